From an optimization exercise on the open Yosys and OpenROAD flow, aimed at small area, a short achievable clock period and few clock cycles; shortcuts taken in it are not production practice.
At most, simulation tests tie the RTL to the original design; equivalence was not proved.
Runs are listed by start time; runs that overlapped did not see each other's results, and the first one shown may already differ from the original design.
Some runs may be left out. An edit can pass the tests and still lose a function that they never use.
The RTL of runs 3 and 4 was laid out without a check of its function.

**run.sh**
```bash
#!/bin/bash
# synth_recipe.tcl (not shown) runs the flow's synth.tcl, then flattens the netlist and writes it again
# the make line also repeats each setting of config.mk as NAME=value (left out here)
make -C /OpenROAD-flow-scripts/flow DESIGN_CONFIG=/design/flow/config.mk WORK_HOME=/design/flow/orfs CLKGATE_MAP_FILE= SYNTH_SCRIPT=/design/flow/synth_recipe.tcl finish
```
**config.mk**
```make
export PLATFORM = sky130hd
export DESIGN_NAME = sbcore
export DESIGN_NICKNAME = sbcore
export VERILOG_FILES = /design/flow/design.v
export SDC_FILE = /design/flow/constraint.sdc
export NUM_CORES = 4
export LEC_CHECK = 0
export CAP_MARGIN = 20
export CORE_MARGIN = 2
export CORE_UTILIZATION = 40
export PLACE_DENSITY = 0.6
export SLEW_MARGIN = 20
```
**constraint.sdc**
```tcl
create_clock -name core_clock -period 10.0 [get_ports {clk}]
set_input_delay 2.0000 -clock core_clock [delete_from_list [all_inputs] [get_ports {clk}]]
set_output_delay 2.0000 -clock core_clock [all_outputs]
set_load 0.01 [all_outputs]
```
**design.v**
```verilog
module sbcore #(
    parameter [31:0] UART_BASE     = 32'h4000_C000,
    parameter [11:0] UART_DR_OFF   = 12'h000,
    parameter [11:0] UART_FR_OFF   = 12'h018,
    parameter [11:0] UART_IBRD_OFF = 12'h024,
    parameter [11:0] UART_FBRD_OFF = 12'h028,
    parameter [11:0] UART_LCR_OFF  = 12'h02C,
    parameter [11:0] UART_CR_OFF   = 12'h030,
    parameter integer FR_TXFF_BIT  = 5,
    parameter integer FR_RXFE_BIT  = 4
) (
    input  wire        clk,
    input  wire        rst,
    input  wire        host_we,
    input  wire [7:0]  host_addr,
    input  wire [31:0] host_wdata,
    output reg  [31:0] host_rdata,
    output reg         i2c_req,
    output reg  [2:0]  i2c_op,
    output reg  [7:0]  i2c_wdata,
    output reg         i2c_last,
    input  wire        i2c_ack,
    input  wire        i2c_nack,
    input  wire [7:0]  i2c_rdata,
    output reg         spi_req,
    output reg  [1:0]  spi_op,
    output reg  [7:0]  spi_wdata,
    input  wire        spi_ack,
    input  wire [7:0]  spi_rdata,
    output reg         uart_req,
    output reg         uart_we,
    output reg  [31:0] uart_addr,
    output reg  [31:0] uart_wdata,
    input  wire        uart_ack,
    input  wire [31:0] uart_rdata
);
    localparam [4:0] OP_NOP       = 5'h00,
                     OP_BAUD_CALC = 5'h01,
                     OP_UART_INIT = 5'h02,
                     OP_UART_WR   = 5'h03,
                     OP_UART_RD   = 5'h04,
                     OP_I2C_WR    = 5'h05,
                     OP_I2C_RD    = 5'h06,
                     OP_SPI_WR    = 5'h07,
                     OP_SPI_RD    = 5'h08,
                     OP_SPI_CMD   = 5'h09,
                     OP_SPI_CMDR  = 5'h0A,
                     OP_ASM16     = 5'h0B,
                     OP_ASM_SMP   = 5'h0C,
                     OP_POLL_INIT = 5'h0D,
                     OP_POLL_STEP = 5'h0E,
                     OP_POLL_RUN  = 5'h0F;
    localparam [3:0] R_OK = 4'd0, R_TIMEOUT = 4'd1, R_INV_LEN = 4'd2,
                     R_BUS_FAULT = 4'd3, R_INV_CFG = 4'd4, R_ILLEGAL = 4'd5;
    localparam [2:0] P_IDLE = 3'd0, P_EVAL = 3'd1, P_READY = 3'd2,
                     P_RETRY = 3'd3, P_TIMEOUT = 3'd4, P_FAULT = 3'd5;
    localparam [2:0] I2C_START = 3'd0, I2C_RSTART = 3'd1, I2C_WRITE = 3'd2,
                     I2C_READ = 3'd3, I2C_STOP = 3'd4;
    localparam [1:0] SPI_CSA = 2'd0, SPI_XFER = 2'd1, SPI_CSD = 2'd2;
    localparam [4:0] S_IDLE     = 5'd0,
                     S_DECODE   = 5'd1,
                     S_COMPLETE = 5'd2,
                     S_DIV      = 5'd3,
                     S_DIV_END  = 5'd4,
                     S_U_IBRD   = 5'd5,
                     S_U_FBRD   = 5'd6,
                     S_U_LCR    = 5'd7,
                     S_U_CR     = 5'd8,
                     S_U_FR     = 5'd9,
                     S_U_DR_WR  = 5'd10,
                     S_U_DR_RD  = 5'd11,
                     S_I_START  = 5'd12,
                     S_I_AW     = 5'd13,
                     S_I_REG    = 5'd14,
                     S_I_DATA   = 5'd15,
                     S_I_RSTART = 5'd16,
                     S_I_AR     = 5'd17,
                     S_I_READ   = 5'd18,
                     S_I_STOP   = 5'd19,
                     S_S_CSA    = 5'd20,
                     S_S_INSTR  = 5'd21,
                     S_S_ADDRH  = 5'd22,
                     S_S_ADDRL  = 5'd23,
                     S_S_WDATA  = 5'd24,
                     S_S_RDATA  = 5'd25,
                     S_S_CSD    = 5'd26,
                     S_TXN_END  = 5'd27,
                     S_P_TRANS  = 5'd28;
    function legal;
        input [31:0] w;
        begin
            case (w[4:0])
                OP_NOP, OP_BAUD_CALC, OP_UART_INIT, OP_ASM_SMP,
                OP_POLL_INIT, OP_POLL_STEP, OP_POLL_RUN:
                    legal = (w[31:5] == 27'd0);
                OP_UART_WR:
                    legal = (w[7:5] == 3'd0) && (w[15:8] == 8'd0) && (w[31:24] == 8'd0);
                OP_UART_RD:
                    legal = (w[7:5] == 3'd0) && (w[23:8] == 16'd0) && (w[31:29] == 3'd0);
                OP_I2C_WR, OP_SPI_WR:
                    legal = (w[7:5] == 3'd0) && (w[31:24] == 8'd0);
                OP_I2C_RD, OP_SPI_RD, OP_SPI_CMDR:
                    legal = (w[7:5] == 3'd0) && (w[23:16] == 8'd0) && (w[31:29] == 3'd0);
                OP_SPI_CMD, OP_ASM16:
                    legal = (w[7:5] == 3'd0) && (w[31:16] == 16'd0);
                default:
                    legal = 1'b0;
            endcase
        end
    endfunction
    reg [31:0] cur;
    reg        busy, done, reject, cs, held;
    reg [3:0]  result;
    reg [6:0]  i2c_dev;
    reg [15:0] maddr;
    reg [31:0] clk_hz, baud;
    reg [15:0] ibrd;
    reg [5:0]  fbrd;
    reg [31:0] uart_lcr, uart_cr;
    reg [31:0] poll_cfg, poll_txn;
    reg [7:0]  p_last;
    reg [2:0]  p_state;
    reg [15:0] p_attempts;
    reg [15:0] asmv;
    reg [15:0] ch0, ch1, ch2, ch3, ch4, ch5;
    reg [7:0]  rxbuf [0:15];
    reg [4:0]  state;
    reg [4:0]  x_op;        
    reg [7:0]  x_a8;
    reg [4:0]  x_len;
    reg [4:0]  idx;         
    reg        in_poll;     
    reg        poll_run;    
    reg        fault;       
    reg [3:0]  code;        
    reg [35:0] d_num;       
    reg [33:0] d_rem;
    reg [35:0] d_quo;
    reg [5:0]  d_cnt;
    wire [4:0]  c_op  = cur[4:0];
    wire [7:0]  c_a8  = cur[15:8];
    wire [7:0]  c_d8  = cur[23:16];
    wire [4:0]  c_len = cur[28:24];
    wire [7:0]  p_mask  = poll_cfg[7:0];
    wire [7:0]  p_match = poll_cfg[15:8];
    wire [15:0] p_max   = poll_cfg[31:16];
    wire [4:0]  t_op  = poll_txn[4:0];
    wire        txn_ok = legal(poll_txn) && (poll_txn[28:24] == 5'd1) &&
                         ((t_op == OP_SPI_RD) || (t_op == OP_SPI_CMDR) ||
                          (t_op == OP_UART_RD) ||
                          ((t_op == OP_I2C_RD) && (i2c_dev != 7'd0)));
    wire        len_bad = (c_len == 5'd0) || (c_len > 5'd16);
    wire        p_terminal = (p_state == P_READY) || (p_state == P_TIMEOUT) ||
                             (p_state == P_FAULT);
    wire        p_ready_now = ((p_last & p_mask) == p_match);
    wire [7:0]  addr_w = {i2c_dev, 1'b0};
    wire [7:0]  addr_r = {i2c_dev, 1'b1};
    wire [33:0] d_shift = {d_rem[32:0], d_num[35]};
    wire [34:0] d_diff  = {1'b0, d_shift} - {1'b0, baud, 1'b0};
    wire        d_ge    = ~d_diff[34];
    wire        div_ok = (d_quo >= 36'd64) && (d_quo <= 36'd4194240);
    function [3:0] code_of;
        input [2:0] s;
        begin
            case (s)
                P_TIMEOUT: code_of = R_TIMEOUT;
                P_FAULT:   code_of = R_BUS_FAULT;
                default:   code_of = R_OK;
            endcase
        end
    endfunction
    function [4:0] txn_first;
        input [4:0] op;
        begin
            case (op)
                OP_UART_WR, OP_UART_RD:           txn_first = S_U_FR;
                OP_I2C_WR, OP_I2C_RD:             txn_first = S_I_START;
                default:                          txn_first = S_S_CSA;
            endcase
        end
    endfunction
    always @(*) begin
        case (host_addr[7:2])
            6'h00: host_rdata = cur;
            6'h01: host_rdata = {20'd0, result, 3'd0, held, cs, reject, done, busy};
            6'h02: host_rdata = {25'd0, i2c_dev};
            6'h03: host_rdata = {16'd0, maddr};
            6'h04: host_rdata = clk_hz;
            6'h05: host_rdata = baud;
            6'h06: host_rdata = {10'd0, fbrd, ibrd};
            6'h07: host_rdata = uart_lcr;
            6'h08: host_rdata = uart_cr;
            6'h09: host_rdata = poll_cfg;
            6'h0A: host_rdata = poll_txn;
            6'h0B: host_rdata = {p_attempts, 5'd0, p_state, p_last};
            6'h0C: host_rdata = {{16{asmv[15]}}, asmv};
            6'h0D: host_rdata = {ch1, ch0};
            6'h0E: host_rdata = {ch3, ch2};
            6'h0F: host_rdata = {ch5, ch4};
            6'h10: host_rdata = {rxbuf[3],  rxbuf[2],  rxbuf[1],  rxbuf[0]};
            6'h11: host_rdata = {rxbuf[7],  rxbuf[6],  rxbuf[5],  rxbuf[4]};
            6'h12: host_rdata = {rxbuf[11], rxbuf[10], rxbuf[9],  rxbuf[8]};
            6'h13: host_rdata = {rxbuf[15], rxbuf[14], rxbuf[13], rxbuf[12]};
            default: host_rdata = 32'd0;
        endcase
    end
    always @(*) begin
        i2c_req = 1'b0; i2c_op = I2C_START; i2c_wdata = 8'd0; i2c_last = 1'b0;
        spi_req = 1'b0; spi_op = SPI_CSA; spi_wdata = 8'd0;
        uart_req = 1'b0; uart_we = 1'b0; uart_addr = 32'd0; uart_wdata = 32'd0;
        case (state)
            S_U_IBRD: begin
                uart_req = 1'b1; uart_we = 1'b1;
                uart_addr = UART_BASE + {20'd0, UART_IBRD_OFF};
                uart_wdata = {16'd0, ibrd};
            end
            S_U_FBRD: begin
                uart_req = 1'b1; uart_we = 1'b1;
                uart_addr = UART_BASE + {20'd0, UART_FBRD_OFF};
                uart_wdata = {26'd0, fbrd};
            end
            S_U_LCR: begin
                uart_req = 1'b1; uart_we = 1'b1;
                uart_addr = UART_BASE + {20'd0, UART_LCR_OFF};
                uart_wdata = uart_lcr;
            end
            S_U_CR: begin
                uart_req = 1'b1; uart_we = 1'b1;
                uart_addr = UART_BASE + {20'd0, UART_CR_OFF};
                uart_wdata = uart_cr;
            end
            S_U_FR: begin
                uart_req = 1'b1;
                uart_addr = UART_BASE + {20'd0, UART_FR_OFF};
            end
            S_U_DR_WR: begin
                uart_req = 1'b1; uart_we = 1'b1;
                uart_addr = UART_BASE + {20'd0, UART_DR_OFF};
                uart_wdata = {24'd0, c_d8};
            end
            S_U_DR_RD: begin
                uart_req = 1'b1;
                uart_addr = UART_BASE + {20'd0, UART_DR_OFF};
            end
            S_I_START:  begin i2c_req = 1'b1; i2c_op = I2C_START; end
            S_I_AW:     begin i2c_req = 1'b1; i2c_op = I2C_WRITE; i2c_wdata = addr_w; end
            S_I_REG:    begin i2c_req = 1'b1; i2c_op = I2C_WRITE; i2c_wdata = x_a8; end
            S_I_DATA:   begin i2c_req = 1'b1; i2c_op = I2C_WRITE; i2c_wdata = c_d8; end
            S_I_RSTART: begin i2c_req = 1'b1; i2c_op = I2C_RSTART; end
            S_I_AR:     begin i2c_req = 1'b1; i2c_op = I2C_WRITE; i2c_wdata = addr_r; end
            S_I_READ: begin
                i2c_req = 1'b1; i2c_op = I2C_READ;
                i2c_last = ({1'b0, idx} + 6'd1 == {1'b0, x_len});
            end
            S_I_STOP:   begin i2c_req = 1'b1; i2c_op = I2C_STOP; end
            S_S_CSA:    begin spi_req = 1'b1; spi_op = SPI_CSA; end
            S_S_INSTR:  begin spi_req = 1'b1; spi_op = SPI_XFER; spi_wdata = x_a8; end
            S_S_ADDRH:  begin spi_req = 1'b1; spi_op = SPI_XFER; spi_wdata = maddr[15:8]; end
            S_S_ADDRL:  begin spi_req = 1'b1; spi_op = SPI_XFER; spi_wdata = maddr[7:0]; end
            S_S_WDATA:  begin spi_req = 1'b1; spi_op = SPI_XFER; spi_wdata = c_d8; end
            S_S_RDATA:  begin spi_req = 1'b1; spi_op = SPI_XFER; spi_wdata = 8'h00; end
            S_S_CSD:    begin spi_req = 1'b1; spi_op = SPI_CSD; end
            default: ;
        endcase
    end
    integer i;
    always @(posedge clk) begin
        if (rst) begin
            cur <= 32'd0;
            busy <= 1'b0; done <= 1'b0; reject <= 1'b0; cs <= 1'b0; held <= 1'b0;
            result <= R_OK;
            i2c_dev <= 7'd0; maddr <= 16'd0; clk_hz <= 32'd0; baud <= 32'd0;
            ibrd <= 16'd0; fbrd <= 6'd0; uart_lcr <= 32'd0; uart_cr <= 32'd0;
            poll_cfg <= 32'd0; poll_txn <= 32'd0;
            p_last <= 8'd0; p_state <= P_IDLE; p_attempts <= 16'd0;
            asmv <= 16'd0;
            ch0 <= 16'd0; ch1 <= 16'd0; ch2 <= 16'd0;
            ch3 <= 16'd0; ch4 <= 16'd0; ch5 <= 16'd0;
            for (i = 0; i < 16; i = i + 1) rxbuf[i] <= 8'd0;
            state <= S_IDLE;
            x_op <= 5'd0; x_a8 <= 8'd0; x_len <= 5'd0; idx <= 5'd0;
            in_poll <= 1'b0; poll_run <= 1'b0; fault <= 1'b0; code <= R_OK;
            d_num <= 36'd0; d_rem <= 34'd0; d_quo <= 36'd0; d_cnt <= 6'd0;
        end else begin
            if (host_we) begin
                case (host_addr[7:2])
                    6'h00: begin
                        if (!busy) begin
                            cur <= host_wdata;
                            busy <= 1'b1;
                            done <= 1'b0;
                            reject <= 1'b0;
                        end else begin
                            reject <= 1'b1;
                        end
                    end
                    6'h02, 6'h03, 6'h04, 6'h05, 6'h07, 6'h08, 6'h09, 6'h0A: begin
                        if (busy) begin
                            reject <= 1'b1;
                        end else begin
                            case (host_addr[7:2])
                                6'h02: i2c_dev  <= host_wdata[6:0];
                                6'h03: maddr    <= host_wdata[15:0];
                                6'h04: clk_hz   <= host_wdata;
                                6'h05: baud     <= host_wdata;
                                6'h07: uart_lcr <= host_wdata;
                                6'h08: uart_cr  <= host_wdata;
                                6'h09: poll_cfg <= host_wdata;
                                default: poll_txn <= host_wdata;
                            endcase
                        end
                    end
                    default: ;
                endcase
            end
            case (state)
                S_IDLE: begin
                    if (host_we && host_addr[7:2] == 6'h00 && !busy)
                        state <= S_DECODE;
                end
                S_DECODE: begin
                    in_poll <= 1'b0;
                    fault <= 1'b0;
                    idx <= 5'd0;
                    x_op <= c_op;
                    x_a8 <= c_a8;
                    x_len <= c_len;
                    if (!legal(cur)) begin
                        code <= R_ILLEGAL;
                        state <= S_COMPLETE;
                    end else begin
                        case (c_op)
                            OP_NOP: begin
                                code <= R_OK;
                                state <= S_COMPLETE;
                            end
                            OP_BAUD_CALC, OP_UART_INIT: begin
                                if (baud == 32'd0) begin
                                    code <= R_INV_CFG;
                                    state <= S_COMPLETE;
                                end else begin
                                    d_num <= {1'b0, clk_hz, 3'b000} + {4'd0, baud};
                                    d_rem <= 34'd0;
                                    d_quo <= 36'd0;
                                    d_cnt <= 6'd0;
                                    state <= S_DIV;
                                end
                            end
                            OP_UART_WR: begin
                                state <= S_U_FR;
                            end
                            OP_UART_RD, OP_SPI_RD, OP_SPI_CMDR: begin
                                if (len_bad) begin
                                    code <= R_INV_LEN;
                                    state <= S_COMPLETE;
                                end else begin
                                    state <= txn_first(c_op);
                                end
                            end
                            OP_I2C_WR: begin
                                if (i2c_dev == 7'd0) begin
                                    code <= R_INV_CFG;
                                    state <= S_COMPLETE;
                                end else begin
                                    state <= S_I_START;
                                end
                            end
                            OP_I2C_RD: begin
                                if (i2c_dev == 7'd0) begin
                                    code <= R_INV_CFG;
                                    state <= S_COMPLETE;
                                end else if (len_bad) begin
                                    code <= R_INV_LEN;
                                    state <= S_COMPLETE;
                                end else begin
                                    state <= S_I_START;
                                end
                            end
                            OP_SPI_WR, OP_SPI_CMD: begin
                                state <= S_S_CSA;
                            end
                            OP_ASM16: begin
                                if (c_a8 > 8'd14) begin
                                    code <= R_INV_LEN;
                                end else begin
                                    asmv <= {rxbuf[c_a8[3:0]], rxbuf[c_a8[3:0] + 4'd1]};
                                    code <= R_OK;
                                end
                                state <= S_COMPLETE;
                            end
                            OP_ASM_SMP: begin
                                ch0 <= {rxbuf[0],  rxbuf[1]};
                                ch1 <= {rxbuf[2],  rxbuf[3]};
                                ch2 <= {rxbuf[4],  rxbuf[5]};
                                ch3 <= {rxbuf[8],  rxbuf[9]};
                                ch4 <= {rxbuf[10], rxbuf[11]};
                                ch5 <= {rxbuf[12], rxbuf[13]};
                                code <= R_OK;
                                state <= S_COMPLETE;
                            end
                            OP_POLL_INIT: begin
                                if (!txn_ok) begin
                                    code <= R_INV_CFG;
                                end else begin
                                    p_state <= P_IDLE;
                                    p_attempts <= 16'd0;
                                    p_last <= 8'd0;
                                    code <= R_OK;
                                end
                                state <= S_COMPLETE;
                            end
                            OP_POLL_STEP: begin
                                poll_run <= 1'b0;
                                if (p_terminal) begin
                                    code <= code_of(p_state);
                                    state <= S_COMPLETE;
                                end else if (p_state == P_IDLE && p_attempts < p_max && !txn_ok) begin
                                    code <= R_INV_CFG;
                                    state <= S_COMPLETE;
                                end else begin
                                    state <= S_P_TRANS;
                                end
                            end
                            default: begin  
                                poll_run <= 1'b1;
                                if (!txn_ok) begin
                                    code <= R_INV_CFG;
                                    state <= S_COMPLETE;
                                end else begin
                                    p_state <= P_IDLE;
                                    p_attempts <= 16'd0;
                                    p_last <= 8'd0;
                                    state <= S_P_TRANS;
                                end
                            end
                        endcase
                    end
                end
                S_DIV: begin
                    d_num <= {d_num[34:0], 1'b0};
                    if (d_ge) begin
                        d_rem <= d_diff[33:0];
                        d_quo <= {d_quo[34:0], 1'b1};
                    end else begin
                        d_rem <= d_shift;
                        d_quo <= {d_quo[34:0], 1'b0};
                    end
                    d_cnt <= d_cnt + 6'd1;
                    if (d_cnt == 6'd35)
                        state <= S_DIV_END;
                end
                S_DIV_END: begin
                    if (!div_ok) begin
                        code <= R_INV_CFG;
                        state <= S_COMPLETE;
                    end else begin
                        ibrd <= d_quo[21:6];
                        fbrd <= d_quo[5:0];
                        if (x_op == OP_UART_INIT) begin
                            state <= S_U_IBRD;
                        end else begin
                            code <= R_OK;
                            state <= S_COMPLETE;
                        end
                    end
                end
                S_U_IBRD: if (uart_ack) state <= S_U_FBRD;
                S_U_FBRD: if (uart_ack) state <= S_U_LCR;
                S_U_LCR:  if (uart_ack) state <= S_U_CR;
                S_U_CR: begin
                    if (uart_ack) begin
                        code <= R_OK;
                        state <= S_COMPLETE;
                    end
                end
                S_U_FR: begin
                    if (uart_ack) begin
                        if (x_op == OP_UART_WR) begin
                            if (!uart_rdata[FR_TXFF_BIT])
                                state <= S_U_DR_WR;
                        end else begin
                            if (!uart_rdata[FR_RXFE_BIT])
                                state <= S_U_DR_RD;
                        end
                    end
                end
                S_U_DR_WR: begin
                    if (uart_ack) begin
                        code <= R_OK;
                        state <= S_COMPLETE;
                    end
                end
                S_U_DR_RD: begin
                    if (uart_ack) begin
                        rxbuf[idx[3:0]] <= uart_rdata[7:0];
                        idx <= idx + 5'd1;
                        if (idx + 5'd1 == x_len)
                            state <= S_TXN_END;
                        else
                            state <= S_U_FR;
                    end
                end
                S_I_START: begin
                    if (i2c_ack) begin
                        held <= 1'b1;
                        state <= S_I_AW;
                    end
                end
                S_I_AW: begin
                    if (i2c_ack) begin
                        if (i2c_nack) begin
                            fault <= 1'b1;
                            state <= S_I_STOP;
                        end else begin
                            state <= S_I_REG;
                        end
                    end
                end
                S_I_REG: begin
                    if (i2c_ack) begin
                        if (i2c_nack) begin
                            fault <= 1'b1;
                            state <= S_I_STOP;
                        end else if (x_op == OP_I2C_WR) begin
                            state <= S_I_DATA;
                        end else begin
                            state <= S_I_RSTART;
                        end
                    end
                end
                S_I_DATA: begin
                    if (i2c_ack) begin
                        if (i2c_nack)
                            fault <= 1'b1;
                        state <= S_I_STOP;
                    end
                end
                S_I_RSTART: if (i2c_ack) state <= S_I_AR;
                S_I_AR: begin
                    if (i2c_ack) begin
                        if (i2c_nack) begin
                            fault <= 1'b1;
                            state <= S_I_STOP;
                        end else begin
                            state <= S_I_READ;
                        end
                    end
                end
                S_I_READ: begin
                    if (i2c_ack) begin
                        rxbuf[idx[3:0]] <= i2c_rdata;
                        idx <= idx + 5'd1;
                        if (idx + 5'd1 == x_len)
                            state <= S_I_STOP;
                    end
                end
                S_I_STOP: begin
                    if (i2c_ack) begin
                        held <= 1'b0;
                        state <= S_TXN_END;
                    end
                end
                S_S_CSA: begin
                    if (spi_ack) begin
                        cs <= 1'b1;
                        state <= S_S_INSTR;
                    end
                end
                S_S_INSTR: begin
                    if (spi_ack) begin
                        case (x_op)
                            OP_SPI_WR, OP_SPI_RD: state <= S_S_ADDRH;
                            OP_SPI_CMDR:          state <= S_S_RDATA;
                            default:              state <= S_S_CSD;
                        endcase
                    end
                end
                S_S_ADDRH: if (spi_ack) state <= S_S_ADDRL;
                S_S_ADDRL: begin
                    if (spi_ack) begin
                        if (x_op == OP_SPI_WR)
                            state <= S_S_WDATA;
                        else
                            state <= S_S_RDATA;
                    end
                end
                S_S_WDATA: if (spi_ack) state <= S_S_CSD;
                S_S_RDATA: begin
                    if (spi_ack) begin
                        rxbuf[idx[3:0]] <= spi_rdata;
                        idx <= idx + 5'd1;
                        if (idx + 5'd1 == x_len)
                            state <= S_S_CSD;
                    end
                end
                S_S_CSD: begin
                    if (spi_ack) begin
                        cs <= 1'b0;
                        state <= S_TXN_END;
                    end
                end
                S_TXN_END: begin
                    if (!in_poll) begin
                        code <= fault ? R_BUS_FAULT : R_OK;
                        state <= S_COMPLETE;
                    end else begin
                        in_poll <= 1'b0;
                        p_attempts <= p_attempts + 16'd1;
                        if (fault) begin
                            p_state <= P_FAULT;
                            code <= R_BUS_FAULT;
                            state <= S_COMPLETE;
                        end else begin
                            p_last <= rxbuf[0];
                            p_state <= P_EVAL;
                            if (poll_run) begin
                                state <= S_P_TRANS;
                            end else begin
                                code <= R_OK;
                                state <= S_COMPLETE;
                            end
                        end
                    end
                end
                S_P_TRANS: begin
                    case (p_state)
                        P_IDLE: begin
                            if (p_attempts >= p_max) begin
                                p_state <= P_TIMEOUT;
                                code <= R_TIMEOUT;
                                state <= S_COMPLETE;
                            end else begin
                                in_poll <= 1'b1;
                                fault <= 1'b0;
                                idx <= 5'd0;
                                x_op <= poll_txn[4:0];
                                x_a8 <= poll_txn[15:8];
                                x_len <= 5'd1;
                                state <= txn_first(poll_txn[4:0]);
                            end
                        end
                        P_EVAL: begin
                            if (p_ready_now) begin
                                p_state <= P_READY;
                                code <= R_OK;
                                state <= S_COMPLETE;
                            end else if (p_attempts >= p_max) begin
                                p_state <= P_TIMEOUT;
                                code <= R_TIMEOUT;
                                state <= S_COMPLETE;
                            end else begin
                                p_state <= P_RETRY;
                                if (!poll_run) begin
                                    code <= R_OK;
                                    state <= S_COMPLETE;
                                end
                            end
                        end
                        P_RETRY: begin
                            p_state <= P_IDLE;
                            if (!poll_run) begin
                                code <= R_OK;
                                state <= S_COMPLETE;
                            end
                        end
                        default: begin
                            code <= code_of(p_state);
                            state <= S_COMPLETE;
                        end
                    endcase
                end
                S_COMPLETE: begin
                    result <= code;
                    busy <= 1'b0;
                    done <= 1'b1;
                    state <= S_IDLE;
                end
                default: state <= S_IDLE;
            endcase
        end
    end
endmodule
```
==> results of run 1 <==
cells by family (layout without fill, tap and decap cells):
logic type               Yosys count  count (layout)  synth area share, %
AO/OA/AOI/OAI                   1203            1203                 20.9
XOR/XNOR                          88              88                 2.07
adder cells (fa/ha/maj)           88              88                 3.00
buffers and inverters            453             485                 4.99
flip-flops                       691             691                 40.6
multiplexers                     183             183                 7.67
other                              1              26               0.0101
AND/OR/NAND/NOR                 1784            1784                 20.7
area by class of cell:
type	count	area [sq um]	share of cell area (%)
Antenna cell	1	2.50	0.00590
Clock buffer	115	2310	5.44
Clock inverter	28	338	0.796
Inverter	88	330	0.779
Multi-Input combinational cell	3371	20400	48.1
Sequential cell	691	15100	35.6
Tap cell	1243	1560	3.67
Timing Repair Buffer	254	2340	5.53
cells in the mapped netlist, types with 44 or more instances:
cell,count
inv_1,85
nand2_1,966
a22oi_1,148
mux4_2,81
clkbuf_1,271
o21ai_0,109
nor2_1,398
ha_1,86
nand3_1,133
dfxtp_1,563
nor3_1,47
a22o_1,69
mux2i_1,95
edfxtp_1,128
a21oi_1,531
xnor2_1,56
nand4_1,44
worst max-delay path, stage by stage:
cell and delay [ns]:
clkdlybuf4s50_1 0.78, or2_2 0.56, nor3b_1 0.23, buf_4 0.25, nand2b_1 0.31, nor2_1 0.93, a222oi_1 0.19, and3_1 0.22
nand4_1 0.28, clkdlybuf4s50_1 0.61
layer usage:
| metal | global-route usage [%] | up-vias | routed length, um |
|---|---|---|---|
| li1 | - | 16113 | - |
| met1 | 47.5 | 17788 | 66900 |
| met2 | 50.0 | 2485 | 71000 |
| met3 | 8.12 | 494 | 21000 |
| met4 | 22.6 | 6 | 13200 |
| met5 | 0 | - | 41 |
metrics by stage:
stage	worst slack [ns]	hold WS [ns]	std cells	utilization, %
after floorplan	3.93	0.412	4515	-
after global placement	1.88	0.439	5647	43.2
after detailed placement	1.91	0.445	5647	43.2
after CTS	1.88	0.451	5790	46.1
after global routing	1.60	0.464	5790	46.1
final	1.61	0.450	5791	46.1
registers in the layout, indices dropped and copies added, names as in the netlist, 32 cells and up:
signal    flops
clk_hz       32
uart_cr      32
rxbuf       128
cur          32
d_quo        36
d_num        36
uart_lcr     32
poll_cfg     32
poll_txn     32
d_rem        33
baud         32
layout by cell type (no fill, tap or decap), types with 19 or more instances in the layout:
master / n
clkbuf_1: 21
a31oi_1: 19
dfxtp_1: 561
nor4_1: 37
edfxtp_1: 128
inv_1: 85
nand2_1: 963
a222oi_1: 39
xor2_1: 32
nand2b_1: 21
nor2_1: 386
nor3_1: 44
conb_1: 25
mux2i_1: 95
buf_4: 87
a22o_1: 69
a311oi_1: 21
a211oi_1: 43
nand4_1: 44
a22oi_1: 148
and3_1: 28
nor2b_1: 20
nand3_1: 132
ha_1: 86
mux4_2: 81
o22ai_1: 21
o21ai_0: 109
xnor2_1: 56
a221oi_1: 42
a21o_1: 30
clkbuf_16: 83
a21oi_1: 531
clkdlybuf4s50_1: 163
worst max-delay path by stage:
stage	cells past startpoint	slack (ns)	from	endpoint
finish	10	1.61	host_addr[4]	host_rdata[8]
CTS	10	1.88	host_addr[4]	host_rdata[8]
floorplan	10	3.93	host_addr[5]	host_rdata[9]
global placement	10	1.88	host_addr[4]	host_rdata[8]
global route	10	1.60	host_addr[4]	host_rdata[8]
detailed placement	10	1.91	host_addr[4]	host_rdata[8]
==> results.sh, run 1 <==
export IMPL_status="no timing/DRC/antenna violations"
export IMPL_grt_pass1_vias=32754
export IMPL_synth_top_area_share_pct=30.3
export IMPL_num_io_pins=217
export IMPL_finalCritPeriodShare_pct=83.9
export IMPL_worst_pin_slew_ns=1.35
export IMPL_wire_per_inst_um=29.7
export IMPL_clock_latency_ns=0.67
export IMPL_min_period_ns=8.39
export IMPL_hp_start="ch2[13]$_SDFFE_PP0P_"
export IMPL_clock_sinks=691
export IMPL_final_area_sq_mm=0.0424
export IMPL_path_clk_slew_ns=0.06
export IMPL_postRouteAntennaNets=0
export IMPL_grt_ovfl_total=0
export IMPL_postCtsSetupBuffers=0
export IMPL_core_area_sq_mm=0.0919
export IMPL_fin_nets=4670
export IMPL_timing_rr_end="rxbuf[5][6]$_SDFFCE_PN0P_"
export IMPL_fill_cells=9151
export IMPL_num_vias=36886
export IMPL_max_cap_viol_count=0
export IMPL_yosysTopAreaCell="dfxtp_1"
export IMPL_syn_to_final_growth_pct=14.0
export IMPL_r2r_start="state[4]$_SDFFE_PP0P_"
export IMPL_hold_path_cell_count=2
export IMPL_globalplace_congestion=1.01
export IMPL_place_area_sq_mm=0.0398
export IMPL_post_dp_hpwl_mm=126
export IMPL_relSlewSlack_pct=8.85
export IMPL_grt_antenna_before_repair=5
export IMPL_tns_ns=0
export IMPL_cts_root_buffer="clkbuf_16"
export IMPL_r2r_cells=8
export IMPL_drive_above_1_share_pct=7.90
export IMPL_max_freq_ghz=0.119
export IMPL_setup_viol=0
export IMPL_min_to="ch2[13]$_SDFFE_PP0P_"
export IMPL_rsz0062_at_grt="false"
export IMPL_ys_flop_type="dfxtp_1"
export IMPL_fin_skew_ns=0.0396
export IMPL_ys_seq_area_share_pct=40.6
export IMPL_cts_resized=0
export IMPL_cp_end_kind="output pin"
export IMPL_ys_types=90
export IMPL_h_tree_depth=3
export IMPL_start_util_pct=40.5
export IMPL_port_buffers=165
export IMPL_synth_edf_count=128
export IMPL_rrSetupSlack_ns=5.46
export IMPL_syn_avg_cell_area_sq_um=8.28
export IMPL_ys_ff_latch=691
export IMPL_hold_path_class="flop to flop"
export IMPL_synth_top_cells_by_area="dfxtp_1, edfxtp_1, nand2_1"
export IMPL_netlist_instances=4491
export IMPL_postCtsHoldBufs=0
export IMPL_die_w_um=309
export IMPL_dieHeight_um=309
export IMPL_ys_warn_count=1
export IMPL_drc=0
export IMPL_cts_buffer_depth=3
export IMPL_cts_buffers=81
export IMPL_arrival_ns=6.39
export IMPL_critPathKind="input port to output pin"
export IMPL_start_kind="input port"
export IMPL_finalHoldViolations=0
export IMPL_tritoncts="built"
export IMPL_rows=111
export IMPL_syn_cell_area_sq_mm=0.0372
export IMPL_grt_max_degree=194
export IMPL_drv_slew=0
export IMPL_viasPerCell=6.37
export IMPL_cp_data_required_time_ns=8.00
export IMPL_worstPathMaxFanout=9
export IMPL_drtIter0Drc=6365
export IMPL_grt_pass1_wl_mm=241
export IMPL_wirelength_mm=172
export IMPL_ys_async_sr_fraction_pct=0
export IMPL_die_area_sq_mm=0.0955
export IMPL_first_pass_iters=10
export IMPL_track_usage_pct=35.1
Testbench counts, summed over its fixed seeds: cycles 15,664.
Power of run 1 is not shown: the default activity estimate is doubtful for this run.
==> run 2: changes to the inputs <==
==> design.v (replaced) <==
module sbcore #(
    parameter [31:0] UART_BASE     = 32'h4000_C000,
    parameter [11:0] UART_DR_OFF   = 12'h000,
    parameter [11:0] UART_FR_OFF   = 12'h018,
    parameter [11:0] UART_IBRD_OFF = 12'h024,
    parameter [11:0] UART_FBRD_OFF = 12'h028,
    parameter [11:0] UART_LCR_OFF  = 12'h02C,
    parameter [11:0] UART_CR_OFF   = 12'h030,
    parameter integer FR_TXFF_BIT  = 5,
    parameter integer FR_RXFE_BIT  = 4
) (
    input  wire        clk,
    input  wire        rst,
    input  wire        host_we,
    input  wire [7:0]  host_addr,
    input  wire [31:0] host_wdata,
    output reg  [31:0] host_rdata,
    output reg         i2c_req,
    output reg  [2:0]  i2c_op,
    output reg  [7:0]  i2c_wdata,
    output reg         i2c_last,
    input  wire        i2c_ack,
    input  wire        i2c_nack,
    input  wire [7:0]  i2c_rdata,
    output reg         spi_req,
    output reg  [1:0]  spi_op,
    output reg  [7:0]  spi_wdata,
    input  wire        spi_ack,
    input  wire [7:0]  spi_rdata,
    output reg         uart_req,
    output reg         uart_we,
    output reg  [31:0] uart_addr,
    output reg  [31:0] uart_wdata,
    input  wire        uart_ack,
    input  wire [31:0] uart_rdata
);
    localparam [4:0] OP_NOP       = 5'h00,
                     OP_BAUD_CALC = 5'h01,
                     OP_UART_INIT = 5'h02,
                     OP_UART_WR   = 5'h03,
                     OP_UART_RD   = 5'h04,
                     OP_I2C_WR    = 5'h05,
                     OP_I2C_RD    = 5'h06,
                     OP_SPI_WR    = 5'h07,
                     OP_SPI_RD    = 5'h08,
                     OP_SPI_CMD   = 5'h09,
                     OP_SPI_CMDR  = 5'h0A,
                     OP_ASM16     = 5'h0B,
                     OP_ASM_SMP   = 5'h0C,
                     OP_POLL_INIT = 5'h0D,
                     OP_POLL_STEP = 5'h0E,
                     OP_POLL_RUN  = 5'h0F;
    localparam [3:0] R_OK = 4'd0, R_TIMEOUT = 4'd1, R_INV_LEN = 4'd2,
                     R_BUS_FAULT = 4'd3, R_INV_CFG = 4'd4, R_ILLEGAL = 4'd5;
    localparam [2:0] P_IDLE = 3'd0, P_EVAL = 3'd1, P_READY = 3'd2,
                     P_RETRY = 3'd3, P_TIMEOUT = 3'd4, P_FAULT = 3'd5;
    localparam [2:0] I2C_START = 3'd0, I2C_RSTART = 3'd1, I2C_WRITE = 3'd2,
                     I2C_READ = 3'd3, I2C_STOP = 3'd4;
    localparam [1:0] SPI_CSA = 2'd0, SPI_XFER = 2'd1, SPI_CSD = 2'd2;
    localparam [4:0] PH_QUICK   = 5'd0,    
                     PH_DIV     = 5'd1,    
                     PH_DIVEND  = 5'd2,    
                     PH_U_FBRD  = 5'd3,
                     PH_U_LCR   = 5'd4,
                     PH_U_CR    = 5'd5,
                     PH_U_FR    = 5'd6,
                     PH_U_DRW   = 5'd7,
                     PH_U_DRR   = 5'd8,
                     PH_I_START = 5'd9,
                     PH_I_AW    = 5'd10,
                     PH_I_REG   = 5'd11,
                     PH_I_DATA  = 5'd12,
                     PH_I_RSTART= 5'd13,
                     PH_I_AR    = 5'd14,
                     PH_I_READ  = 5'd15,
                     PH_I_STOP  = 5'd16,
                     PH_I_STOPF = 5'd17,   
                     PH_S_CSA   = 5'd18,
                     PH_S_INSTR = 5'd19,
                     PH_S_ADDRH = 5'd20,
                     PH_S_ADDRL = 5'd21,
                     PH_S_WDATA = 5'd22,
                     PH_S_RDATA = 5'd23,
                     PH_S_CSD   = 5'd24;
    localparam integer STAGES = 2;
    localparam integer DIV_CYC = 24 / STAGES;    
    function legal;
        input [31:0] w;
        begin
            case (w[4:0])
                OP_NOP, OP_BAUD_CALC, OP_UART_INIT, OP_ASM_SMP,
                OP_POLL_INIT, OP_POLL_STEP, OP_POLL_RUN:
                    legal = (w[31:5] == 27'd0);
                OP_UART_WR:
                    legal = (w[7:5] == 3'd0) && (w[15:8] == 8'd0) && (w[31:24] == 8'd0);
                OP_UART_RD:
                    legal = (w[7:5] == 3'd0) && (w[23:8] == 16'd0) && (w[31:29] == 3'd0);
                OP_I2C_WR, OP_SPI_WR:
                    legal = (w[7:5] == 3'd0) && (w[31:24] == 8'd0);
                OP_I2C_RD, OP_SPI_RD, OP_SPI_CMDR:
                    legal = (w[7:5] == 3'd0) && (w[23:16] == 8'd0) && (w[31:29] == 3'd0);
                OP_SPI_CMD, OP_ASM16:
                    legal = (w[7:5] == 3'd0) && (w[31:16] == 16'd0);
                default:
                    legal = 1'b0;
            endcase
        end
    endfunction
    function [4:0] txn_first;
        input [4:0] op;
        begin
            case (op)
                OP_UART_WR, OP_UART_RD: txn_first = PH_U_FR;
                OP_I2C_WR, OP_I2C_RD:   txn_first = PH_I_START;
                default:                txn_first = PH_S_CSA;
            endcase
        end
    endfunction
    function [3:0] code_of;
        input [2:0] s;
        begin
            case (s)
                P_TIMEOUT: code_of = R_TIMEOUT;
                P_FAULT:   code_of = R_BUS_FAULT;
                default:   code_of = R_OK;
            endcase
        end
    endfunction
    reg [31:0] cur;
    reg        busy, done, reject, cs, held;
    reg [3:0]  result;
    reg [6:0]  i2c_dev;
    reg [15:0] maddr;
    reg [31:0] clk_hz, baud;
    reg [15:0] ibrd;
    reg [5:0]  fbrd;
    reg [31:0] uart_lcr, uart_cr;
    reg [31:0] poll_cfg, poll_txn;
    reg [7:0]  p_last;
    reg [2:0]  p_state;
    reg [15:0] p_attempts;
    reg [15:0] asmv;
    reg [15:0] ch0, ch1, ch2, ch3, ch4, ch5;
    reg [7:0]  rxbuf [0:15];
    reg [4:0]  phase;
    reg [3:0]  idx;         
    reg        in_poll;     
    reg        poll_run;    
    reg [3:0]  code;        
    reg [28:0] d_rem;
    reg [23:0] d_quo;
    wire [7:0]  p_mask  = poll_cfg[7:0];
    wire [7:0]  p_match = poll_cfg[15:8];
    wire [15:0] p_max   = poll_cfg[31:16];
    wire [4:0]  t_op  = poll_txn[4:0];
    wire        txn_ok = legal(poll_txn) && (poll_txn[28:24] == 5'd1) &&
                         ((t_op == OP_SPI_RD) || (t_op == OP_SPI_CMDR) ||
                          (t_op == OP_UART_RD) ||
                          ((t_op == OP_I2C_RD) && (i2c_dev != 7'd0)));
    wire        p_terminal = (p_state == P_READY) || (p_state == P_TIMEOUT) ||
                             (p_state == P_FAULT);
    wire        att_ge_max = (p_attempts >= p_max);
    wire [15:0] att_inc    = p_attempts + 16'd1;
    wire [4:0]  x_op  = in_poll ? t_op : cur[4:0];
    wire [7:0]  x_a8  = in_poll ? poll_txn[15:8] : cur[15:8];
    wire [3:0]  x_lm1 = in_poll ? 4'd0 : (cur[27:24] - 4'd1);   
    wire        x_last = (idx == x_lm1);
    wire [7:0]  c_d8  = cur[23:16];
    reg [28:0] dv_r [0:STAGES];
    reg [23:0] dv_q [0:STAGES];
    reg [29:0] dv_t;
    reg [29:0] dv_d;
    integer s;
    always @(*) begin
        if (busy) begin
            dv_r[0] = d_rem;
            dv_q[0] = d_quo;
        end else begin
            dv_r[0] = {17'd0, clk_hz[31:20]};
            dv_q[0] = {clk_hz[19:0], 4'd0};
        end
        for (s = 0; s < STAGES; s = s + 1) begin
            dv_t = {dv_r[s], dv_q[s][23]};
            dv_d = dv_t - {1'b0, baud[28:0]};
            if (!dv_d[29]) begin
                dv_r[s+1] = dv_d[28:0];
                dv_q[s+1] = {dv_q[s][22:0], 1'b1};
            end else begin
                dv_r[s+1] = dv_t[28:0];
                dv_q[s+1] = {dv_q[s][22:0], 1'b0};
            end
        end
    end
    wire [22:0] div_n   = {1'b0, d_quo[23:2]} + {22'd0, d_quo[1]};
    wire        div_ovf = (baud[28:12] == 17'd0) && (clk_hz[31:20] >= baud[11:0]);
    wire        div_ok  = !div_ovf && !div_n[22] && (div_n[21:6] != 16'd0) &&
                          !((div_n[21:6] == 16'hFFFF) && (div_n[5:0] != 6'd0));
    wire        baud_bad = (baud == 32'd0) || (baud[31:29] != 3'd0);
    always @(*) begin
        case (host_addr[7:2])
            6'h00: host_rdata = cur;
            6'h01: host_rdata = {20'd0, result, 3'd0, held, cs, reject, done, busy};
            6'h02: host_rdata = {25'd0, i2c_dev};
            6'h03: host_rdata = {16'd0, maddr};
            6'h04: host_rdata = clk_hz;
            6'h05: host_rdata = baud;
            6'h06: host_rdata = {10'd0, fbrd, ibrd};
            6'h07: host_rdata = uart_lcr;
            6'h08: host_rdata = uart_cr;
            6'h09: host_rdata = poll_cfg;
            6'h0A: host_rdata = poll_txn;
            6'h0B: host_rdata = {p_attempts, 5'd0, p_state, p_last};
            6'h0C: host_rdata = {{16{asmv[15]}}, asmv};
            6'h0D: host_rdata = {ch1, ch0};
            6'h0E: host_rdata = {ch3, ch2};
            6'h0F: host_rdata = {ch5, ch4};
            6'h10: host_rdata = {rxbuf[3],  rxbuf[2],  rxbuf[1],  rxbuf[0]};
            6'h11: host_rdata = {rxbuf[7],  rxbuf[6],  rxbuf[5],  rxbuf[4]};
            6'h12: host_rdata = {rxbuf[11], rxbuf[10], rxbuf[9],  rxbuf[8]};
            6'h13: host_rdata = {rxbuf[15], rxbuf[14], rxbuf[13], rxbuf[12]};
            default: host_rdata = 32'd0;
        endcase
    end
    always @(*) begin
        i2c_req = 1'b0; i2c_op = I2C_START; i2c_wdata = 8'd0; i2c_last = 1'b0;
        spi_req = 1'b0; spi_op = SPI_CSA; spi_wdata = 8'd0;
        uart_req = 1'b0; uart_we = 1'b0; uart_addr = 32'd0; uart_wdata = 32'd0;
        if (busy) begin
            case (phase)
                PH_DIVEND: begin
                    uart_req = cur[1] && div_ok;    
                    uart_we = 1'b1;
                    uart_addr = UART_BASE + {20'd0, UART_IBRD_OFF};
                    uart_wdata = {16'd0, div_n[21:6]};
                end
                PH_U_FBRD: begin
                    uart_req = 1'b1; uart_we = 1'b1;
                    uart_addr = UART_BASE + {20'd0, UART_FBRD_OFF};
                    uart_wdata = {26'd0, fbrd};
                end
                PH_U_LCR: begin
                    uart_req = 1'b1; uart_we = 1'b1;
                    uart_addr = UART_BASE + {20'd0, UART_LCR_OFF};
                    uart_wdata = uart_lcr;
                end
                PH_U_CR: begin
                    uart_req = 1'b1; uart_we = 1'b1;
                    uart_addr = UART_BASE + {20'd0, UART_CR_OFF};
                    uart_wdata = uart_cr;
                end
                PH_U_FR: begin
                    uart_req = 1'b1;
                    uart_addr = UART_BASE + {20'd0, UART_FR_OFF};
                end
                PH_U_DRW: begin
                    uart_req = 1'b1; uart_we = 1'b1;
                    uart_addr = UART_BASE + {20'd0, UART_DR_OFF};
                    uart_wdata = {24'd0, c_d8};
                end
                PH_U_DRR: begin
                    uart_req = 1'b1;
                    uart_addr = UART_BASE + {20'd0, UART_DR_OFF};
                end
                PH_I_START:  begin i2c_req = 1'b1; i2c_op = I2C_START; end
                PH_I_AW:     begin i2c_req = 1'b1; i2c_op = I2C_WRITE; i2c_wdata = {i2c_dev, 1'b0}; end
                PH_I_REG:    begin i2c_req = 1'b1; i2c_op = I2C_WRITE; i2c_wdata = x_a8; end
                PH_I_DATA:   begin i2c_req = 1'b1; i2c_op = I2C_WRITE; i2c_wdata = c_d8; end
                PH_I_RSTART: begin i2c_req = 1'b1; i2c_op = I2C_RSTART; end
                PH_I_AR:     begin i2c_req = 1'b1; i2c_op = I2C_WRITE; i2c_wdata = {i2c_dev, 1'b1}; end
                PH_I_READ:   begin i2c_req = 1'b1; i2c_op = I2C_READ; i2c_last = x_last; end
                PH_I_STOP, PH_I_STOPF:
                             begin i2c_req = 1'b1; i2c_op = I2C_STOP; end
                PH_S_CSA:    begin spi_req = 1'b1; spi_op = SPI_CSA; end
                PH_S_INSTR:  begin spi_req = 1'b1; spi_op = SPI_XFER; spi_wdata = x_a8; end
                PH_S_ADDRH:  begin spi_req = 1'b1; spi_op = SPI_XFER; spi_wdata = maddr[15:8]; end
                PH_S_ADDRL:  begin spi_req = 1'b1; spi_op = SPI_XFER; spi_wdata = maddr[7:0]; end
                PH_S_WDATA:  begin spi_req = 1'b1; spi_op = SPI_XFER; spi_wdata = c_d8; end
                PH_S_RDATA:  begin spi_req = 1'b1; spi_op = SPI_XFER; end
                PH_S_CSD:    begin spi_req = 1'b1; spi_op = SPI_CSD; end
                default: ;
            endcase
        end
    end
    wire        acc   = host_we && (host_addr[7:2] == 6'h00) && !busy;
    wire [31:0] w     = host_wdata;
    wire [4:0]  w_op  = w[4:0];
    wire        w_lg  = legal(w);
    wire        w_lbad = (w[28:24] == 5'd0) || (w[28:24] > 5'd16);
    reg  [4:0]  n_phase;
    reg  [3:0]  n_code;
    reg         n_poll;
    always @(*) begin
        n_phase = PH_QUICK;
        n_code = R_OK;
        n_poll = 1'b0;
        if (!w_lg) begin
            n_code = R_ILLEGAL;
        end else begin
            case (w_op)
                OP_BAUD_CALC, OP_UART_INIT: begin
                    if (baud_bad) n_code = R_INV_CFG;
                    else          n_phase = PH_DIV;
                end
                OP_UART_WR: n_phase = PH_U_FR;
                OP_UART_RD, OP_SPI_RD, OP_SPI_CMDR: begin
                    if (w_lbad) n_code = R_INV_LEN;
                    else        n_phase = txn_first(w_op);
                end
                OP_I2C_WR: begin
                    if (i2c_dev == 7'd0) n_code = R_INV_CFG;
                    else                 n_phase = PH_I_START;
                end
                OP_I2C_RD: begin
                    if (i2c_dev == 7'd0) n_code = R_INV_CFG;
                    else if (w_lbad)     n_code = R_INV_LEN;
                    else                 n_phase = PH_I_START;
                end
                OP_SPI_WR, OP_SPI_CMD: n_phase = PH_S_CSA;
                OP_ASM16: if (w[15:8] > 8'd14) n_code = R_INV_LEN;
                OP_POLL_INIT: if (!txn_ok) n_code = R_INV_CFG;
                OP_POLL_STEP: begin
                    case (p_state)
                        P_IDLE: begin
                            if (att_ge_max)   n_code = R_TIMEOUT;
                            else if (!txn_ok) n_code = R_INV_CFG;
                            else begin
                                n_phase = txn_first(t_op);
                                n_poll = 1'b1;
                            end
                        end
                        P_EVAL: if (!((p_last & p_mask) == p_match) && att_ge_max)
                                    n_code = R_TIMEOUT;
                        default: n_code = code_of(p_state);
                    endcase
                end
                OP_POLL_RUN: begin
                    if (!txn_ok)                n_code = R_INV_CFG;
                    else if (p_max == 16'd0)    n_code = R_TIMEOUT;
                    else begin
                        n_phase = txn_first(t_op);
                        n_poll = 1'b1;
                    end
                end
                default: ;
            endcase
        end
    end
    wire [3:0]  w_k   = w[11:8];
    wire [2:0]  k_oj  = w_k[3:1];
    wire [2:0]  k_ej  = w_k[3:1] + {2'd0, w_k[0]};
    wire [7:0]  k_o   = rxbuf[{k_oj, 1'b1}];
    wire [7:0]  k_e   = rxbuf[{k_ej, 1'b0}];
    wire [15:0] k_pair = w_k[0] ? {k_o, k_e} : {k_e, k_o};
    wire        tx_rd   = (phase == PH_U_DRR) || (phase == PH_I_READ) || (phase == PH_S_RDATA);
    reg  [7:0]  rx_byte;
    always @(*) begin
        case (phase)
            PH_U_DRR:   rx_byte = uart_rdata[7:0];
            PH_I_READ:  rx_byte = i2c_rdata;
            default:    rx_byte = spi_rdata;
        endcase
    end
    wire [7:0]  poll_byte = (phase == PH_U_DRR) ? uart_rdata[7:0] : rxbuf[0];
    wire        poll_hit  = ((poll_byte & p_mask) == p_match);
    integer i;
    always @(posedge clk) begin
        if (rst) begin
            cur <= 32'd0;
            busy <= 1'b0; done <= 1'b0; reject <= 1'b0; cs <= 1'b0; held <= 1'b0;
            result <= R_OK;
            i2c_dev <= 7'd0; maddr <= 16'd0; clk_hz <= 32'd0; baud <= 32'd0;
            ibrd <= 16'd0; fbrd <= 6'd0; uart_lcr <= 32'd0; uart_cr <= 32'd0;
            poll_cfg <= 32'd0; poll_txn <= 32'd0;
            p_last <= 8'd0; p_state <= P_IDLE; p_attempts <= 16'd0;
            asmv <= 16'd0;
            ch0 <= 16'd0; ch1 <= 16'd0; ch2 <= 16'd0;
            ch3 <= 16'd0; ch4 <= 16'd0; ch5 <= 16'd0;
            for (i = 0; i < 16; i = i + 1) rxbuf[i] <= 8'd0;
            phase <= PH_QUICK; idx <= 4'd0;
            in_poll <= 1'b0; poll_run <= 1'b0; code <= R_OK;
            d_rem <= 29'd0; d_quo <= 24'd0;
        end else begin
            if (host_we) begin
                case (host_addr[7:2])
                    6'h00: begin
                        if (!busy) begin
                            cur <= host_wdata;
                            busy <= 1'b1;
                            done <= 1'b0;
                            reject <= 1'b0;
                        end else begin
                            reject <= 1'b1;
                        end
                    end
                    6'h02, 6'h03, 6'h04, 6'h05, 6'h07, 6'h08, 6'h09, 6'h0A: begin
                        if (busy) begin
                            reject <= 1'b1;
                        end else begin
                            case (host_addr[7:2])
                                6'h02: i2c_dev  <= host_wdata[6:0];
                                6'h03: maddr    <= host_wdata[15:0];
                                6'h04: clk_hz   <= host_wdata;
                                6'h05: baud     <= host_wdata;
                                6'h07: uart_lcr <= host_wdata;
                                6'h08: uart_cr  <= host_wdata;
                                6'h09: poll_cfg <= host_wdata;
                                default: poll_txn <= host_wdata;
                            endcase
                        end
                    end
                    default: ;
                endcase
            end
            if (!busy || phase == PH_DIV) begin
                d_rem <= dv_r[STAGES];
                d_quo <= dv_q[STAGES];
            end
            if (acc) begin
                phase <= n_phase;
                code <= n_code;
                in_poll <= n_poll;
                poll_run <= (w_op == OP_POLL_RUN);
                idx <= 4'd0;
                if (w_lg) begin
                    case (w_op)
                        OP_ASM16: if (w[15:8] <= 8'd14) asmv <= k_pair;
                        OP_ASM_SMP: begin
                            ch0 <= {rxbuf[0],  rxbuf[1]};
                            ch1 <= {rxbuf[2],  rxbuf[3]};
                            ch2 <= {rxbuf[4],  rxbuf[5]};
                            ch3 <= {rxbuf[8],  rxbuf[9]};
                            ch4 <= {rxbuf[10], rxbuf[11]};
                            ch5 <= {rxbuf[12], rxbuf[13]};
                        end
                        OP_POLL_INIT: if (txn_ok) begin
                            p_state <= P_IDLE;
                            p_attempts <= 16'd0;
                            p_last <= 8'd0;
                        end
                        OP_POLL_RUN: if (txn_ok) begin
                            p_state <= (p_max == 16'd0) ? P_TIMEOUT : P_IDLE;
                            p_attempts <= 16'd0;
                            p_last <= 8'd0;
                        end
                        OP_POLL_STEP: begin
                            case (p_state)
                                P_IDLE:  if (att_ge_max) p_state <= P_TIMEOUT;
                                P_EVAL: begin
                                    if ((p_last & p_mask) == p_match) p_state <= P_READY;
                                    else if (att_ge_max)              p_state <= P_TIMEOUT;
                                    else                              p_state <= P_RETRY;
                                end
                                P_RETRY: p_state <= P_IDLE;
                                default: ;
                            endcase
                        end
                        default: ;
                    endcase
                end
            end
            if (busy) begin : seq
                reg fin, tend;
                reg [3:0] fcode;
                fin = 1'b0; tend = 1'b0; fcode = R_OK;
                case (phase)
                    PH_QUICK: begin fin = 1'b1; fcode = code; end
                    PH_DIV: begin
                        idx <= idx + 4'd1;
                        if (idx == DIV_CYC - 2) phase <= PH_DIVEND;
                    end
                    PH_DIVEND: begin
                        if (!div_ok) begin
                            fin = 1'b1; fcode = R_INV_CFG;
                        end else begin
                            ibrd <= div_n[21:6];
                            fbrd <= div_n[5:0];
                            if (!cur[1]) fin = 1'b1;
                            else if (uart_ack) phase <= PH_U_FBRD;
                        end
                    end
                    PH_U_FBRD: if (uart_ack) phase <= PH_U_LCR;
                    PH_U_LCR:  if (uart_ack) phase <= PH_U_CR;
                    PH_U_CR:   if (uart_ack) fin = 1'b1;
                    PH_U_FR: begin
                        if (uart_ack) begin
                            if (x_op == OP_UART_WR) begin
                                if (!uart_rdata[FR_TXFF_BIT]) phase <= PH_U_DRW;
                            end else begin
                                if (!uart_rdata[FR_RXFE_BIT]) phase <= PH_U_DRR;
                            end
                        end
                    end
                    PH_U_DRW: if (uart_ack) fin = 1'b1;
                    PH_U_DRR: begin
                        if (uart_ack) begin
                            if (x_last) tend = 1'b1;
                            else        phase <= PH_U_FR;
                        end
                    end
                    PH_I_START: begin
                        if (i2c_ack) begin
                            held <= 1'b1;
                            phase <= PH_I_AW;
                        end
                    end
                    PH_I_AW: begin
                        if (i2c_ack) phase <= i2c_nack ? PH_I_STOPF : PH_I_REG;
                    end
                    PH_I_REG: begin
                        if (i2c_ack) begin
                            if (i2c_nack)               phase <= PH_I_STOPF;
                            else if (x_op == OP_I2C_WR) phase <= PH_I_DATA;
                            else                        phase <= PH_I_RSTART;
                        end
                    end
                    PH_I_DATA: begin
                        if (i2c_ack) phase <= i2c_nack ? PH_I_STOPF : PH_I_STOP;
                    end
                    PH_I_RSTART: if (i2c_ack) phase <= PH_I_AR;
                    PH_I_AR: begin
                        if (i2c_ack) phase <= i2c_nack ? PH_I_STOPF : PH_I_READ;
                    end
                    PH_I_READ: begin
                        if (i2c_ack && x_last) phase <= PH_I_STOP;
                    end
                    PH_I_STOP, PH_I_STOPF: begin
                        if (i2c_ack) begin
                            held <= 1'b0;
                            tend = 1'b1;
                        end
                    end
                    PH_S_CSA: begin
                        if (spi_ack) begin
                            cs <= 1'b1;
                            phase <= PH_S_INSTR;
                        end
                    end
                    PH_S_INSTR: begin
                        if (spi_ack) begin
                            case (x_op)
                                OP_SPI_WR, OP_SPI_RD: phase <= PH_S_ADDRH;
                                OP_SPI_CMDR:          phase <= PH_S_RDATA;
                                default:              phase <= PH_S_CSD;
                            endcase
                        end
                    end
                    PH_S_ADDRH: if (spi_ack) phase <= PH_S_ADDRL;
                    PH_S_ADDRL: begin
                        if (spi_ack) phase <= (x_op == OP_SPI_WR) ? PH_S_WDATA : PH_S_RDATA;
                    end
                    PH_S_WDATA: if (spi_ack) phase <= PH_S_CSD;
                    PH_S_RDATA: begin
                        if (spi_ack && x_last) phase <= PH_S_CSD;
                    end
                    PH_S_CSD: begin
                        if (spi_ack) begin
                            cs <= 1'b0;
                            tend = 1'b1;
                        end
                    end
                    default: fin = 1'b1;
                endcase
                if (tx_rd && (i2c_ack || spi_ack || uart_ack)) begin
                    rxbuf[idx] <= rx_byte;
                    idx <= idx + 4'd1;
                end
                if (tend) begin
                    if (!in_poll) begin
                        fin = 1'b1;
                        fcode = (phase == PH_I_STOPF) ? R_BUS_FAULT : R_OK;
                    end else begin
                        p_attempts <= att_inc;
                        if (phase == PH_I_STOPF) begin
                            p_state <= P_FAULT;
                            fin = 1'b1; fcode = R_BUS_FAULT;
                        end else begin
                            p_last <= poll_byte;
                            if (!poll_run) begin
                                p_state <= P_EVAL;
                                fin = 1'b1;
                            end else if (poll_hit) begin
                                p_state <= P_READY;
                                fin = 1'b1;
                            end else if (att_inc == p_max) begin
                                p_state <= P_TIMEOUT;
                                fin = 1'b1; fcode = R_TIMEOUT;
                            end else begin
                                p_state <= P_IDLE;
                                idx <= 4'd0;
                                phase <= txn_first(t_op);
                            end
                        end
                    end
                end
                if (fin) begin
                    result <= fcode;
                    busy <= 1'b0;
                    done <= 1'b1;
                end
            end
        end
    end
endmodule
==> results.sh, run 2 <==
export IMPL_rows=110
export IMPL_globalplace_congestion=1.07
export IMPL_yosysMostFrequentCell="nand2_1"
export IMPL_top_register="rxbuf"
export IMPL_post_dp_hpwl_mm=132
export IMPL_critPathKind="input port to output pin"
export IMPL_postCtsSetupBuffers=0
export IMPL_max_freq_ghz=0.124
export IMPL_ys_async_sr_fraction_pct=0
export IMPL_port_buffers=165
export IMPL_worstPathMaxFanout=15
export IMPL_tns_ns=0
export IMPL_dieHeight_um=304
export IMPL_cts_buffers=72
export IMPL_start_kind="input port"
export IMPL_netlist_instances=4579
export IMPL_worst_pin_slew_ns=1.35
export IMPL_grt_pass1_wl_mm=253
export IMPL_dr_wl_met2_mm=72.9
export IMPL_clock_latency_ns=0.66
export IMPL_drv_slew=0
export IMPL_place_ws_ns=2.23
export IMPL_max_cap_viol_count=0
export IMPL_grt_ovfl_total=0
export IMPL_largest_reg_flops=128
export IMPL_fill_cells=9050
export IMPL_ys_types=87
export IMPL_cts_buffer_depth=3
export IMPL_num_io_pins=217
export IMPL_worst_path_largest_cell_delay_ns=1.00
export IMPL_setup_viol=0
export IMPL_grt_antenna_before_repair=7
export IMPL_wire_per_inst_um=31.2
export IMPL_route_met3_wl_mm=22.8
export IMPL_path_clk_slew_ns=0.06
export IMPL_dpl_cell_count=5660
export IMPL_die_area_sq_mm=0.0925
export IMPL_synth_edf_count=128
export IMPL_fin_nets=4753
export IMPL_ys_flop_type="dfxtp_1"
export IMPL_cp_data_required_time_ns=8.00
export IMPL_ys_ff_latch=611
export IMPL_synthTopCellsByCount="nand2_1, a21oi_1, dfxtp_1"
export IMPL_grt_pass1_vias=33806
export IMPL_rsz0062_at_grt="false"
export IMPL_fin_skew_ns=0.0182
export IMPL_drc=0
export IMPL_cts_resized=0
export IMPL_grt_max_degree=102
export IMPL_ys_seq_area_share_pct=37.5
export IMPL_core_area_sq_mm=0.0896
export IMPL_finalHoldViolations=0
export IMPL_cp_end_kind="output pin"
export IMPL_timing_hold_ws_ns=0.453
export IMPL_min_period_ns=8.03
export IMPL_relSlewSlack_pct=9.28
export IMPL_yosysTopAreaCell="dfxtp_1"
export IMPL_crit_slowest_cell="nor2_2"
export IMPL_wl_met1_mm=69.3
export IMPL_wirelength_mm=181
export IMPL_layout_common_cells="nand2_1, a21oi_1, dfxtp_1"
export IMPL_syn_to_final_growth_pct=13.7
export IMPL_postCtsHoldBufs=0
export IMPL_arrival_ns=6.03
export IMPL_critPathBufInv=4
export IMPL_syn_avg_cell_area_sq_um=7.87
export IMPL_final_common_cell="nand2_1"
export IMPL_viasPerCell=6.49
export IMPL_crit_family="simple AND/OR/NAND/NOR gates"
export IMPL_start_util_pct=40.2
export IMPL_postLayoutSetupSlackWorst_ns=1.97
export IMPL_first_pass_iters=10
export IMPL_synth_top_cells_by_area="dfxtp_1, edfxtp_1, nand2_1"
export IMPL_track_usage_pct=37.8
export IMPL_path_cells="clkdlybuf4s50_1 > nor2_1 > nand3b_1 > nor2_2 > buf_4 > buf_4 > a222oi_1 > and4_1 > nand3_1 > clkdlybuf4s50_1"
export IMPL_routed_top_layer="met5"
export IMPL_syn_cell_area_sq_mm=0.0360
export IMPL_stdcell_count=5798
export IMPL_drtIter0Drc=6347
export IMPL_h_tree_depth=3
export IMPL_drive_above_1_share_pct=7.85
export IMPL_rrSetupSlack_ns=2.20
export IMPL_postRouteAntennaNets=0
export IMPL_num_vias=37652
export IMPL_ys_warn_count=3
export IMPL_die_w_um=304
export IMPL_finalCritPeriodShare_pct=80.3
export IMPL_synth_top_area_share_pct=26.8
export IMPL_cts_root_buffer="clkbuf_16"
export IMPL_clock_sinks=611
export IMPL_status="no timing/DRC/antenna violations"
export IMPL_hold_path_class="flop to flop"
export IMPL_tritoncts="built"
## run 2: logic make-up after synthesis
logic type	share of synthesized area, %
flops	37.5
other cells	0.0104
mux	5.68
compound gates	22.0
xor+xnor	2.85
fa+ha+maj	3.51
simple gates	22.9
buf+inv	5.54
## run 2: routing by layer
metal / vias up / global-route usage, %
met2: 2649 / 53.0
met5: - / 0
met4: 6 / 28.1
met3: 578 / 8.64
met1: 18111 / 50.4
li1: 16308 / -
## run 2: path summary, 6_finish.rpt
check                                         start                    end  depth (start not counted)
worst max-delay path                   host_addr[5]         host_rdata[28]                         10
worst min-delay path            ch0[1]$_SDFFE_PP0P_    ch0[1]$_SDFFE_PP0P_                          2
worst max register to register      busy$_SDFF_PP0_  d_rem[9]$_SDFFE_PP0P_                         23
worst min register to register  ch0[1]$_SDFFE_PP0P_    ch0[1]$_SDFFE_PP0P_                          2
## run 2: cell type report
type	instances	area, sq um	area share [%]
multi-input combinational	3503	20800	50.7
sequential	611	13500	33.0
timing repair buffer	271	2460	6.01
clock buffer	99	2040	4.99
tap	1176	1470	3.59
inverter	99	372	0.907
clock inverter	31	327	0.797
antenna	8	20.0	0.0488
## run 2: worst min-delay path, stage by stage (launching register included)
cell	delay, ns
dfxtp_1	0.31
nand2_1	0.05
a21oi_1	0.05
## run 2: stage by stage
stage / utilization (%) / cell area [sq um]
3_3_place_gp: 43.0 / 38600
5_1_grt: 45.7 / 41000
2_1_floorplan: - / 36100
4_1_cts: 45.7 / 41000
3_5_place_dp: 43.1 / 38600
6_report: 45.7 / 41000
Testbench counts for the RTL of run 2, summed over its fixed seeds: cycles 9,558.
Power of run 2 is not shown: the default activity estimate is doubtful for this run.
==> run 3: changes to the inputs <==
==> design.v (replaced) <==
module sbcore #(
    parameter [31:0] UART_BASE     = 32'h4000_C000,
    parameter [11:0] UART_DR_OFF   = 12'h000,
    parameter [11:0] UART_FR_OFF   = 12'h018,
    parameter [11:0] UART_IBRD_OFF = 12'h024,
    parameter [11:0] UART_FBRD_OFF = 12'h028,
    parameter [11:0] UART_LCR_OFF  = 12'h02C,
    parameter [11:0] UART_CR_OFF   = 12'h030,
    parameter integer FR_TXFF_BIT  = 5,
    parameter integer FR_RXFE_BIT  = 4
) (
    input  wire        clk,
    input  wire        rst,
    input  wire        host_we,
    input  wire [7:0]  host_addr,
    input  wire [31:0] host_wdata,
    output reg  [31:0] host_rdata,
    output reg         i2c_req,
    output reg  [2:0]  i2c_op,
    output reg  [7:0]  i2c_wdata,
    output reg         i2c_last,
    input  wire        i2c_ack,
    input  wire        i2c_nack,
    input  wire [7:0]  i2c_rdata,
    output reg         spi_req,
    output reg  [1:0]  spi_op,
    output reg  [7:0]  spi_wdata,
    input  wire        spi_ack,
    input  wire [7:0]  spi_rdata,
    output reg         uart_req,
    output reg         uart_we,
    output reg  [31:0] uart_addr,
    output reg  [31:0] uart_wdata,
    input  wire        uart_ack,
    input  wire [31:0] uart_rdata
);
    localparam [4:0] OP_NOP       = 5'h00,
                     OP_BAUD_CALC = 5'h01,
                     OP_UART_INIT = 5'h02,
                     OP_UART_WR   = 5'h03,
                     OP_UART_RD   = 5'h04,
                     OP_I2C_WR    = 5'h05,
                     OP_I2C_RD    = 5'h06,
                     OP_SPI_WR    = 5'h07,
                     OP_SPI_RD    = 5'h08,
                     OP_SPI_CMD   = 5'h09,
                     OP_SPI_CMDR  = 5'h0A,
                     OP_ASM16     = 5'h0B,
                     OP_ASM_SMP   = 5'h0C,
                     OP_POLL_INIT = 5'h0D,
                     OP_POLL_STEP = 5'h0E,
                     OP_POLL_RUN  = 5'h0F;
    localparam [3:0] R_OK = 4'd0, R_TIMEOUT = 4'd1, R_INV_LEN = 4'd2,
                     R_BUS_FAULT = 4'd3, R_INV_CFG = 4'd4, R_ILLEGAL = 4'd5;
    localparam [2:0] P_IDLE = 3'd0, P_EVAL = 3'd1, P_READY = 3'd2,
                     P_RETRY = 3'd3, P_TIMEOUT = 3'd4, P_FAULT = 3'd5;
    localparam [4:0] PH_QUICK    = 5'b00_000,   
                     PH_I_START  = 5'b01_000,
                     PH_I_RSTART = 5'b01_001,
                     PH_I_AW     = 5'b01_010,
                     PH_I_READ   = 5'b01_011,
                     PH_I_STOP   = 5'b01_100,
                     PH_I_AR     = 5'b01_101,
                     PH_I_REG    = 5'b01_110,
                     PH_I_DATA   = 5'b01_111,
                     PH_S_CSA    = 5'b10_000,
                     PH_S_INSTR  = 5'b10_001,
                     PH_S_CSD    = 5'b10_010,
                     PH_S_ADDRH  = 5'b10_011,
                     PH_S_RDATA  = 5'b10_100,
                     PH_S_ADDRL  = 5'b10_101,
                     PH_S_WDATA  = 5'b10_111,
                     PH_U_DIV    = 5'b11_000,   
                     PH_U_FBRD   = 5'b11_001,
                     PH_U_LCR    = 5'b11_010,
                     PH_U_CR     = 5'b11_011,
                     PH_U_FR     = 5'b11_100,
                     PH_U_DRW    = 5'b11_101,
                     PH_U_DRR    = 5'b11_110;
    function legal;
        input [31:0] w;
        begin
            case (w[4:0])
                OP_NOP, OP_BAUD_CALC, OP_UART_INIT, OP_ASM_SMP,
                OP_POLL_INIT, OP_POLL_STEP, OP_POLL_RUN:
                    legal = (w[31:5] == 27'd0);
                OP_UART_WR:
                    legal = (w[7:5] == 3'd0) && (w[15:8] == 8'd0) && (w[31:24] == 8'd0);
                OP_UART_RD:
                    legal = (w[7:5] == 3'd0) && (w[23:8] == 16'd0) && (w[31:29] == 3'd0);
                OP_I2C_WR, OP_SPI_WR:
                    legal = (w[7:5] == 3'd0) && (w[31:24] == 8'd0);
                OP_I2C_RD, OP_SPI_RD, OP_SPI_CMDR:
                    legal = (w[7:5] == 3'd0) && (w[23:16] == 8'd0) && (w[31:29] == 3'd0);
                OP_SPI_CMD, OP_ASM16:
                    legal = (w[7:5] == 3'd0) && (w[31:16] == 16'd0);
                default:
                    legal = 1'b0;
            endcase
        end
    endfunction
    function [4:0] txn_first;
        input [4:0] op;
        begin
            case (op)
                OP_UART_WR, OP_UART_RD: txn_first = PH_U_FR;
                OP_I2C_WR, OP_I2C_RD:   txn_first = PH_I_START;
                default:                txn_first = PH_S_CSA;
            endcase
        end
    endfunction
    function [3:0] code_of;
        input [2:0] s;
        begin
            case (s)
                P_TIMEOUT: code_of = R_TIMEOUT;
                P_FAULT:   code_of = R_BUS_FAULT;
                default:   code_of = R_OK;
            endcase
        end
    endfunction
    reg [31:0] cur;
    reg        busy, done, reject, cs, held;
    reg [3:0]  result;
    reg [6:0]  i2c_dev;
    reg [15:0] maddr;
    reg [31:0] clk_hz, baud;
    reg [15:0] ibrd;
    reg [5:0]  fbrd;
    reg [31:0] uart_lcr, uart_cr;
    reg [31:0] poll_cfg, poll_txn;
    reg [7:0]  p_last;
    reg [2:0]  p_state;
    reg [15:0] p_attempts;
    reg [15:0] asmv;
    reg [15:0] ch0, ch1, ch2, ch3, ch4, ch5;
    reg [7:0]  rxbuf [0:15];
    reg [4:0]  phase;
    reg [3:0]  idx;         
    reg        fault;       
    reg [28:0] d_rem;
    reg [23:0] d_quo;
    reg [3:0]  d_cnt;
    reg        d_fresh;     
    wire [7:0]  p_mask  = poll_cfg[7:0];
    wire [7:0]  p_match = poll_cfg[15:8];
    wire [15:0] p_max   = poll_cfg[31:16];
    wire [4:0]  t_op  = poll_txn[4:0];
    wire        txn_ok = legal(poll_txn) && (poll_txn[28:24] == 5'd1) &&
                         ((t_op == OP_SPI_RD) || (t_op == OP_SPI_CMDR) ||
                          (t_op == OP_UART_RD) ||
                          ((t_op == OP_I2C_RD) && (i2c_dev != 7'd0)));
    wire        att_ge_max = (p_attempts >= p_max);
    wire [15:0] att_inc    = p_attempts + 16'd1;
    wire        in_poll  = (cur[4:1] == 4'b0111);
    wire        poll_run = cur[0];
    wire [4:0]  x_op  = in_poll ? t_op : cur[4:0];
    wire [7:0]  x_a8  = in_poll ? poll_txn[15:8] : cur[15:8];
    wire [3:0]  x_lm1 = in_poll ? 4'd0 : (cur[27:24] - 4'd1);   
    wire        x_last = (idx == x_lm1);
    wire [7:0]  c_d8  = cur[23:16];
    wire [1:0]  ph_port = phase[4:3];
    wire [2:0]  ph_step = phase[2:0];
    wire        ack = (ph_port == 2'd1) ? i2c_ack :
                      (ph_port == 2'd2) ? spi_ack : uart_ack;
    wire [28:0] dv_r0 = d_fresh ? {17'd0, clk_hz[31:20]} : d_rem;
    wire [23:0] dv_q0 = d_fresh ? {clk_hz[19:0], 4'd0} : d_quo;
    wire [29:0] dv_t1 = {dv_r0, dv_q0[23]};
    wire [30:0] dv_d1 = {1'b0, dv_t1} - {2'd0, baud[28:0]};
    wire        dv_g1 = !dv_d1[30];
    wire [28:0] dv_r1 = dv_g1 ? dv_d1[28:0] : dv_t1[28:0];
    wire [29:0] dv_t2 = {dv_r1, dv_q0[22]};
    wire [30:0] dv_d2 = {1'b0, dv_t2} - {2'd0, baud[28:0]};
    wire        dv_g2 = !dv_d2[30];
    wire [28:0] dv_r2 = dv_g2 ? dv_d2[28:0] : dv_t2[28:0];
    wire [23:0] dv_q2 = {dv_q0[21:0], dv_g1, dv_g2};
    wire        dv_done = (d_cnt == 4'd12);
    wire        dv_step = d_fresh || !dv_done;
    wire [21:0] dv_y    = d_quo[23:2];
    wire        dv_rb   = d_quo[1];
    wire        n_small = (dv_y[21:6] == 16'd0) && !((dv_y[5:0] == 6'h3F) && dv_rb);
    wire        n_big   = (dv_y[21:6] == 16'hFFFF) && (dv_rb || (dv_y[5:0] != 6'd0));
    wire        div_ovf = (baud[28:12] == 17'd0) && (clk_hz[31:20] >= baud[11:0]);
    wire        div_ok  = !div_ovf && !n_small && !n_big;
    wire [21:0] div_n   = dv_y + {21'd0, dv_rb};
    wire        baud_bad = (baud == 32'd0) || (baud[31:29] != 3'd0);
    always @(*) begin
        case (host_addr[7:2])
            6'h00: host_rdata = cur;
            6'h01: host_rdata = {20'd0, result, 3'd0, held, cs, reject, done, busy};
            6'h02: host_rdata = {25'd0, i2c_dev};
            6'h03: host_rdata = {16'd0, maddr};
            6'h04: host_rdata = clk_hz;
            6'h05: host_rdata = baud;
            6'h06: host_rdata = {10'd0, fbrd, ibrd};
            6'h07: host_rdata = uart_lcr;
            6'h08: host_rdata = uart_cr;
            6'h09: host_rdata = poll_cfg;
            6'h0A: host_rdata = poll_txn;
            6'h0B: host_rdata = {p_attempts, 5'd0, p_state, p_last};
            6'h0C: host_rdata = {{16{asmv[15]}}, asmv};
            6'h0D: host_rdata = {ch1, ch0};
            6'h0E: host_rdata = {ch3, ch2};
            6'h0F: host_rdata = {ch5, ch4};
            6'h10: host_rdata = {rxbuf[3],  rxbuf[2],  rxbuf[1],  rxbuf[0]};
            6'h11: host_rdata = {rxbuf[7],  rxbuf[6],  rxbuf[5],  rxbuf[4]};
            6'h12: host_rdata = {rxbuf[11], rxbuf[10], rxbuf[9],  rxbuf[8]};
            6'h13: host_rdata = {rxbuf[15], rxbuf[14], rxbuf[13], rxbuf[12]};
            default: host_rdata = 32'd0;
        endcase
    end
    always @(*) begin
        i2c_req = busy && (ph_port == 2'd1);
        i2c_op = (ph_step[2] && ph_step[1:0] != 2'd0) ? 3'd2 : ph_step;
        i2c_last = x_last;
        case (ph_step)
            3'b010:  i2c_wdata = {i2c_dev, 1'b0};    
            3'b101:  i2c_wdata = {i2c_dev, 1'b1};    
            3'b110:  i2c_wdata = x_a8;               
            3'b111:  i2c_wdata = c_d8;               
            default: i2c_wdata = 8'd0;
        endcase
        if (ph_step != 3'b011) i2c_last = 1'b0;
        spi_req = busy && (ph_port == 2'd2);
        spi_op = (ph_step[0] || ph_step[2]) ? 2'd1 : ph_step[1:0];
        case (ph_step)
            3'b001:  spi_wdata = x_a8;            
            3'b011:  spi_wdata = maddr[15:8];     
            3'b101:  spi_wdata = maddr[7:0];      
            3'b111:  spi_wdata = c_d8;            
            default: spi_wdata = 8'd0;
        endcase
        uart_req = busy && (ph_port == 2'd3) &&
                   ((ph_step != 3'b000) || (cur[1] && dv_done && div_ok));
        uart_we = !ph_step[2] || (ph_step == 3'b101);
        case (ph_step)
            3'b000:  uart_addr = UART_BASE + {20'd0, UART_IBRD_OFF};
            3'b001:  uart_addr = UART_BASE + {20'd0, UART_FBRD_OFF};
            3'b010:  uart_addr = UART_BASE + {20'd0, UART_LCR_OFF};
            3'b011:  uart_addr = UART_BASE + {20'd0, UART_CR_OFF};
            3'b100:  uart_addr = UART_BASE + {20'd0, UART_FR_OFF};
            default: uart_addr = UART_BASE + {20'd0, UART_DR_OFF};
        endcase
        case (ph_step)
            3'b000:  uart_wdata = {16'd0, div_n[21:6]};
            3'b001:  uart_wdata = {26'd0, fbrd};
            3'b010:  uart_wdata = uart_lcr;
            3'b011:  uart_wdata = uart_cr;
            default: uart_wdata = {24'd0, c_d8};
        endcase
    end
    wire        wr_cmd = host_we && (host_addr[7:2] == 6'h00);
    wire        wr_rw  = host_we && ((host_addr[7:2] == 6'h02) || (host_addr[7:2] == 6'h03) ||
                                     (host_addr[7:2] == 6'h04) || (host_addr[7:2] == 6'h05) ||
                                     (host_addr[7:2] == 6'h07) || (host_addr[7:2] == 6'h08) ||
                                     (host_addr[7:2] == 6'h09) || (host_addr[7:2] == 6'h0A));
    wire        acc   = wr_cmd && !busy;
    wire        cfg_w = host_we && !busy;
    wire [31:0] w     = host_wdata;
    wire [4:0]  w_op  = w[4:0];
    wire        w_lg  = legal(w);
    wire        w_lbad = (w[28:24] == 5'd0) || (w[28:24] > 5'd16);
    wire        p_hit = ((p_last & p_mask) == p_match);
    reg  [4:0]  n_phase;
    reg  [3:0]  n_code;
    always @(*) begin
        n_phase = PH_QUICK;
        n_code = R_OK;
        if (!w_lg) begin
            n_code = R_ILLEGAL;
        end else begin
            case (w_op)
                OP_BAUD_CALC, OP_UART_INIT: begin
                    if (baud_bad) n_code = R_INV_CFG;
                    else          n_phase = PH_U_DIV;
                end
                OP_UART_WR: n_phase = PH_U_FR;
                OP_UART_RD, OP_SPI_RD, OP_SPI_CMDR: begin
                    if (w_lbad) n_code = R_INV_LEN;
                    else        n_phase = txn_first(w_op);
                end
                OP_I2C_WR: begin
                    if (i2c_dev == 7'd0) n_code = R_INV_CFG;
                    else                 n_phase = PH_I_START;
                end
                OP_I2C_RD: begin
                    if (i2c_dev == 7'd0) n_code = R_INV_CFG;
                    else if (w_lbad)     n_code = R_INV_LEN;
                    else                 n_phase = PH_I_START;
                end
                OP_SPI_WR, OP_SPI_CMD: n_phase = PH_S_CSA;
                OP_ASM16: if (w[15:8] > 8'd14) n_code = R_INV_LEN;
                OP_POLL_INIT: if (!txn_ok) n_code = R_INV_CFG;
                OP_POLL_STEP: begin
                    case (p_state)
                        P_IDLE: begin
                            if (att_ge_max)   n_code = R_TIMEOUT;
                            else if (!txn_ok) n_code = R_INV_CFG;
                            else              n_phase = txn_first(t_op);
                        end
                        P_EVAL: if (!p_hit && att_ge_max) n_code = R_TIMEOUT;
                        default: n_code = code_of(p_state);
                    endcase
                end
                OP_POLL_RUN: begin
                    if (!txn_ok)             n_code = R_INV_CFG;
                    else if (p_max == 16'd0) n_code = R_TIMEOUT;
                    else                     n_phase = txn_first(t_op);
                end
                default: ;
            endcase
        end
    end
    wire [3:0]  w_k   = w[11:8];
    wire [2:0]  k_oj  = w_k[3:1];
    wire [2:0]  k_ej  = w_k[3:1] + {2'd0, w_k[0]};
    wire [7:0]  k_o   = rxbuf[{k_oj, 1'b1}];
    wire [7:0]  k_e   = rxbuf[{k_ej, 1'b0}];
    wire [15:0] k_pair = w_k[0] ? {k_o, k_e} : {k_e, k_o};
    wire        is_rd   = (phase == PH_U_DRR) || (phase == PH_I_READ) || (phase == PH_S_RDATA);
    wire        rx_we   = busy && is_rd && ack;
    wire [7:0]  rx_byte = (ph_port == 2'd3) ? uart_rdata[7:0] :
                          (ph_port == 2'd1) ? i2c_rdata : spi_rdata;
    wire [7:0]  poll_byte = (ph_port == 2'd3) ? uart_rdata[7:0] : rxbuf[0];
    wire        poll_hit  = ((poll_byte & p_mask) == p_match);
    reg  [4:0]  s_phase;    
    reg         s_fin;      
    reg  [3:0]  s_code;
    reg         s_tend;     
    always @(*) begin
        s_phase = phase;
        s_fin = 1'b0;
        s_code = R_OK;
        s_tend = 1'b0;
        case (phase)
            PH_U_DIV: begin
                if (dv_done) begin
                    if (!div_ok) begin
                        s_fin = 1'b1; s_code = R_INV_CFG;
                    end else if (!cur[1]) begin
                        s_fin = 1'b1;
                    end else if (ack) begin
                        s_phase = PH_U_FBRD;
                    end
                end
            end
            PH_U_FBRD: if (ack) s_phase = PH_U_LCR;
            PH_U_LCR:  if (ack) s_phase = PH_U_CR;
            PH_U_CR:   if (ack) s_fin = 1'b1;
            PH_U_FR: begin
                if (ack) begin
                    if (x_op == OP_UART_WR) begin
                        if (!uart_rdata[FR_TXFF_BIT]) s_phase = PH_U_DRW;
                    end else begin
                        if (!uart_rdata[FR_RXFE_BIT]) s_phase = PH_U_DRR;
                    end
                end
            end
            PH_U_DRW: if (ack) s_fin = 1'b1;
            PH_U_DRR: begin
                if (ack) begin
                    if (x_last) s_tend = 1'b1;
                    else        s_phase = PH_U_FR;
                end
            end
            PH_I_START:  if (ack) s_phase = PH_I_AW;
            PH_I_AW:     if (ack) s_phase = i2c_nack ? PH_I_STOP : PH_I_REG;
            PH_I_REG: begin
                if (ack) begin
                    if (i2c_nack)               s_phase = PH_I_STOP;
                    else if (x_op == OP_I2C_WR) s_phase = PH_I_DATA;
                    else                        s_phase = PH_I_RSTART;
                end
            end
            PH_I_DATA:   if (ack) s_phase = PH_I_STOP;
            PH_I_RSTART: if (ack) s_phase = PH_I_AR;
            PH_I_AR:     if (ack) s_phase = i2c_nack ? PH_I_STOP : PH_I_READ;
            PH_I_READ:   if (ack && x_last) s_phase = PH_I_STOP;
            PH_I_STOP:   if (ack) s_tend = 1'b1;
            PH_S_CSA:    if (ack) s_phase = PH_S_INSTR;
            PH_S_INSTR: begin
                if (ack) begin
                    case (x_op)
                        OP_SPI_WR, OP_SPI_RD: s_phase = PH_S_ADDRH;
                        OP_SPI_CMDR:          s_phase = PH_S_RDATA;
                        default:              s_phase = PH_S_CSD;
                    endcase
                end
            end
            PH_S_ADDRH:  if (ack) s_phase = PH_S_ADDRL;
            PH_S_ADDRL:  if (ack) s_phase = (x_op == OP_SPI_WR) ? PH_S_WDATA : PH_S_RDATA;
            PH_S_WDATA:  if (ack) s_phase = PH_S_CSD;
            PH_S_RDATA:  if (ack && x_last) s_phase = PH_S_CSD;
            PH_S_CSD:    if (ack) s_tend = 1'b1;
            default:     s_fin = 1'b1;      
        endcase
        if (s_tend) begin
            if (!in_poll || fault) begin
                s_fin = 1'b1;
                s_code = fault ? R_BUS_FAULT : R_OK;
            end else if (!poll_run || poll_hit) begin
                s_fin = 1'b1;
            end else if (att_inc == p_max) begin
                s_fin = 1'b1; s_code = R_TIMEOUT;
            end else begin
                s_phase = txn_first(t_op);    
            end
        end
    end
    wire        s_poll_end = busy && s_tend && in_poll;
    wire        s_restart  = s_poll_end && !s_fin;
    wire        nrst = !rst;
    function [31:0] upd;
        input        ld;
        input [31:0] nx;
        input [31:0] q;
        begin
            upd = ({32{ld && nrst}} & nx) | ({32{!ld && nrst}} & q);
        end
    endfunction
    wire [5:0]  wa = host_addr[7:2];
    always @(posedge clk) begin
        cur      <= upd(acc, w, cur);
        i2c_dev  <= upd(cfg_w && wa == 6'h02, w, {25'd0, i2c_dev});
        maddr    <= upd(cfg_w && wa == 6'h03, w, {16'd0, maddr});
        clk_hz   <= upd(cfg_w && wa == 6'h04, w, clk_hz);
        baud     <= upd(cfg_w && wa == 6'h05, w, baud);
        uart_lcr <= upd(cfg_w && wa == 6'h07, w, uart_lcr);
        uart_cr  <= upd(cfg_w && wa == 6'h08, w, uart_cr);
        poll_cfg <= upd(cfg_w && wa == 6'h09, w, poll_cfg);
        poll_txn <= upd(cfg_w && wa == 6'h0A, w, poll_txn);
    end
    wire        div_commit = busy && (phase == PH_U_DIV) && dv_done && div_ok;
    always @(posedge clk) begin
        {ibrd, fbrd} <= upd(div_commit, {10'd0, div_n}, {10'd0, ibrd, fbrd});
        {d_rem, d_quo[23:21]} <= upd(dv_step, {dv_r2, dv_q2[23:21]}, {d_rem, d_quo[23:21]});
        d_quo[20:0] <= upd(dv_step, dv_q2[20:0], d_quo[20:0]);
        if (rst) begin
            d_cnt <= 4'd0;
            d_fresh <= 1'b0;
        end else begin
            d_fresh <= cfg_w && (wa == 6'h04 || wa == 6'h05);
            if (d_fresh)      d_cnt <= 4'd1;
            else if (dv_step) d_cnt <= d_cnt + 4'd1;
        end
    end
    wire        asm_ld = acc && w_lg && (w_op == OP_ASM16) && (w[15:8] <= 8'd14);
    wire        smp_ld = acc && w_lg && (w_op == OP_ASM_SMP);
    always @(posedge clk) begin
        asmv <= upd(asm_ld, k_pair, asmv);
        {ch1, ch0} <= upd(smp_ld, {rxbuf[2],  rxbuf[3],  rxbuf[0],  rxbuf[1]},  {ch1, ch0});
        {ch3, ch2} <= upd(smp_ld, {rxbuf[8],  rxbuf[9],  rxbuf[4],  rxbuf[5]},  {ch3, ch2});
        {ch5, ch4} <= upd(smp_ld, {rxbuf[12], rxbuf[13], rxbuf[10], rxbuf[11]}, {ch5, ch4});
    end
    integer i;
    always @(posedge clk) begin
        for (i = 0; i < 16; i = i + 1)
            rxbuf[i] <= upd(rx_we && idx == i, rx_byte, rxbuf[i]);
    end
    wire        pinit = acc && w_lg && txn_ok &&
                        ((w_op == OP_POLL_INIT) || (w_op == OP_POLL_RUN));
    wire        pstep = acc && w_lg && (w_op == OP_POLL_STEP);
    reg  [2:0]  p_state_nx;
    always @(*) begin
        p_state_nx = p_state;
        if (pinit) begin
            p_state_nx = (w_op == OP_POLL_RUN && p_max == 16'd0) ? P_TIMEOUT : P_IDLE;
        end else if (pstep) begin
            case (p_state)
                P_IDLE:  if (att_ge_max) p_state_nx = P_TIMEOUT;
                P_EVAL:  p_state_nx = p_hit ? P_READY : att_ge_max ? P_TIMEOUT : P_RETRY;
                P_RETRY: p_state_nx = P_IDLE;
                default: ;
            endcase
        end else if (s_poll_end) begin
            if (fault)                          p_state_nx = P_FAULT;
            else if (!poll_run)                 p_state_nx = P_EVAL;
            else if (poll_hit)                  p_state_nx = P_READY;
            else if (att_inc == p_max)          p_state_nx = P_TIMEOUT;
            else                                p_state_nx = P_IDLE;
        end
    end
    always @(posedge clk) begin
        p_attempts <= upd(pinit || s_poll_end, pinit ? 16'd0 : att_inc, p_attempts);
        p_last <= upd(pinit || (s_poll_end && !fault), pinit ? 8'd0 : poll_byte, p_last);
        p_state <= rst ? P_IDLE : p_state_nx;
    end
    always @(posedge clk) begin
        if (rst) begin
            busy <= 1'b0; done <= 1'b0; reject <= 1'b0; cs <= 1'b0; held <= 1'b0;
            result <= R_OK;
            phase <= PH_QUICK; idx <= 4'd0; fault <= 1'b0;
        end else begin
            if (host_we && busy && (wr_cmd || wr_rw)) reject <= 1'b1;
            if (acc) begin
                busy <= 1'b1;
                done <= 1'b0;
                reject <= 1'b0;
                result <= n_code;       
                phase <= n_phase;
                idx <= 4'd0;
                fault <= 1'b0;
            end else if (busy) begin
                phase <= s_phase;
                if (rx_we) idx <= idx + 4'd1;
                if (s_restart) begin
                    idx <= 4'd0;
                    fault <= 1'b0;
                end
                if (ph_port == 2'd1 && ph_step[1] && !ph_step[0] && ack && i2c_nack)
                    fault <= 1'b1;     
                if (ph_port == 2'd1 && (ph_step == 3'b101 || ph_step == 3'b111) && ack && i2c_nack)
                    fault <= 1'b1;     
                if (phase == PH_I_START && ack) held <= 1'b1;
                if (phase == PH_I_STOP && ack)  held <= 1'b0;
                if (phase == PH_S_CSA && ack)   cs <= 1'b1;
                if (phase == PH_S_CSD && ack)   cs <= 1'b0;
                if (s_fin) begin
                    busy <= 1'b0;
                    done <= 1'b1;
                    if (phase != PH_QUICK) result <= s_code;
                end
            end
        end
    end
endmodule
--- a/config.mk
+++ b/config.mk
@@ -7,2 +7,3 @@
 export LEC_CHECK = 0
+export ABC_AREA = 1
 export CAP_MARGIN = 20
==> results.sh, run 3 <==
export IMPL_crit_slowest_cell="nor4_1"
export IMPL_ys_flop_type="dfxtp_1"
export IMPL_start_util_pct=40.2
export IMPL_drtIter0Drc=5131
export IMPL_syn_cell_area_sq_mm=0.0335
export IMPL_h_tree_depth=3
export IMPL_ys_types=67
export IMPL_rsz0062_at_grt="false"
export IMPL_postLayoutSetupSlackWorst_ns=1.73
export IMPL_drv_slew=0
export IMPL_netlist_instances=4686
export IMPL_rows=106
export IMPL_grt_pass1_vias=32630
export IMPL_yosysTopAreaCell="dfxtp_1"
export IMPL_core_area_sq_mm=0.0833
export IMPL_post_dp_hpwl_mm=117
export IMPL_synth_top_area_share_pct=36.6
export IMPL_cts_root_buffer="clkbuf_16"
export IMPL_drc=0
export IMPL_timing_hold_ws_ns=0.455
export IMPL_die_area_sq_mm=0.0860
export IMPL_critPathKind="input port to output pin"
export IMPL_clock_latency_ns=0.64
export IMPL_synth_top_cells_by_area="dfxtp_1, o22ai_1, nand2_1"
export IMPL_hold_path_class="flop to flop"
export IMPL_fill_cells=8492
export IMPL_min_period_ns=8.27
export IMPL_ys_warn_count=2
export IMPL_cts_buffers=72
export IMPL_grt_antenna_before_repair=1
export IMPL_final_common_cell="nand2_1"
export IMPL_tns_ns=0
export IMPL_place_ws_ns=1.83
export IMPL_cts_resized=0
export IMPL_cp_data_required_time_ns=8.00
export IMPL_drive_above_1_share_pct=5.54
export IMPL_clock_sinks=612
export IMPL_final_area_sq_mm=0.0384
export IMPL_grt_max_degree=97
export IMPL_yosysMostFrequentCell="nand2_1"
export IMPL_globalplace_congestion=1.03
export IMPL_top_register="rxbuf"
export IMPL_port_buffers=162
export IMPL_max_freq_ghz=0.121
export IMPL_finalHoldViolations=0
export IMPL_path_clk_slew_ns=0.06
export IMPL_syn_avg_cell_area_sq_um=7.14
export IMPL_layout_common_cells="nand2_1, inv_1, o22ai_1"
export IMPL_first_pass_iters=7
export IMPL_cts_buffer_depth=3
export IMPL_status="no timing/DRC/antenna violations"
export IMPL_die_w_um=293
export IMPL_postRouteAntennaNets=0
export IMPL_start_kind="input port"
export IMPL_relSlewSlack_pct=19.0
export IMPL_ys_ff_latch=612
export IMPL_worst_pin_slew_ns=1.22
export IMPL_wirelength_mm=156
export IMPL_fin_nets=4987
export IMPL_critPathBufInv=7
export IMPL_max_cap_viol_count=0
export IMPL_ys_async_sr_fraction_pct=0
export IMPL_grt_pass1_wl_mm=223
export IMPL_path_cells="clkdlybuf4s50_1 > nor2_1 > inv_1 > nor2_1 > inv_1 > nor2_1 > buf_4 > inv_1 > buf_4 > o22ai_1 > nor4_1 > o2111ai_1 > clkdlybuf4s50_1"
export IMPL_viasPerCell=6.14
export IMPL_arrival_ns=6.27
export IMPL_num_io_pins=217
export IMPL_postCtsHoldBufs=0
export IMPL_track_usage_pct=34.9
export IMPL_postCtsSetupBuffers=0
export IMPL_worst_path_largest_cell_delay_ns=0.80
export IMPL_crit_family="buffers and inverters"
export IMPL_num_vias=36372
export IMPL_worstPathMaxFanout=16
export IMPL_syn_to_final_growth_pct=14.8
export IMPL_wire_per_inst_um=26.3
export IMPL_setup_viol=0
export IMPL_synthTopCellsByCount="nand2_1, inv_1, o22ai_1"
export IMPL_cp_end_kind="output pin"
export IMPL_synth_edf_count=0
export IMPL_ys_seq_area_share_pct=36.6
export IMPL_tritoncts="built"
export IMPL_largest_reg_flops=128
export IMPL_fin_skew_ns=0.0407
export IMPL_finalCritPeriodShare_pct=82.7
export IMPL_place_area_sq_mm=0.0361
export IMPL_dieHeight_um=293
export IMPL_grt_ovfl_total=0
-- run 3: per-stage QoR --
step	utilization, %	instances
final	46.1	5922
after floorplan	-	4712
after detailed placement	43.3	5794
after global placement	43.3	5794
after global routing	46.1	5921
after CTS	46.1	5921
-- run 3: final cells by class --
class / instances / area [sq um] / area share, %
Multi-Input combinational cell: 3081 / 17400 / 45.2
Clock buffer: 103 / 2040 / 5.31
Inverter: 791 / 2970 / 7.73
Antenna cell: 1 / 2.50 / 0.00652
Timing Repair Buffer: 230 / 2130 / 5.55
Tap cell: 1080 / 1350 / 3.52
Clock inverter: 24 / 305 / 0.795
Sequential cell: 612 / 12300 / 31.9
-- run 3: cells by family after synthesis --
kind of cell,share of synthesized area [%]
buf+inv,12.0
compound gates,25.1
mux,0.0299
other cells,0.0225
simple gates,20.3
xor+xnor,1.97
fa+ha+maj,3.93
flops,36.6
-- run 3: layer usage --
metal  wire (um)  GRT usage (%)
met5           9              0
met4        9110           18.2
met3       18800           8.05
met2       64000           50.7
met1       64000           47.9
-- run 3: worst paths after layout --
path                            slack, ns          startpoint           endpoint  depth (start not counted)
worst max-delay path                 1.73        host_addr[7]     host_rdata[18]                         13
worst min-delay path                 0.45   d_rem[25]$_DFF_P_  d_rem[25]$_DFF_P_                          2
worst max register to register       2.79  d_fresh$_SDFF_PP0_   d_rem[0]$_DFF_P_                         27
worst min register to register       0.45   d_rem[25]$_DFF_P_  d_rem[25]$_DFF_P_                          2
-- run 3: tightest hold or removal path, cell delays in order (launching register included) --
cell	delay (ns)
dfxtp_1	0.31
nand2_1	0.06
nand2_1	0.04
Power of run 3 is not shown: the default activity estimate is doubtful for this run.
==> run 4: changes to the inputs <==
--- a/config.mk
+++ b/config.mk
@@ -10,4 +10,5 @@
 export CORE_MARGIN = 2
-export CORE_UTILIZATION = 40
-export PLACE_DENSITY = 0.6
+export CORE_UTILIZATION = 55
+export PLACE_DENSITY = 0.7
+export SETUP_SLACK_MARGIN = 4.0
 export SLEW_MARGIN = 20
==> results.sh, run 4 <==
export IMPL_clock_latency_ns=0.64
export IMPL_cts_buffer_depth=3
export IMPL_ys_warn_count=2
export IMPL_synthTopCellsByCount="nand2_1, inv_1, o22ai_1"
export IMPL_cts_root_buffer="clkbuf_16"
export IMPL_hold_path_class="flop to flop"
export IMPL_postRouteAntennaNets=0
export IMPL_ys_ff_latch=612
export IMPL_rsz0062_at_grt="true"
export IMPL_fill_cells=5365
export IMPL_synth_top_area_share_pct=36.6
export IMPL_grt_antenna_before_repair=3
export IMPL_path_cells="clkbuf_4 > nand2_2 > nor2_1 > buf_4 > inv_2 > nor2_2 > inv_2 > buf_4 > o21ai_1 > nor4_4 > o2111ai_2 > clkbuf_2"
export IMPL_fin_nets=5076
export IMPL_h_tree_depth=3
export IMPL_wire_per_inst_um=27.2
export IMPL_wirelength_mm=155
export IMPL_crit_family="buffers and inverters"
export IMPL_worstPathMaxFanout=10
export IMPL_finalHoldViolations=0
export IMPL_start_kind="input port"
export IMPL_tritoncts="built"
export IMPL_largest_reg_flops=128
export IMPL_core_area_sq_mm=0.0602
export IMPL_track_usage_pct=47.5
export IMPL_synth_edf_count=0
export IMPL_port_buffers=162
export IMPL_fin_skew_ns=0.0254
export IMPL_post_dp_hpwl_mm=112
export IMPL_drtIter0Drc=6350
export IMPL_final_common_cell="nand2_1"
export IMPL_critPathBufInv=6
export IMPL_ys_async_sr_fraction_pct=0
export IMPL_grt_pass1_wl_mm=223
export IMPL_max_cap_viol_count=0
export IMPL_cts_buffers=68
export IMPL_start_util_pct=55.5
export IMPL_die_area_sq_mm=0.0628
export IMPL_die_w_um=251
export IMPL_arrival_ns=4.19
export IMPL_cp_data_required_time_ns=8.00
export IMPL_netlist_instances=4686
export IMPL_crit_slowest_cell="nor4_4"
export IMPL_yosysMostFrequentCell="nand2_1"
export IMPL_grt_max_degree=84
export IMPL_ys_types=67
export IMPL_rows=90
export IMPL_critPathKind="input port to output pin"
export IMPL_num_io_pins=217
export IMPL_cp_end_kind="output pin"
export IMPL_globalplace_congestion=1.08
export IMPL_drive_above_1_share_pct=11.0
export IMPL_relSlewSlack_pct=23.7
export IMPL_tns_ns=0
export IMPL_dieHeight_um=251
export IMPL_min_period_ns=6.19
export IMPL_top_register="rxbuf"
export IMPL_ys_seq_area_share_pct=36.6
export IMPL_max_freq_ghz=0.161
export IMPL_viasPerCell=6.66
export IMPL_syn_avg_cell_area_sq_um=7.14
export IMPL_drv_slew=0
export IMPL_num_vias=38031
export IMPL_path_clk_slew_ns=0.06
export IMPL_clock_sinks=612
export IMPL_first_pass_iters=10
export IMPL_ys_flop_type="dfxtp_1"
export IMPL_postCtsHoldBufs=0
export IMPL_status="no timing/DRC/antenna violations"
export IMPL_syn_cell_area_sq_mm=0.0335
export IMPL_setup_viol=0
export IMPL_worst_pin_slew_ns=1.14
export IMPL_grt_pass1_vias=34139
export IMPL_yosysTopAreaCell="dfxtp_1"
export IMPL_worst_path_largest_cell_delay_ns=0.48
export IMPL_synth_top_cells_by_area="dfxtp_1, o22ai_1, nand2_1"
export IMPL_grt_ovfl_total=0
export IMPL_finalCritPeriodShare_pct=61.9
export IMPL_layout_common_cells="nand2_1, inv_1, o22ai_1"
export IMPL_syn_to_final_growth_pct=19.3
export IMPL_drc=0
==> run 4: changes by cell type in the layout (fill, tap and decap cells not counted), moves of 19 or more <==
cell and change:
o22ai_1 -39, nor2_1 -19, clkdlybuf4s50_1 -38, inv_1 -20
a221oi_1 -23, buf_6 +19, o22ai_2 +31, nor4_1 -20
buf_4 +61, a221oi_2 +19
==> run 4: tightest hold or removal path: stages (launching register included) <==
cell and delay, ns:
dfxtp_1 0.30, inv_1 0.06, a21oi_1 0.06
==> run 4: logic make-up (layout without fill, tap and decap cells) <==
group,Yosys count,after routing,synth area share [%]
DFF,612,612,36.6
AOI/OAI and AO/OA,1333,1333,25.1
and+or+nand+nor,1543,1545,20.3
adders and majority gates,104,104,3.93
other,2,31,0.0225
muxes,1,1,0.0299
xor gates and xnor gates,72,72,1.97
buffers and inverters,1019,1231,12.0
==> run 4: final cells by class <==
cell class              count  area [sq um]  area share, %
repair buffers            320          2920           7.32
well taps                 782           978           2.45
flip-flops and latches    612         12300           30.7
inverters                 791          3040           7.62
repair inverters            1          7.51         0.0188
multi-input cells        3083         18500           46.4
clock buffers              97          1910           4.79
clock inverters            22           289          0.724
diodes                      3          7.51         0.0188
==> run 4: layer usage <==
metal,track usage [%],wire length [um]
met5,0,11
met2,66.3,61400
met1,62.6,58800
met4,31.1,12400
met3,15.0,22700
==> run 4: final timing paths <==
check,startpoint,to,slack (ns),cells past startpoint
min,reject$_SDFFE_PP0P_,reject$_SDFFE_PP0P_,0.46,2
min reg2reg,reject$_SDFFE_PP0P_,reject$_SDFFE_PP0P_,0.46,2
max reg2reg,d_fresh$_SDFF_PP0_,d_quo[0]$_DFF_P_,4.28,23
max,host_addr[5],host_rdata[29],3.81,12
==> run 4: through the flow <==
step	instances	setup slack (ns)	cell area, sq um	hold slack, ns	util, %
final	5711	3.81	39900	0.457	66.3
after CTS	5686	3.94	39400	0.460	65.4
after global routing	5708	3.87	39900	0.485	66.2
after detailed placement	5500	2.07	35700	0.451	59.3
after floorplan	4712	4.61	33500	0.421	-
after global placement	5500	2.08	35700	0.441	59.3
==> run 4: timing repair <==
action	CTS	global route
setup buffers	61	21
pin swaps	56	30
setup endpoints to repair	62	64
resized for setup	322	92
hold endpoints to repair	0	0
cloned	6	1
Power of run 4 is not shown: the default activity estimate is doubtful for this run.
==> run 5: changes to the inputs <==
--- a/design.v
+++ b/design.v
@@ -143,3 +143,2 @@
     reg [3:0]  d_cnt;
-    reg        d_fresh;     
     wire [7:0]  p_mask  = poll_cfg[7:0];
@@ -165,4 +164,4 @@
                       (ph_port == 2'd2) ? spi_ack : uart_ack;
-    wire [28:0] dv_r0 = d_fresh ? {17'd0, clk_hz[31:20]} : d_rem;
-    wire [23:0] dv_q0 = d_fresh ? {clk_hz[19:0], 4'd0} : d_quo;
+    wire [28:0] dv_r0 = d_rem;
+    wire [23:0] dv_q0 = d_quo;
     wire [29:0] dv_t1 = {dv_r0, dv_q0[23]};
@@ -177,3 +176,3 @@
     wire        dv_done = (d_cnt == 4'd12);
-    wire        dv_step = d_fresh || !dv_done;
+    wire        dv_step = !dv_done;
     wire [21:0] dv_y    = d_quo[23:2];
@@ -313,3 +312,3 @@
     end
-    wire [3:0]  w_k   = w[11:8];
+    wire [3:0]  w_k   = cur[11:8];
     wire [2:0]  k_oj  = w_k[3:1];
@@ -432,2 +431,6 @@
     end
+    wire        d_cw = cfg_w && (wa == 6'h04);
+    wire        d_bw = cfg_w && (wa == 6'h05);
+    wire        d_run  = !d_cw && !d_bw && dv_step;
+    wire        d_hold = !d_cw && !d_bw && !dv_step;
     wire        div_commit = busy && (phase == PH_U_DIV) && dv_done && div_ok;
@@ -435,15 +438,12 @@
         {ibrd, fbrd} <= upd(div_commit, {10'd0, div_n}, {10'd0, ibrd, fbrd});
-        {d_rem, d_quo[23:21]} <= upd(dv_step, {dv_r2, dv_q2[23:21]}, {d_rem, d_quo[23:21]});
-        d_quo[20:0] <= upd(dv_step, dv_q2[20:0], d_quo[20:0]);
-        if (rst) begin
-            d_cnt <= 4'd0;
-            d_fresh <= 1'b0;
-        end else begin
-            d_fresh <= cfg_w && (wa == 6'h04 || wa == 6'h05);
-            if (d_fresh)      d_cnt <= 4'd1;
-            else if (dv_step) d_cnt <= d_cnt + 4'd1;
-        end
+        {d_rem, d_quo} <= ({53{d_cw && nrst}} & {17'd0, w[31:20], w[19:0], 4'd0}) |
+                          ({53{d_bw && nrst}} & {17'd0, clk_hz[31:20], clk_hz[19:0], 4'd0}) |
+                          ({53{d_run && nrst}} & {dv_r2, dv_q2}) |
+                          ({53{d_hold && nrst}} & {d_rem, d_quo});
+        if (rst || d_cw || d_bw) d_cnt <= 4'd0;
+        else if (dv_step)        d_cnt <= d_cnt + 4'd1;
     end
-    wire        asm_ld = acc && w_lg && (w_op == OP_ASM16) && (w[15:8] <= 8'd14);
-    wire        smp_ld = acc && w_lg && (w_op == OP_ASM_SMP);
+    wire        q_ok   = busy && (phase == PH_QUICK) && (result == R_OK);
+    wire        asm_ld = q_ok && (cur[4:0] == OP_ASM16);
+    wire        smp_ld = q_ok && (cur[4:0] == OP_ASM_SMP);
     always @(posedge clk) begin
--- a/config.mk
+++ b/config.mk
@@ -12,3 +12,3 @@
 export PLACE_DENSITY = 0.7
-export SETUP_SLACK_MARGIN = 4.0
+export SETUP_SLACK_MARGIN = 4.5
 export SLEW_MARGIN = 20
==> results.sh, run 5 <==
export IMPL_crit_top_cell="inv_4"
export IMPL_critPathKind="input port to output pin"
export IMPL_layout_common_cells="nand2_1, inv_1, o22ai_1"
export IMPL_rsz0062_at_grt="true"
export IMPL_drv_slew=0
export IMPL_min_to="asmv[4]$_DFF_P_"
export IMPL_die_w_um=250
export IMPL_die_area_sq_mm=0.0627
export IMPL_cp_data_required_time_ns=8.00
export IMPL_rrSetupSlack_ns=4.66
export IMPL_ys_types=65
export IMPL_synthTopCellsByCount="nand2_1, inv_1, o22ai_1"
export IMPL_postRouteAntennaNets=0
export IMPL_r2r_start="baud[0]$_DFF_P_"
export IMPL_cts_root_buffer="clkbuf_16"
export IMPL_track_usage_pct=51.7
export IMPL_core_area_sq_mm=0.0601
export IMPL_num_io_pins=217
export IMPL_ys_warn_count=2
export IMPL_drc=0
export IMPL_clock_sinks=611
export IMPL_cts_buffers=69
export IMPL_fin_nets=5134
export IMPL_post_dp_hpwl_mm=116
export IMPL_crit_family="simple AND/OR/NAND/NOR gates"
export IMPL_grt_max_degree=97
export IMPL_grt_pass1_wl_mm=240
export IMPL_hp_start="asmv[4]$_DFF_P_"
export IMPL_netlist_instances=4700
export IMPL_grt_ovfl_total=0
export IMPL_path_clk_slew_ns=0.06
export IMPL_yosysTopAreaCell="dfxtp_1"
export IMPL_max_freq_ghz=0.168
export IMPL_relSlewSlack_pct=22.3
export IMPL_worst_path_largest_cell_delay_ns=0.59
export IMPL_grt_pass1_vias=36031
export IMPL_first_pass_iters=10
export IMPL_num_vias=39393
export IMPL_rows=90
export IMPL_ys_ff_latch=611
export IMPL_start_util_pct=55.5
export IMPL_timing_hold_ws_ns=0.461
export IMPL_timing_rr_end="d_rem[17]$_DFF_P_"
export IMPL_setup_viol=0
export IMPL_dpl_cell_count=5514
export IMPL_syn_avg_cell_area_sq_um=7.10
export IMPL_globalplace_congestion=1.09
export IMPL_port_buffers=162
export IMPL_stdcell_count=5777
export IMPL_tritoncts="built"
export IMPL_h_tree_depth=3
export IMPL_r2r_cells=26
export IMPL_synth_edf_count=0
export IMPL_cp_end_kind="output pin"
export IMPL_ys_flop_type="dfxtp_1"
export IMPL_top_register="rxbuf"
export IMPL_hold_path_class="flop to flop"
export IMPL_yosysMostFrequentCell="nand2_1"
export IMPL_crit_cells=11
export IMPL_fin_skew_ns=0.0294
export IMPL_status="no timing/DRC/antenna violations"
export IMPL_syn_cell_area_sq_mm=0.0334
export IMPL_crit_slowest_cell="nor4_4"
export IMPL_drtIter0Drc=6696
export IMPL_largest_reg_flops=128
export IMPL_path_cells="buf_8 > inv_4 > nor2_1 > inv_2 > nor2_4 > inv_4 > buf_16 > o22ai_2 > nor4_4 > nand4_1 > buf_2"
export IMPL_utilization_pct=69.1
export IMPL_max_cap_viol_count=0
export IMPL_clock_latency_ns=0.67
export IMPL_wirelength_mm=168
export IMPL_min_period_ns=5.94
export IMPL_dieHeight_um=250
export IMPL_tns_ns=0
export IMPL_start_kind="input port"
export IMPL_cts_buffer_depth=3
export IMPL_worst_pin_slew_ns=1.16
export IMPL_arrival_ns=3.94
export IMPL_syn_to_final_growth_pct=24.4
export IMPL_hold_path_cell_count=2
export IMPL_worstPathMaxFanout=15
export IMPL_critPathBufInv=6
export IMPL_final_common_cell="nand2_1"
export IMPL_viasPerCell=6.82
export IMPL_finalHoldViolations=0
export IMPL_ys_async_sr_fraction_pct=0
export IMPL_synth_top_area_share_pct=36.6
export IMPL_finalCritPeriodShare_pct=59.4
export IMPL_grt_antenna_before_repair=11
export IMPL_ys_seq_area_share_pct=36.6
export IMPL_synth_top_cells_by_area="dfxtp_1, o22ai_1, nand2_1"
export IMPL_drive_above_1_share_pct=13.4
export IMPL_wire_per_inst_um=29.1
==> run 5: how the worst max path moves through the flow <==
stage                             from             end  slack [ns]
after floorplan           host_addr[7]  host_rdata[20]        4.52
after global placement    host_addr[7]  host_rdata[30]        1.96
after detailed placement  host_addr[7]  host_rdata[30]        1.92
after CTS                 host_addr[6]  host_rdata[17]        4.24
after global routing      host_addr[7]  host_rdata[30]        4.08
final                     host_addr[3]   host_rdata[1]        4.06
==> run 5: per-stage QoR <==
step	cell area [sq um]	setup WS [ns]
5_1_grt	41500	4.08
4_1_cts	40800	4.24
2_1_floorplan	33500	4.52
6_report	41500	4.06
3_3_place_gp	35600	1.96
3_5_place_dp	35600	1.92
==> run 5: worst reg2reg max path: cells and delay by family (launching register included) <==
family,cells,cell delay (ns)
compound gates,8,1.83
simple gates,11,1.24
fa+ha+maj,3,1.16
buf+inv,4,0.63
flops,1,0.45
==> run 5: area by class of cell <==
type	count	area, sq um
diodes	5	12.5
fillers	5182	18600
flip-flops and latches	611	12200
repair inverters	3	22.5
repair buffers	357	3630
inverters	765	3000
multi-input cells	3132	19300
clock buffers	97	1990
well taps	782	978
clock inverters	25	400
==> run 5: timing repair <==
action,CTS,global route
gates cloned,14,0
pin swaps,80,45
endpoints found under the setup margin,72,85
setup buffers,95,27
endpoints found under the hold margin,0,0
hold buffers,0,0
resized for setup,533,101
==> run 5: cells by family after synthesis <==
group                    synth area share [%]
AO/OA/AOI/OAI                            24.2
XOR/XNOR                                 2.28
adder cells (fa/ha/maj)                  3.79
buffers and inverters                    11.6
flip-flops                               36.6
other                                  0.0225
AND/OR/NAND/NOR                          21.4
==> run 5: per-layer routing <==
| metal | vias to the layer above | global-route usage, % | wire length (um) |
|---|---|---|---|
| li1 | 16813 | - | - |
| met1 | 18012 | 60.7 | 57700 |
| met2 | 3436 | 72.9 | 66200 |
| met3 | 1122 | 23.1 | 26600 |
| met4 | 10 | 40.9 | 17700 |
| met5 | - | 0.849 | 119 |
Testbench counts for the RTL of run 5, summed over its fixed seeds: cycles 9,436.
Power of run 5 is not shown: the default activity estimate is doubtful for this run.
==> run 6: changes to the inputs <==
==> flow/run.sh (new file) <==
#!/bin/bash
# Own flow: the standard synthesis and layout (standard.sh), except that
# placement buffers the ports with sky130_fd_sc_hd__buf_1 (the smallest
# buffer; timing repair upsizes those on critical paths). The full output
# of the layout goes to layout.log here.
set -euo pipefail
export BUFFER_PORTS_ARGS="-buffer_cell sky130_fd_sc_hd__buf_1"
bash ./standard.sh > ./layout.log 2>&1
==> standard.sh (new file) <==
#!/bin/bash
# synth_recipe.tcl (not shown) runs the flow's synth.tcl, then flattens the netlist and writes it again
# the make line also repeats each setting of config.mk as NAME=value (left out here)
make -C /OpenROAD-flow-scripts/flow DESIGN_CONFIG=/design/flow/config.mk WORK_HOME=/design/flow/orfs CLKGATE_MAP_FILE= SYNTH_SCRIPT=/design/flow/synth_recipe.tcl "${@:-finish}"
removed: run.sh
==> results.sh, run 6 <==
export IMPL_status="no timing/DRC/antenna violations"
export IMPL_hold_path_class="flop to flop"
export IMPL_netlist_instances=4700
export IMPL_grt_max_degree=97
export IMPL_min_to="asmv[3]$_DFF_P_"
export IMPL_postCtsHoldBufs=0
export IMPL_syn_to_final_growth_pct=21.6
export IMPL_setup_viol=0
export IMPL_die_w_um=250
export IMPL_grt_antenna_before_repair=14
export IMPL_crit_top_cell="nor2_4"
export IMPL_synth_edf_count=0
export IMPL_top_register="rxbuf"
export IMPL_num_vias=39627
export IMPL_crit_slowest_cell="nand4_1"
export IMPL_die_area_sq_mm=0.0627
export IMPL_dieHeight_um=250
export IMPL_finalHoldViolations=0
export IMPL_clock_latency_ns=0.64
export IMPL_ys_seq_area_share_pct=36.6
export IMPL_rsz0062_at_grt="true"
export IMPL_max_cap_viol_count=0
export IMPL_tns_ns=0
export IMPL_ys_ff_latch=611
export IMPL_synth_adder_area_share_pct=3.79
export IMPL_hold_path_cell_count=2
export IMPL_first_pass_iters=9
export IMPL_fin_nets=5135
export IMPL_synth_top_area_share_pct=36.6
export IMPL_post_dp_hpwl_mm=117
export IMPL_core_area_sq_mm=0.0601
export IMPL_track_usage_pct=52.2
export IMPL_register_area_sq_mm=0.0122
export IMPL_yosysTopAreaCell="dfxtp_1"
export IMPL_cts_root_buffer="clkbuf_16"
export IMPL_wirelength_mm=169
export IMPL_fin_skew_ns=0.0280
export IMPL_rows=90
export IMPL_num_io_pins=217
export IMPL_clock_sinks=611
export IMPL_grt_pass1_wl_mm=241
export IMPL_port_buffers=162
export IMPL_tritoncts="built"
export IMPL_cts_buffer_depth=3
export IMPL_hp_start="asmv[3]$_DFF_P_"
export IMPL_r2r_start="baud[0]$_DFF_P_"
export IMPL_grt_pass1_vias=36100
export IMPL_yosysMostFrequentCell="nand2_1"
export IMPL_cts_buffers=67
export IMPL_syn_cell_area_sq_mm=0.0334
export IMPL_timing_rr_end="d_rem[8]$_DFF_P_"
export IMPL_syn_avg_cell_area_sq_um=7.10
export IMPL_drc=0
export IMPL_synth_comb_area_leader="compound AO/OA/AOI/OAI gates"
export IMPL_fill_cells=5159
export IMPL_largest_reg_flops=128
export IMPL_r2r_cells=27
export IMPL_viasPerCell=6.85
export IMPL_ys_async_sr_fraction_pct=0
export IMPL_wire_per_inst_um=29.3
export IMPL_start_kind="input port"
export IMPL_multi_input_area_sq_mm=0.0191
export IMPL_synth_compound_area_share_pct=24.2
export IMPL_synthTopCellsByCount="nand2_1, inv_1, o22ai_1"
export IMPL_finalCritPeriodShare_pct=60.6
export IMPL_worst_path_largest_cell_delay_ns=0.26
export IMPL_synth_mux_area_share_pct=0
export IMPL_cp_end_kind="output pin"
export IMPL_worst_pin_slew_ns=1.25
export IMPL_ys_warn_count=2
export IMPL_path_cells="buf_8 > nor2_4 > inv_4 > buf_6 > nor2_4 > clkinv_4 > nor2_4 > clkinv_4 > buf_12 > o22ai_4 > a2111oi_4 > nand4_1 > buf_2"
export IMPL_synth_top_cells_by_area="dfxtp_1, o22ai_1, nand2_1"
export IMPL_synth_simple_area_share_pct=21.4
export IMPL_ys_types=65
export IMPL_drive_above_1_share_pct=12.9
export IMPL_max_freq_ghz=0.165
export IMPL_layout_common_cells="nand2_1, inv_1, dfxtp_1"
export IMPL_drv_slew=0
export IMPL_arrival_ns=4.06
export IMPL_h_tree_depth=3
export IMPL_path_clk_slew_ns=0.06
export IMPL_postRouteAntennaNets=0
export IMPL_synth_xor_area_share_pct=2.28
export IMPL_cp_data_required_time_ns=8.00
export IMPL_relSlewSlack_pct=15.7
export IMPL_rrSetupSlack_ns=4.76
export IMPL_worstPathMaxFanout=10
export IMPL_globalplace_congestion=1.05
export IMPL_drtIter0Drc=6583
export IMPL_min_period_ns=6.06
export IMPL_final_common_cell="nand2_1"
export IMPL_critPathKind="input port to output pin"
export IMPL_start_util_pct=55.5
export IMPL_grt_ovfl_total=0
export IMPL_ys_flop_type="dfxtp_1"
## run 6: metal layers
layer  track usage, %  wire [um]  up-vias
li1                 -          -    16819
met1             62.6      58300    18281
met2             74.4      67600     3432
met3             20.2      25700     1079
met4             41.1      17700       16
met5             1.54        166        -
## run 6: logic make-up after synthesis
family,count (synthesis)
and+or+nand+nor,1632
AOI/OAI and AO/OA,1288
buffers and inverters,985
DFF,611
adders and majority gates,100
xor gates and xnor gates,82
other,2
## run 6: worst max-delay path by stage
stage / start / end / slack, ns / cells after the start
finish: host_addr[7] / host_rdata[15] / 3.94 / 13
global route: host_addr[7] / host_rdata[15] / 3.98 / 13
CTS: host_addr[6] / host_rdata[5] / 4.09 / 15
detailed placement: host_addr[7] / host_rdata[28] / 2.49 / 11
global placement: host_addr[7] / host_rdata[28] / 2.60 / 11
floorplan: host_addr[7] / host_rdata[20] / 4.52 / 10
## run 6: what timing repair did
item	CTS	global route
endpoints found under the setup margin	62	72
setup buffers	94	35
gates cloned	17	1
gates resized for setup	363	127
pin swaps	58	53
hold endpoints to repair	0	0
## run 6: through the flow
step	cells	cell area (sq um)	hold WS [ns]	util [%]	setup slack [ns]
4_1_cts	5734	39700	0.456	66.0	4.09
6_report	5782	40600	0.461	67.5	3.94
2_1_floorplan	4726	33500	0.424	-	4.52
5_1_grt	5771	40600	0.473	67.5	3.98
3_5_place_dp	5506	34500	0.444	57.4	2.49
3_3_place_gp	5506	34500	0.441	57.4	2.60
## run 6: layout make-up
cell class / instances / share of cell area (%)
diodes: 12 / 0.0740
clock buffers: 100 / 5.01
clock inverters: 17 / 0.441
inverters: 765 / 7.48
multi-input cells: 3133 / 47.1
flip-flops and latches: 611 / 30.1
well taps: 782 / 2.41
repair buffers: 358 / 7.18
repair inverters: 4 / 0.185
## run 6: worst max-delay path, delay by kind of cell
family	cells	cell delay, ns
buffers and inverters	7	1.00
AO/OA/AOI/OAI	2	0.27
AND/OR/NAND/NOR	4	0.75
Power of run 6 is not shown: the default activity estimate is doubtful for this run.
==> run 7: changes to the inputs <==
--- a/design.v
+++ b/design.v
@@ -176,2 +176,4 @@
     wire        dv_done = (d_cnt == 4'd12);
+    wire        dv_skip = (d_cnt == 4'd0) && (baud[28:20] == 9'd0) &&
+                          ({d_rem[11:0], d_quo[23:16]} < baud[19:0]);
     wire        dv_step = !dv_done;
@@ -185,27 +187,29 @@
     wire        baud_bad = (baud == 32'd0) || (baud[31:29] != 3'd0);
-    always @(*) begin
-        case (host_addr[7:2])
-            6'h00: host_rdata = cur;
-            6'h01: host_rdata = {20'd0, result, 3'd0, held, cs, reject, done, busy};
-            6'h02: host_rdata = {25'd0, i2c_dev};
-            6'h03: host_rdata = {16'd0, maddr};
-            6'h04: host_rdata = clk_hz;
-            6'h05: host_rdata = baud;
-            6'h06: host_rdata = {10'd0, fbrd, ibrd};
-            6'h07: host_rdata = uart_lcr;
-            6'h08: host_rdata = uart_cr;
-            6'h09: host_rdata = poll_cfg;
-            6'h0A: host_rdata = poll_txn;
-            6'h0B: host_rdata = {p_attempts, 5'd0, p_state, p_last};
-            6'h0C: host_rdata = {{16{asmv[15]}}, asmv};
-            6'h0D: host_rdata = {ch1, ch0};
-            6'h0E: host_rdata = {ch3, ch2};
-            6'h0F: host_rdata = {ch5, ch4};
-            6'h10: host_rdata = {rxbuf[3],  rxbuf[2],  rxbuf[1],  rxbuf[0]};
-            6'h11: host_rdata = {rxbuf[7],  rxbuf[6],  rxbuf[5],  rxbuf[4]};
-            6'h12: host_rdata = {rxbuf[11], rxbuf[10], rxbuf[9],  rxbuf[8]};
-            6'h13: host_rdata = {rxbuf[15], rxbuf[14], rxbuf[13], rxbuf[12]};
-            default: host_rdata = 32'd0;
-        endcase
-    end
+    wire [31:0] rd_r [0:19];
+    assign rd_r[0]  = cur;
+    assign rd_r[1]  = {20'd0, result, 3'd0, held, cs, reject, done, busy};
+    assign rd_r[2]  = {25'd0, i2c_dev};
+    assign rd_r[3]  = {16'd0, maddr};
+    assign rd_r[4]  = clk_hz;
+    assign rd_r[5]  = baud;
+    assign rd_r[6]  = {10'd0, fbrd, ibrd};
+    assign rd_r[7]  = uart_lcr;
+    assign rd_r[8]  = uart_cr;
+    assign rd_r[9]  = poll_cfg;
+    assign rd_r[10] = poll_txn;
+    assign rd_r[11] = {p_attempts, 5'd0, p_state, p_last};
+    assign rd_r[12] = {{16{asmv[15]}}, asmv};
+    assign rd_r[13] = {ch1, ch0};
+    assign rd_r[14] = {ch3, ch2};
+    assign rd_r[15] = {ch5, ch4};
+    assign rd_r[16] = {rxbuf[3],  rxbuf[2],  rxbuf[1],  rxbuf[0]};
+    assign rd_r[17] = {rxbuf[7],  rxbuf[6],  rxbuf[5],  rxbuf[4]};
+    assign rd_r[18] = {rxbuf[11], rxbuf[10], rxbuf[9],  rxbuf[8]};
+    assign rd_r[19] = {rxbuf[15], rxbuf[14], rxbuf[13], rxbuf[12]};
+    wire [31:0] rd_x [0:31];
+    genvar gi;
+    generate for (gi = 0; gi < 32; gi = gi + 1) begin : g_rx
+        assign rd_x[gi] = (gi < 20) ? rd_r[gi] : 32'd0;
+    end endgenerate
+    always @(*) host_rdata = host_addr[7] ? 32'd0 : rd_x[host_addr[6:2]];
     always @(*) begin
@@ -440,5 +444,7 @@
                           ({53{d_bw && nrst}} & {17'd0, clk_hz[31:20], clk_hz[19:0], 4'd0}) |
-                          ({53{d_run && nrst}} & {dv_r2, dv_q2}) |
+                          ({53{d_run && !dv_skip && nrst}} & {dv_r2, dv_q2}) |
+                          ({53{d_run && dv_skip && nrst}} & {9'd0, d_rem[11:0], d_quo[23:0], 8'd0}) |
                           ({53{d_hold && nrst}} & {d_rem, d_quo});
         if (rst || d_cw || d_bw) d_cnt <= 4'd0;
+        else if (dv_skip)        d_cnt <= 4'd4;
         else if (dv_step)        d_cnt <= d_cnt + 4'd1;
==> run.sh (new file) <==
#!/bin/bash
# synth_recipe.tcl (not shown) runs the flow's synth.tcl, then flattens the netlist and writes it again
# the make line also repeats each setting of config.mk as NAME=value (left out here)
make -C /OpenROAD-flow-scripts/flow DESIGN_CONFIG=/design/flow/config.mk WORK_HOME=/design/flow/orfs CLKGATE_MAP_FILE= SYNTH_SCRIPT=/design/flow/synth_recipe.tcl finish
--- a/config.mk
+++ b/config.mk
@@ -8,3 +8,3 @@
 export ABC_AREA = 1
-export CAP_MARGIN = 20
+export CAP_MARGIN = 35
 export CORE_MARGIN = 2
@@ -13,2 +13,2 @@
 export SETUP_SLACK_MARGIN = 4.5
-export SLEW_MARGIN = 20
+export SLEW_MARGIN = 35
removed: flow/run.sh
removed: standard.sh
==> results.sh, run 7 <==
export IMPL_status="no timing/DRC/antenna violations"
export IMPL_max_cap_viol_count=0
export IMPL_crit_family="compound AO/OA/AOI/OAI gates"
export IMPL_core_area_sq_mm=0.0617
export IMPL_grt_pass1_wl_mm=254
export IMPL_utilization_pct=69.0
export IMPL_arrival_ns=4.24
export IMPL_ys_types=73
export IMPL_tritoncts="built"
export IMPL_die_area_sq_mm=0.0644
export IMPL_worst_path_largest_cell_delay_ns=0.45
export IMPL_die_w_um=254
export IMPL_timing_hold_ws_ns=0.459
export IMPL_clock_sinks=611
export IMPL_max_freq_ghz=0.160
export IMPL_worst_pin_slew_ns=1.17
export IMPL_cts_buffer_depth=3
export IMPL_drv_slew=0
export IMPL_port_buffers=162
export IMPL_first_pass_iters=12
export IMPL_ys_warn_count=2
export IMPL_rows=91
export IMPL_largest_reg_flops=128
export IMPL_path_clk_slew_ns=0.07
export IMPL_final_common_cell="nand2_1"
export IMPL_syn_to_final_growth_pct=24.2
export IMPL_dieHeight_um=254
export IMPL_synth_top_area_share_pct=35.7
export IMPL_syn_avg_cell_area_sq_um=7.07
export IMPL_cts_root_buffer="clkbuf_16"
export IMPL_ys_ff_latch=611
export IMPL_crit_slowest_cell="a41oi_2"
export IMPL_h_tree_depth=3
export IMPL_cts_buffers=70
export IMPL_worstPathMaxFanout=13
export IMPL_finalCritPeriodShare_pct=62.4
export IMPL_finalHoldViolations=0
export IMPL_start_kind="input port"
export IMPL_hold_path_class="flop to flop"
export IMPL_synth_edf_count=0
export IMPL_multi_input_area_sq_mm=0.0204
export IMPL_yosysTopAreaCell="dfxtp_1"
export IMPL_tns_ns=0
export IMPL_yosysMostFrequentCell="nand2_1"
export IMPL_postRouteAntennaNets=0
export IMPL_clock_latency_ns=0.66
export IMPL_num_vias=41844
export IMPL_fin_nets=5309
export IMPL_drive_above_1_share_pct=14.1
export IMPL_grt_ovfl_total=0
export IMPL_drc=0
export IMPL_ys_async_sr_fraction_pct=0
export IMPL_wirelength_mm=183
export IMPL_fill_cells=5195
export IMPL_path_cells="buf_12 > nor2_4 > nand2_4 > nor2_4 > buf_6 > buf_4 > inv_6 > o21ai_1 > a221oi_2 > a41oi_2 > buf_2"
export IMPL_grt_pass1_vias=37492
export IMPL_setup_viol=0
export IMPL_post_dp_hpwl_mm=129
export IMPL_drtIter0Drc=8308
export IMPL_register_area_sq_mm=0.0122
export IMPL_relSlewSlack_pct=21.5
export IMPL_layout_common_cells="nand2_1, inv_1, dfxtp_1"
export IMPL_min_period_ns=6.24
export IMPL_viasPerCell=6.98
export IMPL_num_io_pins=217
export IMPL_netlist_instances=4849
export IMPL_grt_antenna_before_repair=10
export IMPL_crit_top_cell="nor2_4"
export IMPL_syn_cell_area_sq_mm=0.0343
export IMPL_synthTopCellsByCount="nand2_1, inv_1, dfxtp_1"
export IMPL_cp_data_required_time_ns=8.00
export IMPL_critPathKind="input port to output pin"
export IMPL_place_ws_ns=1.92
export IMPL_track_usage_pct=54.6
export IMPL_wire_per_inst_um=30.6
export IMPL_critPathBufInv=5
export IMPL_top_register="rxbuf"
export IMPL_ys_seq_area_share_pct=35.7
export IMPL_synth_top_cells_by_area="dfxtp_1, o22ai_1, nand2_1"
export IMPL_rsz0062_at_grt="true"
export IMPL_postLayoutSetupSlackWorst_ns=3.76
export IMPL_postCtsHoldBufs=0
export IMPL_start_util_pct=55.6
export IMPL_ys_flop_type="dfxtp_1"
export IMPL_grt_max_degree=124
export IMPL_cp_end_kind="output pin"
export IMPL_globalplace_congestion=1.09
export IMPL_fin_skew_ns=0.0198
## run 7: changes by cell type after synthesis, sizes merged, moves of 11 or more
cell     delta
o2111ai    -14
buf        +23
nor2       +38
o21ai      +78
a41oi      +11
ha         +19
a21oi      +20
a221oi     +13
o221ai     +23
o22ai     -107
nand2      +71
inv        -89
nand3      +57
## run 7: layout make-up
class / count / area share (%)
tap: 837 / 2.46
timing repair inverter: 6 / 0.170
inverter: 686 / 6.38
clock buffer: 93 / 4.57
multi-input combinational: 3341 / 48.0
antenna: 12 / 0.0705
sequential: 611 / 28.7
clock inverter: 33 / 1.00
timing repair buffer: 379 / 8.67
## run 7: routing by layer
layer	part of all wire, %	wire length (um)	global-route usage (%)	vias to the layer above
li1	-	-	-	17457
met1	34	62800	65.6	19155
met2	37	67600	72.1	4038
met3	19	34300	28.6	1189
met4	10	18700	42.0	5
met5	0.093	170	1.78	-
## run 7: repair_timing
action,4_1_cts,5_1_grt
resized for setup,532,82
cloned,13,1
pin swaps,97,29
endpoints found under the setup margin,79,85
setup buffers,119,33
## run 7: cell families (layout without fill, tap and decap cells)
kind of cell,Yosys count,in the layout,share of synthesized area (%)
buf+inv,926,1197,10.8
compound gates,1336,1336,24.5
xor+xnor,77,77,2.13
other cells,2,40,0.0219
fa+ha+maj,119,119,4.38
flops,611,611,35.7
simple gates,1778,1781,22.5
## run 7: worst min-delay path, stage by stage (launching register included)
cell,delay [ns]
dfxtp_1,0.31
nand2_1,0.06
nand2_1,0.05
## run 7: metrics by stage
step,area (sq um),cells
2_1_floorplan,34600,4875
4_1_cts,41900,5951
3_5_place_dp,36700,5693
3_3_place_gp,36600,5691
5_1_grt,42600,5989
6_report,42600,5998
## run 7: worst paths after layout
| kind | start | end | slack [ns] | cells after the start |
|---|---|---|---|---|
| max reg2reg | baud[5]$_DFF_P_ | d_rem[3]$_DFF_P_ | 4.65 | 26 |
| max | host_addr[3] | host_rdata[15] | 3.76 | 11 |
| min | asmv[12]$_DFF_P_ | asmv[12]$_DFF_P_ | 0.46 | 2 |
| min reg2reg | asmv[12]$_DFF_P_ | asmv[12]$_DFF_P_ | 0.46 | 2 |
Testbench counts for the RTL of run 7, summed over its fixed seeds: cycles 9,121.
Power of run 7 is not shown: the default activity estimate is doubtful for this run.
==> run 8: changes to the inputs <==
==> design.v: back to that of run 5 <==
--- a/config.mk
+++ b/config.mk
@@ -8,7 +8,10 @@
 export ABC_AREA = 1
-export CAP_MARGIN = 35
+export CAP_MARGIN = 20
 export CORE_MARGIN = 2
 export CORE_UTILIZATION = 55
+export CTS_BUF_LIST = sky130_fd_sc_hd__clkbuf_16
+export CTS_CLUSTER_DIAMETER = 60
+export CTS_CLUSTER_SIZE = 16
 export PLACE_DENSITY = 0.7
 export SETUP_SLACK_MARGIN = 4.5
-export SLEW_MARGIN = 35
+export SLEW_MARGIN = 20
==> results.sh, run 8 <==
export IMPL_synth_edf_count=0
export IMPL_max_freq_ghz=0.167
export IMPL_finalHoldViolations=0
export IMPL_rrSetupSlack_ns=4.61
export IMPL_tns_ns=0
export IMPL_ys_ff_latch=611
export IMPL_crit_family="buffers and inverters"
export IMPL_fin_skew_ns=0.0320
export IMPL_register_area_sq_mm=0.0122
export IMPL_final_common_cell="nand2_1"
export IMPL_cts_buffer_depth=3
export IMPL_drv_slew=0
export IMPL_synth_top_cells_by_area="dfxtp_1, o22ai_1, nand2_1"
export IMPL_cts_buffers=53
export IMPL_grt_max_degree=97
export IMPL_critPathBufInv=5
export IMPL_hold_path_class="flop to flop"
export IMPL_first_pass_iters=17
export IMPL_start_kind="input port"
export IMPL_setup_viol=0
export IMPL_track_usage_pct=51.1
export IMPL_yosysMostFrequentCell="nand2_1"
export IMPL_critPathKind="input port to output pin"
export IMPL_fin_nets=5145
export IMPL_tritoncts="built"
export IMPL_h_tree_depth=2
export IMPL_dieHeight_um=250
export IMPL_drc=0
export IMPL_ys_async_sr_fraction_pct=0
export IMPL_drtIter0Drc=6955
export IMPL_relSlewSlack_pct=21.1
export IMPL_min_period_ns=5.98
export IMPL_cts_root_buffer="clkbuf_16"
export IMPL_wire_per_inst_um=29.2
export IMPL_core_area_sq_mm=0.0601
export IMPL_grt_pass1_wl_mm=237
export IMPL_path_cells="buf_12 > nor2_4 > nand2_4 > nor2_4 > clkinvlp_4 > buf_4 > clkbuf_16 > o22ai_1 > a21oi_2 > nand4_1 > buf_2"
export IMPL_syn_cell_area_sq_mm=0.0334
export IMPL_grt_antenna_before_repair=6
export IMPL_worstPathMaxFanout=15
export IMPL_ys_warn_count=2
export IMPL_rsz0062_at_grt="true"
export IMPL_cp_end_kind="output pin"
export IMPL_ys_seq_area_share_pct=36.6
export IMPL_drive_above_1_share_pct=13.9
export IMPL_globalplace_congestion=1.09
export IMPL_yosysTopAreaCell="dfxtp_1"
export IMPL_viasPerCell=6.82
export IMPL_syn_to_final_growth_pct=24.1
export IMPL_multi_input_area_sq_mm=0.0195
export IMPL_worst_pin_slew_ns=1.18
export IMPL_clock_latency_ns=0.68
export IMPL_largest_reg_flops=128
export IMPL_die_area_sq_mm=0.0627
export IMPL_wirelength_mm=168
export IMPL_cp_data_required_time_ns=8.00
export IMPL_finalCritPeriodShare_pct=59.8
export IMPL_num_io_pins=217
export IMPL_start_util_pct=55.5
export IMPL_rows=90
export IMPL_clock_sinks=611
export IMPL_grt_pass1_vias=35608
export IMPL_num_vias=39334
export IMPL_status="no timing/DRC/antenna violations"
export IMPL_syn_avg_cell_area_sq_um=7.10
export IMPL_crit_slowest_cell="o22ai_1"
export IMPL_top_register="rxbuf"
export IMPL_port_buffers=162
export IMPL_ys_types=65
export IMPL_crit_top_cell="nor2_4"
export IMPL_post_dp_hpwl_mm=116
export IMPL_postRouteAntennaNets=0
export IMPL_layout_common_cells="nand2_1, inv_1, dfxtp_1"
export IMPL_max_cap_viol_count=0
export IMPL_netlist_instances=4700
export IMPL_ys_flop_type="dfxtp_1"
export IMPL_fill_cells=5157
export IMPL_path_clk_slew_ns=0.07
export IMPL_arrival_ns=3.98
export IMPL_grt_ovfl_total=0
export IMPL_synthTopCellsByCount="nand2_1, inv_1, o22ai_1"
export IMPL_synth_top_area_share_pct=36.6
export IMPL_postCtsHoldBufs=0
export IMPL_die_w_um=250
export IMPL_worst_path_largest_cell_delay_ns=0.29
[run 8: cell types whose count changed in the layout (fill, tap and decap cells not counted), moves of 23 or more]
cell     previous run  this run
o22ai_4             5        28
inv_1             611       703
o22ai_1           533       595
nand3_1           308       256
nand2_1           873       807
nor2_1            296       251
o21ai_0           273       213
[run 8: worst register-to-register path: stages (launching register included)]
cell and delay [ns]:
dfxtp_1 0.45, ha_1 0.35, fa_1 0.48, o21ai_4 0.25, a21boi_1 0.18, o21bai_2 0.24, nand3_4 0.15, nand2_8 0.19
clkinvlp_4 0.10, buf_4 0.19, or2_2 0.29, o21ai_0 0.11, inv_1 0.07, ha_1 0.34, nand2_1 0.14, o21ai_4 0.26
nand3_1 0.11, nand3_1 0.20, a21oi_2 0.13, o21ai_2 0.17, nand2_2 0.13, nand2_2 0.13, buf_12 0.21, nor2_4 0.09
buf_12 0.16, nand2_1 0.07, nand3_1 0.07
[run 8: kinds of logic after synthesis]
logic type,synth area share [%]
adder cells (fa/ha/maj),3.79
AND/OR/NAND/NOR,21.4
AO/OA/AOI/OAI,24.2
other,0.0225
buffers and inverters,11.6
flip-flops,36.6
XOR/XNOR,2.28
[run 8: stage by stage]
| step | worst slack (ns) | utilization, % | instances | instance area [sq um] | hold WS, ns |
|---|---|---|---|---|---|
| floorplan | 4.52 | - | 4726 | 33500 | 0.424 |
| global placement | 1.96 | 59.2 | 5513 | 35600 | 0.439 |
| detailed placement | 1.92 | 59.2 | 5514 | 35600 | 0.440 |
| CTS | 4.20 | 66.9 | 5727 | 40200 | 0.454 |
| global route | 4.11 | 68.9 | 5763 | 41400 | 0.470 |
| finish | 4.02 | 68.9 | 5764 | 41400 | 0.462 |
[run 8: final cells by class]
class                   instances  area share [%]
repair buffers                384            9.58
diodes                          1         0.00604
repair inverters                3          0.0543
flip-flops and latches        611            29.5
multi-input cells            3132            47.0
clock buffers                  55            3.32
well taps                     782            2.36
clock inverters                31           0.836
inverters                     765            7.28
[run 8: routing by layer]
layer	track usage, %	vias up	share of wire (%)
met5	1.93	-	0.083
met4	40.0	14	11
met3	20.2	1133	16
met2	72.1	3487	39
met1	61.7	17890	34
li1	-	16810	-
[run 8: final timing paths]
path,from,to,depth (start not counted)
setup / recovery,host_addr[5],host_rdata[7],11
hold / removal,asmv[13]$_DFF_P_,asmv[13]$_DFF_P_,2
setup reg to reg,baud[0]$_DFF_P_,d_rem[14]$_DFF_P_,26
hold reg to reg,asmv[13]$_DFF_P_,asmv[13]$_DFF_P_,2
[run 8: repair_timing]
item | in CTS | in global routing
setup buffers | 113 | 35
setup endpoints to repair | 72 | 87
hold endpoints to repair | 0 | 0
pin swaps | 77 | 73
cloned | 14 | 1
resized for setup | 535 | 174
Testbench counts for the RTL of run 8, summed over its fixed seeds: cycles 9,436.
Power of run 8 is not shown: the default activity estimate is doubtful for this run.
==> run 9: changes to the inputs <==
==> flow/run.sh (new file) <==
#!/bin/bash
# Own flow: the standard synthesis and layout (standard.sh), except that
# placement buffers the ports with sky130_fd_sc_hd__buf_1 (the smallest
# buffer; timing repair upsizes those on critical paths). The full output
# of the layout goes to layout.log here.
set -euo pipefail
export BUFFER_PORTS_ARGS="-buffer_cell sky130_fd_sc_hd__buf_1"
bash ./standard.sh > ./layout.log 2>&1
==> standard.sh (new file) <==
#!/bin/bash
# synth_recipe.tcl (not shown) runs the flow's synth.tcl, then flattens the netlist and writes it again
# the make line also repeats each setting of config.mk as NAME=value (left out here)
make -C /OpenROAD-flow-scripts/flow DESIGN_CONFIG=/design/flow/config.mk WORK_HOME=/design/flow/orfs CLKGATE_MAP_FILE= SYNTH_SCRIPT=/design/flow/synth_recipe.tcl "${@:-finish}"
--- a/config.mk
+++ b/config.mk
@@ -12,4 +12,4 @@
 export CTS_BUF_LIST = sky130_fd_sc_hd__clkbuf_16
-export CTS_CLUSTER_DIAMETER = 60
-export CTS_CLUSTER_SIZE = 16
+export CTS_CLUSTER_DIAMETER = 70
+export CTS_CLUSTER_SIZE = 20
 export PLACE_DENSITY = 0.7
removed: run.sh
==> results.sh, run 9 <==
export IMPL_status="no timing/DRC/antenna violations"
export IMPL_track_usage_pct=51.1
export IMPL_yosysTopAreaCell="dfxtp_1"
export IMPL_synth_top_area_share_pct=36.6
export IMPL_wire_per_inst_um=29.3
export IMPL_port_buffers=162
export IMPL_worst_path_largest_cell_delay_ns=0.26
export IMPL_syn_to_final_growth_pct=17.9
export IMPL_start_kind="input port"
export IMPL_finalCritPeriodShare_pct=59.8
export IMPL_critPathKind="input port to output pin"
export IMPL_grt_antenna_before_repair=10
export IMPL_max_freq_ghz=0.167
export IMPL_cp_end_kind="output pin"
export IMPL_drc=0
export IMPL_grt_max_degree=97
export IMPL_hold_path_class="flop to flop"
export IMPL_grt_pass1_wl_mm=237
export IMPL_timing_hold_ws_ns=0.462
export IMPL_drtIter0Drc=6348
export IMPL_wirelength_mm=167
export IMPL_route_met3_wl_mm=25.6
export IMPL_dieHeight_um=250
export IMPL_routed_top_layer="met5"
export IMPL_finalHoldViolations=0
export IMPL_ys_types=65
export IMPL_yosysMostFrequentCell="nand2_1"
export IMPL_multi_input_area_sq_mm=0.0189
export IMPL_rsz0062_at_grt="true"
export IMPL_timing_rr_end="d_rem[20]$_DFF_P_"
export IMPL_syn_avg_cell_area_sq_um=7.10
export IMPL_fill_cells=5406
export IMPL_cts_buffers=44
export IMPL_fin_nets=5104
export IMPL_postCtsHoldBufs=0
export IMPL_cts_root_buffer="clkbuf_16"
export IMPL_hold_path_cell_count=2
export IMPL_die_w_um=250
export IMPL_clock_sinks=611
export IMPL_min_period_ns=5.98
export IMPL_top_register="rxbuf"
export IMPL_ys_flop_type="dfxtp_1"
export IMPL_cp_startpoint="host_addr[7]"
export IMPL_rrSetupSlack_ns=4.79
export IMPL_crit_slowest_cell="nand4_1"
export IMPL_min_to="asmv[3]$_DFF_P_"
export IMPL_start_util_pct=55.5
export IMPL_postLayoutSetupSlackWorst_ns=4.02
export IMPL_grt_pass1_vias=35585
export IMPL_relSlewSlack_pct=10.0
export IMPL_grt_ovfl_total=0
export IMPL_register_area_sq_mm=0.0122
export IMPL_drive_above_1_share_pct=11.8
export IMPL_cts_buffer_depth=3
export IMPL_die_area_sq_mm=0.0627
export IMPL_syn_cell_area_sq_mm=0.0334
export IMPL_layout_common_cells="nand2_1, inv_1, o22ai_1"
export IMPL_ys_seq_area_share_pct=36.6
export IMPL_drv_slew=0
export IMPL_ys_warn_count=2
export IMPL_core_area_sq_mm=0.0601
export IMPL_final_common_cell="nand2_1"
export IMPL_ys_async_sr_fraction_pct=0
export IMPL_path_clk_slew_ns=0.09
export IMPL_tns_ns=0
export IMPL_h_tree_depth=2
export IMPL_worst_pin_slew_ns=1.34
export IMPL_arrival_ns=3.98
export IMPL_r2r_start="baud[0]$_DFF_P_"
export IMPL_globalplace_congestion=1.05
export IMPL_post_dp_hpwl_mm=117
export IMPL_utilization_pct=65.5
export IMPL_cp_data_required_time_ns=8.00
export IMPL_first_pass_iters=9
export IMPL_num_io_pins=217
export IMPL_synthTopCellsByCount="nand2_1, inv_1, o22ai_1"
export IMPL_r2r_cells=26
export IMPL_synth_top_cells_by_area="dfxtp_1, o22ai_1, nand2_1"
export IMPL_synth_edf_count=0
export IMPL_viasPerCell=6.81
export IMPL_setup_viol=0
export IMPL_path_cells="buf_6 > nor2_4 > inv_4 > nor2_2 > inv_4 > nor2_4 > clkinv_4 > buf_12 > o22ai_2 > a2111oi_4 > nand4_1 > buf_2"
export IMPL_postRouteAntennaNets=0
export IMPL_netlist_instances=4700
export IMPL_place_ws_ns=2.49
export IMPL_fin_skew_ns=0.0381
export IMPL_tritoncts="built"
export IMPL_ys_ff_latch=611
export IMPL_hp_start="asmv[3]$_DFF_P_"
export IMPL_worstPathMaxFanout=20
export IMPL_largest_reg_flops=128
export IMPL_wl_met1_mm=57.8
export IMPL_max_cap_viol_count=0
export IMPL_rows=90
export IMPL_clock_latency_ns=0.66
export IMPL_dr_wl_met2_mm=67.1
export IMPL_num_vias=38940
==> run 9: routing by layer <==
layer / vias up / track usage, %
met5: - / 0.849
met1: 17953 / 62.1
met3: 970 / 17.6
met2: 3259 / 74.0
met4: 10 / 39.6
li1: 16748 / -
==> run 9: final cells by class <==
class	instances	share of cell area, %
clock buffer	45	2.86
timing repair inverter	8	0.267
inverter	765	7.68
sequential	611	31.1
tap	782	2.49
multi-input combinational	3133	48.0
timing repair buffer	346	6.79
antenna	5	0.0318
clock inverter	25	0.785
==> run 9: cell families after synthesis <==
kind of cell	count (synthesis)	synth area share [%]
XOR/XNOR	82	2.28
buffers and inverters	985	11.6
other	2	0.0225
AND/OR/NAND/NOR	1632	21.4
AO/OA/AOI/OAI	1288	24.2
flip-flops	611	36.6
adder cells (fa/ha/maj)	100	3.79
==> run 9: worst max-delay path, delay by kind of cell <==
kind                   cells  cell delay (ns)
AO/OA/AOI/OAI              2             0.34
AND/OR/NAND/NOR            4             0.83
buffers and inverters      6             0.80
==> run 9: worst max-delay path by stage <==
stage                                 to  slack [ns]  cells past startpoint
after floorplan           host_rdata[20]        4.52                     10
after global placement    host_rdata[28]        2.60                     11
after detailed placement  host_rdata[28]        2.49                     11
after CTS                  host_rdata[7]        4.10                     14
after global routing      host_rdata[26]        4.02                     14
final                     host_rdata[15]        4.02                     12
==> run 9: what timing repair did <==
| item | in CTS | in global routing |
|---|---|---|
| gates cloned | 16 | 3 |
| pin swaps | 55 | 47 |
| setup buffers | 94 | 26 |
| endpoints found under the setup margin | 62 | 73 |
| resized for setup | 319 | 105 |
==> run 9: stage by stage <==
step                      instance area (sq um)  instances
after global routing                      39300       5715
after global placement                    34500       5506
final                                     39400       5720
after CTS                                 38600       5686
after detailed placement                  34500       5506
after floorplan                           33500       4726
Power of run 9 is not shown: the default activity estimate is doubtful for this run.
==> run 10: changes to the inputs <==
--- a/config.mk
+++ b/config.mk
@@ -12,4 +12,4 @@
 export CTS_BUF_LIST = sky130_fd_sc_hd__clkbuf_16
-export CTS_CLUSTER_DIAMETER = 70
-export CTS_CLUSTER_SIZE = 20
+export CTS_CLUSTER_DIAMETER = 80
+export CTS_CLUSTER_SIZE = 24
 export PLACE_DENSITY = 0.7
==> results.sh, run 10 <==
export IMPL_fin_nets=5111
export IMPL_drc=0
export IMPL_grt_pass1_wl_mm=239
export IMPL_cp_data_required_time_ns=8.00
export IMPL_crit_family="buffers and inverters"
export IMPL_largest_reg_flops=128
export IMPL_grt_max_degree=97
export IMPL_cts_buffers=37
export IMPL_arrival_ns=3.96
export IMPL_ys_types=65
export IMPL_port_buffers=162
export IMPL_syn_to_final_growth_pct=19.2
export IMPL_ys_ff_latch=611
export IMPL_synth_edf_count=0
export IMPL_post_dp_hpwl_mm=117
export IMPL_start_util_pct=55.5
export IMPL_num_io_pins=217
export IMPL_final_common_cell="nand2_1"
export IMPL_worstPathMaxFanout=5
export IMPL_track_usage_pct=51.9
export IMPL_layout_common_cells="nand2_1, inv_1, dfxtp_1"
export IMPL_clock_sinks=611
export IMPL_path_clk_slew_ns=0.09
export IMPL_top_register="rxbuf"
export IMPL_die_area_sq_mm=0.0627
export IMPL_synth_top_area_share_pct=36.6
export IMPL_core_area_sq_mm=0.0601
export IMPL_crit_top_cell="buf_12"
export IMPL_crit_slowest_cell="nor4_4"
export IMPL_synth_top_cells_by_area="dfxtp_1, o22ai_1, nand2_1"
export IMPL_wire_per_inst_um=29.5
export IMPL_worst_pin_slew_ns=1.29
export IMPL_tns_ns=0
export IMPL_max_freq_ghz=0.168
export IMPL_grt_pass1_vias=35816
export IMPL_start_kind="input port"
export IMPL_cts_buffer_depth=3
export IMPL_dieHeight_um=250
export IMPL_yosysTopAreaCell="dfxtp_1"
export IMPL_tritoncts="built"
export IMPL_hold_path_class="flop to flop"
export IMPL_rows=90
export IMPL_ys_seq_area_share_pct=36.6
export IMPL_first_pass_iters=8
export IMPL_ys_warn_count=2
export IMPL_worst_path_largest_cell_delay_ns=0.52
export IMPL_globalplace_congestion=1.05
export IMPL_netlist_instances=4700
export IMPL_min_period_ns=5.96
export IMPL_drive_above_1_share_pct=12.5
export IMPL_synthTopCellsByCount="nand2_1, inv_1, o22ai_1"
export IMPL_ys_async_sr_fraction_pct=0
export IMPL_postRouteAntennaNets=0
export IMPL_max_cap_viol_count=0
export IMPL_cts_root_buffer="clkbuf_16"
export IMPL_relSlewSlack_pct=13.4
export IMPL_viasPerCell=6.84
export IMPL_path_cells="buf_12 > clkinv_4 > nor2_2 > inv_2 > nor2_4 > inv_4 > nor2_4 > buf_12 > clkinvlp_4 > buf_12 > buf_16 > o22ai_4 > nor4_4 > o2111ai_2 > buf_2"
export IMPL_drtIter0Drc=6562
export IMPL_finalCritPeriodShare_pct=59.6
export IMPL_yosysMostFrequentCell="nand2_1"
export IMPL_cp_end_kind="output pin"
export IMPL_fin_skew_ns=0.0645
export IMPL_num_vias=39156
export IMPL_timing_hold_ws_ns=0.461
export IMPL_finalHoldViolations=0
export IMPL_ys_flop_type="dfxtp_1"
export IMPL_setup_viol=0
export IMPL_grt_antenna_before_repair=11
export IMPL_h_tree_depth=2
export IMPL_grt_ovfl_total=0
export IMPL_critPathBufInv=9
export IMPL_die_w_um=250
export IMPL_clock_latency_ns=0.66
export IMPL_critPathKind="input port to output pin"
export IMPL_rsz0062_at_grt="true"
export IMPL_syn_cell_area_sq_mm=0.0334
export IMPL_status="no timing/DRC/antenna violations"
export IMPL_wirelength_mm=169
export IMPL_syn_avg_cell_area_sq_um=7.10
export IMPL_drv_slew=0
-- run 10: logic make-up (layout without fill, tap and decap cells) --
| kind of cell | Yosys count | count (layout) | share of synthesized area (%) |
|---|---|---|---|
| fa+ha+maj | 100 | 100 | 3.79 |
| other cells | 2 | 33 | 0.0225 |
| xor+xnor | 82 | 82 | 2.28 |
| simple gates | 1632 | 1634 | 21.4 |
| flops | 611 | 611 | 36.6 |
| compound gates | 1288 | 1288 | 24.2 |
| buf+inv | 985 | 1192 | 11.6 |
-- run 10: final cells by class --
cell class / instances / area, sq um
fill: 5329 / 20300
multi-input combinational: 3132 / 19300
sequential: 611 / 12200
inverter: 765 / 3030
timing repair buffer: 362 / 2990
tap: 782 / 978
clock buffer: 37 / 926
clock inverter: 21 / 265
timing repair inverter: 7 / 115
antenna: 5 / 12.5
-- run 10: worst min-delay path, cell delays in order, from the launching register on --
cell	delay [ns]
dfxtp_1	0.32
nand2_1	0.06
nand2_1	0.04
-- run 10: what timing repair did --
item / 4_1_cts / 5_1_grt
cloned: 19 / 2
pin swaps: 74 / 49
setup endpoints to repair: 62 / 71
hold endpoints to repair: 0 / 0
setup buffers: 107 / 25
hold buffers: 0 / 0
gates resized for setup: 392 / 101
-- run 10: routing by layer --
layer / wire, um / track usage [%] / vias up
li1: - / - / 16730
met1: 57600 / 62.1 / 18017
met2: 66700 / 74.0 / 3358
met3: 26300 / 19.6 / 1039
met4: 17900 / 41.9 / 12
met5: 119 / 0.618 / -
-- run 10: final timing paths --
kind                            cells after the start  slack, ns       startpoint               end
worst max-delay path                               15       4.04     host_addr[3]    host_rdata[20]
worst min-delay path                                2       0.46  asmv[3]$_DFF_P_   asmv[3]$_DFF_P_
worst max register to register                     26       4.74  baud[0]$_DFF_P_  d_rem[8]$_DFF_P_
worst min register to register                      2       0.46  asmv[3]$_DFF_P_   asmv[3]$_DFF_P_
-- run 10: metrics by stage --
stage,util (%),area (sq um),worst slack (ns),std cells
final,66.2,39800,4.04,5722
after global routing,66.2,39800,4.08,5717
after CTS,64.8,39000,4.09,5690
after detailed placement,57.4,34500,2.49,5506
after global placement,57.4,34500,2.60,5506
after floorplan,-,33500,4.52,4726
Power of run 10 is not shown: the default activity estimate is doubtful for this run.

## afterwards: timing with drivers on the ports
The results above use ideal ports. As a check the final layouts listed here were re-extracted and re-timed, cells and wires unchanged.
Step 1 assumes that a clkbuf_16 drives the clock port and a buf_2 every other input.
Step 2, shift: input delay + t, output delay - t, t = (earliest + latest rising clock arrival at the registers) / 2. This alone moves slack from input paths to output paths.
Slacks: ideal / step 1 / step 2; pairs: ideal / step 1.
run	shift t [ns]	setup WS [ns]	latest minus earliest clock arrival (ns)
run 1	0.720	1.611 / 1.584 / 1.584	0.041 / 0.041
run 2	0.718	1.965 / 1.944 / 1.944	0.022 / 0.022
run 3	0.690	1.729 / 1.695 / 1.695	0.041 / 0.041
run 4	0.702	3.805 / 3.783 / 3.635	0.031 / 0.031
run 5	0.720	4.064 / 4.019 / 4.019	0.035 / 0.034
run 6	0.704	3.944 / 3.902 / 3.902	0.033 / 0.033
run 7	0.720	3.764 / 3.714 / 3.698	0.021 / 0.021
run 8	0.739	4.021 / 3.969 / 3.969	0.032 / 0.032
run 9	0.706	4.021 / 3.975 / 3.975	0.041 / 0.042
run 10	0.693	4.039 / 3.983 / 3.983	0.064 / 0.065
After both steps setup and hold are still met in every run listed. The setup slack of run 4, which loses most, moves by -0.022 ns with the drivers and by -0.170 ns with both steps.
